What follows belongs to an exercise in optimizing a design on an open flow for small area, a short achievable clock period and few clock cycles per item; a production flow would make more cautious choices. Where RTL was checked, it was by simulation tests only, not by an equivalence proof against the original. Runs are listed by start time; runs that overlapped did not see each other's results, and the first one shown may already differ from the original design. The series may have gaps, and a smaller design here may also do less where the tests do not look. Function not checked in runs 5 to 8, 18, 19 and 24: the RTL went through the layout flow alone.

==> design.v <==
module tfc (
    input  wire        clk,
    input  wire        rst,
    input  wire        cmd_valid,
    output wire        cmd_ready,
    input  wire [15:0] cmd_hdr,
    input  wire [63:0] cmd_data,
    output reg         resp_valid,
    output reg  [63:0] resp_data,
    output reg  [2:0]  resp_status,
    output reg         mem_req,
    output reg         mem_we,
    output reg  [10:0] mem_addr,
    output reg  [15:0] mem_wdata,
    input  wire        mem_gnt,
    input  wire        mem_rvalid,
    input  wire [15:0] mem_rdata
);
    localparam [6:0] WIDTH      = 7'd80;
    localparam [4:0] INIT_ROW   = 5'd1;
    localparam [4:0] BOTTOM_ROW = 5'd24;
    localparam [7:0] INIT_COLOR = 8'h0F;
    localparam [7:0] NEWLINE    = 8'h0A;
    localparam [7:0] SUBST      = 8'hFE;
    localparam [7:0] BLANK      = 8'h20;
    localparam [2:0] ST_OK       = 3'd0;
    localparam [2:0] ST_RESERVED = 3'd1;
    localparam [2:0] ST_ACCESS   = 3'd2;
    localparam [3:0] S_IDLE   = 4'd0,
                     S_DECODE = 4'd1,
                     S_PUTW   = 4'd2,    
                     S_SRD    = 4'd3,    
                     S_SWAIT  = 4'd4,    
                     S_SWR    = 4'd5,    
                     S_CLR    = 4'd6,    
                     S_RRD    = 4'd7,    
                     S_RWAIT  = 4'd8,    
                     S_RESP   = 4'd9;
    reg [3:0]  state;
    reg [6:0]  col;
    reg [4:0]  row;
    reg [7:0]  color;
    reg        wlock;
    reg [15:0] hdr_q;
    reg [7:0]  byte_q;
    reg [7:0]  ch_q;         
    reg        put_after;    
    reg [4:0]  sr;           
    reg [6:0]  sc;           
    reg [15:0] cell_q;       
    function [10:0] cell_index;
        input [4:0] r;
        input [6:0] c;
        begin
            cell_index = r * WIDTH + c;
        end
    endfunction
    assign cmd_ready = (state == S_IDLE);
    wire        h_wr   = hdr_q[15];
    wire [2:0]  h_blk  = hdr_q[14:12];
    wire [11:0] h_addr = hdr_q[11:0];
    wire is_newline   = (byte_q == NEWLINE);
    wire is_printable = (byte_q >= 8'h20) && (byte_q <= 8'h7E);
    wire [7:0] glyph  = is_printable ? byte_q : SUBST;
    always @(*) begin
        mem_req   = 1'b0;
        mem_we    = 1'b0;
        mem_addr  = 11'd0;
        mem_wdata = 16'd0;
        case (state)
            S_PUTW: begin
                mem_req   = 1'b1;
                mem_we    = 1'b1;
                mem_addr  = cell_index(row, col);
                mem_wdata = {color, ch_q};
            end
            S_SRD: begin
                mem_req   = 1'b1;
                mem_addr  = cell_index(sr, sc);
            end
            S_SWR: begin
                mem_req   = 1'b1;
                mem_we    = 1'b1;
                mem_addr  = cell_index(sr - 5'd1, sc);
                mem_wdata = cell_q;
            end
            S_CLR: begin
                mem_req   = 1'b1;
                mem_we    = 1'b1;
                mem_addr  = cell_index(BOTTOM_ROW, sc);
                mem_wdata = {color, BLANK};
            end
            S_RRD: begin
                mem_req   = 1'b1;
                mem_addr  = h_addr[10:0];
            end
            default: ;
        endcase
    end
    always @(posedge clk) begin
        if (rst) begin
            state       <= S_IDLE;
            col         <= 7'd0;
            row         <= INIT_ROW;
            color       <= INIT_COLOR;
            wlock       <= 1'b0;
            hdr_q       <= 16'd0;
            byte_q      <= 8'd0;
            ch_q        <= 8'd0;
            put_after   <= 1'b0;
            sr          <= 5'd0;
            sc          <= 7'd0;
            cell_q      <= 16'd0;
            resp_valid  <= 1'b0;
            resp_data   <= 64'd0;
            resp_status <= ST_OK;
        end else begin
            resp_valid <= 1'b0;
            case (state)
                S_IDLE: begin
                    if (cmd_valid) begin
                        hdr_q  <= cmd_hdr;
                        byte_q <= cmd_data[7:0];
                        state  <= S_DECODE;
                    end
                end
                S_DECODE: begin
                    resp_data   <= 64'd0;
                    resp_status <= ST_OK;
                    state       <= S_RESP;
                    case (h_blk)
                        3'd0: begin
                            case (h_addr)
                                12'h000: begin
                                    if (!h_wr) begin
                                        resp_status <= ST_ACCESS;
                                    end else if (is_newline) begin
                                        col <= 7'd0;
                                        if (row < BOTTOM_ROW) begin
                                            row <= row + 5'd1;
                                        end else begin
                                            put_after <= 1'b0;
                                            sr        <= INIT_ROW + 5'd1;
                                            sc        <= 7'd0;
                                            state     <= S_SRD;
                                        end
                                    end else begin
                                        ch_q <= glyph;
                                        if (col >= WIDTH) begin
                                            col <= 7'd0;
                                            if (row < BOTTOM_ROW) begin
                                                row   <= row + 5'd1;
                                                state <= S_PUTW;
                                            end else begin
                                                put_after <= 1'b1;
                                                sr        <= INIT_ROW + 5'd1;
                                                sc        <= 7'd0;
                                                state     <= S_SRD;
                                            end
                                        end else begin
                                            state <= S_PUTW;
                                        end
                                    end
                                end
                                12'h001: begin
                                    if (h_wr) color <= byte_q;
                                    else      resp_data <= {56'd0, color};
                                end
                                12'h002: begin
                                    if (h_wr) resp_status <= ST_ACCESS;
                                    else      resp_data <= {51'd0, row, 1'b0, col};
                                end
                                12'h003: begin
                                    if (h_wr) begin
                                        wlock <= 1'b0;
                                    end else begin
                                        resp_data <= {63'd0, wlock};
                                        wlock     <= 1'b1;
                                    end
                                end
                                default: resp_status <= ST_RESERVED;
                            endcase
                        end
                        3'd4: begin
                            if (h_wr)
                                resp_status <= ST_ACCESS;
                            else if (h_addr >= 12'd2000)
                                resp_status <= ST_RESERVED;
                            else
                                state <= S_RRD;
                        end
                        default: resp_status <= ST_RESERVED;
                    endcase
                end
                S_PUTW: begin
                    if (mem_gnt) begin
                        col   <= col + 7'd1;
                        state <= S_RESP;
                    end
                end
                S_SRD: begin
                    if (mem_gnt) state <= S_SWAIT;
                end
                S_SWAIT: begin
                    if (mem_rvalid) begin
                        cell_q <= mem_rdata;
                        state  <= S_SWR;
                    end
                end
                S_SWR: begin
                    if (mem_gnt) begin
                        if (sc == WIDTH - 7'd1) begin
                            sc <= 7'd0;
                            if (sr == BOTTOM_ROW) begin
                                state <= S_CLR;
                            end else begin
                                sr    <= sr + 5'd1;
                                state <= S_SRD;
                            end
                        end else begin
                            sc    <= sc + 7'd1;
                            state <= S_SRD;
                        end
                    end
                end
                S_CLR: begin
                    if (mem_gnt) begin
                        if (sc == WIDTH - 7'd1) begin
                            sc    <= 7'd0;
                            state <= put_after ? S_PUTW : S_RESP;
                        end else begin
                            sc <= sc + 7'd1;
                        end
                    end
                end
                S_RRD: begin
                    if (mem_gnt) state <= S_RWAIT;
                end
                S_RWAIT: begin
                    if (mem_rvalid) begin
                        resp_data <= {48'd0, mem_rdata};
                        state     <= S_RESP;
                    end
                end
                S_RESP: begin
                    resp_valid <= 1'b1;
                    state      <= S_IDLE;
                end
                default: state <= S_IDLE;
            endcase
        end
    end
endmodule
==> constraint.sdc <==
create_clock -name core_clock -period 6.0 [get_ports {clk}]
set_input_delay 1.2000 -clock core_clock [delete_from_list [all_inputs] [get_ports {clk}]]
set_output_delay 1.2000 -clock core_clock [all_outputs]
set_load 0.01 [all_outputs]
==> run.sh <==
#!/bin/bash
# synth_recipe.tcl (not shown) runs the flow's synth.tcl, then flattens the netlist and writes it again
# the make line also repeats each setting of config.mk as NAME=value (left out here)
make -C /OpenROAD-flow-scripts/flow DESIGN_CONFIG=/design/flow/config.mk WORK_HOME=/design/flow/orfs CLKGATE_MAP_FILE= SYNTH_SCRIPT=/design/flow/synth_recipe.tcl finish
==> config.mk <==
export PLATFORM = sky130hd
export DESIGN_NAME = tfc
export DESIGN_NICKNAME = tfc
export VERILOG_FILES = /design/flow/design.v
export SDC_FILE = /design/flow/constraint.sdc
export NUM_CORES = 4
export LEC_CHECK = 0
export CAP_MARGIN = 20
export CORE_MARGIN = 2
export CORE_UTILIZATION = 40
export SLEW_MARGIN = 20
==> summary.txt, run 1 <==
number of global-route vias before repair 5365; Arr. time, crit path 4.02 ns; initial antenna violation count 0; #FFs+latches synth 105; Clock Latency Late Sink 0.36 ns; Simple-Gate Fraction of Synth Area between 20% and 30%; Slew Limit Fails 0; critical path launch point sr[0]$_SDFFE_PP0P_; final-report hold violation count 0; finished layout cell area 7750 um2; RSZ-0062 raised after global routing false; number of synthesized flops with an enable pin 0; Min Hold Slack roughly 0.46 ns; Post-Syn Instances 814; worst-path fanout max 7; post-layout util between 40% and 50%; First-pass DRT Iterations 5; Starting Density about two fifths; Clk Tree Root Cell clkbuf_16; CP Data Required Time 4.80 ns; routability cong. ~0.85; H-tree levels 3; # diodes 0; outcome complete, no violations; met1 GRT Util 31.7%; share of flip-flops with an asynchronous set or reset 0%; crit path kind reg2out; critical path capture point type output port; largest net degree at the start of global routing 60; clk sinks about 110; Die Y-Extent approximately 130 um; row cnt 46; top cells by area, synth dfxtp_1 (32%), nand2_1 (6.8%), ha_1 (6.1%); Max-slew headroom a little under a third; nets between 1000 and 1500; GR Overflow Total 0; number of buffers added for setup after CTS 0; Main synth FF type dfxtp_1; CTS tree done; final WL around 18000 um; die area 17400 um2; routing usage on met2 between 20 and 30%; dpl cell area 7440 um2; Layout area overhead 18.8%; DRT iter0 DRCs 585; drt wl/cell 16.6 um; core area roughly 16000 um2; period utilisation layout around 87%; register area share after synthesis approximately 32%; syn avg cell area around 8 um2; num ports 199; worst-margin pin slew around 1.0 ns; post-cts sizing count 0; Unique masters post-synth slightly above 70; I/O Buffers 93; largest family of logic cells by synthesized area compound AO/OA/AOI/OAI gates; cell area after synthesis around 6500 um2; Hold Path Depth 2; Register-to-Register Path Depth 6; Via Count 5933; chip width about 130 um; fmax about 190 MHz; Reg clk slew, reported paths 0.08 ns; Clock Skews 0.00901 ns; setup TNS 0 ns; top-area cell type share of the netlist area roughly a third; CP startpoint kind flop; Synth area leader dfxtp_1; global-route wire length before repair between 20000 and 30000 um; GRT Max-Usage Layer met1; Critical R2R Launch state[2]$_SDFFE_PP0P_; Final ANT Viol Nets 0; post-synthesis xor/xnor area fraction 2.76%; Final HPWL DP roughly 14000 um; post-route DRC violation count 0; Max Cap Viol 0; Tmin final ~5.2 ns; Reg2Reg Setup Slack approximately 2.9 ns; post-synthesis compound-gate area fraction about 22%; GRT Total Usage 20.9%; warnings from Yosys 1; CP Capture Point mem_addr[9]; Hold Crit Class reg2reg; GRT met3 Usage 3.92%; worst-case clock buffer depth 2; multiplexer share of the synthesized area roughly 3.5%; share of layout cells above drive strength 1 5.30%; post-synthesis adder-cell area fraction about 7.7%; worst reg2reg endpoint color[3]$_SDFFE_PP1P_; total CTS buffers 9; Post-CTS Hold Fix Bufs 0; final setup violation count 0; Via-to-Cell Ratio ~5.4
## Yosys cell counts (all sizes together), types with 4 or more instances
| master | n |
|---|---|
| nand2 | 119 |
| and3 | 5 |
| nor3b | 7 |
| a22o | 21 |
| a211oi | 12 |
| o31ai | 6 |
| buf | 55 |
| or4 | 6 |
| mux2i | 18 |
| o211ai | 5 |
| a21oi | 74 |
| a31oi | 5 |
| a311oi | 4 |
| o21ai | 32 |
| nor4 | 9 |
| a22oi | 6 |
| ha | 32 |
| nor2b | 5 |
| nand2b | 8 |
| xor2 | 7 |
| a21o | 7 |
| a221oi | 14 |
| nor3 | 24 |
| clkbuf | 42 |
| nor2 | 51 |
| fa | 5 |
| inv | 35 |
| dfxtp | 105 |
| nand3 | 19 |
| or3 | 4 |
| xnor2 | 11 |
| mux2 | 4 |
## cells in the final DEF (no fill, tap or decap), types with 8 or more instances in the layout
| master | instances |
|---|---|
| xnor2_1 | 11 |
| nor3_1 | 23 |
| ha_1 | 32 |
| clkdlybuf4s50_1 | 92 |
| conb_1 | 49 |
| a22o_1 | 21 |
| o21ai_0 | 32 |
| mux2i_1 | 18 |
| dfxtp_1 | 105 |
| a21oi_1 | 74 |
| a221oi_1 | 14 |
| buf_4 | 12 |
| nand2b_1 | 8 |
| clkbuf_16 | 9 |
| nor2_1 | 51 |
| a211oi_1 | 12 |
| inv_1 | 34 |
| nand3_1 | 19 |
| nand2_1 | 119 |
## state kept, by name (all words and copies together) (netlist names), 2 cells and up
signal	flops
state	4
resp_data	16
cell_q	16
color	8
resp_status	2
sc	7
col	7
byte_q	8
row	5
ch_q	8
hdr_q	16
sr	5
## worst max-delay path, stage by stage (launching register included)
cell and delay, ns:
dfxtp_1 0.47, inv_1 0.16, ha_1 0.24, nor3b_1 0.15, xnor2_1 0.24, inv_1 0.07
ha_1 0.30, inv_1 0.06, fa_1 0.49, mux2i_1 0.28, nor3b_1 0.28, xnor2_1 0.10
o221ai_1 0.24, clkdlybuf4s50_1 0.59
## cells by family (layout without fill, tap and decap cells)
group           count (synthesis)  in the layout
xor+xnor                       19             19
mux                            22             22
simple gates                  282            282
buf+inv                       132            156
other cells                     1             49
compound gates                216            216
fa+ha+maj                      37             37
flops                         105            105
## how the worst min path moves through the flow
stage	startpoint	end	slack, ns
2_1_floorplan	cell_q[5]$_SDFFE_PP0P_	cell_q[5]$_SDFFE_PP0P_	0.44
3_3_place_gp	resp_data[13]$_SDFFE_PP0P_	resp_data[13]$_SDFFE_PP0P_	0.44
3_5_place_dp	resp_data[15]$_SDFFE_PP0P_	resp_data[15]$_SDFFE_PP0P_	0.45
4_1_cts	resp_data[13]$_SDFFE_PP0P_	resp_data[13]$_SDFFE_PP0P_	0.46
5_1_grt	cell_q[1]$_SDFFE_PP0P_	cell_q[1]$_SDFFE_PP0P_	0.48
6_report	resp_data[13]$_SDFFE_PP0P_	resp_data[13]$_SDFFE_PP0P_	0.46
## cell type report
| class | instances | area (um2) |
|---|---|---|
| multi-input combinational | 625 | 3920 |
| timing repair buffer | 105 | 1020 |
| inverter | 35 | 131 |
| clock buffer | 9 | 225 |
| tap | 216 | 270 |
| clock inverter | 7 | 86.3 |
| sequential | 105 | 2100 |
| fill | 1643 | 8190 |
## metal layers
metal  up-vias  share of wire, %
met2       197                42
met5         -                 0
met3        26               6.1
met4         0               1.8
met1      2758                50
li1       2952                 -
## per-stage QoR
stage                     worst slack [ns]  instances
final                                0.782       1102
after global routing                 0.483       1102
after CTS                            0.737       1102
after detailed placement              1.13       1086
after global placement                1.16       1086
after floorplan                       1.88        862
Testbench counts, summed over its fixed seeds: cycles 1,020,949, items 14,608.
Power of run 1 is not shown: the default activity estimate is doubtful for this run.
==> run 2, diff against run 1 <==
==> design.v (replaced) <==
module tfc (
    input  wire        clk,
    input  wire        rst,
    input  wire        cmd_valid,
    output wire        cmd_ready,
    input  wire [15:0] cmd_hdr,
    input  wire [63:0] cmd_data,
    output reg         resp_valid,
    output wire [63:0] resp_data,
    output reg  [2:0]  resp_status,
    output reg         mem_req,
    output reg         mem_we,
    output reg  [10:0] mem_addr,
    output wire [15:0] mem_wdata,
    input  wire        mem_gnt,
    input  wire        mem_rvalid,
    input  wire [15:0] mem_rdata
);
    reg  [1:0]  m;
    reg  [15:0] wd;
    reg  [6:0]  col;
    reg  [4:0]  row;
    reg  [7:0]  color;
    reg         wlock;
    assign cmd_ready = ~mem_req;
    assign mem_wdata = wd;
    assign resp_data = {48'd0, wd};
    wire        h_wr   = cmd_hdr[15];
    wire [2:0]  h_blk  = cmd_hdr[14:12];
    wire        b0     = (h_blk == 3'd0) & (cmd_hdr[11:2] == 10'd0);
    wire [1:0]  a      = cmd_hdr[1:0];
    wire        b4     = (h_blk == 3'd4);
    wire        rd_ok  = b4 & ~h_wr & (cmd_hdr[11:0] < 12'd2000);
    wire        c_putc = b0 &  h_wr & (a == 2'd0);
    wire        c_getc = b0 & ~h_wr & (a == 2'd1);
    wire        c_getr = b0 & ~h_wr & (a == 2'd2);
    wire        c_tas  = b0 & ~h_wr & (a == 2'd3);
    wire        c_setc = b0 &  h_wr & (a == 2'd1);
    wire        c_rel  = b0 &  h_wr & (a == 2'd3);
    wire        e_acc  = (b0 & ((~h_wr & (a == 2'd0)) | (h_wr & (a == 2'd2)))) | (b4 & h_wr);
    wire        e_res  = ~(b0 | b4) | (b4 & ~h_wr & ~rd_ok);
    wire [7:0]  bb     = cmd_data[7:0];
    wire        nl     = (bb == 8'h0A);
    wire        prt    = (bb >= 8'h20) & (bb <= 8'h7E);
    wire [7:0]  glyph  = prt ? bb : 8'hFE;
    wire        wrap   = col[6] & col[4];           
    wire        bottom = row[4] & row[3];           
    wire        brk    = nl | wrap;
    wire [6:0]  row5   = {row, 2'b00} + {2'b00, row};
    wire [10:0] cur    = {row5, 4'd0} + {4'd0, col};
    wire        put    = col[6] | col[5];
    wire [7:0]  sv_ch  = (col == 7'h7F) ? 8'hFE : {1'b0, col};
    wire        g      = mem_gnt;
    always @(posedge clk) begin
        if (rst) begin
            mem_req    <= 1'b0;
            resp_valid <= 1'b0;
            col        <= 7'd0;
            row        <= 5'd1;
            color      <= 8'h0F;
            wlock      <= 1'b0;
        end else begin
            resp_valid <= 1'b0;
            if (!mem_req) begin
                if (cmd_valid) begin
                    resp_status <= {e_acc, e_res};
                    wd <= 16'd0;
                    resp_valid <= 1'b1;
                    if (c_getc) wd <= {8'd0, color};
                    if (c_getr) wd <= {3'd0, row, 1'b0, col};
                    if (c_tas)  wd <= {15'd0, wlock};
                    if (c_setc) color <= bb;
                    if (c_tas)  wlock <= 1'b1;
                    if (c_rel)  wlock <= 1'b0;
                    if (rd_ok) begin
                        resp_valid <= 1'b0;
                        mem_req  <= 1'b1;
                        mem_we   <= 1'b0;
                        m        <= 2'd0;
                        mem_addr <= cmd_hdr[10:0];
                    end
                    if (c_putc) begin
                        if (brk & bottom) begin
                            resp_valid <= 1'b0;
                            mem_req  <= 1'b1;
                            mem_we   <= 1'b0;
                            m        <= 2'd1;
                            mem_addr <= 11'd160;
                            col      <= nl ? 7'd0 : (prt ? bb[6:0] : 7'h7F);
                        end else if (nl) begin
                            row <= row + 5'd1;
                            col <= 7'd0;
                        end else begin
                            resp_valid <= 1'b0;
                            mem_req  <= 1'b1;
                            mem_we   <= 1'b1;
                            m        <= 2'd0;
                            mem_addr <= cur;
                            wd       <= {color, glyph};
                            if (wrap) row <= row + 5'd1;
                            col <= wrap ? 7'd1 : col + 7'd1;
                        end
                    end
                end
            end else if (!mem_we) begin
                case (m)
                    2'd0: begin                          
                        if (mem_rvalid) begin
                            wd         <= mem_rdata;
                            mem_req    <= 1'b0;
                            resp_valid <= 1'b1;
                        end
                    end
                    2'd1: begin                          
                        if (g) begin
                            m        <= 2'd2;
                            mem_addr <= mem_addr + 11'd1;
                        end
                    end
                    default: begin                       
                        if (mem_rvalid) wd <= mem_rdata;
                        if (g) begin
                            mem_we   <= 1'b1;
                            m        <= 2'd1;
                            mem_addr <= mem_addr - 11'd81;
                        end
                    end
                endcase
            end else begin
                case (m)
                    2'd0: begin                          
                        if (g) begin
                            wd         <= 16'd0;
                            mem_req    <= 1'b0;
                            resp_valid <= 1'b1;
                        end
                    end
                    2'd1: begin                          
                        if (g) begin
                            if (mem_addr == 11'd1919) begin
                                m        <= 2'd2;
                                mem_addr <= mem_addr + 11'd1;
                                wd       <= {color, put ? sv_ch : 8'h20};
                                col      <= {6'd0, put};
                            end else if (mem_addr == 11'd1918) begin
                                if (mem_rvalid) wd <= mem_rdata;
                                mem_addr <= mem_addr + 11'd1;
                            end else begin
                                if (mem_rvalid) wd <= mem_rdata;
                                mem_we   <= 1'b0;
                                m        <= 2'd2;
                                mem_addr <= mem_addr + 11'd82;
                            end
                        end else if (mem_addr != 11'd1919) begin
                            mem_we   <= 1'b0;
                            m        <= 2'd1;
                            mem_addr <= mem_addr + 11'd80;
                        end
                    end
                    default: begin                       
                        if (g) begin
                            wd[7:0] <= 8'h20;
                            mem_addr <= mem_addr + 11'd1;
                            if (mem_addr == 11'd1999) begin
                                wd         <= 16'd0;
                                mem_req    <= 1'b0;
                                resp_valid <= 1'b1;
                            end
                        end
                    end
                endcase
            end
        end
    end
endmodule
==> run 2 against run 1 <==
Count of clock-buffer cells in the layout is 2 lower. Synthesized area down 16%. Via count down 12%. Die area is 15% lower. Routed wire length fell by 8.6%. Non-clock buffer count fell by 6. Largest cell class unchanged. Highest routed layer unchanged.
==> summary.txt, run 2 <==
Starting Density 41.2% (was 40.9%); Via Count 5198 (was 5933); GRT Max-Usage Layer met2 (was met1); register area share after synthesis 25.9% (was 32.2%); DRT iter0 DRCs 485 (was 585); core area 13300 um2 (was 15900 um2); routability cong. 0.931 (was 0.849); Post-CTS Hold Fix Bufs 0 (unchanged); I/O Buffers 93 (unchanged); clk sinks 55 (was 105); share of layout cells above drive strength 1 5.75% (was 5.30%); GRT met3 Usage 3.24% (was 3.92%); Reg clk slew, reported paths 0.08 ns (about the same); met1 GRT Util 33.9% (was 31.7%); CTS tree done (unchanged); setup TNS 0 ns (unchanged); Via-to-Cell Ratio 5.74 (was 5.38); Post-Syn Instances 680 (was 814); worst-case clock buffer depth 2 (unchanged); Synth area leader edfxtp_1 (was dfxtp_1); post-cts sizing count 0 (unchanged); RSZ-0062 raised after global routing false (unchanged); largest net degree at the start of global routing 35 (was 60); Slew Limit Fails 0 (unchanged); finished layout cell area 6350 um2 (was 7750 um2); number of buffers added for setup after CTS 0 (unchanged); CP cell instances clkdlybuf4s50_1, nor4_2, nand4_4, a211oi_1, nor4_1, a21oi_1, nand3_1 (was inv_1, ha_1, nor3b_1, xnor2_1, inv_1, ha_1, inv_1, fa_1, mux2i_1, nor3b_1, xnor2_1, o221ai_1, clkdlybuf4s50_1); drt wl/cell 18.5 um (was 16.6 um); worst-path fanout max 8 (was 7); Buf/Inv on CP 1 (was 4); Clock Latency Late Sink 0.30 ns (was 0.36 ns); row cnt 42 (was 46); Arr. time, crit path 3.63 ns (was 4.02 ns); top-area cell type share of the netlist area 17.5% (was 32.2%); Hold Crit Class reg2reg (unchanged); post-route DRC violation count 0 (unchanged); #FFs+latches synth 55 (was 105); nets 850 (was 1019); Tmin final 3.59 ns (was 5.22 ns); GR Overflow Total 0 (unchanged); routing usage on met2 34.0% (was 29.7%); most frequent cells after synthesis buf_4 (70), nor2_1 (63), a21oi_1 (49), nand2_1 (49), o21ai_0 (40) (was nand2_1 (119), dfxtp_1 (105), a21oi_1 (74)); Biggest register wd; FF/Latch Area 1420 um2 (was 2100 um2); FILL cells 1316 (was 1643); First-pass DRT Iterations 5 (unchanged); period utilisation layout 59.8% (was 87.0%); num ports 199 (unchanged); Clk Tree Root Cell clkbuf_16 (unchanged); CP Data Required Time 6.04 ns (was 4.80 ns); critical path capture point type flop (was output port); cell area after synthesis 5500 um2 (was 6530 um2); Clock Skews 0.0102 ns (was 0.00901 ns); Layout area overhead 15.5% (was 18.8%); number of global-route vias before repair 4763 (was 5365); die area 14700 um2 (was 17400 um2); GRT Total Usage 22.7% (was 20.9%); Unique masters post-synth 80 (was 72); commonest non-fill, non-tap cells in the layout clkdlybuf4s50_1 (93), nor2_1 (63), nand2_1 (49), a21oi_1 (49), conb_1 (49) (was nand2_1 (119), dfxtp_1 (105), clkdlybuf4s50_1 (92)); commonest non-fill, non-tap cell in the layout clkdlybuf4s50_1 (was nand2_1); crit path kind in2reg (was reg2out); most frequent cell after synthesis buf_4 (was nand2_1); worst-margin pin slew 1.01 ns (was 1.05 ns); Worst path max stage delay 0.81 ns (was 0.59 ns); CP startpoint kind input port (was flop); global-route wire length before repair 26400 um (was 29300 um); outcome complete, no violations (unchanged); Final Non-Filler Cells 906 (was 1102); dpl cell area 6190 um2 (was 7440 um2); total CTS buffers 5 (was 9); Max Cap Viol 0 (unchanged); initial antenna violation count 0 (unchanged); Main synth FF type edfxtp_1 (was dfxtp_1); Final HPWL DP 12900 um (was 13600 um); final setup violation count 0 (unchanged); Max-slew headroom 32.5% (was 30.1%); multi-input logic area 3510 um2 (was 3920 um2); chip width 121 um (was 132 um); biggest regs wd (16), mem_addr (11), color (8) (was cell_q (16), hdr_q (16), resp_data (16)); Die Y-Extent 121 um (was 132 um); final-report hold violation count 0 (unchanged); fmax 279 MHz (was 192 MHz); # diodes 0 (unchanged); share of flip-flops with an asynchronous set or reset 0% (unchanged); final WL 16800 um (was 18300 um); syn avg cell area 8.08 um2 (was 8.02 um2); CP top delay family compound AO/OA/AOI/OAI gates (was adder cells); number of synthesized flops with an enable pin 32 (was 0); H-tree levels 2 (was 3); Final ANT Viol Nets 0 (unchanged); Largest register FFs 16; slowest cell on the critical path a211oi_1 (was clkdlybuf4s50_1); top cells by area, synth edfxtp_1 (17%), buf_4 (9.6%), dfxtp_1 (8.4%) (was dfxtp_1 (32%), nand2_1 (6.8%), ha_1 (6.1%)); placed cell count 898 (was 1086); warnings from Yosys 1 (unchanged)
-- run 2: cell families after synthesis --
group                      synth area share (%)
AOI/OAI and AO/OA                          22.4
xor gates and xnor gates                   5.26
adders and majority gates                  4.82
buffers and inverters                      13.5
DFF                                        25.9
muxes                                      4.80
other                                    0.0682
and+or+nand+nor                            23.2
-- run 2: per-layer routing --
metal / up-vias / part of all wire, %
met4: 0 / 1.3
met1: 2481 / 47
met2: 232 / 45
li1: 2469 / -
met5: - / 0
met3: 16 / 7.2
-- run 2: path summary, 6_finish.rpt --
kind | startpoint | end | slack [ns] | depth (start not counted)
max reg2reg | mem_addr[5]$_DFFE_PP_ | mem_addr[7]$_DFFE_PP_ | 3.05 | 7
min reg2reg | wlock$_SDFFE_PP0P_ | wlock$_SDFFE_PP0P_ | 0.53 | 2
max | cmd_hdr[2] | mem_addr[9]$_DFFE_PP_ | 2.41 | 7
min | wlock$_SDFFE_PP0P_ | wlock$_SDFFE_PP0P_ | 0.53 | 2
-- run 2: area by class of cell --
cell class | instances | share of cell area [%]
Multi-Input combinational cell | 552 | 55.3
Clock inverter | 1 | 0.138
Clock buffer | 7 | 2.42
Sequential cell | 55 | 22.4
Tap cell | 176 | 3.47
Timing Repair Buffer | 99 | 15.4
Inverter | 16 | 0.945
-- run 2: worst min-delay path, stage by stage (launching register included) --
cell	delay, ns
dfxtp_1	0.32
nor2_1	0.11
a211oi_1	0.06
-- run 2: metrics by stage --
stage | utilization [%] | worst slack [ns] | hold WS (ns)
floorplan | - | 2.96 | 0.475
global placement | 46.4 | 2.25 | 0.489
finish | 47.6 | 2.41 | 0.526
detailed placement | 46.4 | 2.17 | 0.510
CTS | 47.6 | 2.46 | 0.523
global route | 47.6 | 2.35 | 0.537
Testbench counts for the RTL of run 2, summed over its fixed seeds: cycles 675,226, items 14,608.
Power of run 2 is not shown: the default activity estimate is doubtful for this run.
==> run 3, diff against run 2 <==
--- a/config.mk
+++ b/config.mk
@@ -9,3 +9,4 @@
 export CORE_MARGIN = 2
 export CORE_UTILIZATION = 40
+export SETUP_SLACK_MARGIN = 3.0
 export SLEW_MARGIN = 20
==> run 3 against run 2 <==
Global-route usage rose by 0.64 points. Critical path depth down 6. Non-clock buffer count increased by 19. Die area stayed put. Hold slack barely moved. Core utilization rose by 1.9 points. Cell area grew 4.1%. Sequential cell count is the same.
==> summary.txt, run 3 <==
outcome complete, no violations (unchanged); clk sinks 55 (unchanged); Starting Density 41.2% (unchanged); DRT iter0 DRCs 447 (was 485); commonest non-fill, non-tap cell in the layout clkdlybuf4s50_1 (unchanged); Hold Crit Class reg2reg (unchanged); Unique masters post-synth 80 (unchanged); global-route wire length before repair 27200 um (was 26400 um); Clk Tree Root Cell clkbuf_16 (unchanged); First-pass DRT Iterations 5 (unchanged); Main synth FF type edfxtp_1 (unchanged); Final HPWL DP 12800 um (was 12900 um); CP top delay family flip-flops (was compound AO/OA/AOI/OAI gates); Largest register FFs 16 (unchanged); Biggest register wd (unchanged); worst-margin pin slew 1.03 ns (was 1.01 ns); biggest regs wd (16), mem_addr (11), color (8) (unchanged); Slew Limit Fails 0 (unchanged); GRT Total Usage 23.3% (was 22.7%); Post-Syn Instances 680 (unchanged); H-tree levels 2 (unchanged); Reg clk slew, reported paths 0.08 ns (about the same); Via-to-Cell Ratio 5.84 (was 5.74); finished layout cell area 6610 um2 (was 6350 um2); Clock Skews 0.00567 ns (was 0.0102 ns); number of synthesized flops with an enable pin 32 (unchanged); period utilisation layout 48.8% (was 59.8%); crit path kind reg2out (was in2reg); CP startpoint kind flop (was input port); setup TNS 0 ns (unchanged); drt wl/cell 18.6 um (was 18.5 um); worst-case clock buffer depth 2 (unchanged); total CTS buffers 5 (unchanged); top cells by area, synth edfxtp_1 (17%), buf_4 (9.6%), dfxtp_1 (8.4%) (unchanged); Die Y-Extent 121 um (unchanged); share of layout cells above drive strength 1 10.8% (was 5.75%); fmax 342 MHz (was 279 MHz); cell area after synthesis 5500 um2 (unchanged); register area share after synthesis 25.9% (unchanged); Via Count 5398 (was 5198); Arr. time, crit path 1.73 ns (was 3.63 ns); # diodes 0 (unchanged); Clock Latency Late Sink 0.30 ns (about the same); largest net degree at the start of global routing 26 (was 35); Reg2Reg Setup Slack 3.24 ns (was 3.05 ns); final WL 17200 um (was 16800 um); worst reg2reg endpoint mem_addr[7]$_DFFE_PP_ (unchanged); final setup violation count 0 (unchanged); slowest cell on the critical path edfxtp_1 (was a211oi_1); I/O Buffers 93 (unchanged); initial antenna violation count 0 (unchanged); syn avg cell area 8.08 um2 (unchanged); placed cell count 897 (was 898); most frequent cell after synthesis buf_4 (unchanged); Tmin final 2.93 ns (was 3.59 ns); critical path capture point type output port (was flop); final-report hold violation count 0 (unchanged); top-area cell type share of the netlist area 17.5% (unchanged); routability cong. 0.969 (was 0.931); row cnt 42 (unchanged); Register-to-Register Path Depth 7 (unchanged); nets 869 (was 850); Hold Path Depth 2 (unchanged); Synth area leader edfxtp_1 (unchanged); Layout area overhead 20.3% (was 15.5%); Post-CTS Hold Fix Bufs 0 (unchanged); #FFs+latches synth 55 (unchanged); Max Cap Viol 0 (unchanged); num ports 199 (unchanged); Hold Crit Start wlock$_SDFFE_PP0P_ (unchanged); GR Overflow Total 0 (unchanged); CP cell instances clkdlybuf4s50_1 (was clkdlybuf4s50_1, nor4_2, nand4_4, a211oi_1, nor4_1, a21oi_1, nand3_1); Critical R2R Launch mem_addr[4]$_DFFE_PP_ (was mem_addr[5]$_DFFE_PP_); share of flip-flops with an asynchronous set or reset 0% (unchanged); Worst Hold End wlock$_SDFFE_PP0P_ (unchanged); Final ANT Viol Nets 0 (unchanged); Final Non-Filler Cells 925 (was 906); Buf/Inv on CP 1 (unchanged); die area 14700 um2 (unchanged); chip width 121 um (unchanged); worst-path fanout max 20 (was 8); Max-slew headroom 31.6% (was 32.5%); post-route DRC violation count 0 (unchanged); commonest non-fill, non-tap cells in the layout clkdlybuf4s50_1 (73), nor2_1 (62), nand2_1 (49), conb_1 (49), a21oi_1 (48) (was clkdlybuf4s50_1 (93), nor2_1 (63), nand2_1 (49), a21oi_1 (49), conb_1 (49)); FILL cells 1325 (was 1316); CTS tree done (unchanged); dpl cell area 6190 um2 (about the same); Worst path max stage delay 0.77 ns (was 0.81 ns); core area 13300 um2 (unchanged); warnings from Yosys 1 (unchanged); RSZ-0062 raised after global routing false (unchanged); most frequent cells after synthesis buf_4 (70), nor2_1 (63), a21oi_1 (49), nand2_1 (49), o21ai_0 (40) (unchanged); number of global-route vias before repair 5050 (was 4763); CP Data Required Time 4.80 ns (was 6.04 ns)
## run 3: cell types whose count changed in the layout (fill, tap and decap cells not counted), sizes merged
cell	delta
clkdlybuf4s50	-20
buf	+19
dlygate4sd2	+8
dlymetal6s2s	+8
clkinv	+2
clkbuf	+1
clkdlybuf4s15	+1
clkinvlp	+1
inv	-1
## run 3: metrics by stage
| stage | hold WS (ns) | worst slack [ns] | utilization (%) |
|---|---|---|---|
| 2_1_floorplan | 0.475 | 3.03 | - |
| 3_3_place_gp | 0.504 | 2.20 | 46.3 |
| 3_5_place_dp | 0.513 | 2.15 | 46.3 |
| 4_1_cts | 0.523 | 2.97 | 49.2 |
| 5_1_grt | 0.540 | 3.00 | 49.5 |
| 6_report | 0.525 | 3.07 | 49.5 |
## run 3: routing by layer
| layer | vias to the layer above | track usage (%) | wire length, um |
|---|---|---|---|
| li1 | 2522 | - | - |
| met3 | 35 | 3.48 | 1270 |
| met5 | - | 0 | 0 |
| met1 | 2572 | 29.8 | 7050 |
| met2 | 269 | 40.3 | 8500 |
| met4 | 0 | 7.69 | 401 |
## run 3: what timing repair did
| action | CTS | global route |
|---|---|---|
| setup buffers | 18 | 2 |
| gates cloned | 0 | 0 |
| endpoints found under the setup margin | 76 | 57 |
| pin swaps | 10 | 10 |
| resized for setup | 34 | 22 |
## run 3: cell families (layout without fill, tap and decap cells)
group	Yosys count	in the layout	synth area share, %
and+or+nand+nor	236	236	23.2
DFF	55	55	25.9
AOI/OAI and AO/OA	188	188	22.4
buffers and inverters	121	142	13.5
adders and majority gates	20	20	4.82
xor gates and xnor gates	33	33	5.26
other	1	49	0.0682
muxes	26	26	4.80
## run 3: worst max-delay path by stage
stage / start / endpoint / slack [ns] / depth (start not counted)
after floorplan: cmd_hdr[13] / mem_addr[3]$_DFFE_PP_ / 3.03 / 7
after global placement: cmd_hdr[15] / mem_addr[9]$_DFFE_PP_ / 2.20 / 7
after detailed placement: mem_gnt / mem_addr[5]$_DFFE_PP_ / 2.15 / 6
after CTS: mem_req$_SDFF_PP0_ / cmd_ready / 2.97 / 2
after global routing: cmd_hdr[0] / color[2]$_SDFFE_PP1P_ / 3.00 / 6
final: mem_addr[3]$_DFFE_PP_ / mem_addr[3] / 3.07 / 1
## run 3: layout make-up
| type | count | area (um2) | area share, % |
|---|---|---|---|
| clock buffers | 5 | 125 | 1.89 |
| clock inverters | 3 | 18.8 | 0.284 |
| inverters | 16 | 63.8 | 0.965 |
| multi-input cells | 552 | 3640 | 55.0 |
| flip-flops and latches | 55 | 1420 | 21.5 |
| well taps | 176 | 220 | 3.33 |
| repair buffers | 118 | 1130 | 17.0 |
Power of run 3 is not shown: the default activity estimate is doubtful for this run.
==> run 4, diff against run 3 <==
--- a/config.mk
+++ b/config.mk
@@ -6,7 +6,8 @@
 export NUM_CORES = 4
 export LEC_CHECK = 0
+export ABC_CLOCK_PERIOD_IN_PS = 2000
 export CAP_MARGIN = 20
 export CORE_MARGIN = 2
 export CORE_UTILIZATION = 40
-export SETUP_SLACK_MARGIN = 3.0
+export SETUP_SLACK_MARGIN = 4.0
 export SLEW_MARGIN = 20
==> run 4 against run 3 <==
Hold slack better by 0.021 ns. First-iteration DRC count up 27%. Sequential cell count unchanged. Via count up 11%. Clock skew up 0.00084 ns. Die area unchanged. Core utilization up 10 points. Worst setup slack better by 0.083 ns. Critical path depth up 8. Cell area up 20%. Largest cell class unchanged.
==> summary.txt, run 4 <==
syn avg cell area 8.08 um2 (unchanged); Main synth FF type edfxtp_1 (unchanged); top cells by area, synth edfxtp_1 (17%), buf_4 (9.6%), dfxtp_1 (8.4%) (unchanged); warnings from Yosys 1 (unchanged); Post-Syn Instances 680 (unchanged); worst-case clock buffer depth 2 (unchanged); Unique masters post-synth 80 (unchanged); Max Cap Viol 0 (unchanged); worst-path fanout max 8 (was 20); register area share after synthesis 25.9% (unchanged); final-report hold violation count 0 (unchanged); Layout area overhead 44.5% (was 20.3%); GRT Total Usage 26.5% (was 23.3%); fmax 351 MHz (was 342 MHz); #FFs+latches synth 55 (unchanged); final WL 20300 um (was 17200 um); Tmin final 2.85 ns (was 2.93 ns); # diodes 0 (unchanged); routability cong. 0.942 (was 0.969); CP top delay family simple AND/OR/NAND/NOR gates (was flip-flops); GR Overflow Total 0 (unchanged); Worst Hold End color[4]$_SDFFE_PP0P_ (was wlock$_SDFFE_PP0P_); Slew Limit Fails 0 (unchanged); number of synthesized flops with an enable pin 32 (unchanged); nets 971 (was 869); Via Count 5979 (was 5398); row cnt 42 (unchanged); final setup violation count 0 (unchanged); critical path capture point type flop (was output port); largest net degree at the start of global routing 21 (was 26); number of global-route vias before repair 5404 (was 5050); routing usage on met2 40.1% (was 40.3%); GRT met3 Usage 3.48% (unchanged); Largest register FFs 16 (unchanged); Final ANT Viol Nets 0 (unchanged); top-area cell type share of the netlist area 17.5% (unchanged); Clock Skews 0.00651 ns (was 0.00567 ns); Hold Crit Class reg2reg (unchanged); Worst path max stage delay 0.41 ns (was 0.77 ns); Hold Crit Start color[4]$_SDFFE_PP0P_ (was wlock$_SDFFE_PP0P_); most frequent cell after synthesis buf_4 (unchanged); GRT Max-Usage Layer met2 (unchanged); Reg2Reg Setup Slack 3.56 ns (was 3.24 ns); cell repeated most along the worst path buf_6; CP cell instances buf_6, or3b_4, or3_4, nor2_4, buf_4, buf_6, o211ai_1, o21ai_1, o221ai_1 (was clkdlybuf4s50_1); Biggest register wd (unchanged); global-route wire length before repair 30200 um (was 27200 um); share of flip-flops with an asynchronous set or reset 0% (unchanged); RSZ-0062 raised after global routing true (was false); slowest cell on the critical path or3_4 (was edfxtp_1); Via-to-Cell Ratio 5.82 (was 5.84); cell area after synthesis 5500 um2 (unchanged); Reg clk slew, reported paths 0.08 ns (about the same); Arr. time, crit path 2.89 ns (was 1.73 ns); Buf/Inv on CP 3 (was 1); Final HPWL DP 13100 um (was 12800 um); CP Data Required Time 6.05 ns (was 4.80 ns); biggest regs wd (16), mem_addr (11), color (8) (unchanged); FILL cells 1215 (was 1325); total CTS buffers 5 (unchanged); die area 14700 um2 (unchanged); period utilisation layout 47.4% (was 48.8%); drt wl/cell 19.8 um (was 18.6 um); worst-margin pin slew 0.616 ns (was 1.03 ns); commonest non-fill, non-tap cell in the layout buf_4 (was clkdlybuf4s50_1); met1 GRT Util 39.8% (was 29.8%); Critical R2R Launch mem_addr[5]$_DFFE_PP_ (was mem_addr[4]$_DFFE_PP_); share of layout cells above drive strength 1 37.3% (was 10.8%); clk sinks 55 (unchanged); Clk Tree Root Cell clkbuf_16 (unchanged); CTS tree done (unchanged); Starting Density 41.2% (unchanged); DRT iter0 DRCs 569 (was 447); Synth area leader edfxtp_1 (unchanged); crit path kind in2reg (was reg2out); H-tree levels 2 (unchanged); First-pass DRT Iterations 6 (was 5); initial antenna violation count 0 (unchanged); core area 13300 um2 (unchanged); Hold Path Depth 2 (unchanged); Max-slew headroom 58.9% (was 31.6%); post-layout util 59.5% (was 49.5%); commonest non-fill, non-tap cells in the layout buf_4 (77), buf_6 (68), nor2_1 (50) (was clkdlybuf4s50_1 (73), nor2_1 (62), nand2_1 (49), conb_1 (49), a21oi_1 (48)); most frequent cells after synthesis buf_4 (70), nor2_1 (63), a21oi_1 (49), nand2_1 (49), o21ai_0 (40) (unchanged); Min Hold Slack 0.546 ns (was 0.525 ns); num ports 199 (unchanged); chip width 121 um (unchanged); worst reg2reg endpoint mem_addr[7]$_DFFE_PP_ (unchanged); I/O Buffers 93 (unchanged); setup TNS 0 ns (unchanged); CP startpoint kind input port (was flop); post-route DRC violation count 0 (unchanged); Register-to-Register Path Depth 8 (was 7); Clock Latency Late Sink 0.31 ns (was 0.30 ns); outcome complete, no violations (unchanged); Die Y-Extent 121 um (unchanged)
## run 4: cell counts after synthesis
No cell type changed its count.
## run 4: how the worst max path moves through the flow
stage	startpoint	slack [ns]	cells past startpoint	end
6_report	cmd_hdr[13]	3.15	9	mem_addr[2]$_DFFE_PP_
4_1_cts	cmd_hdr[12]	3.21	7	mem_addr[3]$_DFFE_PP_
5_1_grt	cmd_hdr[13]	3.13	7	mem_addr[3]$_DFFE_PP_
2_1_floorplan	cmd_hdr[13]	3.03	7	mem_addr[3]$_DFFE_PP_
3_5_place_dp	cmd_hdr[8]	2.25	7	mem_addr[6]$_DFFE_PP_
3_3_place_gp	cmd_data[0]	2.24	6	mem_addr[6]$_DFFE_PP_
## run 4: final cells by class
class                   count  area [um2]  area share, %
multi-input cells         553        4070           51.2
inverters                  16        81.3           1.02
repair buffers            219        2000           25.2
clock inverters             3        23.8          0.299
well taps                 176         220           2.77
flip-flops and latches     55        1430           17.9
clock buffers               5         125           1.57
## run 4: cell families after synthesis
family          after synthesis  synth area share (%)
buf+inv                     121                  13.5
flops                        55                  25.9
simple gates                236                  23.2
mux                          26                  4.80
other cells                   1                0.0682
fa+ha+maj                    20                  4.82
xor+xnor                     33                  5.26
compound gates              188                  22.4
## run 4: routing by layer
| layer | wire length, um | part of all wire, % |
|---|---|---|
| met5 | 0 | 0 |
| met4 | 412 | 2.0 |
| met3 | 1780 | 8.8 |
| met2 | 9150 | 45 |
| met1 | 8950 | 44 |
## run 4: what timing repair did
item	CTS	global route
cloned	2	0
setup buffers	96	25
resized for setup	445	59
setup endpoints to repair	136	132
hold buffers	0	0
pin swaps	43	41
## run 4: metrics by stage
stage | cells | setup WS [ns] | instance area [um2]
final | 1027 | 3.15 | 7950
after global routing | 1027 | 3.13 | 7950
after CTS | 1002 | 3.21 | 7500
after detailed placement | 896 | 2.25 | 6290
after global placement | 896 | 2.24 | 6290
after floorplan | 728 | 3.03 | 5870
## run 4: worst register-to-register path, delay by kind of cell (launching register included)
kind / cells / cell delay, ns
compound gates: 3 / 0.48
fa+ha+maj: 1 / 0.20
buf+inv: 1 / 0.14
flops: 1 / 0.39
simple gates: 3 / 0.98
Power of run 4 is not shown: the default activity estimate is doubtful for this run.
==> run 5, diff against run 4 <==
--- a/design.v
+++ b/design.v
@@ -17,5 +17,15 @@
     input  wire [15:0] mem_rdata
 );
+    localparam [2:0] C_NONE = 3'd0,      
+                     C_GETC = 3'd1,
+                     C_GETR = 3'd2,
+                     C_TAS  = 3'd3,
+                     C_SETC = 3'd4,
+                     C_REL  = 3'd5,
+                     C_NL   = 3'd6,      
+                     C_SCR  = 3'd7;      
+    reg         busy;
     reg  [1:0]  m;
+    reg  [2:0]  cls;
     reg  [15:0] wd;
     reg  [6:0]  col;
@@ -23,5 +33,5 @@
     reg  [7:0]  color;
     reg         wlock;
-    assign cmd_ready = ~mem_req;
+    assign cmd_ready = ~busy;
     assign mem_wdata = wd;
     assign resp_data = {48'd0, wd};
@@ -33,9 +43,4 @@
     wire        rd_ok  = b4 & ~h_wr & (cmd_hdr[11:0] < 12'd2000);
     wire        c_putc = b0 &  h_wr & (a == 2'd0);
-    wire        c_getc = b0 & ~h_wr & (a == 2'd1);
-    wire        c_getr = b0 & ~h_wr & (a == 2'd2);
-    wire        c_tas  = b0 & ~h_wr & (a == 2'd3);
-    wire        c_setc = b0 &  h_wr & (a == 2'd1);
-    wire        c_rel  = b0 &  h_wr & (a == 2'd3);
     wire        e_acc  = (b0 & ((~h_wr & (a == 2'd0)) | (h_wr & (a == 2'd2)))) | (b4 & h_wr);
     wire        e_res  = ~(b0 | b4) | (b4 & ~h_wr & ~rd_ok);
@@ -43,8 +48,24 @@
     wire        nl     = (bb == 8'h0A);
     wire        prt    = (bb >= 8'h20) & (bb <= 8'h7E);
-    wire [7:0]  glyph  = prt ? bb : 8'hFE;
+    wire [7:0]  glyph  = prt ? bb : (nl ? 8'h00 : 8'hFE);
     wire        wrap   = col[6] & col[4];           
     wire        bottom = row[4] & row[3];           
-    wire        brk    = nl | wrap;
+    wire        scr    = bottom & (nl | wrap);
+    wire        putw   = c_putc & ~nl & ~(wrap & bottom);
+    reg  [2:0]  c_cls;
+    always @(*) begin
+        c_cls = C_NONE;
+        if (b0) begin
+            case ({h_wr, a})
+                3'b001: c_cls = C_GETC;
+                3'b010: c_cls = C_GETR;
+                3'b011: c_cls = C_TAS;
+                3'b101: c_cls = C_SETC;
+                3'b111: c_cls = C_REL;
+                3'b100: c_cls = scr ? C_SCR : C_NL;
+                default: c_cls = C_NONE;
+            endcase
+        end
+    end
     wire [6:0]  row5   = {row, 2'b00} + {2'b00, row};
     wire [10:0] cur    = {row5, 4'd0} + {4'd0, col};
@@ -54,4 +75,5 @@
     always @(posedge clk) begin
         if (rst) begin
+            busy       <= 1'b0;
             mem_req    <= 1'b0;
             resp_valid <= 1'b0;
@@ -62,45 +84,44 @@
         end else begin
             resp_valid <= 1'b0;
-            if (!mem_req) begin
+            if (!busy) begin
                 if (cmd_valid) begin
+                    busy        <= 1'b1;
                     resp_status <= {e_acc, e_res};
-                    wd <= 16'd0;
-                    resp_valid <= 1'b1;
-                    if (c_getc) wd <= {8'd0, color};
-                    if (c_getr) wd <= {3'd0, row, 1'b0, col};
-                    if (c_tas)  wd <= {15'd0, wlock};
-                    if (c_setc) color <= bb;
-                    if (c_tas)  wlock <= 1'b1;
-                    if (c_rel)  wlock <= 1'b0;
-                    if (rd_ok) begin
+                    cls         <= c_cls;
+                    wd          <= {color, cmd_hdr[0] ? bb : glyph};
+                    mem_addr    <= h_wr ? cur : cmd_hdr[10:0];
+                    mem_req     <= putw | rd_ok;
+                    mem_we      <= putw;
+                    m           <= 2'd0;
+                end
+            end else if (!mem_req) begin
+                busy       <= 1'b0;
+                resp_valid <= 1'b1;
+                wd         <= 16'd0;
+                case (cls)
+                    C_GETC: wd <= {8'd0, color};
+                    C_GETR: wd <= {3'd0, row, 1'b0, col};
+                    C_TAS: begin
+                        wd    <= {15'd0, wlock};
+                        wlock <= 1'b1;
+                    end
+                    C_SETC: color <= wd[7:0];
+                    C_REL:  wlock <= 1'b0;
+                    C_NL: begin
+                        row <= row + 5'd1;
+                        col <= 7'd0;
+                    end
+                    C_SCR: begin
+                        busy       <= 1'b1;
                         resp_valid <= 1'b0;
-                        mem_req  <= 1'b1;
-                        mem_we   <= 1'b0;
-                        m        <= 2'd0;
-                        mem_addr <= cmd_hdr[10:0];
-                    end
-                    if (c_putc) begin
-                        if (brk & bottom) begin
-                            resp_valid <= 1'b0;
-                            mem_req  <= 1'b1;
-                            mem_we   <= 1'b0;
-                            m        <= 2'd1;
-                            mem_addr <= 11'd160;
-                            col      <= nl ? 7'd0 : (prt ? bb[6:0] : 7'h7F);
-                        end else if (nl) begin
-                            row <= row + 5'd1;
-                            col <= 7'd0;
-                        end else begin
-                            resp_valid <= 1'b0;
-                            mem_req  <= 1'b1;
-                            mem_we   <= 1'b1;
-                            m        <= 2'd0;
-                            mem_addr <= cur;
-                            wd       <= {color, glyph};
-                            if (wrap) row <= row + 5'd1;
-                            col <= wrap ? 7'd1 : col + 7'd1;
-                        end
-                    end
-                end
+                        wd         <= wd;
+                        mem_req    <= 1'b1;
+                        mem_we     <= 1'b0;
+                        m          <= 2'd1;
+                        mem_addr   <= 11'd160;
+                        col        <= wd[7] ? 7'h7F : wd[6:0];
+                    end
+                    default: ;
+                endcase
             end else if (!mem_we) begin
                 case (m)
@@ -108,4 +129,5 @@
                         if (mem_rvalid) begin
                             wd         <= mem_rdata;
+                            busy       <= 1'b0;
                             mem_req    <= 1'b0;
                             resp_valid <= 1'b1;
@@ -131,5 +153,8 @@
                     2'd0: begin                          
                         if (g) begin
+                            if (wrap) row <= row + 5'd1;
+                            col        <= wrap ? 7'd1 : col + 7'd1;
                             wd         <= 16'd0;
+                            busy       <= 1'b0;
                             mem_req    <= 1'b0;
                             resp_valid <= 1'b1;
@@ -160,8 +185,9 @@
                     default: begin                       
                         if (g) begin
-                            wd[7:0] <= 8'h20;
+                            wd[7:0]  <= 8'h20;
                             mem_addr <= mem_addr + 11'd1;
                             if (mem_addr == 11'd1999) begin
                                 wd         <= 16'd0;
+                                busy       <= 1'b0;
                                 mem_req    <= 1'b0;
                                 resp_valid <= 1'b1;
--- a/config.mk
+++ b/config.mk
@@ -6,8 +6,7 @@
 export NUM_CORES = 4
 export LEC_CHECK = 0
-export ABC_CLOCK_PERIOD_IN_PS = 2000
 export CAP_MARGIN = 20
 export CORE_MARGIN = 2
 export CORE_UTILIZATION = 40
-export SETUP_SLACK_MARGIN = 4.0
+export SETUP_SLACK_MARGIN = 3.6
 export SLEW_MARGIN = 20
==> run 5 against run 4 <==
Still clean. Sequential share of layout area up 2.7 points. Die area down 0.40%. Clock skew up 0.00071 ns. Routed wire length down 2.5%. Worst setup slack better by 0.41 ns. Hold slack worse by 0.035 ns. Synthesized cell count up 1.0%. Largest cell class unchanged. Highest routed layer unchanged.
==> summary.txt, run 5 <==
Via Count 5889 (was 5979); top cells by area, synth edfxtp_1 (19%), buf_4 (9.0%), dfxtp_1 (8.8%) (was edfxtp_1 (17%), buf_4 (9.6%), dfxtp_1 (8.4%)); worst reg2reg endpoint mem_addr[5]$_DFFE_PP_ (was mem_addr[7]$_DFFE_PP_); GRT Total Usage 26.5% (about the same); crit path kind reg2reg (was in2reg); Hold Path Depth 2 (unchanged); final setup violation count 0 (unchanged); Final HPWL DP 12700 um (was 13100 um); outcome complete, no violations (unchanged); final-report hold violation count 0 (unchanged); Clock Latency Late Sink 0.34 ns (was 0.31 ns); final WL 19800 um (was 20300 um); num ports 199 (unchanged); Unique masters post-synth 72 (was 80); Hold Crit Class reg2reg (unchanged); Die Y-Extent 121 um (about the same); number of global-route vias before repair 5442 (was 5404); Post-CTS Hold Fix Bufs 0 (unchanged); biggest regs wd (16), mem_addr (11), color (8) (unchanged); Starting Density 41.2% (about the same); commonest non-fill, non-tap cell in the layout buf_4 (unchanged); total CTS buffers 9 (was 5); RSZ-0062 raised after global routing true (unchanged); CP cell instances buf_6, ha_4, nand3b_4, buf_6, nor4_4, mux2i_1, mux2i_1, o21ai_1, a31o_2 (was buf_6, or3b_4, or3_4, nor2_4, buf_4, buf_6, o211ai_1, o21ai_1, o221ai_1); GR Overflow Total 0 (unchanged); Worst Hold End wlock$_SDFFE_PP0P_ (was color[4]$_SDFFE_PP0P_); post-synthesis compound-gate area fraction 21.6% (was 22.4%); syn avg cell area 7.97 um2 (was 8.08 um2); post-synthesis adder-cell area fraction 5.30% (was 4.82%); Max-slew headroom 38.0% (was 58.9%); core area 13300 um2 (about the same); post-synthesis xor/xnor area fraction 4.80% (was 5.26%); global-route wire length before repair 30100 um (was 30200 um); Reg clk slew, reported paths 0.05 ns (was 0.08 ns); largest family of logic cells by synthesized area simple AND/OR/NAND/NOR gates (unchanged); Slew Limit Fails 0 (unchanged); die area 14600 um2 (was 14700 um2); Arr. time, crit path 2.53 ns (was 2.89 ns); top-area cell type share of the netlist area 19.2% (was 17.5%); cell area after synthesis 5480 um2 (was 5500 um2); Critical R2R Launch mem_addr[4]$_DFFE_PP_ (was mem_addr[5]$_DFFE_PP_); #FFs+latches synth 59 (was 55); Clk Tree Root Cell clkbuf_16 (unchanged); multiplexer share of the synthesized area 5.10% (was 4.80%); I/O Buffers 93 (unchanged); # diodes 0 (unchanged); Layout area overhead 36.7% (was 44.5%); Clock Skews 0.00721 ns (was 0.00651 ns); First-pass DRT Iterations 5 (was 6); Min Hold Slack 0.511 ns (was 0.546 ns); CTS tree done (unchanged); clk sinks 59 (was 55); initial antenna violation count 0 (unchanged); Via-to-Cell Ratio 5.89 (was 5.82); setup TNS 0 ns (unchanged); H-tree levels 3 (was 2); nets 941 (was 971); share of layout cells above drive strength 1 22.6% (was 37.3%); largest net degree at the start of global routing 27 (was 21); register area share after synthesis 28.0% (was 25.9%); commonest non-fill, non-tap cells in the layout buf_4 (70), nand2_1 (58), nor2_1 (57) (was buf_4 (77), buf_6 (68), nor2_1 (50)); worst-path fanout max 4 (was 8); Biggest register wd (unchanged); CP startpoint kind flop (was input port); most frequent cell after synthesis buf_4 (unchanged); DP Worst Slack 2.14 ns (was 2.25 ns); CP Data Required Time 6.10 ns (was 6.05 ns); Hold Crit Start wlock$_SDFFE_PP0P_ (was color[4]$_SDFFE_PP0P_); Register-to-Register Path Depth 9 (was 8); Simple-Gate Fraction of Synth Area 22.1% (was 23.2%); routability cong. 0.961 (was 0.942); number of synthesized flops with an enable pin 35 (was 32); Worst path max stage delay 0.43 ns (was 0.41 ns); fmax 411 MHz (was 351 MHz); Final ANT Viol Nets 0 (unchanged); dpl cell area 6250 um2 (was 6290 um2); worst-case clock buffer depth 2 (unchanged); Max Cap Viol 0 (unchanged); critical path capture point type flop (unchanged); row cnt 42 (unchanged); DRT iter0 DRCs 672 (was 569); finished layout cell area 7480 um2 (was 7950 um2); final setup margin 3.57 ns (was 3.15 ns); chip width 121 um (about the same); Reg2Reg Setup Slack 3.57 ns (was 3.56 ns); most frequent cells after synthesis buf_4 (66), nor2_1 (65), a21oi_1 (60) (was buf_4 (70), nor2_1 (63), a21oi_1 (49), nand2_1 (49), o21ai_0 (40)); Main synth FF type edfxtp_1 (unchanged); share of flip-flops with an asynchronous set or reset 0% (unchanged); Tmin final 2.43 ns (was 2.85 ns); drt wl/cell 19.8 um (about the same); period utilisation layout 40.5% (was 47.4%); Post-Syn Instances 687 (was 680); post-route DRC violation count 0 (unchanged); slowest cell on the critical path edfxtp_1 (was or3_4); Synth area leader edfxtp_1 (unchanged); worst-margin pin slew 0.928 ns (was 0.616 ns); warnings from Yosys 1 (unchanged); Largest register FFs 16 (unchanged)
==> run 5: changes by cell type in the layout (fill, tap and decap cells not counted), moves of 9 or more <==
cell / delta
buf_6: -64
dlymetal6s2s_1: +9
o211ai_1: -10
dlygate4sd2_1: +48
a21oi_1: +17
a211oi_1: +9
buf_2: -37
nand2_1: +10
o21ai_0: +15
==> run 5: timing repair <==
item,CTS,global route
endpoints found under the setup margin,137,57
resized for setup,149,56
setup buffers,58,15
gates cloned,5,0
pin swaps,24,29
==> run 5: area by class of cell <==
cell class              count  area (um2)
fillers                  1209        5810
multi-input cells         557        3750
repair buffers            173        1590
flip-flops and latches     59        1550
clock buffers              10         239
well taps                 176         220
inverters                  17        71.3
clock inverters             6        55.1
repair inverters            1        5.00
==> run 5: logic make-up after synthesis <==
| group | count (synthesis) |
|---|---|
| simple gates | 240 |
| compound gates | 188 |
| buf+inv | 120 |
| flops | 59 |
| xor+xnor | 30 |
| mux | 27 |
| fa+ha+maj | 22 |
| other cells | 1 |
==> run 5: how the worst max path moves through the flow <==
stage	start	to	slack (ns)	cells after the start
floorplan	mem_gnt	mem_addr[7]$_DFFE_PP_	3.56	5
global placement	cmd_hdr[15]	mem_req$_SDFFE_PP0N_	2.16	6
detailed placement	cmd_hdr[15]	mem_req$_SDFFE_PP0N_	2.14	6
CTS	cmd_valid	mem_addr[10]$_DFFE_PP_	3.46	7
global route	mem_addr[4]$_DFFE_PP_	mem_addr[5]$_DFFE_PP_	3.50	9
finish	mem_addr[4]$_DFFE_PP_	mem_addr[5]$_DFFE_PP_	3.57	9
==> run 5: routing by layer <==
layer	up-vias	global-route usage (%)	share of wire, %
met4	0	10.2	3.4
met1	2783	35.8	42
met5	-	0	0
li1	2659	-	-
met2	387	41.4	45
met3	60	5.59	9.6
==> run 5: worst max-delay path, delay by kind of cell, from the launching register on <==
kind / cells / cell delay (ns)
multiplexers: 2 / 0.56
AND/OR/NAND/NOR: 2 / 0.43
flip-flops: 1 / 0.43
AO/OA/AOI/OAI: 2 / 0.33
buffers and inverters: 2 / 0.26
adder cells (fa/ha/maj): 1 / 0.16
==> run 5: per-stage QoR <==
step | instances | utilization (%)
global route | 999 | 56.3
detailed placement | 905 | 47.0
global placement | 905 | 47.0
floorplan | 735 | -
CTS | 984 | 54.8
finish | 999 | 56.3
Power of run 5 is not shown: the default activity estimate is doubtful for this run.
==> run 6, diff against run 5 <==
--- a/config.mk
+++ b/config.mk
@@ -9,4 +9,4 @@
 export CORE_MARGIN = 2
 export CORE_UTILIZATION = 40
-export SETUP_SLACK_MARGIN = 3.6
+export SETUP_SLACK_MARGIN = 3.0
 export SLEW_MARGIN = 20
==> run 6 against run 5 <==
Final cell count fell by 6.5%. Maximum frequency shrank 17%. Count of clock-buffer cells in the layout is the same. Hold slack better by 0.0084 ns. Critical path depth fell by 8. Sequential cell count unchanged. Critical path type is now reg2out.
==> summary.txt, run 6 <==
outcome complete, no violations (unchanged); met1 GRT Util 34.2% (was 35.8%); CP Data Required Time 4.80 ns (was 6.10 ns); clk sinks 59 (unchanged); Clock Skews 0.00646 ns (was 0.00721 ns); Via Count 5312 (was 5889); CP top delay family flip-flops (was multiplexers); Max Cap Viol 0 (unchanged); CTS tree done (unchanged); Final Non-Filler Cells 934 (was 999); Clk Tree Root Cell clkbuf_16 (unchanged); worst-margin pin slew 0.957 ns (was 0.928 ns); CP cell instances clkdlybuf4s50_1 (was buf_6, ha_4, nand3b_4, buf_6, nor4_4, mux2i_1, mux2i_1, o21ai_1, a31o_2); num ports 199 (unchanged); Synth area leader edfxtp_1 (unchanged); CP startpoint kind flop (unchanged); Simple-Gate Fraction of Synth Area 22.1% (unchanged); biggest regs wd (16), mem_addr (11), color (8) (unchanged); Max-slew headroom 36.0% (was 38.0%); core area 13300 um2 (unchanged); period utilisation layout 49.0% (was 40.5%); Register-to-Register Path Depth 7 (was 9); routing usage on met2 35.7% (was 41.4%); chip width 121 um (unchanged); Post-CTS Hold Fix Bufs 0 (unchanged); largest family of logic cells by synthesized area simple AND/OR/NAND/NOR gates (unchanged); number of global-route vias before repair 4973 (was 5442); crit path kind reg2out (was reg2reg); GR Overflow Total 0 (unchanged); total CTS buffers 9 (unchanged); Arr. time, crit path 1.74 ns (was 2.53 ns); Tmin final 2.94 ns (was 2.43 ns); final WL 17500 um (was 19800 um); Final HPWL DP 12800 um (was 12700 um); DP Worst Slack 1.80 ns (was 2.14 ns); GRT Total Usage 24.0% (was 26.5%); Die Y-Extent 121 um (unchanged); worst reg2reg endpoint mem_addr[4]$_DFFE_PP_ (was mem_addr[5]$_DFFE_PP_); share of layout cells above drive strength 1 8.97% (was 22.6%); Layout area overhead 21.6% (was 36.7%); post-synthesis xor/xnor area fraction 4.80% (unchanged); post-route DRC violation count 0 (unchanged); row cnt 42 (unchanged); First-pass DRT Iterations 5 (unchanged); slowest cell on the critical path edfxtp_1 (unchanged); register area share after synthesis 28.0% (unchanged); post-synthesis adder-cell area fraction 5.30% (unchanged); top-area cell type share of the netlist area 19.2% (unchanged); Clock Latency Late Sink 0.33 ns (was 0.34 ns); CP Capture Point mem_addr[6] (was mem_addr[5]$_DFFE_PP_); share of flip-flops with an asynchronous set or reset 0% (unchanged); final setup violation count 0 (unchanged); Worst path max stage delay 0.75 ns (was 0.43 ns); I/O Buffers 93 (unchanged); FILL cells 1303 (was 1209); Starting Density 41.2% (unchanged); drt wl/cell 18.7 um (was 19.8 um); final setup margin 3.06 ns (was 3.57 ns); largest net degree at the start of global routing 41 (was 27); RSZ-0062 raised after global routing false (was true); Hold Path Depth 2 (unchanged); GRT met3 Usage 5.36% (was 5.59%); most frequent cells after synthesis buf_4 (66), nor2_1 (65), a21oi_1 (60) (unchanged); #FFs+latches synth 59 (unchanged); GRT Max-Usage Layer met2 (unchanged); # diodes 0 (unchanged); most frequent cell after synthesis buf_4 (unchanged); Slew Limit Fails 0 (unchanged); commonest non-fill, non-tap cells in the layout clkdlybuf4s50_1 (90), nor2_1 (64), nand2_1 (58) (was buf_4 (70), nand2_1 (58), nor2_1 (57)); DRT iter0 DRCs 448 (was 672); routability cong. 0.926 (was 0.961); Final ANT Viol Nets 0 (unchanged); Reg2Reg Setup Slack 3.16 ns (was 3.57 ns); Main synth FF type edfxtp_1 (unchanged); post-synthesis compound-gate area fraction 21.6% (unchanged); critical path launch point mem_addr[6]$_DFFE_PP_ (was mem_addr[4]$_DFFE_PP_); critical path capture point type output port (was flop); number of synthesized flops with an enable pin 35 (unchanged); critical path depth 1 (was 9); Post-Syn Instances 687 (unchanged); nets 876 (was 941); top cells by area, synth edfxtp_1 (19%), buf_4 (9.0%), dfxtp_1 (8.8%) (unchanged); final-report hold violation count 0 (unchanged); cell area after synthesis 5480 um2 (unchanged); setup TNS 0 ns (unchanged); Hold Crit Class reg2reg (unchanged); Reg clk slew, reported paths 0.06 ns (was 0.05 ns); Unique masters post-synth 72 (unchanged); commonest non-fill, non-tap cell in the layout clkdlybuf4s50_1 (was buf_4); worst-case clock buffer depth 2 (unchanged); Buf/Inv on CP 1 (was 2); fmax 340 MHz (was 411 MHz); global-route wire length before repair 27400 um (was 30100 um); H-tree levels 3 (unchanged); syn avg cell area 7.97 um2 (unchanged); Via-to-Cell Ratio 5.69 (was 5.89); Biggest register wd (unchanged); multiplexer share of the synthesized area 5.10% (unchanged); placed cell count 907 (was 905); warnings from Yosys 1 (unchanged); initial antenna violation count 0 (unchanged); die area 14600 um2 (unchanged); Largest register FFs 16 (unchanged); worst-path fanout max 15 (was 4); Critical R2R Launch mem_addr[4]$_DFFE_PP_ (unchanged)
[run 6: logic make-up after synthesis]
group / Yosys count
AND/OR/NAND/NOR: 240
flip-flops: 59
buffers and inverters: 120
multiplexers: 27
AO/OA/AOI/OAI: 188
other: 1
XOR/XNOR: 30
adder cells (fa/ha/maj): 22
[run 6: how the worst min path moves through the flow]
stage                                      from               endpoint  slack [ns]
after CTS                    wlock$_SDFFE_PP0P_     wlock$_SDFFE_PP0P_        0.52
after floorplan              wlock$_SDFFE_PP0P_     wlock$_SDFFE_PP0P_        0.46
after global routing      color[4]$_SDFFE_PP0P_  color[4]$_SDFFE_PP0P_        0.57
after detailed placement     wlock$_SDFFE_PP0P_     wlock$_SDFFE_PP0P_        0.51
after global placement       wlock$_SDFFE_PP0P_     wlock$_SDFFE_PP0P_        0.48
final                        wlock$_SDFFE_PP0P_     wlock$_SDFFE_PP0P_        0.52
[run 6: routing by layer]
layer	wire length, um	up-vias
met5	0	-
met1	8030	2543
met3	1450	27
li1	-	2515
met4	319	0
met2	7700	227
[run 6: per-stage QoR]
step / utilization [%] / cell area [um2] / hold slack, ns
6_report: 50.1 / 6660 / 0.520
2_1_floorplan: - / 5660 / 0.464
5_1_grt: 50.1 / 6660 / 0.571
4_1_cts: 49.7 / 6600 / 0.519
3_3_place_gp: 46.7 / 6200 / 0.476
3_5_place_dp: 46.7 / 6200 / 0.509
[run 6: layout make-up]
cell class,count,area (um2),share of cell area [%]
Timing Repair inverter,1,5.00,0.0752
Clock buffer,10,239,3.59
Multi-Input combinational cell,556,3460,51.9
Tap cell,176,220,3.31
Clock inverter,6,87.6,1.32
Sequential cell,59,1530,23.0
Timing Repair Buffer,109,1050,15.7
Inverter,17,71.3,1.07
[run 6: repair_timing]
action                     in CTS  in global routing
setup endpoints to repair      54                 18
gates cloned                    1                  0
setup buffers                   5                  5
resized for setup              18                  5
Power of run 6 is not shown: the default activity estimate is doubtful for this run.
==> run 7, diff against run 6 <==
--- a/design.v
+++ b/design.v
@@ -36,4 +36,40 @@
     assign mem_wdata = wd;
     assign resp_data = {48'd0, wd};
+    function [10:0] add11;
+        input [10:0] x, y;
+        integer i;
+        reg c;
+        begin
+            c = 1'b0;
+            for (i = 0; i < 11; i = i + 1) begin
+                add11[i] = x[i] ^ y[i] ^ c;
+                c = (x[i] & y[i]) | (c & (x[i] ^ y[i]));
+            end
+        end
+    endfunction
+    function [6:0] inc7;
+        input [6:0] x;
+        integer i;
+        reg c;
+        begin
+            c = 1'b1;
+            for (i = 0; i < 7; i = i + 1) begin
+                inc7[i] = x[i] ^ c;
+                c = c & x[i];
+            end
+        end
+    endfunction
+    function [4:0] inc5;
+        input [4:0] x;
+        integer i;
+        reg c;
+        begin
+            c = 1'b1;
+            for (i = 0; i < 5; i = i + 1) begin
+                inc5[i] = x[i] ^ c;
+                c = c & x[i];
+            end
+        end
+    endfunction
     wire        h_wr   = cmd_hdr[15];
     wire [2:0]  h_blk  = cmd_hdr[14:12];
@@ -41,5 +77,6 @@
     wire [1:0]  a      = cmd_hdr[1:0];
     wire        b4     = (h_blk == 3'd4);
-    wire        rd_ok  = b4 & ~h_wr & (cmd_hdr[11:0] < 12'd2000);
+    wire        rd_ok  = b4 & ~h_wr & ~cmd_hdr[11] &              
+                         ~(&cmd_hdr[10:6] & (cmd_hdr[5] | cmd_hdr[4]));
     wire        c_putc = b0 &  h_wr & (a == 2'd0);
     wire        e_acc  = (b0 & ((~h_wr & (a == 2'd0)) | (h_wr & (a == 2'd2)))) | (b4 & h_wr);
@@ -47,5 +84,5 @@
     wire [7:0]  bb     = cmd_data[7:0];
     wire        nl     = (bb == 8'h0A);
-    wire        prt    = (bb >= 8'h20) & (bb <= 8'h7E);
+    wire        prt    = ~bb[7] & (bb[6] | bb[5]) & ~(&bb[6:0]);    
     wire [7:0]  glyph  = prt ? bb : (nl ? 8'h00 : 8'hFE);
     wire        wrap   = col[6] & col[4];           
@@ -68,9 +105,22 @@
         end
     end
-    wire [6:0]  row5   = {row, 2'b00} + {2'b00, row};
-    wire [10:0] cur    = {row5, 4'd0} + {4'd0, col};
+    wire [10:0] row5   = add11({4'd0, row, 2'b00}, {6'd0, row});
+    wire [10:0] cur    = add11({row5[6:0], 4'd0}, {4'd0, col});
     wire        put    = col[6] | col[5];
     wire [7:0]  sv_ch  = (col == 7'h7F) ? 8'hFE : {1'b0, col};
     wire        g      = mem_gnt;
+    wire        a_end  = (mem_addr[10:1] == 10'd959);           
+    reg  [10:0] kstep;
+    always @(*) begin
+        if (!mem_we)
+            kstep = (m == 2'd1) ? 11'd1 : -11'd81;             
+        else if (m == 2'd1)
+            kstep = a_end ? 11'd1 : 11'd82;                    
+        else if (m == 2'd3)
+            kstep = a_end ? 11'd1 : 11'd80;                    
+        else
+            kstep = 11'd1;                                     
+    end
+    wire [10:0] nxt    = mem_addr + kstep;
     always @(posedge clk) begin
         if (rst) begin
@@ -109,5 +159,5 @@
                     C_REL:  wlock <= 1'b0;
                     C_NL: begin
-                        row <= row + 5'd1;
+                        row <= inc5(row);
                         col <= 7'd0;
                     end
@@ -137,5 +187,5 @@
                         if (g) begin
                             m        <= 2'd2;
-                            mem_addr <= mem_addr + 11'd1;
+                            mem_addr <= nxt;
                         end
                     end
@@ -145,5 +195,5 @@
                             mem_we   <= 1'b1;
                             m        <= 2'd1;
-                            mem_addr <= mem_addr - 11'd81;
+                            mem_addr <= nxt;
                         end
                     end
@@ -153,6 +203,6 @@
                     2'd0: begin                          
                         if (g) begin
-                            if (wrap) row <= row + 5'd1;
-                            col        <= wrap ? 7'd1 : col + 7'd1;
+                            if (wrap) row <= inc5(row);
+                            col        <= wrap ? 7'd1 : inc7(col);
                             wd         <= 16'd0;
                             busy       <= 1'b0;
@@ -165,20 +215,30 @@
                             if (mem_addr == 11'd1919) begin
                                 m        <= 2'd2;
-                                mem_addr <= mem_addr + 11'd1;
+                                mem_addr <= nxt;
                                 wd       <= {color, put ? sv_ch : 8'h20};
                                 col      <= {6'd0, put};
-                            end else if (mem_addr == 11'd1918) begin
-                                if (mem_rvalid) wd <= mem_rdata;
-                                mem_addr <= mem_addr + 11'd1;
                             end else begin
                                 if (mem_rvalid) wd <= mem_rdata;
+                                if (mem_addr != 11'd1918) begin
+                                    mem_we <= 1'b0;
+                                    m      <= 2'd2;
+                                end
+                                mem_addr <= nxt;
+                            end
+                        end else begin
+                            m <= 2'd3;
+                        end
+                    end
+                    2'd3: begin                          
+                        if (g) begin
+                            if (mem_addr == 11'd1919) begin
+                                m        <= 2'd2;
+                                wd       <= {color, put ? sv_ch : 8'h20};
+                                col      <= {6'd0, put};
+                            end else begin
                                 mem_we   <= 1'b0;
-                                m        <= 2'd2;
-                                mem_addr <= mem_addr + 11'd82;
+                                m        <= 2'd1;
                             end
-                        end else if (mem_addr != 11'd1919) begin
-                            mem_we   <= 1'b0;
-                            m        <= 2'd1;
-                            mem_addr <= mem_addr + 11'd80;
+                            mem_addr <= nxt;
                         end
                     end
@@ -186,5 +246,5 @@
                         if (g) begin
                             wd[7:0]  <= 8'h20;
-                            mem_addr <= mem_addr + 11'd1;
+                            mem_addr <= nxt;
                             if (mem_addr == 11'd1999) begin
                                 wd         <= 16'd0;
--- a/config.mk
+++ b/config.mk
@@ -9,4 +9,4 @@
 export CORE_MARGIN = 2
 export CORE_UTILIZATION = 40
-export SETUP_SLACK_MARGIN = 3.0
+export SETUP_SLACK_MARGIN = 3.6
 export SLEW_MARGIN = 20
==> run 7 against run 6 <==
Global-route usage is 0.35 points lower. Hold slack worse by 0.024 ns. Routed wire length shrank 9.2%. Via count decreased by 11%. Die area is 10% lower. Largest cell class unchanged. Highest routed layer unchanged.
==> summary.txt, run 7 <==
row cnt 40 (was 42); number of synthesized flops with an enable pin 35 (unchanged); register area share after synthesis 31.4% (was 28.0%); commonest non-fill, non-tap cell in the layout buf_4 (was clkdlybuf4s50_1); Final ANT Viol Nets 0 (unchanged); most frequent cell after synthesis buf_4 (unchanged); share of flip-flops with an asynchronous set or reset 0% (unchanged); final-report hold violation count 0 (unchanged); Main synth FF type edfxtp_1 (unchanged); routability cong. 0.875 (was 0.926); num ports 199 (unchanged); final setup violation count 0 (unchanged); largest net degree at the start of global routing 27 (was 41); outcome complete, no violations (unchanged); Via Count 4715 (was 5312); DRT iter0 DRCs 290 (was 448); drt wl/cell 18.8 um (was 18.7 um); warnings from Yosys 1 (unchanged); Slew Limit Fails 0 (unchanged); Via-to-Cell Ratio 5.59 (was 5.69); number of global-route vias before repair 4579 (was 4973); share of layout cells above drive strength 1 27.5% (was 8.97%); crit path kind reg2reg (was reg2out); setup TNS 0 ns (unchanged); biggest regs wd (16), mem_addr (11), color (8) (unchanged); Die Y-Extent 115 um (was 121 um); CTS tree done (unchanged); syn avg cell area 8.68 um2 (was 7.97 um2); critical path capture point type flop (was output port); Layout area overhead 41.2% (was 21.6%); commonest non-fill, non-tap cells in the layout buf_4 (58), conb_1 (49), dlygate4sd2_1 (46) (was clkdlybuf4s50_1 (90), nor2_1 (64), nand2_1 (58)); Min Hold Slack 0.496 ns (was 0.520 ns); FF/Latch Area 1560 um2 (was 1530 um2); Arr. time, crit path 3.07 ns (was 1.74 ns); global-route wire length before repair 24100 um (was 27400 um); cell area after synthesis 4880 um2 (was 5480 um2); Post-CTS Hold Fix Bufs 0 (unchanged); total CTS buffers 9 (unchanged); worst-margin pin slew 0.905 ns (was 0.957 ns); H-tree levels 3 (unchanged); worst-case clock buffer depth 2 (unchanged); CP startpoint kind flop (unchanged); final WL 15900 um (was 17500 um); First-pass DRT Iterations 6 (was 5); Hold Crit Class reg2reg (unchanged); Reg clk slew, reported paths 0.05 ns (was 0.06 ns); clk sinks 59 (unchanged); Clock Skews 0.00449 ns (was 0.00646 ns); Worst path max stage delay 0.41 ns (was 0.75 ns); post-route DRC violation count 0 (unchanged); core area 12000 um2 (was 13300 um2); Max-slew headroom 39.2% (was 36.0%); CP cell instances and4_4, a31oi_4, inv_2, o22ai_4, buf_6, fa_2, nand3_2, nand2_2, o2111a_1, or3_4, nand4_1, or3b_1 (was clkdlybuf4s50_1); Biggest register wd (unchanged); multi-input logic area 3270 um2 (was 3460 um2); nets 820 (was 876); Unique masters post-synth 74 (was 72); Clock Latency Late Sink 0.33 ns (about the same); Tmin final 3.00 ns (was 2.94 ns); GR Overflow Total 0 (unchanged); Clk Tree Root Cell clkbuf_16 (unchanged); #FFs+latches synth 59 (unchanged); most frequent cells after synthesis buf_4 (66), nor2_1 (42), a21oi_1 (37) (was buf_4 (66), nor2_1 (65), a21oi_1 (60)); Synth area leader edfxtp_1 (unchanged); RSZ-0062 raised after global routing true (was false); slowest cell on the critical path or3_4 (was edfxtp_1); chip width 115 um (was 121 um); Max Cap Viol 0 (unchanged); initial antenna violation count 0 (unchanged); FILL cells 1071 (was 1303); CP Data Required Time 6.07 ns (was 4.80 ns); post-layout util 57.6% (was 50.1%); Largest register FFs 16 (unchanged); Starting Density 40.8% (was 41.2%); # diodes 0 (unchanged); Post-Syn Instances 563 (was 687); top-area cell type share of the netlist area 21.5% (was 19.2%); Final HPWL DP 10600 um (was 12800 um); I/O Buffers 93 (unchanged); worst-path fanout max 4 (was 15); GRT Total Usage 23.7% (was 24.0%); period utilisation layout 50.0% (was 49.0%); fmax 333 MHz (was 340 MHz); die area 13100 um2 (was 14600 um2); top cells by area, synth edfxtp_1 (22%), buf_4 (10%), dfxtp_1 (9.8%) (was edfxtp_1 (19%), buf_4 (9.0%), dfxtp_1 (8.8%))
-- run 7: area by class of cell --
class                   instances  share of cell area [%]
multi-input cells             430                    47.4
flip-flops and latches         59                    22.6
repair buffers                164                    21.4
clock buffers                  13                    3.77
well taps                     147                    2.67
inverters                      27                    1.60
clock inverters                 3                   0.563
repair inverters                1                  0.0726
-- run 7: worst max-delay path, delay by kind of cell (launching register included) --
kind	cells	cell delay, ns
compound gates	3	0.43
fa+ha+maj	1	0.36
buf+inv	2	0.25
flops	1	0.40
simple gates	6	1.32
-- run 7: logic make-up (layout without fill, tap and decap cells) --
kind of cell             after synthesis  after routing  share of synthesized area, %
other                                  1             49                        0.0768
AND/OR/NAND/NOR                      163            163                          17.3
XOR/XNOR                               9              9                          1.61
multiplexers                          34             34                          6.99
buffers and inverters                122            208                          14.7
adder cells (fa/ha/maj)               30             30                          8.32
AO/OA/AOI/OAI                        145            145                          19.6
flip-flops                            59             59                          31.4
-- run 7: layer usage --
layer,GRT usage (%),share of wire [%]
met3,2.44,5.4
met2,41.0,51
met5,0,0
met4,8.94,2.2
met1,30.4,41
-- run 7: per-stage QoR --
step                      cells  worst slack (ns)  instance area [um2]
final                       844              3.00                 6900
after global routing        844              2.92                 6900
after CTS                   826              3.18                 6550
after detailed placement    758              2.10                 5650
after global placement      758              1.73                 5650
after floorplan             611              3.02                 5150
-- run 7: what timing repair did --
action,in CTS,in global routing
setup buffers,50,18
pin swaps,17,33
resized for setup,164,86
setup endpoints to repair,131,69
gates cloned,2,0
-- run 7: final timing paths --
kind	startpoint	slack [ns]	cells past startpoint	to
setup / recovery	mem_addr[6]$_DFFE_PP_	3.00	12	mem_addr[10]$_DFFE_PP_
hold / removal	wlock$_SDFFE_PP0P_	0.50	2	wlock$_SDFFE_PP0P_
setup reg to reg	mem_addr[6]$_DFFE_PP_	3.00	12	mem_addr[10]$_DFFE_PP_
hold reg to reg	wlock$_SDFFE_PP0P_	0.50	2	wlock$_SDFFE_PP0P_
Power of run 7 is not shown: the default activity estimate is doubtful for this run.
==> run 8, diff against run 7 <==
--- a/design.v
+++ b/design.v
@@ -122,5 +122,5 @@
             kstep = 11'd1;                                     
     end
-    wire [10:0] nxt    = mem_addr + kstep;
+    wire [10:0] nxt    = add11(mem_addr, kstep);
     always @(posedge clk) begin
         if (rst) begin
==> run 8 against run 7 <==
Non-clock buffer count shrank 22. First-iteration DRC count grew 1.7%. Still clean. Critical path type unchanged. Cell area shrank 8.2%. Die area shrank 3.5%. Largest cell class unchanged.
==> summary.txt, run 8 <==
RSZ-0062 raised after global routing true (unchanged); syn avg cell area 9.05 um2 (was 8.68 um2); Biggest register wd (unchanged); I/O Buffers 93 (unchanged); Reg clk slew, reported paths 0.05 ns (about the same); Max-slew headroom 60.2% (was 39.2%); cell area after synthesis 4710 um2 (was 4880 um2); Via Count 4270 (was 4715); Arr. time, crit path 4.84 ns (was 3.07 ns); share of layout cells above drive strength 1 22.1% (was 27.5%); commonest non-fill, non-tap cell in the layout dlygate4sd2_1 (was buf_4); number of synthesized flops with an enable pin 35 (unchanged); period utilisation layout 79.7% (was 50.0%); met1 GRT Util 29.3% (was 30.4%); number of global-route vias before repair 4121 (was 4579); critical path capture point type flop (unchanged); final-report hold violation count 0 (unchanged); crit path kind reg2reg (unchanged); GRT Total Usage 22.2% (was 23.7%); drt wl/cell 18.3 um (was 18.8 um); total CTS buffers 9 (unchanged); Starting Density 41.0% (was 40.8%); Worst path max stage delay 0.39 ns (was 0.41 ns); Clock Latency Late Sink 0.33 ns (about the same); outcome complete, no violations (unchanged); fmax 209 MHz (was 333 MHz); die area 12600 um2 (was 13100 um2); Largest register FFs 16 (unchanged); Final HPWL DP 9920 um (was 10600 um); DRT iter0 DRCs 295 (was 290); setup TNS 0 ns (unchanged); critical path launch point mem_addr[4]$_DFFE_PP_ (was mem_addr[6]$_DFFE_PP_); largest net degree at the start of global routing 36 (was 27); register area share after synthesis 32.5% (was 31.4%); Hold Crit Class reg2reg (unchanged); final WL 14200 um (was 15900 um); most frequent cell after synthesis buf_4 (unchanged); H-tree levels 3 (unchanged); post-route DRC violation count 0 (unchanged); slowest cell on the critical path edfxtp_1 (was or3_4); worst-path fanout max 2 (was 4); biggest regs wd (16), mem_addr (11), color (8) (unchanged); global-route wire length before repair 21900 um (was 24100 um); share of flip-flops with an asynchronous set or reset 0% (unchanged); CP cell instances and3b_2, and3_4, or3_4, ha_4, fa_2, inv_2, fa_2, fa_2, inv_2, fa_2, fa_2, fa_2, fa_2, fa_2, inv_2, fa_2, xor2_2, xnor2_1, o22ai_1 (was and4_4, a31oi_4, inv_2, o22ai_4, buf_6, fa_2, nand3_2, nand2_2, o2111a_1, or3_4, nand4_1, or3b_1); warnings from Yosys 1 (unchanged); Post-CTS Hold Fix Bufs 0 (unchanged); CP Data Required Time 6.06 ns (was 6.07 ns); Clk Tree Root Cell clkbuf_16 (unchanged); routability cong. 0.859 (was 0.875); chip width 112 um (was 115 um); Hold Path Depth 2 (unchanged); cell repeated most along the worst path fa_2; Tmin final 4.78 ns (was 3.00 ns); Register-to-Register Path Depth 19 (was 12); Synth area leader edfxtp_1 (unchanged); row cnt 39 (was 40); worst-margin pin slew 0.596 ns (was 0.905 ns); Final ANT Viol Nets 0 (unchanged); Main synth FF type edfxtp_1 (unchanged); GR Overflow Total 0 (unchanged); GRT Max-Usage Layer met2 (unchanged); Die Y-Extent 112 um (was 115 um); Clock Skews 0.00306 ns (was 0.00449 ns); num ports 199 (unchanged); CTS tree done (unchanged); GRT met3 Usage 4.81% (was 2.44%); core area 11500 um2 (was 12000 um2); final setup violation count 0 (unchanged); Hold Crit Start wlock$_SDFFE_PP0P_ (unchanged); First-pass DRT Iterations 4 (was 6); FILL cells 1056 (was 1071); initial antenna violation count 1 (was 0); top cells by area, synth edfxtp_1 (22%), buf_4 (11%), dfxtp_1 (10%) (was edfxtp_1 (22%), buf_4 (10%), dfxtp_1 (9.8%)); most frequent cells after synthesis buf_4 (67), nand2_1 (43), o21ai_0 (43) (was buf_4 (66), nor2_1 (42), a21oi_1 (37)); Unique masters post-synth 66 (was 74); clk sinks 59 (unchanged); Layout area overhead 34.5% (was 41.2%); routing usage on met2 36.5% (was 41.0%); Post-Syn Instances 520 (was 563); Critical R2R Launch mem_addr[4]$_DFFE_PP_ (was mem_addr[6]$_DFFE_PP_); top-area cell type share of the netlist area 22.3% (was 21.5%); nets 761 (was 820); Via-to-Cell Ratio 5.47 (was 5.59); #FFs+latches synth 59 (unchanged); # diodes 0 (unchanged); commonest non-fill, non-tap cells in the layout dlygate4sd2_1 (51), conb_1 (49), nand2_1 (42) (was buf_4 (58), conb_1 (49), dlygate4sd2_1 (46)); Max Cap Viol 0 (unchanged); Slew Limit Fails 0 (unchanged); worst-case clock buffer depth 2 (unchanged); CP startpoint kind flop (unchanged)
==> run 8: metal layers <==
metal	vias to the layer above	part of all wire (%)
li1	1990	-
met1	2069	41
met2	179	49
met3	30	7.4
met4	2	2.4
met5	-	0.091
==> run 8: worst max-delay path: cells and delay by family, from the launching register on <==
family | cells | cell delay (ns)
xor gates and xnor gates | 2 | 0.27
buffers and inverters | 3 | 0.17
and+or+nand+nor | 3 | 0.75
adders and majority gates | 10 | 2.85
DFF | 1 | 0.39
AOI/OAI and AO/OA | 1 | 0.09
==> run 8: worst paths after layout <==
| kind | end | slack, ns |
|---|---|---|
| setup / recovery | mem_addr[10]$_DFFE_PP_ | 1.22 |
| hold / removal | wlock$_SDFFE_PP0P_ | 0.52 |
| setup reg to reg | mem_addr[10]$_DFFE_PP_ | 1.22 |
| hold reg to reg | wlock$_SDFFE_PP0P_ | 0.52 |
==> run 8: cells by family (layout without fill, tap and decap cells) <==
kind of cell	Yosys count	count (layout)	synth area share, %
flip-flops	59	59	32.5
XOR/XNOR	6	6	1.12
buffers and inverters	117	186	14.9
other	1	49	0.0797
AND/OR/NAND/NOR	144	144	15.7
multiplexers	31	31	6.73
AO/OA/AOI/OAI	134	134	19.4
adder cells (fa/ha/maj)	28	28	9.52
==> run 8: metrics by stage <==
stage               cells  hold WS (ns)  cell area [um2]  setup slack [ns]  utilization, %
floorplan             568         0.459             4950              1.24               -
global placement      718         0.485             5490              1.13            47.8
detailed placement    718         0.508             5490              1.07            47.8
CTS                   769         0.521             6180              1.22            53.9
global route          780         0.554             6330              1.07            55.2
finish                780         0.523             6330              1.22            55.2
==> run 8: final cells by class <==
cell class                      instances  area [um2]  share of cell area, %
Clock buffer                           10         229                   3.62
Clock inverter                          6        56.3                  0.890
Inverter                               28         109                   1.72
Multi-Input combinational cell        392        2930                   46.2
Sequential cell                        59        1540                   24.3
Tap cell                              143         179                   2.83
Timing Repair Buffer                  142        1290                   20.4
==> run 8: repair_timing <==
item | CTS | global route
pin swaps | 9 | 17
cloned | 1 | 0
hold endpoints to repair | 0 | 0
endpoints found under the setup margin | 127 | 43
gates resized for setup | 114 | 45
setup buffers | 34 | 11
Power of run 8 is not shown: the default activity estimate is doubtful for this run.
==> run 9, diff against run 8 <==
--- a/design.v
+++ b/design.v
@@ -110,5 +110,6 @@
     wire [7:0]  sv_ch  = (col == 7'h7F) ? 8'hFE : {1'b0, col};
     wire        g      = mem_gnt;
-    wire        a_end  = (mem_addr[10:1] == 10'd959);           
+    reg         fin;
+    wire        w1919  = fin & mem_addr[0];
     reg  [10:0] kstep;
     always @(*) begin
@@ -116,11 +117,11 @@
             kstep = (m == 2'd1) ? 11'd1 : -11'd81;             
         else if (m == 2'd1)
-            kstep = a_end ? 11'd1 : 11'd82;                    
+            kstep = fin ? 11'd1 : 11'd82;                      
         else if (m == 2'd3)
-            kstep = a_end ? 11'd1 : 11'd80;                    
+            kstep = w1919 ? 11'd1 : 11'd80;                    
         else
             kstep = 11'd1;                                     
     end
-    wire [10:0] nxt    = add11(mem_addr, kstep);
+    wire [10:0] nxt    = mem_addr + kstep;
     always @(posedge clk) begin
         if (rst) begin
@@ -170,4 +171,5 @@
                         m          <= 2'd1;
                         mem_addr   <= 11'd160;
+                        fin        <= 1'b0;
                         col        <= wd[7] ? 7'h7F : wd[6:0];
                     end
@@ -193,4 +195,5 @@
                         if (mem_rvalid) wd <= mem_rdata;
                         if (g) begin
+                            if (mem_addr == 11'd1999) fin <= 1'b1;
                             mem_we   <= 1'b1;
                             m        <= 2'd1;
@@ -213,17 +216,16 @@
                     2'd1: begin                          
                         if (g) begin
-                            if (mem_addr == 11'd1919) begin
+                            if (w1919) begin
                                 m        <= 2'd2;
-                                mem_addr <= nxt;
                                 wd       <= {color, put ? sv_ch : 8'h20};
                                 col      <= {6'd0, put};
                             end else begin
                                 if (mem_rvalid) wd <= mem_rdata;
-                                if (mem_addr != 11'd1918) begin
+                                if (!fin) begin
                                     mem_we <= 1'b0;
                                     m      <= 2'd2;
                                 end
-                                mem_addr <= nxt;
                             end
+                            mem_addr <= nxt;
                         end else begin
                             m <= 2'd3;
@@ -232,5 +234,5 @@
                     2'd3: begin                          
                         if (g) begin
-                            if (mem_addr == 11'd1919) begin
+                            if (w1919) begin
                                 m        <= 2'd2;
                                 wd       <= {color, put ? sv_ch : 8'h20};
==> run 9 against run 8 <==
Die area grew 2.3%. Cell area grew 7.0%. Critical path depth shrank 8. Count of clock-buffer cells in the layout grew 2. Core utilization grew 1.9 points. Maximum frequency grew 87%. Non-clock buffer count grew 19. Via count grew 9.1%. Final cell count grew 6.7%. Synthesized area grew 2.4%. Critical path type unchanged.
==> summary.txt, run 9 <==
warnings from Yosys 1 (unchanged); Die Y-Extent 114 um (was 112 um); CP cell instances nand2b_4, a21boi_2, nand2_2, ha_4, inv_2, fa_2, a21boi_1, o311a_1, a221oi_2, xnor2_1, o22ai_1 (was and3b_2, and3_4, or3_4, ha_4, fa_2, inv_2, fa_2, fa_2, inv_2, fa_2, fa_2, fa_2, fa_2, fa_2, inv_2, fa_2, xor2_2, xnor2_1, o22ai_1); #FFs+latches synth 60 (was 59); Max-slew headroom 43.5% (was 60.2%); DRT iter0 DRCs 549 (was 295); final setup violation count 0 (unchanged); Worst path max stage delay 0.43 ns (was 0.39 ns); share of flip-flops with an asynchronous set or reset 0% (unchanged); global-route wire length before repair 23100 um (was 21900 um); period utilisation layout 42.6% (was 79.7%); row cnt 40 (was 39); Clk Tree Root Cell clkbuf_16 (unchanged); share of layout cells above drive strength 1 23.5% (was 22.1%); top-area cell type share of the netlist area 22.4% (was 22.3%); CTS tree done (unchanged); worst-path fanout max 3 (was 2); met1 GRT Util 30.7% (was 29.3%); GR Overflow Total 0 (unchanged); top cells by area, synth edfxtp_1 (22%), buf_4 (10%), dfxtp_1 (10%) (was edfxtp_1 (22%), buf_4 (11%), dfxtp_1 (10%)); GRT Total Usage 23.0% (was 22.2%); commonest non-fill, non-tap cell in the layout buf_4 (was dlygate4sd2_1); largest net degree at the start of global routing 19 (was 36); crit path kind reg2reg (unchanged); Arr. time, crit path 2.61 ns (was 4.84 ns); number of global-route vias before repair 4412 (was 4121); most frequent cells after synthesis buf_4 (65), nand2_1 (49), nor2_1 (40) (was buf_4 (67), nand2_1 (43), o21ai_0 (43)); Tmin final 2.56 ns (was 4.78 ns); drt wl/cell 18.3 um (about the same); slowest cell on the critical path edfxtp_1 (unchanged); final-report hold violation count 0 (unchanged); GRT Max-Usage Layer met2 (unchanged); Buf/Inv on CP 1 (was 3); nets 806 (was 761); Unique masters post-synth 70 (was 66); worst-case clock buffer depth 2 (unchanged); core area 11900 um2 (was 11500 um2); H-tree levels 3 (unchanged); most frequent cell after synthesis buf_4 (unchanged); Reg clk slew, reported paths 0.05 ns (about the same); critical path capture point type flop (unchanged); Largest register FFs 16 (unchanged); GRT met3 Usage 4.52% (was 4.81%); Synth area leader edfxtp_1 (unchanged); routing usage on met2 36.9% (was 36.5%); chip width 114 um (was 112 um); Via Count 4658 (was 4270); CP top delay family compound AO/OA/AOI/OAI gates (was adder cells); FILL cells 1019 (was 1056); initial antenna violation count 0 (was 1); Post-Syn Instances 553 (was 520); routability cong. 0.855 (was 0.859); # diodes 0 (unchanged); worst-margin pin slew 0.841 ns (was 0.596 ns); I/O Buffers 93 (unchanged); Final ANT Viol Nets 0 (unchanged); fmax 391 MHz (was 209 MHz); final WL 15200 um (was 14200 um); outcome complete, no violations (unchanged); die area 12900 um2 (was 12600 um2); Max Cap Viol 0 (unchanged); Slew Limit Fails 0 (unchanged); register area share after synthesis 32.4% (was 32.5%); total CTS buffers 9 (unchanged); CP startpoint kind flop (unchanged); Post-CTS Hold Fix Bufs 0 (unchanged); CP Data Required Time 6.05 ns (was 6.06 ns); Layout area overhead 40.5% (was 34.5%); number of synthesized flops with an enable pin 36 (was 35); syn avg cell area 8.71 um2 (was 9.05 um2); setup TNS 0 ns (unchanged); RSZ-0062 raised after global routing true (unchanged); num ports 199 (unchanged); biggest regs wd (16), mem_addr (11), color (8) (unchanged); cell area after synthesis 4820 um2 (was 4710 um2); Clock Skews 0.00754 ns (was 0.00306 ns); clk sinks 60 (was 59); Starting Density 40.6% (was 41.0%); Clock Latency Late Sink 0.33 ns (about the same); Biggest register wd (unchanged); commonest non-fill, non-tap cells in the layout buf_4 (58), dlygate4sd2_1 (52), conb_1 (49) (was dlygate4sd2_1 (51), conb_1 (49), nand2_1 (42)); post-route DRC violation count 0 (unchanged); First-pass DRT Iterations 6 (was 4); Hold Crit Class reg2reg (unchanged); Main synth FF type edfxtp_1 (unchanged); Final HPWL DP 10000 um (was 9920 um); Via-to-Cell Ratio 5.60 (was 5.47)
run 9: final timing paths:
path,cells past startpoint,slack (ns),startpoint,end
worst min-delay path,2,0.50,wlock$_SDFFE_PP0P_,wlock$_SDFFE_PP0P_
worst max register to register,11,3.44,mem_addr[0]$_DFFE_PP_,mem_addr[10]$_DFFE_PP_
worst max-delay path,11,3.44,mem_addr[0]$_DFFE_PP_,mem_addr[10]$_DFFE_PP_
worst min register to register,2,0.50,wlock$_SDFFE_PP0P_,wlock$_SDFFE_PP0P_
run 9: cell type report:
class	instances	area (um2)	area share, %
tap	147	184	2.72
clock buffer	12	256	3.79
sequential	60	1580	23.4
inverter	23	95.1	1.40
timing repair inverter	1	5.00	0.0739
timing repair buffer	161	1480	21.9
clock inverter	4	47.5	0.702
multi-input combinational	424	3120	46.1
run 9: timing repair:
action,4_1_cts,5_1_grt
endpoints found under the setup margin,129,45
pin swaps,30,25
setup buffers,55,7
gates cloned,3,0
gates resized for setup,151,27
run 9: cells by family after synthesis:
logic type | Yosys count | share of synthesized area (%)
buffers and inverters | 117 | 14.3
muxes | 36 | 7.50
AOI/OAI and AO/OA | 151 | 20.7
and+or+nand+nor | 147 | 14.8
other | 1 | 0.0778
DFF | 60 | 32.4
xor gates and xnor gates | 16 | 2.91
adders and majority gates | 25 | 7.27
run 9: worst register-to-register path, stage by stage (launching register included):
cell,delay [ns]
edfxtp_1,0.43
nand2b_4,0.17
a21boi_2,0.18
nand2_2,0.09
ha_4,0.18
inv_2,0.05
fa_2,0.21
a21boi_1,0.07
o311a_1,0.39
a221oi_2,0.26
xnor2_1,0.18
o22ai_1,0.09
run 9: routing by layer:
metal | routed length [um] | part of all wire [%]
met1 | 6400 | 42
met2 | 7130 | 47
met3 | 1240 | 8.1
met4 | 457 | 3.0
met5 | 0 | 0
run 9: per-stage QoR:
stage / utilization (%) / hold slack (ns) / setup WS, ns / area (um2) / cells
2_1_floorplan: - / 0.464 / 3.31 / 5080 / 601
3_5_place_dp: 47.3 / 0.493 / 2.26 / 5620 / 751
5_1_grt: 57.1 / 0.552 / 3.34 / 6770 / 832
3_3_place_gp: 47.3 / 0.477 / 2.26 / 5620 / 751
6_report: 57.1 / 0.495 / 3.44 / 6770 / 832
4_1_cts: 55.8 / 0.502 / 3.45 / 6620 / 825
Testbench counts for the RTL of run 9, summed over its fixed seeds: cycles 675,966, items 14,608.
Power of run 9 is not shown: the default activity estimate is doubtful for this run.
==> run 10, diff against run 9 <==
==> flow/run.sh (new file) <==
#!/bin/bash
cp standard.sh standard_sh_copy.log
export BUFFER_PORTS_ARGS="-buffer_cell sky130_fd_sc_hd__buf_1"
bash standard.sh > standard.log 2>&1
==> standard.sh (new file) <==
#!/bin/bash
# synth_recipe.tcl (not shown) runs the flow's synth.tcl, then flattens the netlist and writes it again
# the make line also repeats each setting of config.mk as NAME=value (left out here)
make -C /OpenROAD-flow-scripts/flow DESIGN_CONFIG=/design/flow/config.mk WORK_HOME=/design/flow/orfs CLKGATE_MAP_FILE= SYNTH_SCRIPT=/design/flow/synth_recipe.tcl "${@:-finish}"
removed: run.sh
==> run 10 against run 9 <==
Still clean. Die area unchanged. Count of clock-buffer cells in the layout decreased by 1. Routed wire length shrank 5.9%. Core utilization down 6.4 points. Non-clock buffer count is 24 lower. Sequential share of layout area is 2.9 points higher. Critical path type unchanged. Critical endpoint is now mem_addr[9]$_DFFE_PP_. Largest cell class unchanged. Highest routed layer unchanged.
==> summary.txt, run 10 <==
Die Y-Extent 114 um (unchanged); post-synthesis compound-gate area fraction 20.7% (unchanged); Via Count 4493 (was 4658); largest family of logic cells by synthesized area compound AO/OA/AOI/OAI gates (unchanged); I/O Buffers 93 (unchanged); most frequent cells after synthesis buf_4 (65), nand2_1 (49), nor2_1 (40) (unchanged); post-route DRC violation count 0 (unchanged); warnings from Yosys 1 (unchanged); worst-case clock buffer depth 2 (unchanged); commonest non-fill, non-tap cells in the layout buf_1 (89), conb_1 (49), nand2_1 (45) (was buf_4 (58), dlygate4sd2_1 (52), conb_1 (49)); Hold Crit Start wlock$_SDFFE_PP0P_ (unchanged); final-report hold violation count 0 (unchanged); Reg clk slew, reported paths 0.06 ns (was 0.05 ns); #FFs+latches synth 60 (unchanged); routability cong. 0.904 (was 0.855); Biggest register wd (unchanged); register area share after synthesis 32.4% (unchanged); GRT Total Usage 21.3% (was 23.0%); largest net degree at the start of global routing 29 (was 19); total CTS buffers 9 (unchanged); final WL 14300 um (was 15200 um); Layout area overhead 24.9% (was 40.5%); CP Data Required Time 6.06 ns (was 6.05 ns); fmax 394 MHz (was 391 MHz); number of synthesized flops with an enable pin 36 (unchanged); # diodes 0 (unchanged); worst-path fanout max 4 (was 3); critical path capture point type flop (unchanged); period utilisation layout 42.3% (was 42.6%); Final ANT Viol Nets 0 (unchanged); num ports 199 (unchanged); cell area after synthesis 4820 um2 (unchanged); Post-Syn Instances 553 (unchanged); drt wl/cell 17.7 um (was 18.3 um); GR Overflow Total 0 (unchanged); Synth area leader edfxtp_1 (unchanged); number of global-route vias before repair 4266 (was 4412); final setup violation count 0 (unchanged); critical path launch point m[1]$_SDFFCE_PN0P_ (was mem_addr[0]$_DFFE_PP_); GRT Max-Usage Layer met2 (unchanged); top-area cell type share of the netlist area 22.4% (unchanged); post-synthesis adder-cell area fraction 7.27% (unchanged); crit path kind reg2reg (unchanged); Arr. time, crit path 2.59 ns (was 2.61 ns); Critical R2R Launch m[1]$_SDFFCE_PN0P_ (was mem_addr[0]$_DFFE_PP_); die area 12900 um2 (unchanged); share of layout cells above drive strength 1 18.9% (was 23.5%); multiplexer share of the synthesized area 7.50% (unchanged); row cnt 40 (unchanged); CP startpoint kind flop (unchanged); most frequent cell after synthesis buf_4 (unchanged); First-pass DRT Iterations 5 (was 6); Slew Limit Fails 0 (unchanged); nets 781 (was 806); post-synthesis xor/xnor area fraction 2.91% (unchanged); Max Cap Viol 0 (unchanged); Final HPWL DP 9740 um (was 10000 um); Max-slew headroom 46.2% (was 43.5%); worst-margin pin slew 0.801 ns (was 0.841 ns); biggest regs wd (16), mem_addr (11), color (8) (unchanged); top cells by area, synth edfxtp_1 (22%), buf_4 (10%), dfxtp_1 (10%) (unchanged); commonest non-fill, non-tap cell in the layout buf_1 (was buf_4); Main synth FF type edfxtp_1 (unchanged); H-tree levels 3 (unchanged); RSZ-0062 raised after global routing true (unchanged); clk sinks 60 (unchanged); Clock Skews 0.00930 ns (was 0.00754 ns); Simple-Gate Fraction of Synth Area 14.8% (unchanged); syn avg cell area 8.71 um2 (unchanged); initial antenna violation count 0 (unchanged); Unique masters post-synth 70 (unchanged); GRT met3 Usage 4.25% (was 4.52%); Starting Density 40.6% (unchanged); outcome complete, no violations (unchanged); share of flip-flops with an asynchronous set or reset 0% (unchanged); met1 GRT Util 27.7% (was 30.7%); routing usage on met2 34.7% (was 36.9%); CTS tree done (unchanged); Tmin final 2.54 ns (was 2.56 ns); global-route wire length before repair 21600 um (was 23100 um); Clock Latency Late Sink 0.33 ns (about the same); setup TNS 0 ns (unchanged); Via-to-Cell Ratio 5.57 (was 5.60); chip width 114 um (unchanged); Clk Tree Root Cell clkbuf_16 (unchanged); core area 11900 um2 (unchanged); Largest register FFs 16 (unchanged); DRT iter0 DRCs 326 (was 549); Hold Crit Class reg2reg (unchanged)
-- run 10: cell counts after synthesis --
Identical to the previous run, type by type.
-- run 10: area by class of cell --
class / count / area, um2
Timing Repair Buffer: 137 / 803
Inverter: 23 / 92.6
Clock buffer: 11 / 243
Fill cell: 1088 / 5840
Sequential cell: 60 / 1580
Tap cell: 147 / 184
Multi-Input combinational cell: 424 / 3060
Clock inverter: 5 / 51.3
-- run 10: path summary, 6_finish.rpt --
| kind | end | slack, ns | cells after the start |
|---|---|---|---|
| setup / recovery | mem_addr[9]$_DFFE_PP_ | 3.46 | 10 |
| hold / removal | wlock$_SDFFE_PP0P_ | 0.49 | 2 |
| setup reg to reg | mem_addr[9]$_DFFE_PP_ | 3.46 | 10 |
| hold reg to reg | wlock$_SDFFE_PP0P_ | 0.49 | 2 |
-- run 10: worst max-delay path, stage by stage, from the launching register on --
cell and delay, ns:
edfxtp_1 0.42, nand2b_4 0.20, nand2_4 0.09, o21ai_2 0.06, ha_1 0.34, a211o_1 0.28, a31o_1 0.23, a31oi_4 0.20
o21ai_1 0.10, xnor2_1 0.23, o22ai_1 0.09
-- run 10: routing by layer --
| metal | wire length [um] | vias to the layer above |
|---|---|---|
| met5 | 0 | - |
| met4 | 481 | 0 |
| met3 | 851 | 41 |
| met2 | 6940 | 183 |
| met1 | 6050 | 2139 |
| li1 | - | 2130 |
-- run 10: through the flow --
step	setup WS (ns)	std cells	area [um2]	hold slack, ns	utilization (%)
global placement	2.61	753	5050	0.477	42.6
CTS	3.44	792	5740	0.491	48.4
finish	3.46	807	6020	0.494	50.7
floorplan	3.31	601	5080	0.464	-
global route	3.38	807	6020	0.549	50.7
detailed placement	2.61	753	5050	0.481	42.6
-- run 10: cells by family (layout without fill, tap and decap cells) --
group	after synthesis	after routing
multiplexers	36	36
buffers and inverters	117	176
XOR/XNOR	16	16
flip-flops	60	60
adder cells (fa/ha/maj)	25	25
AO/OA/AOI/OAI	151	151
AND/OR/NAND/NOR	147	147
other	1	49
-- run 10: what timing repair did --
action | in CTS | in global routing
gates cloned | 0 | 2
setup buffers | 23 | 13
hold buffers | 0 | 0
endpoints found under the setup margin | 57 | 41
resized for setup | 44 | 36
pin swaps | 19 | 19
Power of run 10 is not shown: the default activity estimate is doubtful for this run.
==> run 11, diff against run 10 <==
--- a/config.mk
+++ b/config.mk
@@ -9,4 +9,4 @@
 export CORE_MARGIN = 2
 export CORE_UTILIZATION = 40
-export SETUP_SLACK_MARGIN = 3.6
+export SETUP_SLACK_MARGIN = 3.8
 export SLEW_MARGIN = 20
==> run 11 against run 10 <==
Synthesized cell count unchanged. Maximum frequency decreased by 4.6%. Sequential share of layout area decreased by 2.6 points. Die area unchanged. Register-to-register slack got worse by 0.12 ns.
==> summary.txt, run 11 <==
syn avg cell area 8.71 um2 (unchanged); placed cell count 751 (was 753); Slew Limit Fails 0 (unchanged); Min Hold Slack 0.486 ns (was 0.494 ns); Max Cap Viol 0 (unchanged); Final ANT Viol Nets 0 (unchanged); Synth area leader edfxtp_1 (unchanged); Main synth FF type edfxtp_1 (unchanged); outcome complete, no violations (unchanged); CP cell instances nand2b_4, a21boi_4, nand2_4, ha_4, inv_2, fa_2, a21boi_2, o311a_4, a221oi_2, xnor2_1, o22ai_1 (was nand2b_4, nand2_4, o21ai_2, ha_1, a211o_1, a31o_1, a31oi_4, o21ai_1, xnor2_1, o22ai_1); number of synthesized flops with an enable pin 36 (unchanged); most frequent cell after synthesis buf_4 (unchanged); critical path capture point type flop (unchanged); clk sinks 60 (unchanged); Biggest register wd (unchanged); Max-slew headroom 38.6% (was 46.2%); Critical R2R Launch mem_addr[0]$_DFFE_PP_ (was m[1]$_SDFFCE_PN0P_); Buf/Inv on CP 1 (was 0); Post-CTS Hold Fix Bufs 0 (unchanged); Clk Tree Root Cell clkbuf_16 (unchanged); Hold Crit Class reg2reg (unchanged); Arr. time, crit path 2.71 ns (was 2.59 ns); share of flip-flops with an asynchronous set or reset 0% (unchanged); Worst Hold End wlock$_SDFFE_PP0P_ (unchanged); CP Data Required Time 6.05 ns (was 6.06 ns); Worst path max stage delay 0.42 ns (about the same); largest net degree at the start of global routing 29 (unchanged); worst reg2reg endpoint mem_addr[10]$_DFFE_PP_ (was mem_addr[9]$_DFFE_PP_); RSZ-0062 raised after global routing true (unchanged); warnings from Yosys 1 (unchanged); register area share after synthesis 32.4% (unchanged); CP startpoint kind flop (unchanged); period utilisation layout 44.3% (was 42.3%); Post-Syn Instances 553 (unchanged); Layout area overhead 39.0% (was 24.9%); Reg2Reg Setup Slack 3.34 ns (was 3.46 ns); number of global-route vias before repair 4434 (was 4266); Final HPWL DP 9750 um (was 9740 um); worst-margin pin slew 0.914 ns (was 0.801 ns); I/O Buffers 93 (unchanged); CTS tree done (unchanged); Hold Crit Start wlock$_SDFFE_PP0P_ (unchanged); routability cong. 0.892 (was 0.904); Register-to-Register Path Depth 11 (was 10); commonest non-fill, non-tap cell in the layout buf_1 (unchanged); fmax 376 MHz (was 394 MHz); setup TNS 0 ns (unchanged); Final Non-Filler Cells 854 (was 807); most frequent cells after synthesis buf_4 (65), nand2_1 (49), nor2_1 (40) (unchanged); num ports 199 (unchanged); #FFs+latches synth 60 (unchanged); Clock Latency Late Sink 0.33 ns (about the same); Starting Density 40.6% (unchanged); slowest cell on the critical path edfxtp_1 (unchanged); worst-case clock buffer depth 2 (unchanged); nets 828 (was 781); Via-to-Cell Ratio 5.77 (was 5.57); total CTS buffers 9 (unchanged); crit path kind reg2reg (unchanged); initial antenna violation count 0 (unchanged); Hold Path Depth 2 (unchanged); row cnt 40 (unchanged); die area 12900 um2 (unchanged); H-tree levels 3 (unchanged); First-pass DRT Iterations 5 (unchanged); chip width 114 um (unchanged); top-area cell type share of the netlist area 22.4% (unchanged); Die Y-Extent 114 um (unchanged); # diodes 0 (unchanged); DRT iter0 DRCs 533 (was 326); Tmin final 2.66 ns (was 2.54 ns); cell area after synthesis 4820 um2 (unchanged); GR Overflow Total 0 (unchanged); core area 11900 um2 (unchanged); global-route wire length before repair 23400 um (was 21600 um); CP top delay family compound AO/OA/AOI/OAI gates (unchanged); final setup violation count 0 (unchanged); post-route DRC violation count 0 (unchanged); Unique masters post-synth 70 (unchanged); biggest regs wd (16), mem_addr (11), color (8) (unchanged); share of layout cells above drive strength 1 28.6% (was 18.9%); GRT Total Usage 23.2% (was 21.3%); final WL 16000 um (was 14300 um); Reg clk slew, reported paths 0.05 ns (was 0.06 ns); final-report hold violation count 0 (unchanged); drt wl/cell 18.8 um (was 17.7 um); Clock Skews 0.00715 ns (was 0.00930 ns); commonest non-fill, non-tap cells in the layout buf_1 (81), buf_4 (68), conb_1 (49) (was buf_1 (89), conb_1 (49), nand2_1 (45)); Largest register FFs 16 (unchanged); worst-path fanout max 4 (unchanged); top cells by area, synth edfxtp_1 (22%), buf_4 (10%), dfxtp_1 (10%) (unchanged); Via Count 4928 (was 4493)
[run 11: changes by cell type in the layout (fill, tap and decap cells not counted), moves of 3 or more]
cell	change
buf_1	-8
buf_4	+34
a21oi_2	+5
o21ai_2	+3
a21oi_1	-5
buf_6	+13
buf_8	+3
[run 11: timing repair]
| item | CTS | global route |
|---|---|---|
| pin swaps | 24 | 30 |
| setup endpoints to repair | 84 | 82 |
| setup buffers | 49 | 34 |
| gates resized for setup | 72 | 57 |
| cloned | 2 | 2 |
[run 11: logic make-up after synthesis]
| group | synth area share, % |
|---|---|
| mux | 7.50 |
| other cells | 0.0778 |
| simple gates | 14.8 |
| buf+inv | 14.3 |
| fa+ha+maj | 7.27 |
| flops | 32.4 |
| compound gates | 20.7 |
| xor+xnor | 2.91 |
[run 11: worst min-delay path, cell delays in order, from the launching register on]
cell and delay [ns]:
dfxtp_1 0.31, o21ai_0 0.07, a21oi_1 0.06
[run 11: worst max path at each step]
stage / cells after the start / end / slack, ns / startpoint
final: 11 / mem_addr[10]$_DFFE_PP_ / 3.34 / mem_addr[0]$_DFFE_PP_
after detailed placement: 6 / wd[13]$_DFFE_PP_ / 2.61 / mem_gnt
after floorplan: 5 / wd[10]$_DFFE_PP_ / 3.31 / mem_gnt
after global placement: 6 / wd[13]$_DFFE_PP_ / 2.61 / mem_gnt
after global routing: 11 / mem_addr[10]$_DFFE_PP_ / 3.28 / mem_addr[0]$_DFFE_PP_
after CTS: 10 / mem_addr[10]$_DFFE_PP_ / 3.45 / row[0]$_SDFFE_PP1P_
[run 11: per-stage QoR]
step | cell area (um2) | worst slack, ns | utilization (%)
after floorplan | 5210 | 3.31 | -
after global placement | 5110 | 2.61 | 43.1
after detailed placement | 5120 | 2.61 | 43.2
after CTS | 6120 | 3.45 | 51.6
after global routing | 6700 | 3.28 | 56.5
final | 6700 | 3.34 | 56.5
[run 11: area by class of cell]
class | count | area [um2]
fill | 985 | 5160
multi-input combinational | 424 | 3260
sequential | 60 | 1580
timing repair buffer | 183 | 1280
clock buffer | 11 | 233
tap | 147 | 184
inverter | 23 | 95.1
clock inverter | 5 | 53.8
timing repair inverter | 1 | 5.00
[run 11: layer usage]
layer / share of wire, % / routed length, um / GRT usage (%)
met5: 0 / 0 / 0
met4: 3.8 / 606 / 12.7
met3: 8.4 / 1350 / 4.68
met2: 48 / 7700 / 37.1
met1: 40 / 6370 / 29.4
Power of run 11 is not shown: the default activity estimate is doubtful for this run.
==> run 12, diff against run 11 <==
--- a/config.mk
+++ b/config.mk
@@ -9,4 +9,4 @@
 export CORE_MARGIN = 2
 export CORE_UTILIZATION = 40
-export SETUP_SLACK_MARGIN = 3.8
+export SETUP_SLACK_MARGIN = 3.0
 export SLEW_MARGIN = 20
==> run 12 against run 11 <==
Sequential share of layout area is 5.4 points higher. Sequential cell count stayed put. Non-clock buffer count is 76 lower. Via count is 13% lower. Hold slack better by 0.011 ns. Count of clock-buffer cells in the layout is 2 higher. Die area stayed put. Synthesized cell count stayed put. Final cell count is 9.0% lower. Critical endpoint is now mem_addr[9]$_DFFE_PP_. Still clean on timing, DRC and antenna. Highest routed layer unchanged. Critical path depth is 1 lower. First-iteration DRC count is 20% lower.
==> summary.txt, run 12 <==
outcome complete, no violations (unchanged); share of flip-flops with an asynchronous set or reset 0% (unchanged); Clk Tree Root Cell clkbuf_16 (unchanged); Tmin final 2.93 ns (was 2.66 ns); CP Data Required Time 6.06 ns (was 6.05 ns); CP startpoint kind flop (unchanged); most frequent cell after synthesis buf_4 (unchanged); Hold Path Depth 2 (unchanged); worst-path fanout max 9 (was 4); core area 11900 um2 (unchanged); crit path kind reg2reg (unchanged); register area share after synthesis 32.4% (unchanged); Biggest register wd (unchanged); Hold Crit Class reg2reg (unchanged); biggest regs wd (16), mem_addr (11), color (8) (unchanged); routability cong. 0.906 (was 0.892); final setup violation count 0 (unchanged); commonest non-fill, non-tap cell in the layout buf_1 (unchanged); FILL cells 1170 (was 985); RSZ-0062 raised after global routing true (unchanged); syn avg cell area 8.71 um2 (unchanged); Unique masters post-synth 70 (unchanged); row cnt 40 (unchanged); Starting Density 40.6% (unchanged); Final HPWL DP 9740 um (was 9750 um); cell area after synthesis 4820 um2 (unchanged); Slew Limit Fails 0 (unchanged); Largest register FFs 16 (unchanged); Clock Skews 0.00805 ns (was 0.00715 ns); Max-slew headroom 32.5% (was 38.6%); initial antenna violation count 0 (unchanged); Post-Syn Instances 553 (unchanged); Main synth FF type edfxtp_1 (unchanged); Max Cap Viol 0 (unchanged); warnings from Yosys 1 (unchanged); clk sinks 60 (unchanged); critical path capture point type flop (unchanged); Via Count 4308 (was 4928); Synth area leader edfxtp_1 (unchanged); DRT iter0 DRCs 425 (was 533); die area 12900 um2 (unchanged); drt wl/cell 17.1 um (was 18.8 um); worst-margin pin slew 1.01 ns (was 0.914 ns); nets 751 (was 828); First-pass DRT Iterations 5 (unchanged); Register-to-Register Path Depth 10 (was 11); largest net degree at the start of global routing 29 (unchanged); post-route DRC violation count 0 (unchanged); top cells by area, synth edfxtp_1 (22%), buf_4 (10%), dfxtp_1 (10%) (unchanged); Die Y-Extent 114 um (unchanged); Post-CTS Hold Fix Bufs 0 (unchanged); CTS tree done (unchanged); Via-to-Cell Ratio 5.54 (was 5.77); most frequent cells after synthesis buf_4 (65), nand2_1 (49), nor2_1 (40) (unchanged); commonest non-fill, non-tap cells in the layout buf_1 (93), nand2_1 (49), conb_1 (49) (was buf_1 (81), buf_4 (68), conb_1 (49)); chip width 114 um (unchanged); period utilisation layout 48.8% (was 44.3%); GR Overflow Total 0 (unchanged); final-report hold violation count 0 (unchanged); number of synthesized flops with an enable pin 36 (unchanged); number of global-route vias before repair 4024 (was 4434); Reg clk slew, reported paths 0.05 ns (about the same); GRT Total Usage 20.6% (was 23.2%); # diodes 0 (unchanged); FF/Latch Area 1560 um2 (was 1580 um2); H-tree levels 3 (unchanged); final WL 13300 um (was 16000 um); Clock Latency Late Sink 0.33 ns (about the same); worst-case clock buffer depth 2 (unchanged); setup TNS 0 ns (unchanged); multi-input logic area 2790 um2 (was 3260 um2); Layout area overhead 11.6% (was 39.0%); #FFs+latches synth 60 (unchanged); Final ANT Viol Nets 0 (unchanged); Arr. time, crit path 2.99 ns (was 2.71 ns); share of layout cells above drive strength 1 6.98% (was 28.6%); fmax 342 MHz (was 376 MHz); I/O Buffers 93 (unchanged); top-area cell type share of the netlist area 22.4% (unchanged); global-route wire length before repair 20900 um (was 23400 um); num ports 199 (unchanged); total CTS buffers 9 (unchanged)
-- run 12: cells by family (layout without fill, tap and decap cells) --
| family | after synthesis | in the layout | synth area share, % |
|---|---|---|---|
| mux | 36 | 36 | 7.50 |
| compound gates | 151 | 151 | 20.7 |
| other cells | 1 | 49 | 0.0778 |
| xor+xnor | 16 | 16 | 2.91 |
| flops | 60 | 60 | 32.4 |
| buf+inv | 117 | 146 | 14.3 |
| fa+ha+maj | 25 | 25 | 7.27 |
| simple gates | 147 | 147 | 14.8 |
-- run 12: layer usage --
metal  up-vias  GRT usage, %  share of wire, %
met5         -             0                 0
met4         0          8.21               2.8
met3        29          3.24               6.6
met2       187          32.9                47
met1      2037          28.2                44
li1       2055             -                 -
-- run 12: area by class of cell --
cell class | count | share of cell area (%)
clock buffer | 13 | 4.66
clock inverter | 3 | 0.745
inverter | 23 | 1.61
multi-input combinational | 424 | 51.8
sequential | 60 | 29.1
tap | 147 | 3.42
timing repair buffer | 107 | 8.68
-- run 12: critical path, stage by stage (launching register included) --
cell and delay, ns:
edfxtp_1 0.39, nand2b_2 0.29, nand2_1 0.26, o21ai_0 0.18
ha_1 0.34, a211o_1 0.26, a31o_1 0.21, a31oi_1 0.30
o21ai_1 0.13, xnor2_1 0.19, o22ai_1 0.09
-- run 12: repair_timing --
item,4_1_cts,5_1_grt
setup buffers,8,2
gates resized for setup,2,3
setup endpoints to repair,15,23
-- run 12: worst paths after layout --
check	startpoint	to	slack [ns]
max	m[1]$_SDFFCE_PN0P_	mem_addr[9]$_DFFE_PP_	3.07
min	wlock$_SDFFE_PP0P_	wlock$_SDFFE_PP0P_	0.50
max reg2reg	m[1]$_SDFFCE_PN0P_	mem_addr[9]$_DFFE_PP_	3.07
min reg2reg	wlock$_SDFFE_PP0P_	wlock$_SDFFE_PP0P_	0.50
-- run 12: metrics by stage --
| step | hold WS (ns) | instance area (um2) | std cells | setup WS [ns] | util [%] |
|---|---|---|---|---|---|
| after floorplan | 0.464 | 5000 | 601 | 3.16 | - |
| after global placement | 0.478 | 4970 | 751 | 2.48 | 41.9 |
| after detailed placement | 0.491 | 4980 | 751 | 2.42 | 42.0 |
| after CTS | 0.501 | 5350 | 775 | 3.05 | 45.1 |
| after global routing | 0.525 | 5380 | 777 | 2.92 | 45.3 |
| final | 0.498 | 5380 | 777 | 3.07 | 45.3 |
Power of run 12 is not shown: the default activity estimate is doubtful for this run.
==> run 13, diff against run 12 <==
--- a/config.mk
+++ b/config.mk
@@ -6,7 +6,8 @@
 export NUM_CORES = 4
 export LEC_CHECK = 0
+export ABC_AREA = 1
 export CAP_MARGIN = 20
 export CORE_MARGIN = 2
 export CORE_UTILIZATION = 40
-export SETUP_SLACK_MARGIN = 3.0
+export SETUP_SLACK_MARGIN = 3.3
 export SLEW_MARGIN = 20
==> run 13 against run 12 <==
Still clean on timing, DRC and antenna. Worst setup slack better by 0.12 ns. Count of clock-buffer cells in the layout is 2 lower. Clock skew is 0.0026 ns higher. Synthesized cell count is 30% higher. Register-to-register slack better by 0.36 ns. Final cell count is 26% higher. Global-route usage is 2.5 points higher. Hold slack better by 0.012 ns. Critical endpoint is now cmd_ready. Largest cell class unchanged. Highest routed layer unchanged.
==> summary.txt, run 13 <==
drt wl/cell 16.3 um (was 17.1 um); GRT Total Usage 23.1% (was 20.6%); worst-case clock buffer depth 2 (unchanged); Reg2Reg Setup Slack 3.43 ns (was 3.07 ns); share of flip-flops with an asynchronous set or reset 0% (unchanged); initial antenna violation count 0 (unchanged); GR Overflow Total 0 (unchanged); Synth area leader edfxtp_1 (unchanged); outcome complete, no violations (unchanged); worst-margin pin slew 0.698 ns (was 1.01 ns); Die Y-Extent 118 um (was 114 um); First-pass DRT Iterations 5 (unchanged); final WL 15900 um (was 13300 um); Clock Latency Late Sink 0.35 ns (was 0.33 ns); core area 12600 um2 (was 11900 um2); Clk Tree Root Cell clkbuf_16 (unchanged); most frequent cell after synthesis nand2_1 (was buf_4); Largest register FFs 16 (unchanged); H-tree levels 3 (unchanged); dpl cell area 5370 um2 (was 4980 um2); I/O Buffers 93 (unchanged); routability cong. 0.913 (was 0.906); highest routed layer met4 (unchanged); fmax 356 MHz (was 342 MHz); Main synth FF type edfxtp_1 (unchanged); post-synthesis compound-gate area fraction 16.9% (was 20.7%); Buf/Inv on CP 4 (was 0); CP startpoint kind flop (unchanged); final-report hold violation count 0 (unchanged); # diodes 0 (unchanged); largest family of logic cells by synthesized area simple AND/OR/NAND/NOR gates (was compound AO/OA/AOI/OAI gates); global-route wire length before repair 25300 um (was 20900 um); warnings from Yosys 1 (unchanged); slowest cell on the critical path dfxtp_4 (was edfxtp_1); met2 wire length 7270 um (was 6220 um); number of global-route vias before repair 4787 (was 4024); largest net degree at the start of global routing 21 (was 29); top-area cell type share of the netlist area 20.9% (was 22.4%); biggest regs wd (16), mem_addr (11), color (8) (unchanged); chip width 118 um (was 114 um); Biggest register wd (unchanged); commonest non-fill, non-tap cell in the layout nand2_1 (was buf_1); Via-to-Cell Ratio 5.20 (was 5.54); Final ANT Viol Nets 0 (unchanged); CP cell instances buf_6, clkinvlp_4, buf_4, buf_1 (was nand2b_2, nand2_1, o21ai_0, ha_1, a211o_1, a31o_1, a31oi_1, o21ai_1, xnor2_1, o22ai_1); CP top delay family buffers and inverters (was compound AO/OA/AOI/OAI gates); total CTS buffers 9 (unchanged); Post-CTS Hold Fix Bufs 0 (unchanged); Final HPWL DP 12400 um (was 9740 um); syn avg cell area 7.16 um2 (was 8.71 um2); period utilisation layout 46.8% (was 48.8%); Tmin final 2.81 ns (was 2.93 ns); Slew Limit Fails 0 (unchanged); Metal-1 WL 7300 um (was 5820 um); post-synthesis adder-cell area fraction 6.79% (was 7.27%); Unique masters post-synth 52 (was 70); share of layout cells above drive strength 1 9.80% (was 6.98%); Starting Density 40.9% (was 40.6%); RSZ-0062 raised after global routing true (unchanged); num ports 199 (unchanged); Simple-Gate Fraction of Synth Area 26.7% (was 14.8%); routed wl met3 1050 um (was 873 um); Via Count 5083 (was 4308); post-synthesis xor/xnor area fraction 0.679% (was 2.91%); Reg clk slew, reported paths 0.05 ns (about the same); multiplexer share of the synthesized area 0.776% (was 7.50%); Worst path max stage delay 0.43 ns (was 0.39 ns); post-route DRC violation count 0 (unchanged); worst-path fanout max 16 (was 9); commonest non-fill, non-tap cells in the layout nand2_1 (130), buf_1 (91), inv_1 (79) (was buf_1 (93), nand2_1 (49), conb_1 (49)); register area share after synthesis 30.2% (was 32.4%); clk sinks 60 (unchanged); Hold Crit Class reg2reg (unchanged); Max Cap Viol 0 (unchanged); Post-Syn Instances 721 (was 553); crit path kind reg2out (was reg2reg); DRT iter0 DRCs 348 (was 425); final setup violation count 0 (unchanged); CTS tree done (unchanged); Arr. time, crit path 1.61 ns (was 2.99 ns); finished layout cell area 5830 um2 (was 5380 um2); setup TNS 0 ns (unchanged); die area 13800 um2 (was 12900 um2); most frequent cells after synthesis nand2_1 (133), inv_1 (83), nor2_1 (78) (was buf_4 (65), nand2_1 (49), nor2_1 (40)); Layout area overhead 12.9% (was 11.6%); top cells by area, synth edfxtp_1 (21%), nand2_1 (9.7%), buf_4 (9.5%) (was edfxtp_1 (22%), buf_4 (10%), dfxtp_1 (10%)); nets 927 (was 751); Max-slew headroom 53.4% (was 32.5%); cell area after synthesis 5160 um2 (was 4820 um2); number of synthesized flops with an enable pin 36 (unchanged); row cnt 41 (was 40); #FFs+latches synth 60 (unchanged); Clock Skews 0.0107 ns (was 0.00805 ns); critical path capture point type output port (was flop); CP Data Required Time 4.80 ns (was 6.06 ns)
## run 13: cell count changes in the layout (fill, tap and decap cells not counted), sizes merged, moves of 7 or more
cell    previous run  this run
inv               23        90
a21oi             35        44
xnor2             13         1
a32oi              7         0
a211oi             1        10
nor2              40        81
nand2b             7         0
mux2i             35         4
nand3             11        53
o21ai             40        61
nand2             49       139
## run 13: per-stage QoR
stage	utilization (%)	std cells	hold slack, ns	setup WS, ns
floorplan	-	769	0.445	3.32
global placement	42.6	953	0.481	2.67
detailed placement	42.6	953	0.490	2.64
CTS	45.4	973	0.504	3.07
global route	46.2	978	0.537	3.14
finish	46.2	978	0.510	3.19
## run 13: timing repair
item | in CTS | in global routing
pin swaps | 1 | 3
setup buffers | 4 | 5
setup endpoints to repair | 30 | 9
gates resized for setup | 8 | 24
## run 13: cell type report
cell class | count | area (um2)
tap | 172 | 215
timing repair buffer | 105 | 450
multi-input combinational | 534 | 2920
fill | 1333 | 6790
clock buffer | 11 | 243
clock inverter | 5 | 75.1
inverter | 91 | 348
sequential | 60 | 1580
## run 13: logic make-up (layout without fill, tap and decap cells)
logic type,Yosys count,after routing
compound gates,150,150
xor+xnor,4,4
fa+ha+maj,25,25
buf+inv,175,212
flops,60,60
mux,4,4
other cells,1,49
simple gates,302,302
## run 13: routing by layer
| layer | vias to the layer above | track usage, % |
|---|---|---|
| li1 | 2479 | - |
| met5 | - | 0 |
| met1 | 2373 | 31.5 |
| met3 | 19 | 3.78 |
| met4 | 0 | 8.51 |
| met2 | 212 | 37.0 |
## run 13: worst paths after layout
kind | endpoint | from | depth (start not counted)
min | color[2]$_SDFFE_PP1P_ | color[2]$_SDFFE_PP1P_ | 2
min reg2reg | color[2]$_SDFFE_PP1P_ | color[2]$_SDFFE_PP1P_ | 2
max | cmd_ready | busy$_SDFF_PP0_ | 4
max reg2reg | mem_addr[10]$_DFFE_PP_ | col[4]$_SDFFE_PP0P_ | 10
## run 13: worst min-delay path: cells and delay by family (launching register included)
family           cells  cell delay [ns]
and+or+nand+nor      2             0.13
DFF                  1             0.33
Power of run 13 is not shown: the default activity estimate is doubtful for this run.
==> run 14, diff against run 13 <==
--- a/config.mk
+++ b/config.mk
@@ -6,5 +6,4 @@
 export NUM_CORES = 4
 export LEC_CHECK = 0
-export ABC_AREA = 1
 export CAP_MARGIN = 20
 export CORE_MARGIN = 2
==> run 14 against run 13 <==
Still clean on timing, DRC and antenna. Routed wire length is 15% lower. Synthesized area is 6.7% lower. Core utilization is 0.084 points higher. Synthesized cell count is 23% lower. Sequential cell count is the same. Maximum frequency up 5.1%. Critical endpoint is now mem_addr[10]$_DFFE_PP_. Highest routed layer unchanged.
==> summary.txt, run 14 <==
top cells by area, synth edfxtp_1 (22%), buf_4 (10%), dfxtp_1 (10%) (was edfxtp_1 (21%), nand2_1 (9.7%), buf_4 (9.5%)); Min Hold Slack 0.491 ns (was 0.510 ns); num ports 199 (unchanged); Via Count 4400 (was 5083); commonest non-fill, non-tap cells in the layout buf_1 (92), conb_1 (49), nand2_1 (47) (was nand2_1 (130), buf_1 (91), inv_1 (79)); global-route wire length before repair 21000 um (was 25300 um); chip width 114 um (was 118 um); Reg clk slew, reported paths 0.05 ns (about the same); #FFs+latches synth 60 (unchanged); Starting Density 40.6% (was 40.9%); Clock Latency Late Sink 0.34 ns (was 0.35 ns); crit path kind reg2reg (was reg2out); # diodes 0 (unchanged); core area 11900 um2 (was 12600 um2); Tmin final 2.67 ns (was 2.81 ns); Slew Limit Fails 0 (unchanged); CTS tree done (unchanged); CP Data Required Time 6.07 ns (was 4.80 ns); fmax 375 MHz (was 356 MHz); top-area cell type share of the netlist area 22.4% (was 20.9%); Biggest register wd (unchanged); Max-slew headroom 41.6% (was 53.4%); post-route DRC violation count 0 (unchanged); FILL cells 1182 (was 1333); Main synth FF type edfxtp_1 (unchanged); H-tree levels 3 (unchanged); Clk Tree Root Cell clkbuf_16 (unchanged); row cnt 40 (was 41); worst-case clock buffer depth 2 (unchanged); Die Y-Extent 114 um (was 118 um); clk sinks 60 (unchanged); Synth area leader edfxtp_1 (unchanged); outcome complete, no violations (unchanged); I/O Buffers 93 (unchanged); biggest regs wd (16), mem_addr (11), color (8) (unchanged); RSZ-0062 raised after global routing true (unchanged); initial antenna violation count 0 (unchanged); share of flip-flops with an asynchronous set or reset 0% (unchanged); DRT iter0 DRCs 381 (was 348); Unique masters post-synth 70 (was 52); routability cong. 0.899 (was 0.913); critical path capture point type flop (was output port); Hold Crit Class reg2reg (unchanged); number of synthesized flops with an enable pin 36 (unchanged); Max Cap Viol 0 (unchanged); GR Overflow Total 0 (unchanged); Post-Syn Instances 553 (was 721); number of global-route vias before repair 3986 (was 4787); final-report hold violation count 0 (unchanged); final WL 13500 um (was 15900 um); warnings from Yosys 1 (unchanged); First-pass DRT Iterations 5 (unchanged); worst-margin pin slew 0.870 ns (was 0.698 ns); largest net degree at the start of global routing 29 (was 21); Via-to-Cell Ratio 5.63 (was 5.20); drt wl/cell 17.3 um (was 16.3 um); total CTS buffers 9 (unchanged); setup TNS 0 ns (unchanged); Final ANT Viol Nets 0 (unchanged); die area 12900 um2 (was 13800 um2); register area share after synthesis 32.4% (was 30.2%); Clock Skews 0.0101 ns (was 0.0107 ns); worst-path fanout max 7 (was 16); CP startpoint kind flop (unchanged); share of layout cells above drive strength 1 10.7% (was 9.80%); syn avg cell area 8.71 um2 (was 7.16 um2); GRT Total Usage 20.7% (was 23.1%); Layout area overhead 13.9% (was 12.9%); Arr. time, crit path 2.74 ns (was 1.61 ns); commonest non-fill, non-tap cell in the layout buf_1 (was nand2_1); Post-CTS Hold Fix Bufs 0 (unchanged); most frequent cells after synthesis buf_4 (65), nand2_1 (49), nor2_1 (40) (was nand2_1 (133), inv_1 (83), nor2_1 (78)); Largest register FFs 16 (unchanged); final setup violation count 0 (unchanged); most frequent cell after synthesis buf_4 (was nand2_1); cell area after synthesis 4820 um2 (was 5160 um2); period utilisation layout 44.5% (was 46.8%); nets 755 (was 927); Final HPWL DP 9770 um (was 12400 um)
-- run 14: changes by cell type in the layout (fill, tap and decap cells not counted), moves of 7 or more --
cell,previous run,this run
mux2i_1,4,35
nand2_1,130,47
a21oi_1,42,32
a32oi_1,0,7
a211oi_1,10,1
inv_1,79,20
nand3_1,48,10
o21ai_0,49,30
inv_2,10,3
nor2_1,77,40
xnor2_1,1,12
-- run 14: worst paths after layout --
| path | start | end | slack, ns | depth (start not counted) |
|---|---|---|---|---|
| worst max-delay path | col[4]$_SDFFE_PP0P_ | mem_addr[10]$_DFFE_PP_ | 3.33 | 10 |
| worst min-delay path | wlock$_SDFFE_PP0P_ | wlock$_SDFFE_PP0P_ | 0.49 | 2 |
| worst max register to register | col[4]$_SDFFE_PP0P_ | mem_addr[10]$_DFFE_PP_ | 3.33 | 10 |
| worst min register to register | wlock$_SDFFE_PP0P_ | wlock$_SDFFE_PP0P_ | 0.49 | 2 |
-- run 14: per-layer routing --
| layer | track usage, % | up-vias | wire, um |
|---|---|---|---|
| met5 | 0 | - | 0 |
| met4 | 6.99 | 0 | 265 |
| met3 | 3.51 | 20 | 867 |
| met2 | 34.0 | 186 | 6480 |
| met1 | 27.8 | 2119 | 5890 |
| li1 | - | 2075 | - |
-- run 14: logic make-up after synthesis --
group	share of synthesized area [%]
other	0.0778
flip-flops	32.4
XOR/XNOR	2.91
AND/OR/NAND/NOR	14.8
adder cells (fa/ha/maj)	7.27
buffers and inverters	14.3
AO/OA/AOI/OAI	20.7
multiplexers	7.50
-- run 14: final cells by class --
cell class              instances  area [um2]  area share [%]
repair buffers                111         494            9.00
clock buffers                   9         225            4.10
multi-input cells             424        2850            51.9
inverters                      23        86.3            1.57
well taps                     147         184            3.35
flip-flops and latches         60        1580            28.7
clock inverters                 7        76.3            1.39
-- run 14: critical path, stage by stage (launching register included) --
cell and delay [ns]:
dfxtp_4 0.37, ha_2 0.19, fa_2 0.33, fa_2 0.34, ha_2 0.18, ha_1 0.19
ha_2 0.19, xnor2_2 0.13, xnor2_1 0.14, mux2i_1 0.20, o22ai_1 0.12
-- run 14: repair_timing --
| item | 4_1_cts | 5_1_grt |
|---|---|---|
| endpoints found under the setup margin | 24 | 10 |
| gates cloned | 0 | 0 |
| pin swaps | 1 | 4 |
| gates resized for setup | 15 | 14 |
| setup buffers | 8 | 5 |
-- run 14: through the flow --
stage	std cells	setup slack [ns]	area [um2]	utilization, %
2_1_floorplan	601	3.30	5020	-
5_1_grt	781	3.21	5490	46.3
3_5_place_dp	752	2.54	5000	42.1
3_3_place_gp	752	2.59	4990	42.1
4_1_cts	776	3.22	5400	45.5
6_report	781	3.33	5490	46.3
Power of run 14 is not shown: the default activity estimate is doubtful for this run.
==> run 15, diff against run 14 <==
--- a/config.mk
+++ b/config.mk
@@ -11,2 +11,3 @@
 export SETUP_SLACK_MARGIN = 3.3
 export SLEW_MARGIN = 20
+export TNS_END_PERCENT = 5
==> run 15 against run 14 <==
Hold slack is essentially flat. Cell area fell by 0.80%. Die area stayed put. Count of clock-buffer cells in the layout is 2 higher. Global-route usage is essentially flat. Worst setup slack worse by 0.12 ns. Sequential share of layout area increased by 0.093 points. Synthesized area is the same. First-iteration DRC count grew 27%. Final cell count shrank 0.51%. Synthesized cell count did not move. Critical path depth did not move.
==> summary.txt, run 15 <==
outcome complete, no violations (unchanged); Unique masters post-synth 70 (unchanged); Reg2Reg Setup Slack 3.21 ns (was 3.33 ns); #FFs+latches synth 60 (unchanged); number of global-route vias before repair 3908 (was 3986); largest net degree at the start of global routing 29 (unchanged); Clock Skews 0.00877 ns (was 0.0101 ns); core area 11900 um2 (unchanged); total CTS buffers 9 (unchanged); num ports 199 (unchanged); Layout area overhead 13.0% (was 13.9%); top-area cell type share of the netlist area 22.4% (unchanged); GR Overflow Total 0 (unchanged); cell area after synthesis 4820 um2 (unchanged); Main synth FF type edfxtp_1 (unchanged); post-synthesis adder-cell area fraction 7.27% (unchanged); RSZ-0062 raised after global routing true (unchanged); Final Non-Filler Cells 777 (was 781); worst-case clock buffer depth 2 (unchanged); register area share after synthesis 32.4% (unchanged); CP Data Required Time 6.07 ns (about the same); Worst Hold End wlock$_SDFFE_PP0P_ (unchanged); top cells by area, synth edfxtp_1 (22%), buf_4 (10%), dfxtp_1 (10%) (unchanged); global-route wire length before repair 20800 um (was 21000 um); CTS tree done (unchanged); Die Y-Extent 114 um (unchanged); H-tree levels 3 (unchanged); final-report hold violation count 0 (unchanged); final setup violation count 0 (unchanged); Clock Latency Late Sink 0.34 ns (about the same); worst-margin pin slew 1.01 ns (was 0.870 ns); most frequent cell after synthesis buf_4 (unchanged); post-route DRC violation count 0 (unchanged); Hold Crit Start wlock$_SDFFE_PP0P_ (unchanged); Max-slew headroom 32.5% (was 41.6%); Final HPWL DP 9760 um (was 9770 um); Largest register FFs 16 (unchanged); Post-Syn Instances 553 (unchanged); CP cell instances nand2b_2, nand2_4, o21ai_0, ha_1, a211o_1, a31o_1, a31oi_2, o21ai_1, xnor2_1, o22ai_1 (was ha_2, fa_2, fa_2, ha_2, ha_1, ha_2, xnor2_2, xnor2_1, mux2i_1, o22ai_1); FILL cells 1150 (was 1182); Clk Tree Root Cell clkbuf_16 (unchanged); row cnt 40 (unchanged); Worst path max stage delay 0.41 ns (was 0.37 ns); Max Cap Viol 0 (unchanged); critical path capture point type flop (unchanged); routability cong. 0.890 (was 0.899); commonest non-fill, non-tap cells in the layout buf_1 (93), conb_1 (49), nand2_1 (48) (was buf_1 (92), conb_1 (49), nand2_1 (47)); First-pass DRT Iterations 5 (unchanged); fmax 359 MHz (was 375 MHz); Starting Density 40.6% (unchanged); multiplexer share of the synthesized area 7.50% (unchanged); clk sinks 60 (unchanged); CP startpoint kind flop (unchanged); Hold Path Depth 2 (unchanged); Post-CTS Hold Fix Bufs 0 (unchanged); Hold Crit Class reg2reg (unchanged); syn avg cell area 8.71 um2 (unchanged); slowest cell on the critical path edfxtp_1 (was dfxtp_4); die area 12900 um2 (unchanged); Biggest register wd (unchanged); number of synthesized flops with an enable pin 36 (unchanged); chip width 114 um (unchanged); Critical R2R Launch m[1]$_SDFFCE_PN0P_ (was col[4]$_SDFFE_PP0P_); Arr. time, crit path 2.86 ns (was 2.74 ns); # diodes 0 (unchanged); most frequent cells after synthesis buf_4 (65), nand2_1 (49), nor2_1 (40) (unchanged); nets 751 (was 755); crit path kind reg2reg (unchanged); DRT iter0 DRCs 482 (was 381); share of flip-flops with an asynchronous set or reset 0% (unchanged); drt wl/cell 17.3 um (about the same); Simple-Gate Fraction of Synth Area 14.8% (unchanged); Slew Limit Fails 0 (unchanged); Final ANT Viol Nets 0 (unchanged); Register-to-Register Path Depth 10 (unchanged); Via-to-Cell Ratio 5.58 (was 5.63); Tmin final 2.79 ns (was 2.67 ns); initial antenna violation count 0 (unchanged); largest family of logic cells by synthesized area compound AO/OA/AOI/OAI gates (unchanged); biggest regs wd (16), mem_addr (11), color (8) (unchanged); placed cell count 753 (was 752); period utilisation layout 46.5% (was 44.5%); I/O Buffers 93 (unchanged); worst reg2reg endpoint mem_addr[9]$_DFFE_PP_ (was mem_addr[10]$_DFFE_PP_); post-synthesis xor/xnor area fraction 2.91% (unchanged); GRT Total Usage 20.7% (about the same); setup TNS 0 ns (unchanged); Via Count 4333 (was 4400); post-synthesis compound-gate area fraction 20.7% (unchanged); commonest non-fill, non-tap cell in the layout buf_1 (unchanged); share of layout cells above drive strength 1 9.05% (was 10.7%); Synth area leader edfxtp_1 (unchanged); final WL 13400 um (was 13500 um); warnings from Yosys 1 (unchanged); worst-path fanout max 9 (was 7); Reg clk slew, reported paths 0.05 ns (about the same)
-- run 15: cell counts after synthesis --
Identical to the previous run, type by type.
-- run 15: routing by layer --
metal | GRT usage [%] | vias up | wire (um)
li1 | - | 2065 | -
met1 | 28.1 | 2048 | 5830
met2 | 32.9 | 204 | 6350
met3 | 4.20 | 16 | 995
met4 | 7.24 | 0 | 257
met5 | 0 | - | 0
-- run 15: worst max-delay path: cells and delay by family (launching register included) --
family                   cells  cell delay (ns)
AO/OA/AOI/OAI                6             1.11
AND/OR/NAND/NOR              2             0.48
flip-flops                   1             0.41
adder cells (fa/ha/maj)      1             0.32
XOR/XNOR                     1             0.19
-- run 15: what timing repair did --
item / in CTS / in global routing
pin swaps: 0 / 7
setup buffers: 6 / 2
endpoints found under the setup margin: 24 / 15
resized for setup: 9 / 10
-- run 15: worst max path at each step --
stage	start	endpoint	slack, ns
after floorplan	mem_gnt	wd[10]$_DFFE_PP_	3.23
after global placement	mem_gnt	wd[14]$_DFFE_PP_	2.57
after detailed placement	mem_gnt	wd[13]$_DFFE_PP_	2.55
after CTS	mem_gnt	wd[12]$_DFFE_PP_	3.21
after global routing	m[1]$_SDFFCE_PN0P_	mem_addr[10]$_DFFE_PP_	3.11
final	m[1]$_SDFFCE_PN0P_	mem_addr[9]$_DFFE_PP_	3.21
-- run 15: cell type report --
type	count	area (um2)	share of cell area, %
repair buffers	107	458	8.41
clock inverters	5	81.3	1.49
clock buffers	11	254	4.66
inverters	23	86.3	1.59
well taps	147	184	3.38
flip-flops and latches	60	1570	28.8
multi-input cells	424	2810	51.7
-- run 15: cells by family (layout without fill, tap and decap cells) --
| logic type | Yosys count | after routing |
|---|---|---|
| compound gates | 151 | 151 |
| xor+xnor | 16 | 16 |
| fa+ha+maj | 25 | 25 |
| buf+inv | 117 | 146 |
| flops | 60 | 60 |
| mux | 36 | 36 |
| other cells | 1 | 49 |
| simple gates | 147 | 147 |
-- run 15: per-stage QoR --
stage	instance area (um2)	utilization, %	setup slack, ns	hold WS, ns
2_1_floorplan	5010	-	3.23	0.464
3_3_place_gp	4990	42.1	2.57	0.480
3_5_place_dp	4990	42.1	2.55	0.480
4_1_cts	5400	45.6	3.21	0.488
5_1_grt	5450	45.9	3.11	0.528
6_report	5450	45.9	3.21	0.491
Power of run 15 is not shown: the default activity estimate is doubtful for this run.
==> run 16, diff against run 15 <==
--- a/config.mk
+++ b/config.mk
@@ -8,6 +8,6 @@
 export CAP_MARGIN = 20
 export CORE_MARGIN = 2
-export CORE_UTILIZATION = 40
+export CORE_UTILIZATION = 60
+export CTS_BUF_LIST = sky130_fd_sc_hd__clkbuf_8
 export SETUP_SLACK_MARGIN = 3.3
 export SLEW_MARGIN = 20
-export TNS_END_PERCENT = 5
==> run 16 against run 15 <==
Non-clock buffer count increased by 11. Cell area down 1.0%. Sequential share of layout area rose by 0.44 points. Hold slack improved by 0.0086 ns. Count of clock-buffer cells in the layout fell by 2. Core utilization is 23 points higher. Global-route usage is 10 points higher. Maximum frequency increased by 5.3%. Clock skew up 0.011 ns. Critical path depth is 1 higher. Die area shrank 32%. First-iteration DRC count fell by 7.5%.
==> summary.txt, run 16 <==
DRT iter0 DRCs 446 (was 482); Biggest register wd (unchanged); Reg clk slew, reported paths 0.07 ns (was 0.05 ns); worst-case clock buffer depth 2 (unchanged); row cnt 32 (was 40); most frequent cells after synthesis buf_4 (65), nand2_1 (49), nor2_1 (40) (unchanged); setup TNS 0 ns (unchanged); syn avg cell area 8.71 um2 (unchanged); CP startpoint kind flop (unchanged); total CTS buffers 9 (unchanged); routability cong. 0.924 (was 0.890); Final HPWL DP 9630 um (was 9760 um); Final ANT Viol Nets 0 (unchanged); top-area cell type share of the netlist area 22.4% (unchanged); highest routed layer met4 (unchanged); RSZ-0062 raised after global routing true (unchanged); Main synth FF type edfxtp_1 (unchanged); commonest non-fill, non-tap cell in the layout buf_1 (unchanged); num ports 199 (unchanged); register area share after synthesis 32.4% (unchanged); number of global-route vias before repair 4007 (was 3908); Hold Crit Start wlock$_SDFFE_PP0P_ (unchanged); Max-slew headroom 38.0% (was 32.5%); CTS tree done (unchanged); die area 8760 um2 (was 12900 um2); routed wl met3 1340 um (was 995 um); Clock Latency Late Sink 0.35 ns (was 0.34 ns); top cells by area, synth edfxtp_1 (22%), buf_4 (10%), dfxtp_1 (10%) (unchanged); Hold Crit Class reg2reg (unchanged); Unique masters post-synth 70 (unchanged); worst-path fanout max 9 (unchanged); clk sinks 60 (unchanged); post-synthesis adder-cell area fraction 7.27% (unchanged); core area 7770 um2 (was 11900 um2); Via Count 4512 (was 4333); initial antenna violation count 0 (unchanged); share of flip-flops with an asynchronous set or reset 0% (unchanged); Clock Skews 0.0198 ns (was 0.00877 ns); Arr. time, crit path 2.72 ns (was 2.86 ns); Die Y-Extent 93.6 um (was 114 um); biggest regs wd (16), mem_addr (11), color (8) (unchanged); fmax 378 MHz (was 359 MHz); final WL 13700 um (was 13400 um); Largest register FFs 16 (unchanged); chip width 93.6 um (was 114 um); #FFs+latches synth 60 (unchanged); nets 763 (was 751); I/O Buffers 93 (unchanged); most frequent cell after synthesis buf_4 (unchanged); Synth area leader edfxtp_1 (unchanged); Layout area overhead 11.9% (was 13.0%); outcome complete, no violations (unchanged); largest net degree at the start of global routing 30 (was 29); Critical R2R Launch m[0]$_SDFFCE_PN0P_ (was m[1]$_SDFFCE_PN0P_); period utilisation layout 44.1% (was 46.5%); FILL cells 671 (was 1150); Via-to-Cell Ratio 6.06 (was 5.58); CP Data Required Time 6.07 ns (about the same); share of layout cells above drive strength 1 12.5% (was 9.05%); number of synthesized flops with an enable pin 36 (unchanged); Clk Tree Root Cell clkbuf_8 (was clkbuf_16); drt wl/cell 18.5 um (was 17.3 um); post-synthesis xor/xnor area fraction 2.91% (unchanged); post-synthesis compound-gate area fraction 20.7% (unchanged); met2 wire length 6450 um (was 6350 um); warnings from Yosys 1 (unchanged); final setup violation count 0 (unchanged); critical path capture point type flop (unchanged); crit path kind reg2reg (unchanged); Slew Limit Fails 0 (unchanged); H-tree levels 3 (unchanged); Post-Syn Instances 553 (unchanged); GRT Total Usage 31.2% (was 20.7%); Metal-1 WL 5780 um (was 5830 um); GR Overflow Total 0 (unchanged); Max Cap Viol 0 (unchanged); worst-margin pin slew 0.923 ns (was 1.01 ns); First-pass DRT Iterations 8 (was 5); global-route wire length before repair 21000 um (was 20800 um); cell area after synthesis 4820 um2 (unchanged); Tmin final 2.65 ns (was 2.79 ns); final-report hold violation count 0 (unchanged); critical path launch point m[0]$_SDFFCE_PN0P_ (was m[1]$_SDFFCE_PN0P_); Post-CTS Hold Fix Bufs 0 (unchanged); largest family of logic cells by synthesized area compound AO/OA/AOI/OAI gates (unchanged); Simple-Gate Fraction of Synth Area 14.8% (unchanged); Starting Density 62.0% (was 40.6%); # diodes 0 (unchanged); post-route DRC violation count 0 (unchanged); commonest non-fill, non-tap cells in the layout buf_1 (92), conb_1 (49), nand2_1 (46) (was buf_1 (93), conb_1 (49), nand2_1 (48)); multiplexer share of the synthesized area 7.50% (unchanged)
## run 16: cell counts after synthesis
Identical to the previous run, type by type.
## run 16: stage by stage
stage               area, um2  std cells  setup slack (ns)  util [%]  hold WS [ns]
finish                   5390        744              3.35      69.4         0.499
global route             5390        744              3.22      69.4         0.527
CTS                      5230        733              3.20      67.3         0.499
detailed placement       4930        707              2.58      63.5         0.491
global placement         4930        707              2.60      63.5         0.483
floorplan                5020        601              3.30         -         0.464
## run 16: cell families (layout without fill, tap and decap cells)
logic type / after synthesis / after routing
AOI/OAI and AO/OA: 151 / 151
xor gates and xnor gates: 16 / 16
and+or+nand+nor: 147 / 147
adders and majority gates: 25 / 25
muxes: 36 / 36
DFF: 60 / 60
buffers and inverters: 117 / 158
other: 1 / 49
## run 16: worst max-delay path, cell delays in order, from the launching register on
cell	delay, ns
edfxtp_1	0.39
buf_4	0.16
nand2b_4	0.12
nand2_2	0.13
o21ai_1	0.16
ha_1	0.30
a211o_1	0.26
a31o_1	0.24
a31oi_2	0.25
o21ai_1	0.11
xnor2_1	0.15
o22ai_1	0.09
## run 16: metal layers
metal | vias to the layer above | GRT usage (%)
met5 | - | 0
met4 | 0 | 8.33
met3 | 24 | 4.75
met2 | 253 | 48.3
met1 | 2155 | 45.5
li1 | 2080 | -
## run 16: worst paths after layout
path | endpoint | slack, ns | cells after the start
setup / recovery | mem_addr[9]$_DFFE_PP_ | 3.35 | 11
hold / removal | wlock$_SDFFE_PP0P_ | 0.50 | 2
setup reg to reg | mem_addr[9]$_DFFE_PP_ | 3.35 | 11
hold reg to reg | wlock$_SDFFE_PP0P_ | 0.50 | 2
## run 16: cell type report
| class | count | area, um2 | area share, % |
|---|---|---|---|
| Clock inverter | 7 | 58.8 | 1.09 |
| Inverter | 23 | 90.1 | 1.67 |
| Multi-Input combinational cell | 424 | 2870 | 53.2 |
| Timing Repair Buffer | 118 | 539 | 10.0 |
| Timing Repair inverter | 1 | 5.00 | 0.0929 |
| Tap cell | 102 | 128 | 2.37 |
| Clock buffer | 9 | 124 | 2.30 |
| Sequential cell | 60 | 1580 | 29.2 |
## run 16: what timing repair did
item,in CTS,in global routing
endpoints found under the setup margin,25,12
setup buffers,9,11
gates cloned,1,0
gates resized for setup,16,25
pin swaps,3,10
Power of run 16 is not shown: the default activity estimate is doubtful for this run.
==> run 17, diff against run 16 <==
--- a/config.mk
+++ b/config.mk
@@ -9,5 +9,6 @@
 export CORE_MARGIN = 2
 export CORE_UTILIZATION = 60
-export CTS_BUF_LIST = sky130_fd_sc_hd__clkbuf_8
+export CTS_CLUSTER_DIAMETER = 100
+export CTS_CLUSTER_SIZE = 30
 export SETUP_SLACK_MARGIN = 3.3
 export SLEW_MARGIN = 20
==> run 17 against run 16 <==
Still clean on timing, DRC and antenna. Global-route usage is the same. Sequential share of layout area stayed put. Clock skew shrank 0.0019 ns. Maximum frequency is essentially flat. Cell area did not move. Register-to-register slack about the same. Synthesized area unchanged. Sequential cell count is the same. Synthesized cell count unchanged. Non-clock buffer count unchanged. Largest cell class unchanged.
==> summary.txt, run 17 <==
CP startpoint kind flop (unchanged); Post-Syn Instances 553 (unchanged); drt wl/cell 18.6 um (was 18.5 um); warnings from Yosys 1 (unchanged); Clock Skews 0.0180 ns (was 0.0198 ns); Unique masters post-synth 70 (unchanged); FILL cells 671 (unchanged); Synth area leader edfxtp_1 (unchanged); I/O Buffers 93 (unchanged); GR Overflow Total 0 (unchanged); final-report hold violation count 0 (unchanged); period utilisation layout 44.1% (about the same); Worst path max stage delay 0.39 ns (about the same); Clk Tree Root Cell clkbuf_8 (unchanged); GRT Total Usage 31.2% (unchanged); largest net degree at the start of global routing 30 (unchanged); Arr. time, crit path 2.72 ns (about the same); register area share after synthesis 32.4% (unchanged); most frequent cells after synthesis buf_4 (65), nand2_1 (49), nor2_1 (40) (unchanged); finished layout cell area 5390 um2 (unchanged); CTS tree done (unchanged); worst-path fanout max 9 (unchanged); worst-case clock buffer depth 2 (unchanged); Post-CTS Hold Fix Bufs 0 (unchanged); number of global-route vias before repair 4007 (unchanged); Starting Density 62.0% (unchanged); CP cell instances buf_4, nand2b_4, nand2_2, o21ai_1, ha_1, a211o_1, a31o_1, a31oi_2, o21ai_1, xnor2_1, o22ai_1 (unchanged); setup TNS 0 ns (unchanged); initial antenna violation count 0 (unchanged); fmax 378 MHz (about the same); Main synth FF type edfxtp_1 (unchanged); final WL 13800 um (was 13700 um); Biggest register wd (unchanged); Final HPWL DP 9630 um (unchanged); DRT iter0 DRCs 446 (unchanged); commonest non-fill, non-tap cells in the layout buf_1 (92), conb_1 (49), nand2_1 (46) (unchanged); num ports 199 (unchanged); slowest cell on the critical path edfxtp_1 (unchanged); Via Count 4533 (was 4512); outcome complete, no violations (unchanged); top-area cell type share of the netlist area 22.4% (unchanged); syn avg cell area 8.71 um2 (unchanged); nets 763 (unchanged); Clock Latency Late Sink 0.35 ns (about the same); routability cong. 0.924 (unchanged); Max Cap Viol 0 (unchanged); Tmin final 2.65 ns (about the same); Final Non-Filler Cells 744 (unchanged); Slew Limit Fails 0 (unchanged); #FFs+latches synth 60 (unchanged); core area 7770 um2 (unchanged); FF/Latch Area 1580 um2 (unchanged); chip width 93.6 um (unchanged); total CTS buffers 9 (unchanged); row cnt 32 (unchanged); share of flip-flops with an asynchronous set or reset 0% (unchanged); worst-margin pin slew 0.931 ns (was 0.923 ns); H-tree levels 3 (unchanged); dpl cell area 4930 um2 (unchanged); clk sinks 60 (unchanged); top cells by area, synth edfxtp_1 (22%), buf_4 (10%), dfxtp_1 (10%) (unchanged); share of layout cells above drive strength 1 12.5% (unchanged); First-pass DRT Iterations 5 (was 8); cell area after synthesis 4820 um2 (unchanged); number of synthesized flops with an enable pin 36 (unchanged); critical path capture point type flop (unchanged); post-route DRC violation count 0 (unchanged); placed cell count 707 (unchanged); Reg clk slew, reported paths 0.07 ns (about the same); biggest regs wd (16), mem_addr (11), color (8) (unchanged); Layout area overhead 11.9% (unchanged); Final ANT Viol Nets 0 (unchanged); most frequent cell after synthesis buf_4 (unchanged); CP Data Required Time 6.07 ns (about the same); die area 8760 um2 (unchanged); RSZ-0062 raised after global routing true (unchanged); multi-input logic area 2870 um2 (unchanged); Max-slew headroom 37.5% (was 38.0%); final setup violation count 0 (unchanged); Die Y-Extent 93.6 um (unchanged); crit path kind reg2reg (unchanged); Via-to-Cell Ratio 6.09 (was 6.06); Largest register FFs 16 (unchanged); cell repeated most along the worst path o21ai_1 (unchanged); # diodes 0 (unchanged); global-route wire length before repair 21000 um (unchanged); Hold Crit Class reg2reg (unchanged); commonest non-fill, non-tap cell in the layout buf_1 (unchanged)
==> run 17: cell types whose count changed in the layout (fill, tap and decap cells not counted), sizes merged <==
cell / delta
clkbuf: +1
inv: -1
==> run 17: what timing repair did <==
| item | in CTS | in global routing |
|---|---|---|
| pin swaps | 3 | 10 |
| resized for setup | 16 | 25 |
| setup endpoints to repair | 25 | 12 |
| gates cloned | 1 | 0 |
| setup buffers | 9 | 11 |
==> run 17: per-stage QoR <==
stage          hold slack [ns]  utilization (%)  setup slack, ns
2_1_floorplan            0.464                -             3.30
6_report                 0.499             69.4             3.35
3_3_place_gp             0.483             63.5             2.60
5_1_grt                  0.527             69.4             3.22
3_5_place_dp             0.491             63.5             2.58
4_1_cts                  0.499             67.3             3.20
==> run 17: metal layers <==
layer	up-vias	track usage [%]	routed length, um
met2	255	48.3	6480
met5	-	0	0
li1	2082	-	-
met4	0	8.33	184
met3	23	4.75	1280
met1	2173	45.5	5890
==> run 17: cells by family (layout without fill, tap and decap cells) <==
| group | count (synthesis) | after routing | share of synthesized area (%) |
|---|---|---|---|
| other cells | 1 | 49 | 0.0778 |
| flops | 60 | 60 | 32.4 |
| simple gates | 147 | 147 | 14.8 |
| mux | 36 | 36 | 7.50 |
| fa+ha+maj | 25 | 25 | 7.27 |
| buf+inv | 117 | 158 | 14.3 |
| xor+xnor | 16 | 16 | 2.91 |
| compound gates | 151 | 151 | 20.7 |
==> run 17: critical path, delay by kind of cell (launching register included) <==
family	cells	cell delay, ns
buf+inv	1	0.16
xor+xnor	1	0.15
fa+ha+maj	1	0.30
flops	1	0.39
simple gates	2	0.25
compound gates	6	1.11
==> run 17: worst paths after layout <==
path,start,endpoint,slack [ns],cells past startpoint
hold / removal,wlock$_SDFFE_PP0P_,wlock$_SDFFE_PP0P_,0.50,2
setup reg to reg,m[0]$_SDFFCE_PN0P_,mem_addr[9]$_DFFE_PP_,3.35,11
setup / recovery,m[0]$_SDFFCE_PN0P_,mem_addr[9]$_DFFE_PP_,3.35,11
hold reg to reg,wlock$_SDFFE_PP0P_,wlock$_SDFFE_PP0P_,0.50,2
==> run 17: final cells by class <==
cell class / instances / share of cell area, %
well taps: 102 / 2.37
repair inverters: 1 / 0.0929
clock inverters: 6 / 1.02
inverters: 23 / 1.67
flip-flops and latches: 60 / 29.2
repair buffers: 118 / 10.0
multi-input cells: 424 / 53.2
clock buffers: 10 / 2.37
Power of run 17 is not shown: the default activity estimate is doubtful for this run.
==> run 18, diff against run 17 <==
--- a/design.v
+++ b/design.v
@@ -195,5 +195,5 @@
                         if (mem_rvalid) wd <= mem_rdata;
                         if (g) begin
-                            if (mem_addr == 11'd1999) fin <= 1'b1;
+                            if (&mem_addr[10:6] & &mem_addr[3:0]) fin <= 1'b1;    
                             mem_we   <= 1'b1;
                             m        <= 2'd1;
@@ -249,5 +249,5 @@
                             wd[7:0]  <= 8'h20;
                             mem_addr <= nxt;
-                            if (mem_addr == 11'd1999) begin
+                            if (mem_addr[6] & &mem_addr[3:0]) begin    
                                 wd         <= 16'd0;
                                 busy       <= 1'b0;
--- a/config.mk
+++ b/config.mk
@@ -9,6 +9,4 @@
 export CORE_MARGIN = 2
 export CORE_UTILIZATION = 60
-export CTS_CLUSTER_DIAMETER = 100
-export CTS_CLUSTER_SIZE = 30
 export SETUP_SLACK_MARGIN = 3.3
 export SLEW_MARGIN = 20
==> run 18 against run 17 <==
Final cell count increased by 2.4%. Cell area grew 2.6%. Core utilization shrank 1.0 points. Clock skew decreased by 0.0065 ns. Worst setup slack got worse by 0.071 ns. Critical path depth stayed put. Non-clock buffer count is 6 lower. Via count grew 2.7%. Sequential cell count did not move. Die area increased by 2.6%. Critical path type unchanged. Critical endpoint is now mem_addr[10]$_DFFE_PP_.
==> summary.txt, run 18 <==
Via-to-Cell Ratio 6.11 (was 6.09); worst-case clock buffer depth 2 (unchanged); worst-margin pin slew 0.885 ns (was 0.931 ns); RSZ-0062 raised after global routing true (unchanged); final-report hold violation count 0 (unchanged); Layout area overhead 11.8% (was 11.9%); GR Overflow Total 0 (unchanged); syn avg cell area 8.57 um2 (was 8.71 um2); Final ANT Viol Nets 0 (unchanged); Synth area leader edfxtp_1 (unchanged); First-pass DRT Iterations 5 (unchanged); CP cell instances ha_2, fa_2, fa_2, ha_2, ha_2, ha_2, xor3_1, mux2i_1, nor2_1, a31oi_1, nand3_1 (was buf_4, nand2b_4, nand2_2, o21ai_1, ha_1, a211o_1, a31o_1, a31oi_2, o21ai_1, xnor2_1, o22ai_1); die area 8990 um2 (was 8760 um2); Reg clk slew, reported paths 0.08 ns (was 0.07 ns); H-tree levels 3 (unchanged); Final Non-Filler Cells 762 (was 744); most frequent cell after synthesis buf_4 (unchanged); crit path kind reg2reg (unchanged); largest net degree at the start of global routing 33 (was 30); #FFs+latches synth 60 (unchanged); Tmin final 2.72 ns (was 2.65 ns); Final HPWL DP 9820 um (was 9630 um); Slew Limit Fails 0 (unchanged); post-route DRC violation count 0 (unchanged); top cells by area, synth edfxtp_1 (22%), buf_4 (10%), dfxtp_1 (9.7%) (was edfxtp_1 (22%), buf_4 (10%), dfxtp_1 (10%)); biggest regs wd (16), mem_addr (11), color (8) (unchanged); cell repeated most along the worst path ha_2 (was o21ai_1); share of layout cells above drive strength 1 11.9% (was 12.5%); I/O Buffers 93 (unchanged); number of global-route vias before repair 4036 (was 4007); outcome complete, no violations (unchanged); share of flip-flops with an asynchronous set or reset 0% (unchanged); most frequent cells after synthesis buf_4 (66), nor2_1 (54), nand2_1 (46) (was buf_4 (65), nand2_1 (49), nor2_1 (40)); Main synth FF type edfxtp_1 (unchanged); setup TNS 0 ns (unchanged); slowest cell on the critical path fa_2 (was edfxtp_1); Arr. time, crit path 2.83 ns (was 2.72 ns); top-area cell type share of the netlist area 21.9% (was 22.4%); Unique masters post-synth 64 (was 70); core area 8090 um2 (was 7770 um2); num ports 199 (unchanged); Die Y-Extent 94.8 um (was 93.6 um); Max Cap Viol 0 (unchanged); GRT Total Usage 30.4% (was 31.2%); post-layout util 68.4% (was 69.4%); number of synthesized flops with an enable pin 36 (unchanged); fmax 368 MHz (was 378 MHz); Clk Tree Root Cell clkbuf_8 (unchanged); final WL 13700 um (was 13800 um); Clock Skews 0.0115 ns (was 0.0180 ns); routability cong. 0.885 (was 0.924); worst-path fanout max 2 (was 9); Biggest register wd (unchanged); Post-Syn Instances 577 (was 553); DRT iter0 DRCs 517 (was 446); total CTS buffers 9 (unchanged); cell area after synthesis 4950 um2 (was 4820 um2); CP startpoint kind flop (unchanged); initial antenna violation count 0 (unchanged); drt wl/cell 18.0 um (was 18.6 um); commonest non-fill, non-tap cell in the layout buf_1 (unchanged); Via Count 4657 (was 4533); CP Data Required Time 6.11 ns (was 6.07 ns); warnings from Yosys 1 (unchanged); register area share after synthesis 31.6% (was 32.4%); row cnt 33 (was 32); commonest non-fill, non-tap cells in the layout buf_1 (92), nor2_1 (54), conb_1 (49) (was buf_1 (92), conb_1 (49), nand2_1 (46)); Largest register FFs 16 (unchanged); Hold Crit Class reg2reg (unchanged); Clock Latency Late Sink 0.36 ns (was 0.35 ns); nets 778 (was 763); clk sinks 60 (unchanged); placed cell count 732 (was 707); critical path capture point type flop (unchanged); global-route wire length before repair 20800 um (was 21000 um); CTS tree done (unchanged); # diodes 0 (unchanged); Reg2Reg Setup Slack 3.28 ns (was 3.35 ns); final setup violation count 0 (unchanged); period utilisation layout 45.3% (was 44.1%); Starting Density 61.1% (was 62.0%); Worst path max stage delay 0.36 ns (was 0.39 ns); Max-slew headroom 41.0% (was 37.5%); chip width 94.8 um (was 93.6 um)
run 18: cell count changes in the layout (fill, tap and decap cells not counted), sizes merged, moves of 6 or more:
| cell | before | now |
|---|---|---|
| a211oi | 1 | 11 |
| a311oi | 7 | 1 |
| a32oi | 7 | 1 |
| buf | 117 | 110 |
| nor2 | 40 | 54 |
| o21ai | 40 | 33 |
| xnor2 | 13 | 7 |
run 18: per-layer routing:
metal  vias to the layer above  wire [um]  GRT usage, %
met5                         -          0             0
met4                         0        257          9.90
met3                        27       1200          6.78
met2                       230       6240          44.4
met1                      2245       6050          44.4
li1                       2155          -             -
run 18: path summary, 6_finish.rpt:
path	startpoint	endpoint	depth (start not counted)
worst max-delay path	col[4]$_SDFFE_PP0P_	mem_addr[10]$_DFFE_PP_	11
worst min-delay path	wlock$_SDFFE_PP0P_	wlock$_SDFFE_PP0P_	2
worst min register to register	wlock$_SDFFE_PP0P_	wlock$_SDFFE_PP0P_	2
worst max register to register	col[4]$_SDFFE_PP0P_	mem_addr[10]$_DFFE_PP_	11
run 18: cell type report:
class | instances | area [um2]
multi-input combinational | 449 | 2990
fill | 692 | 2560
timing repair buffer | 112 | 527
tap | 105 | 131
clock inverter | 6 | 87.6
clock buffer | 10 | 138
inverter | 20 | 75.1
sequential | 60 | 1580
run 18: critical path: cells and delay by family, from the launching register on:
| kind | cells | cell delay, ns |
|---|---|---|
| adders and majority gates | 6 | 1.42 |
| DFF | 1 | 0.35 |
| muxes | 1 | 0.21 |
| xor gates and xnor gates | 1 | 0.19 |
| AOI/OAI and AO/OA | 1 | 0.16 |
| and+or+nand+nor | 2 | 0.14 |
run 18: repair_timing:
| action | 4_1_cts | 5_1_grt |
|---|---|---|
| pin swaps | 3 | 13 |
| setup buffers | 8 | 5 |
| hold buffers | 0 | 0 |
| gates cloned | 0 | 1 |
| resized for setup | 18 | 27 |
| setup endpoints to repair | 26 | 22 |
run 18: metrics by stage:
step                      area, um2  worst slack, ns  hold slack [ns]
after global routing           5530             3.11            0.555
after floorplan                5150             3.30            0.464
after global placement         5040             2.83            0.481
after CTS                      5380             3.20            0.503
final                          5530             3.28            0.523
after detailed placement       5040             2.84            0.490
run 18: cells by family after synthesis:
family / after synthesis / synth area share, %
buffers and inverters: 116 / 14.0
XOR/XNOR: 11 / 2.25
adder cells (fa/ha/maj): 25 / 7.08
AO/OA/AOI/OAI: 147 / 19.9
flip-flops: 60 / 31.6
other: 1 / 0.0758
AND/OR/NAND/NOR: 182 / 18.0
multiplexers: 35 / 7.11
Power of run 18 is not shown: the default activity estimate is doubtful for this run.
==> run 19, diff against run 18 <==
--- a/design.v
+++ b/design.v
@@ -140,5 +140,12 @@
                     resp_status <= {e_acc, e_res};
                     cls         <= c_cls;
-                    wd          <= {color, cmd_hdr[0] ? bb : glyph};
+                    if (h_wr)
+                        wd <= {color, cmd_hdr[0] ? bb : glyph};
+                    else if (a == 2'd1)
+                        wd <= {8'd0, color};
+                    else if (a == 2'd2)
+                        wd <= {3'd0, row, 1'b0, col};
+                    else
+                        wd <= {15'd0, wlock};
                     mem_addr    <= h_wr ? cur : cmd_hdr[10:0];
                     mem_req     <= putw | rd_ok;
@@ -149,12 +156,8 @@
                 busy       <= 1'b0;
                 resp_valid <= 1'b1;
-                wd         <= 16'd0;
+                if (cls != C_GETC && cls != C_GETR && cls != C_TAS)
+                    wd <= 16'd0;
                 case (cls)
-                    C_GETC: wd <= {8'd0, color};
-                    C_GETR: wd <= {3'd0, row, 1'b0, col};
-                    C_TAS: begin
-                        wd    <= {15'd0, wlock};
-                        wlock <= 1'b1;
-                    end
+                    C_TAS:  wlock <= 1'b1;
                     C_SETC: color <= wd[7:0];
                     C_REL:  wlock <= 1'b0;
@@ -166,5 +169,4 @@
                         busy       <= 1'b1;
                         resp_valid <= 1'b0;
-                        wd         <= wd;
                         mem_req    <= 1'b1;
                         mem_we     <= 1'b0;
==> run 19 against run 18 <==
Register-to-register slack worse by 0.10 ns. Via count is 0.34% lower. Still clean. First-iteration DRC count is 4.6% lower. Synthesized area hardly changed. Global-route usage is 0.67 points higher. Non-clock buffer count is 9 higher. Final cell count is 1.2% higher. Synthesized cell count is 0.52% higher. Critical endpoint is now mem_addr[8]$_DFFE_PP_. Core utilization is 0.11 points higher. Critical path depth is 3 higher.
==> summary.txt, run 19 <==
First-pass DRT Iterations 6 (was 5); initial antenna violation count 0 (unchanged); critical path capture point type flop (unchanged); syn avg cell area 8.54 um2 (was 8.57 um2); Main synth FF type edfxtp_1 (unchanged); post-route DRC violation count 0 (unchanged); Clk Tree Root Cell clkbuf_8 (unchanged); worst-path fanout max 3 (was 2); Layout area overhead 11.9% (was 11.8%); die area 8990 um2 (about the same); GRT Total Usage 31.0% (was 30.4%); total CTS buffers 9 (unchanged); worst-case clock buffer depth 2 (unchanged); Post-CTS Hold Fix Bufs 0 (unchanged); final WL 14000 um (was 13700 um); CTS tree done (unchanged); Reg clk slew, reported paths 0.07 ns (was 0.08 ns); fmax 354 MHz (was 368 MHz); commonest non-fill, non-tap cells in the layout buf_1 (93), nor2_1 (55), conb_1 (49) (was buf_1 (92), nor2_1 (54), conb_1 (49)); routability cong. 0.996 (was 0.885); CP top delay family compound AO/OA/AOI/OAI gates (was adder cells); Via Count 4641 (was 4657); setup TNS 0 ns (unchanged); Die Y-Extent 94.8 um (about the same); worst-margin pin slew 1.11 ns (was 0.885 ns); GR Overflow Total 0 (unchanged); num ports 199 (unchanged); top-area cell type share of the netlist area 21.8% (was 21.9%); Unique masters post-synth 66 (was 64); Arr. time, crit path 2.92 ns (was 2.83 ns); Hold Crit Class reg2reg (unchanged); Synth area leader edfxtp_1 (unchanged); Post-Syn Instances 580 (was 577); # diodes 0 (unchanged); slowest cell on the critical path edfxtp_1 (was fa_2); Max Cap Viol 0 (unchanged); H-tree levels 3 (unchanged); Tmin final 2.82 ns (was 2.72 ns); Final ANT Viol Nets 0 (unchanged); share of flip-flops with an asynchronous set or reset 0% (unchanged); number of synthesized flops with an enable pin 36 (unchanged); biggest regs wd (16), mem_addr (11), color (8) (unchanged); Clock Latency Late Sink 0.35 ns (was 0.36 ns); Via-to-Cell Ratio 6.02 (was 6.11); register area share after synthesis 31.5% (was 31.6%); most frequent cells after synthesis buf_4 (68), nor2_1 (56), nand2_1 (48) (was buf_4 (66), nor2_1 (54), nand2_1 (46)); number of global-route vias before repair 4051 (was 4036); core area 8090 um2 (unchanged); CP Data Required Time 6.10 ns (was 6.11 ns); commonest non-fill, non-tap cell in the layout buf_1 (unchanged); Final HPWL DP 10200 um (was 9820 um); period utilisation layout 47.0% (was 45.3%); Slew Limit Fails 0 (unchanged); crit path kind reg2reg (unchanged); Starting Density 61.2% (was 61.1%); final-report hold violation count 0 (unchanged); final setup violation count 0 (unchanged); largest net degree at the start of global routing 28 (was 33); RSZ-0062 raised after global routing true (unchanged); I/O Buffers 93 (unchanged); warnings from Yosys 1 (unchanged); cell area after synthesis 4950 um2 (about the same); Max-slew headroom 26.3% (was 41.0%); #FFs+latches synth 60 (unchanged); share of layout cells above drive strength 1 11.1% (was 11.9%); most frequent cell after synthesis buf_4 (unchanged); Buf/Inv on CP 3 (was 0); CP startpoint kind flop (unchanged); CP cell instances buf_6, nand2b_4, a21oi_4, nand2_2, ha_4, inv_2, fa_2, or3b_1, a211oi_2, buf_4, o22ai_2, a21oi_2, xnor2_1, a31o_1 (was ha_2, fa_2, fa_2, ha_2, ha_2, ha_2, xor3_1, mux2i_1, nor2_1, a31oi_1, nand3_1); clk sinks 60 (unchanged); Worst path max stage delay 0.40 ns (was 0.36 ns); global-route wire length before repair 21100 um (was 20800 um); Largest register FFs 16 (unchanged); nets 787 (was 778); Clock Skews 0.00878 ns (was 0.0115 ns); top cells by area, synth edfxtp_1 (22%), buf_4 (10%), dfxtp_1 (9.7%) (unchanged); drt wl/cell 18.1 um (was 18.0 um); chip width 94.8 um (about the same); DRT iter0 DRCs 493 (was 517); row cnt 33 (unchanged); Biggest register wd (unchanged); outcome complete, no violations (unchanged)
==> run 19: kinds of logic after synthesis <==
group | synth area share, %
other | 0.0757
muxes | 5.46
AOI/OAI and AO/OA | 19.9
buffers and inverters | 14.7
and+or+nand+nor | 18.1
DFF | 31.5
xor gates and xnor gates | 3.01
adders and majority gates | 7.28
==> run 19: path summary, 6_finish.rpt <==
kind | depth (start not counted) | slack (ns) | endpoint | start
worst max-delay path | 14 | 3.18 | mem_addr[8]$_DFFE_PP_ | m[1]$_SDFFCE_PN0P_
worst min-delay path | 2 | 0.49 | color[0]$_SDFFE_PP1P_ | color[0]$_SDFFE_PP1P_
worst max register to register | 14 | 3.18 | mem_addr[8]$_DFFE_PP_ | m[1]$_SDFFCE_PN0P_
worst min register to register | 2 | 0.49 | color[0]$_SDFFE_PP1P_ | color[0]$_SDFFE_PP1P_
==> run 19: metal layers <==
layer	up-vias	wire length, um	share of wire (%)	GRT usage (%)
li1	2160	-	-	-
met1	2179	6010	43	44.9
met2	266	6380	46	47.2
met3	36	1220	8.7	5.03
met4	0	360	2.6	10.5
met5	-	0	0	0
==> run 19: layout make-up <==
cell class | instances | area, um2
multi-input combinational | 452 | 2950
fill | 732 | 2550
sequential | 60 | 1560
timing repair buffer | 121 | 576
clock buffer | 11 | 151
tap | 105 | 131
clock inverter | 5 | 97.6
inverter | 17 | 75.1
==> run 19: tightest hold or removal path: cells and delay by family (launching register included) <==
family	cells	cell delay (ns)
DFF	1	0.33
and+or+nand+nor	2	0.12
==> run 19: what timing repair did <==
item / in CTS / in global routing
gates resized for setup: 7 / 16
setup endpoints to repair: 25 / 20
pin swaps: 10 / 13
gates cloned: 0 / 0
setup buffers: 14 / 10
==> run 19: metrics by stage <==
stage	std cells	util, %	hold WS [ns]	area [um2]	worst slack [ns]
6_report	771	68.5	0.493	5540	3.18
3_3_place_gp	731	61.9	0.467	5010	2.45
3_5_place_dp	731	61.9	0.476	5010	2.43
4_1_cts	761	66.8	0.491	5410	3.16
5_1_grt	771	68.5	0.510	5540	3.06
2_1_floorplan	628	-	0.450	5160	3.24
Power of run 19 is not shown: the default activity estimate is doubtful for this run.
==> run 20, diff against run 19 <==
--- a/design.v
+++ b/design.v
@@ -140,12 +140,5 @@
                     resp_status <= {e_acc, e_res};
                     cls         <= c_cls;
-                    if (h_wr)
-                        wd <= {color, cmd_hdr[0] ? bb : glyph};
-                    else if (a == 2'd1)
-                        wd <= {8'd0, color};
-                    else if (a == 2'd2)
-                        wd <= {3'd0, row, 1'b0, col};
-                    else
-                        wd <= {15'd0, wlock};
+                    wd          <= {color, cmd_hdr[0] ? bb : glyph};
                     mem_addr    <= h_wr ? cur : cmd_hdr[10:0];
                     mem_req     <= putw | rd_ok;
@@ -156,8 +149,12 @@
                 busy       <= 1'b0;
                 resp_valid <= 1'b1;
-                if (cls != C_GETC && cls != C_GETR && cls != C_TAS)
-                    wd <= 16'd0;
+                wd         <= 16'd0;
                 case (cls)
-                    C_TAS:  wlock <= 1'b1;
+                    C_GETC: wd <= {8'd0, color};
+                    C_GETR: wd <= {3'd0, row, 1'b0, col};
+                    C_TAS: begin
+                        wd    <= {15'd0, wlock};
+                        wlock <= 1'b1;
+                    end
                     C_SETC: color <= wd[7:0];
                     C_REL:  wlock <= 1'b0;
@@ -169,4 +166,5 @@
                         busy       <= 1'b1;
                         resp_valid <= 1'b0;
+                        wd         <= wd;
                         mem_req    <= 1'b1;
                         mem_we     <= 1'b0;
@@ -197,5 +195,5 @@
                         if (mem_rvalid) wd <= mem_rdata;
                         if (g) begin
-                            if (&mem_addr[10:6] & &mem_addr[3:0]) fin <= 1'b1;    
+                            if (mem_addr == 11'd1999) fin <= 1'b1;
                             mem_we   <= 1'b1;
                             m        <= 2'd1;
@@ -251,5 +249,5 @@
                             wd[7:0]  <= 8'h20;
                             mem_addr <= nxt;
-                            if (mem_addr[6] & &mem_addr[3:0]) begin    
+                            if (mem_addr == 11'd1999) begin
                                 wd         <= 16'd0;
                                 busy       <= 1'b0;
==> run 20 against run 19 <==
Global-route usage up 0.13 points. Synthesized cell count down 4.7%. Sequential cell count unchanged. Die area down 2.6%. Via count down 2.3%. Highest routed layer unchanged. Hold slack better by 0.0059 ns. Clock skew up 0.0092 ns.
==> summary.txt, run 20 <==
Via Count 4533 (was 4641); CP Data Required Time 6.07 ns (was 6.10 ns); Die Y-Extent 93.6 um (was 94.8 um); outcome complete, no violations (unchanged); Tmin final 2.65 ns (was 2.82 ns); initial antenna violation count 0 (unchanged); chip width 93.6 um (was 94.8 um); FILL cells 671 (was 732); final setup violation count 0 (unchanged); critical path capture point type flop (unchanged); core area 7770 um2 (was 8090 um2); total CTS buffers 9 (unchanged); setup TNS 0 ns (unchanged); top cells by area, synth edfxtp_1 (22%), buf_4 (10%), dfxtp_1 (10%) (was edfxtp_1 (22%), buf_4 (10%), dfxtp_1 (9.7%)); most frequent cells after synthesis buf_4 (65), nand2_1 (49), nor2_1 (40) (was buf_4 (68), nor2_1 (56), nand2_1 (48)); Via-to-Cell Ratio 6.09 (was 6.02); number of global-route vias before repair 4007 (was 4051); drt wl/cell 18.6 um (was 18.1 um); Slew Limit Fails 0 (unchanged); GRT Total Usage 31.2% (was 31.0%); nets 763 (was 787); dpl cell area 4930 um2 (was 5010 um2); fmax 378 MHz (was 354 MHz); share of layout cells above drive strength 1 12.5% (was 11.1%); Main synth FF type edfxtp_1 (unchanged); worst-margin pin slew 0.931 ns (was 1.11 ns); Post-Syn Instances 553 (was 580); post-synthesis xor/xnor area fraction 2.91% (was 3.01%); warnings from Yosys 1 (unchanged); global-route wire length before repair 21000 um (was 21100 um); Max-slew headroom 37.5% (was 26.3%); Hold Crit Class reg2reg (unchanged); num ports 199 (unchanged); GR Overflow Total 0 (unchanged); post-synthesis adder-cell area fraction 7.27% (was 7.28%); share of flip-flops with an asynchronous set or reset 0% (unchanged); commonest non-fill, non-tap cells in the layout buf_1 (92), conb_1 (49), nand2_1 (46) (was buf_1 (93), nor2_1 (55), conb_1 (49)); crit path kind reg2reg (unchanged); row cnt 32 (was 33); post-route DRC violation count 0 (unchanged); final-report hold violation count 0 (unchanged); period utilisation layout 44.1% (was 47.0%); Arr. time, crit path 2.72 ns (was 2.92 ns); routability cong. 0.924 (was 0.996); die area 8760 um2 (was 8990 um2); DRT iter0 DRCs 446 (was 493); largest net degree at the start of global routing 30 (was 28); Simple-Gate Fraction of Synth Area 14.8% (was 18.1%); worst-path fanout max 9 (was 3); CP startpoint kind flop (unchanged); Clock Skews 0.0180 ns (was 0.00878 ns); RSZ-0062 raised after global routing true (unchanged); Hold Crit Start wlock$_SDFFE_PP0P_ (was color[0]$_SDFFE_PP1P_); CTS tree done (unchanged); First-pass DRT Iterations 5 (was 6); I/O Buffers 93 (unchanged); Clk Tree Root Cell clkbuf_8 (unchanged); clk sinks 60 (unchanged); most frequent cell after synthesis buf_4 (unchanged); Synth area leader edfxtp_1 (unchanged); Largest register FFs 16 (unchanged); number of synthesized flops with an enable pin 36 (unchanged); cell area after synthesis 4820 um2 (was 4950 um2); Clock Latency Late Sink 0.35 ns (about the same); #FFs+latches synth 60 (unchanged); # diodes 0 (unchanged); Layout area overhead 11.9% (about the same); Final ANT Viol Nets 0 (unchanged); commonest non-fill, non-tap cell in the layout buf_1 (unchanged); final WL 13800 um (was 14000 um); post-synthesis compound-gate area fraction 20.7% (was 19.9%); top-area cell type share of the netlist area 22.4% (was 21.8%); syn avg cell area 8.71 um2 (was 8.54 um2); Reg clk slew, reported paths 0.07 ns (about the same); Starting Density 62.0% (was 61.2%); post-layout util 69.4% (was 68.5%); critical path launch point m[0]$_SDFFCE_PN0P_ (was m[1]$_SDFFCE_PN0P_); finished layout cell area 5390 um2 (was 5540 um2); biggest regs wd (16), mem_addr (11), color (8) (unchanged); Biggest register wd (unchanged); multiplexer share of the synthesized area 7.50% (was 5.46%); worst-case clock buffer depth 2 (unchanged); largest family of logic cells by synthesized area compound AO/OA/AOI/OAI gates (unchanged); Reg2Reg Setup Slack 3.35 ns (was 3.18 ns); Max Cap Viol 0 (unchanged); Critical R2R Launch m[0]$_SDFFCE_PN0P_ (was m[1]$_SDFFCE_PN0P_); H-tree levels 3 (unchanged); Unique masters post-synth 70 (was 66); Post-CTS Hold Fix Bufs 0 (unchanged); register area share after synthesis 32.4% (was 31.5%); Final HPWL DP 9630 um (was 10200 um)
==> run 20: final cells by class <==
class | instances | area [um2] | area share, %
multi-input combinational | 424 | 2870 | 53.2
timing repair buffer | 118 | 539 | 10.0
clock buffer | 10 | 128 | 2.37
inverter | 23 | 90.1 | 1.67
tap | 102 | 128 | 2.37
clock inverter | 6 | 55.1 | 1.02
sequential | 60 | 1580 | 29.2
timing repair inverter | 1 | 5.00 | 0.0929
==> run 20: what timing repair did <==
item	in CTS	in global routing
resized for setup	16	25
pin swaps	3	10
endpoints found under the setup margin	25	12
setup buffers	9	11
gates cloned	1	0
==> run 20: metrics by stage <==
stage	instances	hold WS (ns)	setup WS, ns
2_1_floorplan	601	0.464	3.30
3_3_place_gp	707	0.483	2.60
3_5_place_dp	707	0.491	2.58
4_1_cts	733	0.499	3.20
5_1_grt	744	0.527	3.22
6_report	744	0.499	3.35
==> run 20: path summary, 6_finish.rpt <==
| path | end | depth (start not counted) |
|---|---|---|
| setup / recovery | mem_addr[9]$_DFFE_PP_ | 11 |
| setup reg to reg | mem_addr[9]$_DFFE_PP_ | 11 |
| hold / removal | wlock$_SDFFE_PP0P_ | 2 |
| hold reg to reg | wlock$_SDFFE_PP0P_ | 2 |
==> run 20: logic make-up (layout without fill, tap and decap cells) <==
| family | after synthesis | count (layout) |
|---|---|---|
| other | 1 | 49 |
| muxes | 36 | 36 |
| xor gates and xnor gates | 16 | 16 |
| and+or+nand+nor | 147 | 147 |
| buffers and inverters | 117 | 158 |
| DFF | 60 | 60 |
| AOI/OAI and AO/OA | 151 | 151 |
| adders and majority gates | 25 | 25 |
==> run 20: worst max-delay path, cell delays in order (launching register included) <==
cell,delay [ns]
edfxtp_1,0.39
buf_4,0.16
nand2b_4,0.12
nand2_2,0.13
o21ai_1,0.16
ha_1,0.30
a211o_1,0.26
a31o_1,0.24
a31oi_2,0.25
o21ai_1,0.11
xnor2_1,0.15
o22ai_1,0.09
==> run 20: layer usage <==
layer	wire [um]	vias up	GRT usage, %
met5	0	-	0
met4	184	0	8.33
met3	1280	23	4.75
met2	6480	255	48.3
met1	5890	2173	45.5
li1	-	2082	-
Testbench counts for the RTL of run 20, summed over its fixed seeds: cycles 675,966, items 14,608.
Power of run 20 is not shown: the default activity estimate is doubtful for this run.
==> run 21, diff against run 20 <==
--- a/config.mk
+++ b/config.mk
@@ -9,4 +9,4 @@
 export CORE_MARGIN = 2
 export CORE_UTILIZATION = 60
-export SETUP_SLACK_MARGIN = 3.3
+export SETUP_SLACK_MARGIN = 3.2
 export SLEW_MARGIN = 20
==> run 21 against run 20 <==
Hold slack got worse by 0.0028 ns. Maximum frequency fell by 4.1%. Final cell count fell by 1.1%. Routed wire length decreased by 2.5%. Cell area down 1.9%. Synthesized cell count is the same. Count of clock-buffer cells in the layout increased by 2.
==> summary.txt, run 21 <==
RSZ-0062 raised after global routing true (unchanged); num ports 199 (unchanged); chip width 93.6 um (unchanged); initial antenna violation count 0 (unchanged); routing usage on met2 46.5% (was 48.3%); Layout area overhead 9.71% (was 11.9%); worst-case clock buffer depth 2 (unchanged); Max Cap Viol 0 (unchanged); FILL cells 697 (was 671); post-synthesis xor/xnor area fraction 2.91% (unchanged); crit path kind reg2out (was reg2reg); worst-margin pin slew 0.930 ns (was 0.931 ns); largest family of logic cells by synthesized area compound AO/OA/AOI/OAI gates (unchanged); biggest regs wd (16), mem_addr (11), color (8) (unchanged); most frequent cell after synthesis buf_4 (unchanged); CP cell instances buf_4, clkinvlp_4, buf_1 (was buf_4, nand2b_4, nand2_2, o21ai_1, ha_1, a211o_1, a31o_1, a31oi_2, o21ai_1, xnor2_1, o22ai_1); multiplexer share of the synthesized area 7.50% (unchanged); post-route DRC violation count 0 (unchanged); Clock Latency Late Sink 0.35 ns (about the same); Unique masters post-synth 70 (unchanged); share of layout cells above drive strength 1 10.4% (was 12.5%); Via Count 4489 (was 4533); Clock Skews 0.0145 ns (was 0.0180 ns); Buf/Inv on CP 3 (was 1); Slew Limit Fails 0 (unchanged); Hold Crit Class reg2reg (unchanged); CP startpoint kind flop (unchanged); GRT Max-Usage Layer met2 (unchanged); Hold Crit Start wlock$_SDFFE_PP0P_ (unchanged); Worst Hold End wlock$_SDFFE_PP0P_ (unchanged); critical path capture point type output port (was flop); Biggest register wd (unchanged); period utilisation layout 46.0% (was 44.1%); H-tree levels 3 (unchanged); warnings from Yosys 1 (unchanged); clk sinks 60 (unchanged); total CTS buffers 9 (unchanged); Via-to-Cell Ratio 6.10 (was 6.09); Main synth FF type edfxtp_1 (unchanged); Tmin final 2.76 ns (was 2.65 ns); Die Y-Extent 93.6 um (unchanged); Hold Path Depth 2 (unchanged); largest net degree at the start of global routing 30 (unchanged); # diodes 0 (unchanged); met1 GRT Util 44.5% (was 45.5%); Starting Density 62.0% (unchanged); setup TNS 0 ns (unchanged); nets 755 (was 763); core area 7770 um2 (unchanged); cell area after synthesis 4820 um2 (unchanged); most frequent cells after synthesis buf_4 (65), nand2_1 (49), nor2_1 (40) (unchanged); commonest non-fill, non-tap cell in the layout buf_1 (unchanged); top-area cell type share of the netlist area 22.4% (unchanged); GRT met3 Usage 5.40% (was 4.75%); Max-slew headroom 37.5% (about the same); Clk Tree Root Cell clkbuf_8 (unchanged); GR Overflow Total 0 (unchanged); FF/Latch Area 1570 um2 (was 1580 um2); Simple-Gate Fraction of Synth Area 14.8% (unchanged); slowest cell on the critical path clkinvlp_4 (was edfxtp_1); final WL 13500 um (was 13800 um); outcome complete, no violations (unchanged); post-synthesis adder-cell area fraction 7.27% (unchanged); multi-input logic area 2830 um2 (was 2870 um2); fmax 362 MHz (was 378 MHz); Synth area leader edfxtp_1 (unchanged); #FFs+latches synth 60 (unchanged); DRT iter0 DRCs 415 (was 446); share of flip-flops with an asynchronous set or reset 0% (unchanged); Largest register FFs 16 (unchanged); Post-CTS Hold Fix Bufs 0 (unchanged); register area share after synthesis 32.4% (unchanged); CTS tree done (unchanged); Reg2Reg Setup Slack 3.29 ns (was 3.35 ns); die area 8760 um2 (unchanged); drt wl/cell 18.3 um (was 18.6 um); routability cong. 0.902 (was 0.924); worst reg2reg endpoint mem_addr[9]$_DFFE_PP_ (unchanged); Reg clk slew, reported paths 0.06 ns (was 0.07 ns); syn avg cell area 8.71 um2 (unchanged); global-route wire length before repair 20700 um (was 21000 um); I/O Buffers 93 (unchanged); Final ANT Viol Nets 0 (unchanged); critical path depth 3 (was 11); Register-to-Register Path Depth 10 (was 11); final-report hold violation count 0 (unchanged); commonest non-fill, non-tap cells in the layout buf_1 (92), conb_1 (49), nand2_1 (48) (was buf_1 (92), conb_1 (49), nand2_1 (46)); final setup violation count 0 (unchanged); CP Data Required Time 4.80 ns (was 6.07 ns); Worst path max stage delay 0.37 ns (was 0.39 ns); Arr. time, crit path 1.56 ns (was 2.72 ns); row cnt 32 (unchanged); number of synthesized flops with an enable pin 36 (unchanged); Critical R2R Launch m[1]$_SDFFCE_PN0P_ (was m[0]$_SDFFCE_PN0P_); post-synthesis compound-gate area fraction 20.7% (unchanged); worst-path fanout max 29 (was 9); GRT Total Usage 30.5% (was 31.2%); CP top delay family buffers and inverters (was compound AO/OA/AOI/OAI gates); First-pass DRT Iterations 5 (unchanged); number of global-route vias before repair 3955 (was 4007); Post-Syn Instances 553 (unchanged); Final HPWL DP 9610 um (was 9630 um); top cells by area, synth edfxtp_1 (22%), buf_4 (10%), dfxtp_1 (10%) (unchanged)
-- run 21: per-layer routing --
metal  wire length [um]  vias up
li1                   -     2067
met1               5770     2115
met2               6250      283
met3               1240       24
met4                223        0
met5                  0        -
-- run 21: cells by family after synthesis --
group	count (synthesis)
xor gates and xnor gates	16
DFF	60
muxes	36
adders and majority gates	25
and+or+nand+nor	147
AOI/OAI and AO/OA	151
buffers and inverters	117
other	1
-- run 21: tightest hold or removal path: cells and delay by family (launching register included) --
family          cells  cell delay (ns)
flops               1             0.32
compound gates      2             0.13
-- run 21: stage by stage --
step	setup slack (ns)	util, %	std cells	instance area [um2]	hold WS, ns
3_5_place_dp	2.55	63.4	707	4930	0.484
2_1_floorplan	3.22	-	601	5010	0.464
3_3_place_gp	2.55	63.4	707	4930	0.481
4_1_cts	3.21	66.7	730	5180	0.495
5_1_grt	3.15	68.1	736	5290	0.519
6_report	3.24	68.1	736	5290	0.497
-- run 21: what timing repair did --
item	CTS	global route
cloned	1	0
setup buffers	6	6
pin swaps	1	8
gates resized for setup	9	19
setup endpoints to repair	27	23
-- run 21: worst max path at each step --
stage                     slack, ns                start                     end
final                          3.24      busy$_SDFF_PP0_               cmd_ready
after detailed placement       2.55              mem_gnt        wd[11]$_DFFE_PP_
after global routing           3.15  col[4]$_SDFFE_PP0P_  mem_addr[10]$_DFFE_PP_
after CTS                      3.21              mem_gnt        wd[11]$_DFFE_PP_
after floorplan                3.22                  rst   mem_addr[0]$_DFFE_PP_
after global placement         2.55              mem_gnt        wd[12]$_DFFE_PP_
-- run 21: layout make-up --
type                            count  area share, %
Clock buffer                       12           2.93
Tap cell                          102           2.41
Multi-Input combinational cell    424           53.5
Timing Repair Buffer              110           9.09
Sequential cell                    60           29.8
Timing Repair inverter              1         0.0947
Clock inverter                      4          0.473
Inverter                           23           1.70
Power of run 21 is not shown: the default activity estimate is doubtful for this run.
==> run 22, diff against run 21 <==
--- a/config.mk
+++ b/config.mk
@@ -9,4 +9,4 @@
 export CORE_MARGIN = 2
 export CORE_UTILIZATION = 60
-export SETUP_SLACK_MARGIN = 3.2
+export SETUP_SLACK_MARGIN = 3.45
 export SLEW_MARGIN = 20
==> run 22 against run 21 <==
Critical path depth is 8 higher. Clock skew is 0.0071 ns lower. Maximum frequency is 7.1% higher. Sequential share of layout area is 2.4 points lower. Hold slack improved by 0.010 ns. Core utilization grew 6.1 points. Die area did not move. Critical path type is now reg2reg. Highest routed layer unchanged.
==> summary.txt, run 22 <==
outcome complete, no violations (unchanged); top cells by area, synth edfxtp_1 (22%), buf_4 (10%), dfxtp_1 (10%) (unchanged); Critical R2R Launch m[1]$_SDFFCE_PN0P_ (unchanged); drt wl/cell 18.8 um (was 18.3 um); share of layout cells above drive strength 1 17.4% (was 10.4%); Clock Skews 0.00736 ns (was 0.0145 ns); Hold Crit Class reg2reg (unchanged); # diodes 0 (unchanged); Clock Latency Late Sink 0.34 ns (was 0.35 ns); most frequent cells after synthesis buf_4 (65), nand2_1 (49), nor2_1 (40) (unchanged); Clk Tree Root Cell clkbuf_8 (unchanged); crit path kind reg2reg (was reg2out); CP startpoint kind flop (unchanged); Arr. time, crit path 2.66 ns (was 1.56 ns); FF/Latch Area 1580 um2 (was 1570 um2); num ports 199 (unchanged); Post-Syn Instances 553 (unchanged); nets 781 (was 755); routability cong. 0.848 (was 0.902); register area share after synthesis 32.4% (unchanged); clk sinks 60 (unchanged); worst-case clock buffer depth 2 (unchanged); biggest regs wd (16), mem_addr (11), color (8) (unchanged); initial antenna violation count 0 (unchanged); #FFs+latches synth 60 (unchanged); Reg clk slew, reported paths 0.07 ns (was 0.06 ns); GR Overflow Total 0 (unchanged); Tmin final 2.58 ns (was 2.76 ns); Die Y-Extent 93.6 um (unchanged); Via-to-Cell Ratio 6.10 (about the same); Biggest register wd (unchanged); period utilisation layout 43.0% (was 46.0%); Starting Density 62.0% (unchanged); Layout area overhead 19.5% (was 9.71%); number of synthesized flops with an enable pin 36 (unchanged); cell area after synthesis 4820 um2 (unchanged); Via Count 4651 (was 4489); fmax 388 MHz (was 362 MHz); Max Cap Viol 0 (unchanged); post-layout util 74.1% (was 68.1%); final WL 14300 um (was 13500 um); First-pass DRT Iterations 5 (unchanged); Max-slew headroom 44.9% (was 37.5%); global-route wire length before repair 21000 um (was 20700 um); commonest non-fill, non-tap cells in the layout buf_1 (90), conb_1 (49), nand2_1 (45) (was buf_1 (92), conb_1 (49), nand2_1 (48)); Slew Limit Fails 0 (unchanged); GRT Total Usage 31.0% (was 30.5%); share of flip-flops with an asynchronous set or reset 0% (unchanged); H-tree levels 3 (unchanged); die area 8760 um2 (unchanged); Largest register FFs 16 (unchanged); Hold Crit Start wlock$_SDFFE_PP0P_ (unchanged); post-route DRC violation count 0 (unchanged); commonest non-fill, non-tap cell in the layout buf_1 (unchanged); CTS tree done (unchanged); critical path capture point type flop (was output port); final-report hold violation count 0 (unchanged); RSZ-0062 raised after global routing true (unchanged); largest net degree at the start of global routing 30 (unchanged); CP Data Required Time 6.08 ns (was 4.80 ns); Final HPWL DP 9720 um (was 9610 um); Synth area leader edfxtp_1 (unchanged); FILL cells 583 (was 697); setup TNS 0 ns (unchanged); multi-input logic area 3000 um2 (was 2830 um2); core area 7770 um2 (unchanged); row cnt 32 (unchanged); warnings from Yosys 1 (unchanged); Final ANT Viol Nets 0 (unchanged); worst-path fanout max 5 (was 29); total CTS buffers 9 (unchanged); I/O Buffers 93 (unchanged); number of global-route vias before repair 4149 (was 3955); top-area cell type share of the netlist area 22.4% (unchanged); Unique masters post-synth 70 (unchanged); most frequent cell after synthesis buf_4 (unchanged); worst-margin pin slew 0.821 ns (was 0.930 ns); critical path launch point m[1]$_SDFFCE_PN0P_ (was busy$_SDFF_PP0_); syn avg cell area 8.71 um2 (unchanged); final setup violation count 0 (unchanged); DRT iter0 DRCs 387 (was 415); Main synth FF type edfxtp_1 (unchanged); chip width 93.6 um (unchanged)
## run 22: cell count changes in the layout (fill, tap and decap cells not counted), moves of 3 or more
cell / change
o21ai_1: -3
buf_4: +17
buf_6: +8
nand2_1: -3
o21ai_2: +3
clkbuf_16: +3
## run 22: final timing paths
path | to | slack (ns) | cells past startpoint
worst min-delay path | wlock$_SDFFE_PP0P_ | 0.51 | 2
worst max register to register | mem_addr[8]$_DFFE_PP_ | 3.42 | 11
worst max-delay path | mem_addr[8]$_DFFE_PP_ | 3.42 | 11
worst min register to register | wlock$_SDFFE_PP0P_ | 0.51 | 2
## run 22: metrics by stage
step                      hold WS [ns]  instances  setup WS, ns  instance area (um2)
after floorplan                  0.464        601          3.31                 5040
after global placement           0.482        709          2.56                 4970
after detailed placement         0.491        709          2.63                 4970
after CTS                        0.505        738          3.20                 5320
after global routing             0.551        762          3.33                 5760
final                            0.507        762          3.42                 5760
## run 22: repair_timing
action	CTS	global route
gates cloned	1	2
setup buffers	12	22
resized for setup	16	55
pin swaps	2	20
setup endpoints to repair	26	42
hold buffers	0	0
## run 22: per-layer routing
layer	vias up	routed length [um]	track usage, %
li1	2117	-	-
met1	2214	5970	42.4
met2	300	6650	48.5
met3	20	1480	8.14
met4	0	228	8.82
met5	-	0	0
## run 22: critical path, cell delays in order, from the launching register on
cell      delay, ns
edfxtp_1       0.42
buf_4          0.16
nand2b_4       0.18
o21ai_2        0.18
inv_1          0.08
fa_2           0.40
o221ai_1       0.18
o311a_1        0.31
buf_4          0.15
a22oi_2        0.05
xor2_1         0.14
o22ai_1        0.08
## run 22: cell families (layout without fill, tap and decap cells)
kind of cell | count (synthesis) | count (layout) | synth area share [%]
AND/OR/NAND/NOR | 147 | 147 | 14.8
AO/OA/AOI/OAI | 151 | 151 | 20.7
flip-flops | 60 | 60 | 32.4
buffers and inverters | 117 | 176 | 14.3
other | 1 | 49 | 0.0778
adder cells (fa/ha/maj) | 25 | 25 | 7.27
multiplexers | 36 | 36 | 7.50
XOR/XNOR | 16 | 16 | 2.91
## run 22: layout make-up
| class | instances | area share (%) |
|---|---|---|
| clock buffers | 12 | 2.72 |
| clock inverters | 4 | 0.391 |
| inverters | 23 | 1.78 |
| multi-input cells | 424 | 52.0 |
| flip-flops and latches | 60 | 27.4 |
| well taps | 102 | 2.22 |
| repair buffers | 136 | 13.4 |
| repair inverters | 1 | 0.0869 |
Power of run 22 is not shown: the default activity estimate is doubtful for this run.
==> run 23, diff against run 22 <==
--- a/config.mk
+++ b/config.mk
@@ -8,5 +8,5 @@
 export CAP_MARGIN = 20
 export CORE_MARGIN = 2
-export CORE_UTILIZATION = 60
-export SETUP_SLACK_MARGIN = 3.45
+export CORE_UTILIZATION = 75
+export SETUP_SLACK_MARGIN = 3.3
 export SLEW_MARGIN = 20
==> run 23 against run 22 <==
Register-to-register slack worse by 0.14 ns. Clock skew up 0.0053 ns. Via count up 1.5%. Core utilization up 11 points. Synthesized area unchanged. Routed wire length down 3.0%. Hold slack better by 0.039 ns. Final cell count down 5.9%. Worst setup slack worse by 0.14 ns. Non-clock buffer count down 20. Critical path type unchanged. Largest cell class unchanged. Highest routed layer unchanged.
==> summary.txt, run 23 <==
Arr. time, crit path 2.80 ns (was 2.66 ns); drt wl/cell 19.4 um (was 18.8 um); Synth area leader edfxtp_1 (unchanged); global-route wire length before repair 20900 um (was 21000 um); worst-case clock buffer depth 2 (unchanged); Clk Tree Root Cell clkbuf_8 (unchanged); cell area after synthesis 4820 um2 (unchanged); RSZ-0062 raised after global routing true (unchanged); Final HPWL DP 9380 um (was 9720 um); Hold Path Depth 2 (unchanged); syn avg cell area 8.71 um2 (unchanged); Biggest register wd (unchanged); Via Count 4720 (was 4651); Via-to-Cell Ratio 6.58 (was 6.10); Clock Skews 0.0127 ns (was 0.00736 ns); CTS tree done (unchanged); most frequent cell after synthesis buf_4 (unchanged); Main synth FF type edfxtp_1 (unchanged); num ports 199 (unchanged); multiplexer share of the synthesized area 7.50% (unchanged); Register-to-Register Path Depth 9 (was 11); #FFs+latches synth 60 (unchanged); Hold Crit Class reg2reg (unchanged); number of synthesized flops with an enable pin 36 (unchanged); post-synthesis compound-gate area fraction 20.7% (unchanged); most frequent cells after synthesis buf_4 (65), nand2_1 (49), nor2_1 (40) (unchanged); Tmin final 2.72 ns (was 2.58 ns); row cnt 29 (was 32); GRT Total Usage 37.5% (was 31.0%); final setup violation count 0 (unchanged); # diodes 0 (unchanged); Post-Syn Instances 553 (unchanged); post-route DRC violation count 0 (unchanged); fmax 368 MHz (was 388 MHz); routability cong. 0.944 (was 0.848); CP startpoint kind flop (unchanged); share of layout cells above drive strength 1 12.0% (was 17.4%); Reg clk slew, reported paths 0.08 ns (was 0.07 ns); Max-slew headroom 42.1% (was 44.9%); Slew Limit Fails 0 (unchanged); nets 761 (was 781); setup TNS 0 ns (unchanged); Max Cap Viol 0 (unchanged); crit path kind reg2reg (unchanged); DRT iter0 DRCs 659 (was 387); register area share after synthesis 32.4% (unchanged); initial antenna violation count 0 (unchanged); clk sinks 60 (unchanged); critical path capture point type flop (unchanged); worst-path fanout max 8 (was 5); H-tree levels 3 (unchanged); period utilisation layout 45.3% (was 43.0%); share of flip-flops with an asynchronous set or reset 0% (unchanged); top-area cell type share of the netlist area 22.4% (unchanged); Largest register FFs 16 (unchanged); Die Y-Extent 84.2 um (was 93.6 um); warnings from Yosys 1 (unchanged); Layout area overhead 10.7% (was 19.5%); GR Overflow Total 0 (unchanged); final-report hold violation count 0 (unchanged); worst-margin pin slew 0.861 ns (was 0.821 ns); I/O Buffers 93 (unchanged); chip width 84.2 um (was 93.6 um); Starting Density 76.8% (was 62.0%); core area 6280 um2 (was 7770 um2); post-synthesis adder-cell area fraction 7.27% (unchanged); Final ANT Viol Nets 0 (unchanged); total CTS buffers 9 (unchanged); die area 7080 um2 (was 8760 um2); outcome complete, no violations (unchanged); Simple-Gate Fraction of Synth Area 14.8% (unchanged); largest net degree at the start of global routing 30 (unchanged); commonest non-fill, non-tap cells in the layout buf_1 (92), conb_1 (49), nand2_1 (47) (was buf_1 (90), conb_1 (49), nand2_1 (45)); Unique masters post-synth 70 (unchanged); CP Data Required Time 6.08 ns (about the same); First-pass DRT Iterations 6 (was 5); commonest non-fill, non-tap cell in the layout buf_1 (unchanged); biggest regs wd (16), mem_addr (11), color (8) (unchanged); post-synthesis xor/xnor area fraction 2.91% (unchanged); top cells by area, synth edfxtp_1 (22%), buf_4 (10%), dfxtp_1 (10%) (unchanged); number of global-route vias before repair 4146 (was 4149); largest family of logic cells by synthesized area compound AO/OA/AOI/OAI gates (unchanged); Clock Latency Late Sink 0.36 ns (was 0.34 ns); final WL 13900 um (was 14300 um)
[run 23: final timing paths]
| check | end | slack [ns] | start |
|---|---|---|---|
| worst max-delay path | mem_addr[9]$_DFFE_PP_ | 3.28 | fin$_DFFE_PP_ |
| worst max register to register | mem_addr[9]$_DFFE_PP_ | 3.28 | fin$_DFFE_PP_ |
| worst min register to register | wlock$_SDFFE_PP0P_ | 0.55 | wlock$_SDFFE_PP0P_ |
| worst min-delay path | wlock$_SDFFE_PP0P_ | 0.55 | wlock$_SDFFE_PP0P_ |
[run 23: routing by layer]
layer	track usage, %	vias up	routed length [um]
li1	-	2081	-
met3	6.98	69	1630
met1	51.7	2187	5280
met4	16.6	0	517
met5	0	-	0
met2	58.1	383	6470
[run 23: repair_timing]
action	CTS	global route
cloned	1	0
pin swaps	5	9
resized for setup	20	16
endpoints found under the setup margin	36	25
setup buffers	10	9
hold buffers	0	0
hold endpoints to repair	0	0
[run 23: cell type report]
| type | count | area [um2] |
|---|---|---|
| multi-input combinational | 424 | 2840 |
| sequential | 60 | 1580 |
| fill | 383 | 945 |
| timing repair buffer | 116 | 524 |
| clock buffer | 10 | 128 |
| tap | 77 | 96.3 |
| inverter | 23 | 90.1 |
| clock inverter | 6 | 65.1 |
| timing repair inverter | 1 | 5.00 |
[run 23: cells by family after synthesis]
kind of cell    Yosys count
compound gates          151
xor+xnor                 16
fa+ha+maj                25
buf+inv                 117
flops                    60
mux                      36
other cells               1
simple gates            147
[run 23: critical path, stage by stage (launching register included)]
cell and delay (ns):
edfxtp_1 0.54, nand2b_1 0.21, o21ai_0 0.25, ha_1 0.31, a211o_1 0.26, a31o_1 0.23
a31oi_2 0.27, o21ai_1 0.13, xnor2_1 0.16, o22ai_1 0.08
[run 23: through the flow]
| stage | instance area [um2] | util (%) | std cells | worst slack [ns] | hold slack (ns) |
|---|---|---|---|---|---|
| 6_report | 5330 | 85.0 | 717 | 3.28 | 0.546 |
| 3_5_place_dp | 4890 | 78.0 | 681 | 2.65 | 0.487 |
| 4_1_cts | 5220 | 83.1 | 708 | 3.30 | 0.532 |
| 3_3_place_gp | 4890 | 78.0 | 681 | 2.66 | 0.479 |
| 5_1_grt | 5330 | 85.0 | 717 | 3.22 | 0.551 |
| 2_1_floorplan | 5020 | - | 601 | 3.30 | 0.464 |
Power of run 23 is not shown: the default activity estimate is doubtful for this run.
==> run 24, diff against run 23 <==
--- a/design.v
+++ b/design.v
@@ -27,5 +27,4 @@
     reg         busy;
     reg  [1:0]  m;
-    reg  [2:0]  cls;
     reg  [15:0] wd;
     reg  [6:0]  col;
@@ -139,10 +138,13 @@
                     busy        <= 1'b1;
                     resp_status <= {e_acc, e_res};
-                    cls         <= c_cls;
                     wd          <= {color, cmd_hdr[0] ? bb : glyph};
                     mem_addr    <= h_wr ? cur : cmd_hdr[10:0];
                     mem_req     <= putw | rd_ok;
-                    mem_we      <= putw;
-                    m           <= 2'd0;
+                    if (putw | rd_ok) begin
+                        mem_we  <= putw;
+                        m       <= 2'd0;
+                    end else begin
+                        {mem_we, m} <= c_cls;
+                    end
                 end
             end else if (!mem_req) begin
@@ -150,5 +152,5 @@
                 resp_valid <= 1'b1;
                 wd         <= 16'd0;
-                case (cls)
+                case ({mem_we, m})
                     C_GETC: wd <= {8'd0, color};
                     C_GETR: wd <= {3'd0, row, 1'b0, col};
--- a/config.mk
+++ b/config.mk
@@ -8,5 +8,5 @@
 export CAP_MARGIN = 20
 export CORE_MARGIN = 2
-export CORE_UTILIZATION = 75
+export CORE_UTILIZATION = 60
 export SETUP_SLACK_MARGIN = 3.3
 export SLEW_MARGIN = 20
==> run 24 against run 23 <==
Synthesized cell count is 2.7% higher. Non-clock buffer count is 8 higher. First-iteration DRC count is 28% lower. Final cell count is 5.7% higher. Count of clock-buffer cells in the layout stayed put. Global-route usage is 4.5 points lower. Sequential cell count is 3 lower. Via count hardly changed. Highest routed layer unchanged.
==> summary.txt, run 24 <==
Final ANT Viol Nets 0 (unchanged); post-route DRC violation count 0 (unchanged); core area 7810 um2 (was 6280 um2); Post-Syn Instances 568 (was 553); routability cong. 0.936 (was 0.944); Post-CTS Hold Fix Bufs 0 (unchanged); initial antenna violation count 0 (unchanged); Register-to-Register Path Depth 11 (was 9); Via-to-Cell Ratio 6.23 (was 6.58); syn avg cell area 8.61 um2 (was 8.71 um2); CP top delay family adder cells (was compound AO/OA/AOI/OAI gates); final setup violation count 0 (unchanged); Final HPWL DP 10200 um (was 9380 um); crit path kind reg2reg (unchanged); Hold Crit Start wlock$_SDFFE_PP0P_ (unchanged); Synth area leader edfxtp_1 (unchanged); Reg clk slew, reported paths 0.08 ns (about the same); slowest cell on the critical path dfxtp_4 (was edfxtp_1); Main synth FF type edfxtp_1 (unchanged); CP Data Required Time 6.10 ns (was 6.08 ns); Arr. time, crit path 2.78 ns (was 2.80 ns); Starting Density 62.6% (was 76.8%); Max Cap Viol 0 (unchanged); clk sinks 57 (was 60); #FFs+latches synth 57 (was 60); chip width 94.3 um (was 84.2 um); Hold Path Depth 2 (unchanged); I/O Buffers 93 (unchanged); worst-path fanout max 2 (was 8); Clk Tree Root Cell clkbuf_8 (unchanged); RSZ-0062 raised after global routing true (unchanged); DRT iter0 DRCs 474 (was 659); total CTS buffers 9 (unchanged); Critical R2R Launch col[4]$_SDFFE_PP0P_ (was fin$_DFFE_PP_); largest net degree at the start of global routing 26 (was 30); worst-margin pin slew 0.996 ns (was 0.861 ns); Worst path max stage delay 0.37 ns (was 0.54 ns); critical path capture point type flop (unchanged); warnings from Yosys 1 (unchanged); top cells by area, synth edfxtp_1 (20%), buf_4 (10%), dfxtp_1 (9.8%) (was edfxtp_1 (22%), buf_4 (10%), dfxtp_1 (10%)); CP cell instances ha_4, fa_2, fa_2, ha_4, ha_4, ha_4, xor3_1, mux2i_1, nor2_1, a31oi_1, o211ai_1 (was nand2b_1, o21ai_0, ha_1, a211o_1, a31o_1, a31oi_2, o21ai_1, xnor2_1, o22ai_1); worst-case clock buffer depth 2 (unchanged); most frequent cells after synthesis buf_4 (65), nand2_1 (49), nor2_1 (39) (was buf_4 (65), nand2_1 (49), nor2_1 (40)); Max-slew headroom 33.0% (was 42.1%); cell repeated most along the worst path ha_4; commonest non-fill, non-tap cell in the layout buf_1 (unchanged); Slew Limit Fails 0 (unchanged); H-tree levels 3 (unchanged); Clock Latency Late Sink 0.35 ns (was 0.36 ns); Clock Skews 0.0123 ns (was 0.0127 ns); Unique masters post-synth 74 (was 70); global-route wire length before repair 22300 um (was 20900 um); num ports 199 (unchanged); commonest non-fill, non-tap cells in the layout buf_1 (93), conb_1 (49), nand2_1 (47) (was buf_1 (92), conb_1 (49), nand2_1 (47)); GR Overflow Total 0 (unchanged); GRT Total Usage 33.0% (was 37.5%); cell area after synthesis 4890 um2 (was 4820 um2); register area share after synthesis 30.1% (was 32.4%); setup TNS 0 ns (unchanged); final-report hold violation count 0 (unchanged); final WL 14800 um (was 13900 um); row cnt 32 (was 29); die area 8890 um2 (was 7080 um2); Biggest register wd (unchanged); biggest regs wd (16), mem_addr (11), color (8) (unchanged); number of global-route vias before repair 4245 (was 4146); drt wl/cell 19.6 um (was 19.4 um); CTS tree done (unchanged); critical path depth 11 (was 9); top-area cell type share of the netlist area 20.3% (was 22.4%); most frequent cell after synthesis buf_4 (unchanged); Largest register FFs 16 (unchanged); Die Y-Extent 94.3 um (was 84.2 um); CP startpoint kind flop (unchanged); Layout area overhead 15.9% (was 10.7%); Hold Crit Class reg2reg (unchanged); Via Count 4724 (was 4720); critical path launch point col[4]$_SDFFE_PP0P_ (was fin$_DFFE_PP_); share of layout cells above drive strength 1 14.6% (was 12.0%); share of flip-flops with an asynchronous set or reset 0% (unchanged); period utilisation layout 44.6% (was 45.3%); First-pass DRT Iterations 8 (was 6); # diodes 0 (unchanged); Tmin final 2.68 ns (was 2.72 ns); outcome complete, no violations (unchanged); Buf/Inv on CP 0 (unchanged); number of synthesized flops with an enable pin 33 (was 36); nets 777 (was 761); fmax 374 MHz (was 368 MHz)
==> run 24: cell types whose count changed in the layout (fill, tap and decap cells not counted), sizes merged, moves of 4 or more <==
cell,delta
a21oi,-8
buf,+8
clkinvlp,-5
a2bb2oi,+6
and2,+5
xnor2,-8
o211ai,+5
a211oi,+4
o21ai,-5
a32oi,-5
nor4,-4
==> run 24: final timing paths <==
path / end / slack (ns)
min reg2reg: wlock$_SDFFE_PP0P_ / 0.50
min: wlock$_SDFFE_PP0P_ / 0.50
max: mem_addr[10]$_DFFE_PP_ / 3.32
max reg2reg: mem_addr[10]$_DFFE_PP_ / 3.32
==> run 24: through the flow <==
stage | cells | utilization, % | instance area [um2] | setup WS, ns | hold slack, ns
detailed placement | 717 | 63.8 | 4980 | 2.42 | 0.479
global placement | 717 | 63.7 | 4980 | 2.46 | 0.470
finish | 758 | 72.6 | 5670 | 3.32 | 0.504
CTS | 750 | 70.4 | 5490 | 3.29 | 0.488
global route | 758 | 72.6 | 5670 | 3.28 | 0.504
floorplan | 616 | - | 5110 | 3.26 | 0.452
==> run 24: tightest hold or removal path, stage by stage (launching register included) <==
cell      delay [ns]
dfxtp_1         0.33
nand2_1         0.06
a211oi_1        0.07
==> run 24: cells by family after synthesis <==
logic type | count (synthesis) | share of synthesized area, %
flip-flops | 57 | 30.1
multiplexers | 35 | 7.21
AO/OA/AOI/OAI | 159 | 22.5
adder cells (fa/ha/maj) | 25 | 7.16
XOR/XNOR | 10 | 2.10
buffers and inverters | 120 | 14.7
other | 1 | 0.0767
AND/OR/NAND/NOR | 161 | 16.1
==> run 24: timing repair <==
item                       CTS  global route
hold endpoints to repair     0             0
resized for setup           27            27
gates cloned                 1             0
pin swaps                   10            15
setup buffers               16             8
setup endpoints to repair   12            27
==> run 24: final cells by class <==
cell class / count / area (um2)
Multi-Input combinational cell: 439 / 3100
Fill cell: 625 / 2140
Sequential cell: 57 / 1490
Timing Repair Buffer: 124 / 631
Clock buffer: 10 / 149
Tap cell: 102 / 128
Clock inverter: 6 / 95.1
Inverter: 20 / 83.8
==> run 24: routing by layer <==
metal / vias to the layer above / part of all wire, % / GRT usage [%]
met2: 331 / 45 / 50.0
met4: 0 / 2.3 / 10.0
met5: - / 0 / 0
li1: 2145 / - / -
met3: 32 / 12 / 6.98
met1: 2216 / 41 / 47.3
Power of run 24 is not shown: the default activity estimate is doubtful for this run.
==> run 25, diff against run 24 <==
--- a/design.v
+++ b/design.v
@@ -27,4 +27,5 @@
     reg         busy;
     reg  [1:0]  m;
+    reg  [2:0]  cls;
     reg  [15:0] wd;
     reg  [6:0]  col;
@@ -138,13 +139,10 @@
                     busy        <= 1'b1;
                     resp_status <= {e_acc, e_res};
+                    cls         <= c_cls;
                     wd          <= {color, cmd_hdr[0] ? bb : glyph};
                     mem_addr    <= h_wr ? cur : cmd_hdr[10:0];
                     mem_req     <= putw | rd_ok;
-                    if (putw | rd_ok) begin
-                        mem_we  <= putw;
-                        m       <= 2'd0;
-                    end else begin
-                        {mem_we, m} <= c_cls;
-                    end
+                    mem_we      <= putw;
+                    m           <= 2'd0;
                 end
             end else if (!mem_req) begin
@@ -152,5 +150,5 @@
                 resp_valid <= 1'b1;
                 wd         <= 16'd0;
-                case ({mem_we, m})
+                case (cls)
                     C_GETC: wd <= {8'd0, color};
                     C_GETR: wd <= {3'd0, row, 1'b0, col};
--- a/config.mk
+++ b/config.mk
@@ -6,7 +6,7 @@
 export NUM_CORES = 4
 export LEC_CHECK = 0
-export CAP_MARGIN = 20
+export CAP_MARGIN = 0
 export CORE_MARGIN = 2
 export CORE_UTILIZATION = 60
 export SETUP_SLACK_MARGIN = 3.3
-export SLEW_MARGIN = 20
+export SLEW_MARGIN = 0
==> run 25 against run 24 <==
Final cell count shrank 1.8%. Sequential share of layout area up 3.0 points. Register-to-register slack better by 0.03 ns.
==> summary.txt, run 25 <==
worst-margin pin slew 0.931 ns (was 0.996 ns); global-route wire length before repair 21000 um (was 22300 um); worst-path fanout max 9 (was 2); Final ANT Viol Nets 0 (unchanged); Starting Density 62.0% (was 62.6%); Clock Latency Late Sink 0.35 ns (about the same); most frequent cell after synthesis buf_4 (unchanged); Worst Hold End wlock$_SDFFE_PP0P_ (unchanged); cell repeated most along the worst path o21ai_1 (was ha_4); GRT Max-Usage Layer met2 (unchanged); Register-to-Register Path Depth 11 (unchanged); H-tree levels 3 (unchanged); worst-case clock buffer depth 2 (unchanged); Main synth FF type edfxtp_1 (unchanged); Clock Skews 0.0180 ns (was 0.0123 ns); num ports 199 (unchanged); Synth area leader edfxtp_1 (unchanged); CP cell instances buf_4, nand2b_4, nand2_2, o21ai_1, ha_1, a211o_1, a31o_1, a31oi_2, o21ai_1, xnor2_1, o22ai_1 (was ha_4, fa_2, fa_2, ha_4, ha_4, ha_4, xor3_1, mux2i_1, nor2_1, a31oi_1, o211ai_1); chip width 93.6 um (was 94.3 um); Via-to-Cell Ratio 6.09 (was 6.23); number of synthesized flops with an enable pin 36 (was 33); die area 8760 um2 (was 8890 um2); syn avg cell area 8.71 um2 (was 8.61 um2); critical path capture point type flop (unchanged); setup TNS 0 ns (unchanged); Tmin final 2.65 ns (was 2.68 ns); # diodes 0 (unchanged); Critical R2R Launch m[0]$_SDFFCE_PN0P_ (was col[4]$_SDFFE_PP0P_); outcome complete, no violations (unchanged); top cells by area, synth edfxtp_1 (22%), buf_4 (10%), dfxtp_1 (10%) (was edfxtp_1 (20%), buf_4 (10%), dfxtp_1 (9.8%)); Biggest register wd (unchanged); routing usage on met2 48.3% (was 50.0%); drt wl/cell 18.6 um (was 19.6 um); share of flip-flops with an asynchronous set or reset 0% (unchanged); First-pass DRT Iterations 5 (was 8); register area share after synthesis 32.4% (was 30.1%); most frequent cells after synthesis buf_4 (65), nand2_1 (49), nor2_1 (40) (was buf_4 (65), nand2_1 (49), nor2_1 (39)); CTS tree done (unchanged); I/O Buffers 93 (unchanged); period utilisation layout 44.1% (was 44.6%); Post-Syn Instances 553 (was 568); Reg2Reg Setup Slack 3.35 ns (was 3.32 ns); Via Count 4533 (was 4724); Arr. time, crit path 2.72 ns (was 2.78 ns); GR Overflow Total 0 (unchanged); Largest register FFs 16 (unchanged); commonest non-fill, non-tap cell in the layout buf_1 (unchanged); Die Y-Extent 93.6 um (was 94.3 um); Worst path max stage delay 0.39 ns (was 0.37 ns); worst reg2reg endpoint mem_addr[9]$_DFFE_PP_ (was mem_addr[10]$_DFFE_PP_); CP Data Required Time 6.07 ns (was 6.10 ns); Buf/Inv on CP 1 (was 0); number of global-route vias before repair 4007 (was 4245); Final HPWL DP 9630 um (was 10200 um); met1 GRT Util 45.5% (was 47.3%); fmax 378 MHz (was 374 MHz); Max-slew headroom 37.5% (was 33.0%); CP startpoint kind flop (unchanged); slowest cell on the critical path edfxtp_1 (was dfxtp_4); #FFs+latches synth 60 (was 57); Hold Path Depth 2 (unchanged); post-route DRC violation count 0 (unchanged); clk sinks 60 (was 57); core area 7770 um2 (was 7810 um2); top-area cell type share of the netlist area 22.4% (was 20.3%); final-report hold violation count 0 (unchanged); Hold Crit Start wlock$_SDFFE_PP0P_ (unchanged); DRT iter0 DRCs 446 (was 474); cell area after synthesis 4820 um2 (was 4890 um2); total CTS buffers 9 (unchanged); row cnt 32 (unchanged); GRT Total Usage 31.2% (was 33.0%); share of layout cells above drive strength 1 12.5% (was 14.6%); crit path kind reg2reg (unchanged); largest net degree at the start of global routing 30 (was 26); routability cong. 0.924 (was 0.936); CP top delay family compound AO/OA/AOI/OAI gates (was adder cells); Unique masters post-synth 70 (was 74); GRT met3 Usage 4.75% (was 6.98%); Post-CTS Hold Fix Bufs 0 (unchanged); RSZ-0062 raised after global routing true (unchanged); final WL 13800 um (was 14800 um); final setup violation count 0 (unchanged); commonest non-fill, non-tap cells in the layout buf_1 (92), conb_1 (49), nand2_1 (46) (was buf_1 (93), conb_1 (49), nand2_1 (47)); initial antenna violation count 0 (unchanged); Clk Tree Root Cell clkbuf_8 (unchanged); biggest regs wd (16), mem_addr (11), color (8) (unchanged); warnings from Yosys 1 (unchanged); Layout area overhead 11.9% (was 15.9%); Max Cap Viol 0 (unchanged); Slew Limit Fails 0 (unchanged); Reg clk slew, reported paths 0.07 ns (was 0.08 ns); Hold Crit Class reg2reg (unchanged); nets 763 (was 777)
==> run 25: cell count changes in the layout (fill, tap and decap cells not counted), moves of 4 or more <==
cell and change:
o21ai_1 +10, a21oi_1 +8, ha_4 -7, xnor2_1 +7
a2bb2oi_1 -6, and2_1 -6, a32oi_1 +5, o211ai_1 -5
a31o_1 +4, ha_2 +4, o22ai_1 +4
==> run 25: final cells by class <==
type                       instances  area (um2)
timing repair inverter             1        5.00
sequential                        60        1580
timing repair buffer             118         539
multi-input combinational        424        2870
clock buffer                      10         128
inverter                          23        90.1
tap                              102         128
fill                             671        2380
clock inverter                     6        55.1
==> run 25: worst max-delay path by stage <==
stage                             to  slack, ns  depth (start not counted)                from
3_3_place_gp        wd[11]$_DFFE_PP_       2.60                          6             mem_gnt
4_1_cts        mem_addr[9]$_DFFE_PP_       3.20                         10  m[1]$_SDFFCE_PN0P_
5_1_grt        mem_addr[9]$_DFFE_PP_       3.22                         11  m[0]$_SDFFCE_PN0P_
6_report       mem_addr[9]$_DFFE_PP_       3.35                         11  m[0]$_SDFFCE_PN0P_
2_1_floorplan       wd[10]$_DFFE_PP_       3.30                          5             mem_gnt
3_5_place_dp        wd[11]$_DFFE_PP_       2.58                          6             mem_gnt
==> run 25: tightest hold or removal path: stages, from the launching register on <==
cell	delay [ns]
dfxtp_1	0.32
o21ai_0	0.07
a21oi_1	0.06
==> run 25: cell families after synthesis <==
logic type | Yosys count | synth area share (%)
buf+inv | 117 | 14.3
fa+ha+maj | 25 | 7.27
simple gates | 147 | 14.8
flops | 60 | 32.4
compound gates | 151 | 20.7
other cells | 1 | 0.0778
mux | 36 | 7.50
xor+xnor | 16 | 2.91
==> run 25: layer usage <==
layer	up-vias	routed length [um]
met5	-	0
met2	255	6480
li1	2082	-
met3	23	1280
met1	2173	5890
met4	0	184
==> run 25: through the flow <==
step / cells / hold WS, ns / cell area, um2 / setup slack [ns] / util (%)
2_1_floorplan: 601 / 0.464 / 5020 / 3.30 / -
3_3_place_gp: 707 / 0.483 / 4930 / 2.60 / 63.5
3_5_place_dp: 707 / 0.491 / 4930 / 2.58 / 63.5
4_1_cts: 733 / 0.499 / 5230 / 3.20 / 67.3
5_1_grt: 744 / 0.527 / 5390 / 3.22 / 69.4
6_report: 744 / 0.499 / 5390 / 3.35 / 69.4
==> run 25: timing repair <==
item / 4_1_cts / 5_1_grt
cloned: 1 / 0
gates resized for setup: 16 / 25
setup buffers: 9 / 11
pin swaps: 3 / 10
endpoints found under the setup margin: 25 / 12
Testbench counts for the RTL of run 25, summed over its fixed seeds: cycles 675,966, items 14,608.
Power of run 25 is not shown: the default activity estimate is doubtful for this run.
==> run 26, diff against run 25 <==
--- a/config.mk
+++ b/config.mk
@@ -6,7 +6,9 @@
 export NUM_CORES = 4
 export LEC_CHECK = 0
-export CAP_MARGIN = 0
+export CAP_MARGIN = 20
 export CORE_MARGIN = 2
 export CORE_UTILIZATION = 60
+export GPL_ROUTABILITY_DRIVEN = 0
+export GPL_TIMING_DRIVEN = 0
 export SETUP_SLACK_MARGIN = 3.3
-export SLEW_MARGIN = 0
+export SLEW_MARGIN = 20
==> run 26 against run 25 <==
Maximum frequency is 1.7% lower. Synthesized cell count stayed put. Core utilization is 6.7 points higher. Hold slack worse by 0.015 ns. Synthesized area stayed put. Register-to-register slack worse by 0.05 ns. Sequential share of layout area is 2.6 points lower. Critical endpoint is now cmd_ready. Highest routed layer unchanged.
==> summary.txt, run 26 <==
Hold Crit Start mem_req$_SDFFE_PP0N_ (was wlock$_SDFFE_PP0P_); DRT iter0 DRCs 443 (was 446); Critical R2R Launch m[1]$_SDFFCE_PN0P_ (was m[0]$_SDFFCE_PN0P_); final-report hold violation count 0 (unchanged); RSZ-0062 raised after global routing true (unchanged); post-route DRC violation count 0 (unchanged); global-route wire length before repair 21700 um (was 21000 um); top-area cell type share of the netlist area 22.4% (unchanged); number of synthesized flops with an enable pin 36 (unchanged); Starting Density 62.0% (unchanged); commonest non-fill, non-tap cells in the layout buf_1 (91), buf_4 (79), conb_1 (49) (was buf_1 (92), conb_1 (49), nand2_1 (46)); share of layout cells above drive strength 1 19.0% (was 12.5%); GRT Total Usage 31.9% (was 31.2%); nets 838 (was 763); Die Y-Extent 93.6 um (unchanged); most frequent cell after synthesis buf_4 (unchanged); Final ANT Viol Nets 0 (unchanged); Reg2Reg Setup Slack 3.31 ns (was 3.35 ns); CP startpoint kind flop (unchanged); most frequent cells after synthesis buf_4 (65), nand2_1 (49), nor2_1 (40) (unchanged); CTS tree done (unchanged); row cnt 32 (unchanged); Hold Path Depth 0 (was 2); Worst Hold End fin$_DFFE_PP_ (was wlock$_SDFFE_PP0P_); FILL cells 621 (was 671); final setup violation count 0 (unchanged); H-tree levels 3 (unchanged); fmax 371 MHz (was 378 MHz); Post-CTS Hold Fix Bufs 0 (unchanged); core area 7770 um2 (unchanged); Register-to-Register Path Depth 11 (unchanged); Arr. time, crit path 1.49 ns (was 2.72 ns); worst-path fanout max 10 (was 9); Biggest register wd (unchanged); cell area after synthesis 4820 um2 (unchanged); biggest regs wd (16), mem_addr (11), color (8) (unchanged); #FFs+latches synth 60 (unchanged); number of global-route vias before repair 4446 (was 4007); GR Overflow Total 0 (unchanged); First-pass DRT Iterations 5 (unchanged); total CTS buffers 9 (unchanged); Clock Skews 0.0109 ns (was 0.0180 ns); CP Data Required Time 4.80 ns (was 6.07 ns); Synth area leader edfxtp_1 (unchanged); Clock Latency Late Sink 0.36 ns (was 0.35 ns); num ports 199 (unchanged); DP Worst Slack 2.60 ns (was 2.58 ns); worst-margin pin slew 0.859 ns (was 0.931 ns); initial antenna violation count 0 (unchanged); Via-to-Cell Ratio 5.84 (was 6.09); final setup margin 3.31 ns (was 3.35 ns); final WL 14000 um (was 13800 um); Largest register FFs 16 (unchanged); Layout area overhead 22.7% (was 11.9%); top cells by area, synth edfxtp_1 (22%), buf_4 (10%), dfxtp_1 (10%) (unchanged); outcome complete, no violations (unchanged); die area 8760 um2 (unchanged); Post-Syn Instances 553 (unchanged); Clk Tree Root Cell clkbuf_8 (unchanged); I/O Buffers 89 (was 93); worst reg2reg endpoint mem_addr[9]$_DFFE_PP_ (unchanged); clk sinks 60 (unchanged); Final HPWL DP 10400 um (was 9630 um); Reg clk slew, reported paths 0.07 ns (about the same); share of flip-flops with an asynchronous set or reset 0% (unchanged); setup TNS 0 ns (unchanged); period utilisation layout 44.9% (was 44.1%); commonest non-fill, non-tap cell in the layout buf_1 (unchanged); # diodes 0 (unchanged); Max Cap Viol 0 (unchanged); largest net degree at the start of global routing 12 (was 30); Tmin final 2.69 ns (was 2.65 ns); Main synth FF type edfxtp_1 (unchanged); register area share after synthesis 32.4% (unchanged); syn avg cell area 8.71 um2 (unchanged); warnings from Yosys 1 (unchanged); chip width 93.6 um (unchanged); Slew Limit Fails 0 (unchanged); Via Count 4782 (was 4533); Unique masters post-synth 70 (unchanged); Max-slew headroom 42.3% (was 37.5%); Hold Crit Class reg2reg (unchanged); worst-case clock buffer depth 2 (unchanged); drt wl/cell 17.1 um (was 18.6 um); critical path capture point type output port (was flop); crit path kind reg2out (was reg2reg)
-- run 26: cell counts after synthesis --
No cell type changed its count.
-- run 26: worst max-delay path by stage --
stage	startpoint	endpoint	slack, ns
finish	busy$_SDFF_PP0_	cmd_ready	3.31
global route	m[1]$_SDFFCE_PN0P_	mem_addr[9]$_DFFE_PP_	3.19
CTS	busy$_SDFF_PP0_	cmd_ready	3.26
detailed placement	mem_gnt	wd[9]$_DFFE_PP_	2.60
global placement	mem_gnt	wd[8]$_DFFE_PP_	2.64
floorplan	mem_gnt	wd[10]$_DFFE_PP_	3.30
-- run 26: logic make-up after synthesis --
group	after synthesis	synth area share [%]
AO/OA/AOI/OAI	151	20.7
XOR/XNOR	16	2.91
adder cells (fa/ha/maj)	25	7.27
buffers and inverters	117	14.3
flip-flops	60	32.4
multiplexers	36	7.50
other	1	0.0778
AND/OR/NAND/NOR	147	14.8
-- run 26: stage by stage --
| step | hold WS, ns | std cells | util (%) | instance area, um2 |
|---|---|---|---|---|
| 6_report | 0.484 | 819 | 76.1 | 5910 |
| 5_1_grt | 0.499 | 819 | 76.1 | 5910 |
| 4_1_cts | 0.483 | 816 | 74.8 | 5810 |
| 3_5_place_dp | 0.465 | 792 | 70.5 | 5480 |
| 3_3_place_gp | 0.470 | 792 | 70.5 | 5480 |
| 2_1_floorplan | 0.464 | 601 | - | 5020 |
-- run 26: repair_timing --
action	in CTS	in global routing
resized for setup	22	25
setup buffers	8	3
pin swaps	2	8
setup endpoints to repair	15	22
endpoints found under the hold margin	0	0
-- run 26: layout make-up --
| class | instances | area [um2] | area share [%] |
|---|---|---|---|
| buffer | 94 | 636 | 10.8 |
| clock buffer | 13 | 169 | 2.86 |
| clock inverter | 3 | 45.0 | 0.762 |
| inverter | 23 | 86.3 | 1.46 |
| multi-input combinational | 424 | 2860 | 48.3 |
| sequential | 60 | 1580 | 26.7 |
| tap | 102 | 128 | 2.16 |
| timing repair buffer | 100 | 417 | 7.05 |
-- run 26: worst max-delay path, cell delays in order, from the launching register on --
cell and delay, ns:
dfxtp_1 0.30, buf_2 0.18, inv_1 0.12, buf_4 0.20
buf_6 0.17, buf_1 0.16
-- run 26: routing by layer --
layer	routed length [um]	global-route usage, %
met5	0	0
met2	6610	51.5
met4	399	13.3
met1	5680	42.7
met3	1350	5.16
Power of run 26 is not shown: the default activity estimate is doubtful for this run.

-- separate check: timing with driven ports --
Ports are ideal in the flow. The routed layouts listed here were re-timed in OpenROAD. Step 1 assumes that a clkbuf_16 drives the clock port and a buf_2 every other input. Step 2 times the ports against the registers' clock, not the clock port: input delays grow and output delays shrink by t, the midpoint of the rising clock arrivals with the driver on. a / b / c = ideal ports / drivers / drivers and shift; a / b = the first two.
| run | t (ns) | setup slack, ns | worst hold slack (ns) |
|---|---|---|---|
| run 1 | 0.397 | 0.782 / 0.739 / 1.136 | 0.458 / 0.458 / 0.458 |
| run 2 | 0.334 | 2.412 / 2.428 / 2.094 | 0.526 / 0.526 / 0.526 |
| run 3 | 0.333 | 3.072 / 3.032 / 2.757 | 0.525 / 0.525 / 0.525 |
| run 4 | 0.343 | 3.155 / 3.162 / 2.820 | 0.546 / 0.546 / 0.546 |
| run 5 | 0.382 | 3.568 / 3.568 / 3.190 | 0.511 / 0.511 / 0.511 |
| run 6 | 0.371 | 3.062 / 3.021 / 2.720 | 0.520 / 0.520 / 0.520 |
| run 7 | 0.369 | 3.001 / 3.001 / 3.001 | 0.496 / 0.496 / 0.496 |
| run 8 | 0.363 | 1.217 / 1.217 / 1.217 | 0.523 / 0.523 / 0.523 |
| run 9 | 0.364 | 3.443 / 3.443 / 3.192 | 0.495 / 0.495 / 0.495 |
| run 10 | 0.366 | 3.465 / 3.465 / 3.146 | 0.494 / 0.494 / 0.494 |
| run 11 | 0.364 | 3.343 / 3.343 / 3.129 | 0.486 / 0.486 / 0.486 |
| run 12 | 0.368 | 3.073 / 3.073 / 2.736 | 0.498 / 0.498 / 0.498 |
| run 13 | 0.380 | 3.194 / 3.156 / 3.050 | 0.510 / 0.510 / 0.510 |
| run 14 | 0.369 | 3.330 / 3.330 / 3.022 | 0.491 / 0.491 / 0.491 |
| run 15 | 0.377 | 3.211 / 3.211 / 3.054 | 0.491 / 0.491 / 0.491 |
| run 16 | 0.372 | 3.352 / 3.352 / 3.003 | 0.499 / 0.499 / 0.499 |
| run 17 | 0.371 | 3.352 / 3.352 / 3.004 | 0.499 / 0.499 / 0.499 |
| run 18 | 0.387 | 3.281 / 3.281 / 3.106 | 0.523 / 0.523 / 0.523 |
| run 19 | 0.374 | 3.179 / 3.179 / 2.909 | 0.493 / 0.493 / 0.493 |
| run 20 | 0.371 | 3.352 / 3.352 / 3.004 | 0.499 / 0.499 / 0.499 |
| run 21 | 0.375 | 3.238 / 3.205 / 2.908 | 0.497 / 0.497 / 0.497 |
| run 22 | 0.372 | 3.422 / 3.422 / 3.056 | 0.507 / 0.507 / 0.507 |
| run 23 | 0.380 | 3.282 / 3.282 / 2.928 | 0.546 / 0.546 / 0.546 |
| run 24 | 0.376 | 3.323 / 3.323 / 3.010 | 0.504 / 0.504 / 0.504 |
| run 25 | 0.371 | 3.352 / 3.352 / 3.004 | 0.499 / 0.499 / 0.499 |
| run 26 | 0.381 | 3.307 / 3.276 / 2.992 | 0.484 / 0.484 / 0.484 |
After both steps setup and hold are still met in every run listed. For run 5, which loses most, drivers alone change the setup slack by 0.000 ns; drivers and shift together by -0.378 ns.
